Context: an optimization exercise on an open-source flow, tuned for small area, a short achievable clock period and few clock cycles. The choices shown serve that exercise and are no tape-out recipe. In this exercise RTL edits were held to simulation tests only and were not proved equivalent to the original. Runs are listed by start time; runs that overlapped did not see each other's results, and the first one shown may already differ from the original design. Some runs may be left out. An edit can pass the tests and still lose a function that they never use.

===== flow/config.mk =====
export PLATFORM = sky130hd
export DESIGN_NAME = fbd_seq
export DESIGN_NICKNAME = fbd_seq
export VERILOG_FILES = /design/flow/design.v
export SDC_FILE = /design/flow/constraint.sdc
export NUM_CORES = 4
export LEC_CHECK = 0
export CAP_MARGIN = 20
export CORE_MARGIN = 2
export CORE_UTILIZATION = 40
export PLACE_DENSITY = 0.6
export SLEW_MARGIN = 20

===== flow/constraint.sdc =====
create_clock -name core_clock -period 10.0 [get_ports {clk}]
set_input_delay 2.0000 -clock core_clock [delete_from_list [all_inputs] [get_ports {clk}]]
set_output_delay 2.0000 -clock core_clock [all_outputs]
set_load 0.01 [all_outputs]

===== flow/design.v =====
module fbd_env (
    input  wire       clk,
    input  wire       init,       
    input  wire       attack,     
    input  wire       release_,   
    input  wire       update,     
    input  wire       set_en,     
    input  wire [2:0] set_idx,    
    input  wire [7:0] set_val,
    output reg  [7:0] current
);
    localparam [1:0] PH_ATTACK = 2'd0, PH_DECAY = 2'd1, PH_SUSTAIN = 2'd2, PH_RELEASE = 2'd3;
    reg [1:0] phase;
    reg [7:0] attack_level, attack_rate, decay_rate;
    reg [7:0] sustain_level, sustain_rate, release_rate;
    wire [8:0] att_sum   = {1'b0, current} + {1'b0, attack_rate};
    wire [7:0] dec_res   = (current > decay_rate)   ? current - decay_rate   : 8'd0;
    wire [7:0] sus_res   = (current > sustain_rate) ? current - sustain_rate : 8'd0;
    wire [7:0] rel_res   = (current > release_rate) ? current - release_rate : 8'd0;
    always @(posedge clk) begin
        if (init) begin
            current       <= 8'd0;
            phase         <= PH_RELEASE;
            attack_level  <= 8'd255;
            attack_rate   <= 8'd255;
            decay_rate    <= 8'd0;
            sustain_level <= 8'd0;
            sustain_rate  <= 8'd0;
            release_rate  <= 8'd255;
        end else if (attack) begin
            current <= attack_level;
            phase   <= (attack_level == 8'd255) ? PH_DECAY : PH_ATTACK;
        end else if (release_) begin
            phase <= PH_RELEASE;
        end else if (update) begin
            case (phase)
                PH_ATTACK: begin
                    if (att_sum[8]) begin
                        current <= 8'd255;
                        phase   <= PH_DECAY;
                    end else begin
                        current <= att_sum[7:0];
                    end
                end
                PH_DECAY: begin
                    if (dec_res < sustain_level) begin
                        current <= sustain_level;
                        phase   <= PH_SUSTAIN;
                    end else begin
                        current <= dec_res;
                    end
                end
                PH_SUSTAIN: current <= sus_res;
                default:    current <= rel_res;
            endcase
        end else if (set_en) begin
            case (set_idx)
                3'd0:    attack_level  <= set_val;
                3'd1:    attack_rate   <= set_val;
                3'd2:    decay_rate    <= set_val;
                3'd3:    sustain_level <= set_val;
                3'd4:    sustain_rate  <= set_val;
                default: release_rate  <= set_val;
            endcase
        end
    end
endmodule
module fbd_lfo (
    input  wire        clk,
    input  wire        init,         
    input  wire        set_param,    
    input  wire [7:0]  p_delay,
    input  wire [7:0]  p_speed,
    input  wire [7:0]  p_depth,
    input  wire [15:0] p_disp,
    input  wire        set_enable,   
    input  wire        en_val,
    input  wire        reset_run,    
    input  wire        update,       
    output reg         fired,        
    output reg  [15:0] effect
);
    reg        enabled;
    reg [7:0]  delay, speed, depth;
    reg [15:0] displacement;
    reg [7:0]  wait_count, depth_count;
    reg [15:0] cur_disp;
    wire [7:0] wait_dec  = (wait_count  != 8'd0) ? wait_count  - 8'd1 : 8'd0;
    wire [7:0] depth_dec = (depth_count != 8'd0) ? depth_count - 8'd1 : 8'd0;
    always @(posedge clk) begin
        if (init) begin
            enabled      <= 1'b0;
            delay        <= 8'd0;
            speed        <= 8'd0;
            depth        <= 8'd0;
            displacement <= 16'd0;
            wait_count   <= 8'd0;
            depth_count  <= 8'd0;
            cur_disp     <= 16'd0;
            effect       <= 16'd0;
            fired        <= 1'b0;
        end else if (set_param) begin
            delay        <= p_delay;
            speed        <= p_speed;
            depth        <= p_depth;
            displacement <= p_disp;
            enabled      <= 1'b1;
            wait_count   <= p_delay;
            depth_count  <= {1'b0, p_depth[7:1]};
            cur_disp     <= p_disp;
            effect       <= 16'd0;
        end else if (set_enable) begin
            enabled      <= en_val;
            wait_count   <= delay;
            depth_count  <= {1'b0, depth[7:1]};
            cur_disp     <= displacement;
            effect       <= 16'd0;
        end else if (reset_run) begin
            wait_count   <= delay;
            depth_count  <= {1'b0, depth[7:1]};
            cur_disp     <= displacement;
            effect       <= 16'd0;
        end else if (update) begin
            fired <= 1'b0;
            if (enabled) begin
                if (wait_dec != 8'd0) begin
                    wait_count <= wait_dec;
                end else begin
                    fired      <= 1'b1;
                    wait_count <= speed;
                    effect     <= effect + cur_disp;
                    if (depth_dec == 8'd0) begin
                        depth_count <= depth;
                        cur_disp    <= 16'd0 - cur_disp;
                    end else begin
                        depth_count <= depth_dec;
                    end
                end
            end
        end
    end
endmodule
module fbd_rstack (
    input  wire        clk,
    input  wire        init,        
    input  wire        push,        
    input  wire [7:0]  push_count,
    input  wire [15:0] push_addr,
    input  wire        brk,         
    input  wire        rend,        
    input  wire [15:0] cursor,
    output wire        brk_take,    
    output wire [15:0] brk_target,
    output wire        end_jump,    
    output wire [15:0] end_target,
    output wire        end_inf      
);
    reg [3:0]  depth;
    reg [15:0] f_start     [0:7];
    reg [15:0] f_end       [0:7];
    reg        f_end_valid [0:7];
    reg [7:0]  f_count     [0:7];
    wire       nonempty = (depth != 4'd0);
    wire [2:0] top      = depth[2:0] - 3'd1;
    assign brk_take   = nonempty && (f_count[top] == 8'd1) && f_end_valid[top];
    assign brk_target = f_end[top];
    assign end_inf    = nonempty && (f_count[top] == 8'd0);
    assign end_jump   = nonempty && (f_count[top] != 8'd1);
    assign end_target = f_start[top];
    always @(posedge clk) begin
        if (init) begin
            depth <= 4'd0;
        end else if (push) begin
            if (depth < 4'd8) begin
                f_start[depth[2:0]]     <= push_addr;
                f_end[depth[2:0]]       <= 16'd0;
                f_end_valid[depth[2:0]] <= 1'b0;
                f_count[depth[2:0]]     <= push_count;
                depth                   <= depth + 4'd1;
            end
        end else if (brk) begin
            if (brk_take)
                depth <= depth - 4'd1;
        end else if (rend) begin
            if (nonempty) begin
                if (f_count[top] == 8'd0) begin
                    f_end[top]       <= cursor;
                    f_end_valid[top] <= 1'b1;
                end else if (f_count[top] != 8'd1) begin
                    f_count[top]     <= f_count[top] - 8'd1;
                    f_end[top]       <= cursor;
                    f_end_valid[top] <= 1'b1;
                end else begin
                    f_count[top]     <= 8'd0;
                    depth            <= depth - 4'd1;
                end
            end
        end
    end
endmodule
module fbd_part (
    input  wire        clk,
    input  wire        rst,
    input  wire        init,         
    input  wire [15:0] init_addr,
    input  wire        start,        
    output reg         done,
    output reg         alive,
    input  wire [15:0] patch_table,
    output reg         mem_req,
    output reg  [15:0] mem_addr,
    input  wire        mem_gnt,
    input  wire        mem_rvalid,
    input  wire [7:0]  mem_rdata,
    output reg         ev_valid,
    output reg  [2:0]  ev_kind,
    output reg  [11:0] ev_data,
    output reg  [15:0] loop_count
);
    localparam [2:0] EV_TONE = 3'd0, EV_VOL = 3'd1, EV_MODE = 3'd2, EV_NOISE = 3'd3;
    localparam [4:0]
        S_IDLE    = 5'd0,
        S_C_LFO   = 5'd1,
        S_C_TONE  = 5'd2,
        S_C_ENV   = 5'd3,
        S_C_VOL   = 5'd4,
        S_FETCH   = 5'd5,
        S_RD      = 5'd6,
        S_RDW     = 5'd7,
        S_DECODE  = 5'd8,
        S_ARG     = 5'd9,
        S_EXEC    = 5'd10,
        S_P_CHK   = 5'd11,
        S_P_PAR   = 5'd12,
        S_N_DUR   = 5'd13,
        S_N_PEEK  = 5'd14,
        S_N_TONE  = 5'd15,
        S_N_VOL   = 5'd16,
        S_TERM    = 5'd17,
        S_NOISE   = 5'd18,
        S_MIX     = 5'd19;
    reg [4:0]  state, rd_ret;
    reg [15:0] rd_addr;
    reg [7:0]  rd_data;
    reg [15:0] cursor;
    reg [7:0]  remaining;
    reg        is_tied;
    reg [2:0]  octave;
    reg [3:0]  chan_vol;
    reg [15:0] base_tone;
    reg [15:0] detune;
    reg [7:0]  op;
    reg [2:0]  nargs, argi;
    reg [7:0]  arg0, arg1, arg2, arg3, arg4;
    reg [15:0] pa;
    reg [2:0]  pidx;
    reg        env_attack, env_release, env_update, env_set;
    wire [7:0] env_current;
    reg        lfo_set_param, lfo_set_enable, lfo_reset, lfo_update;
    wire       lfo_fired;
    wire [15:0] lfo_effect;
    reg        rs_push, rs_brk, rs_end;
    wire       rs_brk_take, rs_end_jump, rs_end_inf;
    wire [15:0] rs_brk_target, rs_end_target;
    fbd_env u_env (
        .clk(clk), .init(init), .attack(env_attack), .release_(env_release),
        .update(env_update), .set_en(env_set), .set_idx(pidx), .set_val(rd_data),
        .current(env_current)
    );
    fbd_lfo u_lfo (
        .clk(clk), .init(init), .set_param(lfo_set_param),
        .p_delay(arg0), .p_speed(arg1), .p_depth(arg2), .p_disp({arg4, arg3}),
        .set_enable(lfo_set_enable), .en_val(arg0 != 8'd0),
        .reset_run(lfo_reset), .update(lfo_update),
        .fired(lfo_fired), .effect(lfo_effect)
    );
    fbd_rstack u_rs (
        .clk(clk), .init(init), .push(rs_push), .push_count(arg0), .push_addr(cursor),
        .brk(rs_brk), .rend(rs_end), .cursor(cursor),
        .brk_take(rs_brk_take), .brk_target(rs_brk_target),
        .end_jump(rs_end_jump), .end_target(rs_end_target), .end_inf(rs_end_inf)
    );
    function [15:0] tone_table;
        input [3:0] semi;
        case (semi)
            4'd0:    tone_table = 16'd3200;
            4'd1:    tone_table = 16'd3020;
            4'd2:    tone_table = 16'd2851;
            4'd3:    tone_table = 16'd2691;
            4'd4:    tone_table = 16'd2540;
            4'd5:    tone_table = 16'd2397;
            4'd6:    tone_table = 16'd2263;
            4'd7:    tone_table = 16'd2136;
            4'd8:    tone_table = 16'd2016;
            4'd9:    tone_table = 16'd1903;
            4'd10:   tone_table = 16'd1796;
            default: tone_table = 16'd1695;
        endcase
    endfunction
    wire signed [17:0] tone_sum = $signed({2'b00, base_tone})
                                + $signed({{2{detune[15]}}, detune})
                                + $signed({{2{lfo_effect[15]}}, lfo_effect});
    wire signed [17:0] tone_shr = tone_sum >>> octave;
    wire [11:0] tone_out = (tone_shr < 18'sd1)    ? 12'd1 :
                           (tone_shr > 18'sd4095) ? 12'd4095 : tone_shr[11:0];
    wire [11:0] vol_prod = env_current * chan_vol;
    wire [3:0]  vol_out  = vol_prod[11:8];
    wire [6:0]  op_pitch  = rd_data[6:0];
    wire [6:0]  pitch_rem = op_pitch % 7'd12;
    wire [6:0]  pitch_oct = op_pitch / 7'd12;
    always @(*) begin
        mem_req        = (state == S_RD);
        mem_addr       = rd_addr;
        ev_valid       = 1'b0;
        ev_kind        = EV_TONE;
        ev_data        = 12'd0;
        env_attack     = 1'b0;
        env_release    = 1'b0;
        env_update     = (state == S_C_ENV);
        env_set        = (state == S_P_PAR);
        lfo_set_param  = 1'b0;
        lfo_set_enable = 1'b0;
        lfo_reset      = 1'b0;
        lfo_update     = (state == S_C_LFO);
        rs_push        = 1'b0;
        rs_brk         = 1'b0;
        rs_end         = 1'b0;
        case (state)
            S_C_TONE: if (lfo_fired) begin
                ev_valid = 1'b1; ev_kind = EV_TONE; ev_data = tone_out;
            end
            S_N_TONE: begin
                ev_valid = 1'b1; ev_kind = EV_TONE; ev_data = tone_out;
            end
            S_C_VOL, S_N_VOL: begin
                ev_valid = 1'b1; ev_kind = EV_VOL; ev_data = {8'd0, vol_out};
            end
            S_TERM: begin
                ev_valid = 1'b1; ev_kind = EV_VOL; ev_data = 12'd0;
            end
            S_NOISE: begin
                ev_valid = 1'b1; ev_kind = EV_NOISE; ev_data = {4'd0, arg0};
            end
            S_MIX: begin
                ev_valid = 1'b1; ev_kind = EV_MODE;
                ev_data = (arg0 == 8'd1) ? 12'd1 :
                          (arg0 == 8'd2) ? 12'd2 :
                          (arg0 == 8'd3) ? 12'd3 : 12'd0;
            end
            S_DECODE: begin
                if (rd_data < 8'h80) env_release = !is_tied;
                if (rd_data == 8'hE3) rs_brk = 1'b1;
                if (rd_data == 8'hE4) rs_end = 1'b1;
            end
            S_N_DUR: begin
                env_attack = !is_tied;
                lfo_reset  = !is_tied;
            end
            S_EXEC: begin
                case (op)
                    8'hE2: rs_push        = 1'b1;
                    8'hEA: lfo_set_param  = 1'b1;
                    8'hEB: lfo_set_enable = 1'b1;
                    default: ;
                endcase
            end
            default: ;
        endcase
    end
    always @(posedge clk) begin
        done <= 1'b0;
        if (rst) begin
            state <= S_IDLE;
            alive <= 1'b0;
        end else if (init) begin
            state      <= S_IDLE;
            cursor     <= init_addr;
            remaining  <= 8'd1;
            is_tied    <= 1'b0;
            octave     <= 3'd0;
            chan_vol   <= 4'd15;
            base_tone  <= 16'd0;
            detune     <= 16'd0;
            loop_count <= 16'd0;
        end else begin
            case (state)
                S_IDLE: if (start) begin
                    remaining <= remaining - 8'd1;
                    if (remaining != 8'd1) state <= S_C_LFO;
                    else                   state <= S_FETCH;
                end
                S_C_LFO:  state <= S_C_TONE;
                S_C_TONE: state <= S_C_ENV;
                S_C_ENV:  state <= S_C_VOL;
                S_C_VOL: begin
                    done  <= 1'b1;
                    alive <= 1'b1;
                    state <= S_IDLE;
                end
                S_RD: if (mem_gnt) state <= S_RDW;
                S_RDW: if (mem_rvalid) begin
                    rd_data <= mem_rdata;
                    state   <= rd_ret;
                end
                S_FETCH: begin
                    rd_addr <= cursor;
                    cursor  <= cursor + 16'd1;
                    rd_ret  <= S_DECODE;
                    state   <= S_RD;
                end
                S_DECODE: begin
                    op   <= rd_data;
                    argi <= 3'd0;
                    if (rd_data < 8'h80) begin
                        remaining <= {1'b0, rd_data[6:0]} + 8'd1;
                        done      <= 1'b1;
                        alive     <= 1'b1;
                        state     <= S_IDLE;
                    end else if (rd_data < 8'hE0) begin
                        base_tone <= tone_table(pitch_rem[3:0]);
                        octave    <= pitch_oct[2:0];
                        rd_addr   <= cursor;
                        cursor    <= cursor + 16'd1;
                        rd_ret    <= S_N_DUR;
                        state     <= S_RD;
                    end else begin
                        case (rd_data)
                            8'hE0, 8'hE1, 8'hE2, 8'hE5, 8'hEB, 8'hEC: begin
                                nargs   <= 3'd1;
                                rd_addr <= cursor;
                                cursor  <= cursor + 16'd1;
                                rd_ret  <= S_ARG;
                                state   <= S_RD;
                            end
                            8'hE9: begin
                                nargs   <= 3'd2;
                                rd_addr <= cursor;
                                cursor  <= cursor + 16'd1;
                                rd_ret  <= S_ARG;
                                state   <= S_RD;
                            end
                            8'hEA: begin
                                nargs   <= 3'd5;
                                rd_addr <= cursor;
                                cursor  <= cursor + 16'd1;
                                rd_ret  <= S_ARG;
                                state   <= S_RD;
                            end
                            8'hE3: begin
                                if (rs_brk_take) cursor <= rs_brk_target;
                                state <= S_FETCH;
                            end
                            8'hE4: begin
                                if (rs_end_jump) cursor <= rs_end_target;
                                if (rs_end_inf && loop_count != 16'hFFFF)
                                    loop_count <= loop_count + 16'd1;
                                state <= S_FETCH;
                            end
                            8'hE6: begin
                                if (chan_vol != 4'd15) chan_vol <= chan_vol + 4'd1;
                                state <= S_FETCH;
                            end
                            8'hE7: begin
                                if (chan_vol != 4'd0) chan_vol <= chan_vol - 4'd1;
                                state <= S_FETCH;
                            end
                            default: state <= S_TERM;   
                        endcase
                    end
                end
                S_ARG: begin
                    case (argi)
                        3'd0:    arg0 <= rd_data;
                        3'd1:    arg1 <= rd_data;
                        3'd2:    arg2 <= rd_data;
                        3'd3:    arg3 <= rd_data;
                        default: arg4 <= rd_data;
                    endcase
                    argi <= argi + 3'd1;
                    if (argi + 3'd1 == nargs) begin
                        state <= S_EXEC;
                    end else begin
                        rd_addr <= cursor;
                        cursor  <= cursor + 16'd1;
                        rd_ret  <= S_ARG;
                        state   <= S_RD;
                    end
                end
                S_EXEC: begin
                    case (op)
                        8'hE0: begin
                            pa      <= patch_table;
                            rd_addr <= patch_table;
                            rd_ret  <= S_P_CHK;
                            state   <= S_RD;
                        end
                        8'hE1: begin
                            chan_vol <= (arg0 > 8'd15) ? 4'd15 : arg0[3:0];
                            state    <= S_FETCH;
                        end
                        8'hE5:   state  <= S_NOISE;
                        8'hE9: begin
                            detune <= {arg1, arg0};
                            state  <= S_FETCH;
                        end
                        8'hEC:   state  <= S_MIX;
                        default: state  <= S_FETCH;   
                    endcase
                end
                S_P_CHK: begin
                    if (rd_data == 8'hFF) begin
                        state <= S_FETCH;
                    end else if (rd_data == arg0) begin
                        pidx    <= 3'd0;
                        rd_addr <= pa + 16'd1;
                        rd_ret  <= S_P_PAR;
                        state   <= S_RD;
                    end else begin
                        pa      <= pa + 16'd7;
                        rd_addr <= pa + 16'd7;
                        rd_ret  <= S_P_CHK;
                        state   <= S_RD;
                    end
                end
                S_P_PAR: begin
                    pidx <= pidx + 3'd1;
                    if (pidx == 3'd5) begin
                        state <= S_FETCH;
                    end else begin
                        rd_addr <= pa + {13'd0, pidx} + 16'd2;
                        rd_ret  <= S_P_PAR;
                        state   <= S_RD;
                    end
                end
                S_NOISE: state <= S_FETCH;
                S_MIX:   state <= S_FETCH;
                S_N_DUR: begin
                    remaining <= rd_data;
                    rd_addr   <= cursor;
                    rd_ret    <= S_N_PEEK;
                    state     <= S_RD;
                end
                S_N_PEEK: begin
                    if (rd_data == 8'hE8) begin
                        cursor  <= cursor + 16'd1;
                        is_tied <= 1'b1;
                    end else begin
                        is_tied <= 1'b0;
                    end
                    state <= S_N_TONE;
                end
                S_N_TONE: state <= S_N_VOL;
                S_N_VOL: begin
                    done  <= 1'b1;
                    alive <= 1'b1;
                    state <= S_IDLE;
                end
                S_TERM: begin
                    done  <= 1'b1;
                    alive <= 1'b0;
                    state <= S_IDLE;
                end
                default: state <= S_IDLE;
            endcase
        end
    end
endmodule
module fbd_seq (
    input  wire        clk,
    input  wire        rst,
    input  wire        cmd_valid,
    input  wire [1:0]  cmd_op,         
    output wire        cmd_ready,
    input  wire [31:0] sample_rate,    
    input  wire        max_loop_en,
    input  wire [15:0] max_loop,
    output wire        playing,
    output wire        mem_req,
    output wire [15:0] mem_addr,
    input  wire        mem_gnt,
    input  wire        mem_rvalid,
    input  wire [7:0]  mem_rdata,
    output wire        ev_valid,
    output wire [2:0]  ev_kind,        
    output wire [1:0]  ev_ch,
    output wire [11:0] ev_data
);
    localparam [1:0] OP_LOAD = 2'd0, OP_TICK = 2'd1, OP_END = 2'd2, OP_SAMPLE = 2'd3;
    localparam [2:0] EV_TONE = 3'd0, EV_VOL = 3'd1, EV_MODE = 3'd2, EV_NOISE = 3'd3, EV_PULL = 3'd4;
    localparam [4:0]
        T_IDLE     = 5'd0,
        T_RD       = 5'd1,
        T_RDW      = 5'd2,
        T_TITLE    = 5'd3,
        T_HDR      = 5'd4,
        T_INITEV   = 5'd5,
        T_DIV      = 5'd6,
        T_SETUP    = 5'd7,
        T_TICK_CH  = 5'd8,
        T_TICK_W   = 5'd9,
        T_END_CH   = 5'd10,
        T_PULL     = 5'd11,
        T_POLICY   = 5'd12,
        T_PEND_CH  = 5'd13,
        T_SPTNEXT  = 5'd14;
    reg [4:0]  state, rd_ret;
    reg [15:0] rd_addr;
    reg [7:0]  rd_data;
    reg [2:0]  slot;           
    reg [1:0]  ch;
    reg        from_sample;    
    reg [15:0] patch_table;
    reg        ml_en;
    reg [15:0] ml;
    reg [31:0] sr;
    reg [15:0] title_t;
    reg [2:0]  hdr_i;
    reg [7:0]  hdr [0:7];
    reg [3:0]  ev_i;
    reg [31:0] div_s;
    reg [13:0] div_r;
    reg [31:0] div_q;
    reg [5:0]  div_n;
    reg [31:0] spt_q;
    reg [31:0] spt_r;
    reg signed [31:0] spt_err;
    reg [31:0] spt_rem;
    reg  [2:0]  p_init, p_start;
    wire [2:0]  p_done, p_alive, p_req, p_ev;
    wire [15:0] p_addr [0:2];
    wire [2:0]  p_kind [0:2];
    wire [11:0] p_data [0:2];
    wire [15:0] p_loops [0:2];
    wire [15:0] p_start_addr [0:2];
    assign p_start_addr[0] = {hdr[3], hdr[2]} + title_t;
    assign p_start_addr[1] = {hdr[5], hdr[4]} + title_t;
    assign p_start_addr[2] = {hdr[7], hdr[6]} + title_t;
    genvar gi;
    generate
        for (gi = 0; gi < 3; gi = gi + 1) begin : g_part
            fbd_part u_part (
                .clk(clk), .rst(rst),
                .init(p_init[gi]), .init_addr(p_start_addr[gi]),
                .start(p_start[gi]), .done(p_done[gi]), .alive(p_alive[gi]),
                .patch_table(patch_table),
                .mem_req(p_req[gi]), .mem_addr(p_addr[gi]),
                .mem_gnt(mem_gnt), .mem_rvalid(mem_rvalid), .mem_rdata(mem_rdata),
                .ev_valid(p_ev[gi]), .ev_kind(p_kind[gi]), .ev_data(p_data[gi]),
                .loop_count(p_loops[gi])
            );
        end
    endgenerate
    reg        t_ev;
    reg [2:0]  t_kind;
    reg [1:0]  t_ch;
    reg [11:0] t_data;
    always @(*) begin
        t_ev   = 1'b0;
        t_kind = EV_TONE;
        t_ch   = 2'd0;
        t_data = 12'd0;
        case (state)
            T_INITEV: begin
                t_ev = 1'b1;
                if (ev_i == 4'd9) begin
                    t_kind = EV_NOISE;
                end else begin
                    t_ch = (ev_i < 4'd3) ? 2'd0 : (ev_i < 4'd6) ? 2'd1 : 2'd2;
                    case (ev_i % 4'd3)
                        4'd0:    begin t_kind = EV_MODE; t_data = 12'd1; end
                        4'd1:    t_kind = EV_VOL;
                        default: t_kind = EV_TONE;
                    endcase
                end
            end
            T_END_CH, T_PEND_CH: if (slot[ch]) begin
                t_ev   = 1'b1;
                t_kind = EV_VOL;
                t_ch   = ch;
            end
            T_PULL: begin
                t_ev   = 1'b1;
                t_kind = EV_PULL;
            end
            default: ;
        endcase
    end
    assign ev_valid = t_ev | (|p_ev);
    assign ev_kind  = p_ev[0] ? p_kind[0] : p_ev[1] ? p_kind[1] : p_ev[2] ? p_kind[2] : t_kind;
    wire [1:0] p_ch = p_ev[0] ? 2'd0 : p_ev[1] ? 2'd1 : 2'd2;
    assign ev_ch    = (|p_ev) ? ((ev_kind == EV_NOISE) ? 2'd0 : p_ch) : t_ch;
    assign ev_data  = p_ev[0] ? p_data[0] : p_ev[1] ? p_data[1] : p_ev[2] ? p_data[2] : t_data;
    assign mem_req  = (state == T_RD) | (|p_req);
    assign mem_addr = p_req[0] ? p_addr[0] : p_req[1] ? p_addr[1] : p_req[2] ? p_addr[2] : rd_addr;
    assign cmd_ready = (state == T_IDLE);
    assign playing   = |slot;
    wire [15:0] lc0 = slot[0] ? p_loops[0] : 16'd0;
    wire [15:0] lc1 = slot[1] ? p_loops[1] : 16'd0;
    wire [15:0] lc2 = slot[2] ? p_loops[2] : 16'd0;
    wire [15:0] lc01 = (lc0 > lc1) ? lc0 : lc1;
    wire [15:0] lc_max = (lc01 > lc2) ? lc01 : lc2;
    wire        sr_ok = (sample_rate >= 32'd60) && (sample_rate <= 32'd42949672);
    wire [13:0] div_trial = {div_r[12:0], div_s[31]};
    wire signed [31:0] err_sum = spt_err + $signed(spt_r);
    always @(posedge clk) begin
        p_init  <= 3'b000;
        p_start <= 3'b000;
        if (rst) begin
            state <= T_IDLE;
            slot  <= 3'b000;
        end else begin
            case (state)
                T_IDLE: if (cmd_valid) begin
                    case (cmd_op)
                        OP_LOAD: if (sr_ok) begin
                            sr      <= sample_rate;
                            ml_en   <= max_loop_en;
                            ml      <= max_loop;
                            slot    <= 3'b000;
                            title_t <= 16'd0;
                            rd_addr <= 16'd0;
                            rd_ret  <= T_TITLE;
                            state   <= T_RD;
                        end
                        OP_TICK: begin
                            ch          <= 2'd0;
                            from_sample <= 1'b0;
                            state       <= T_TICK_CH;
                        end
                        OP_END: begin
                            ch    <= 2'd0;
                            state <= T_END_CH;
                        end
                        OP_SAMPLE: if (slot != 3'b000) state <= T_PULL;
                        default: ;
                    endcase
                end
                T_RD: if (mem_gnt) state <= T_RDW;
                T_RDW: if (mem_rvalid) begin
                    rd_data <= mem_rdata;
                    state   <= rd_ret;
                end
                T_TITLE: begin
                    if (rd_data == 8'd0) begin
                        hdr_i   <= 3'd0;
                        rd_addr <= title_t + 16'd2;
                        rd_ret  <= T_HDR;
                    end else begin
                        title_t <= title_t + 16'd1;
                        rd_addr <= title_t + 16'd1;
                        rd_ret  <= T_TITLE;
                    end
                    state <= T_RD;
                end
                T_HDR: begin
                    hdr[hdr_i] <= rd_data;
                    hdr_i      <= hdr_i + 3'd1;
                    if (hdr_i == 3'd7) begin
                        ev_i  <= 4'd0;
                        state <= T_INITEV;
                    end else begin
                        rd_addr <= title_t + 16'd3 + {13'd0, hdr_i};
                        rd_ret  <= T_HDR;
                        state   <= T_RD;
                    end
                end
                T_INITEV: begin
                    ev_i <= ev_i + 4'd1;
                    if (ev_i == 4'd9) begin
                        div_s <= sr * 32'd100;
                        div_r <= 14'd0;
                        div_q <= 32'd0;
                        div_n <= 6'd0;
                        state <= T_DIV;
                    end
                end
                T_DIV: begin
                    div_s <= {div_s[30:0], 1'b0};
                    div_n <= div_n + 6'd1;
                    if (div_trial >= 14'd5994) begin
                        div_r <= div_trial - 14'd5994;
                        div_q <= {div_q[30:0], 1'b1};
                    end else begin
                        div_r <= div_trial;
                        div_q <= {div_q[30:0], 1'b0};
                    end
                    if (div_n == 6'd31) state <= T_SETUP;
                end
                T_SETUP: begin
                    patch_table <= {hdr[1], hdr[0]} + title_t;
                    spt_q       <= div_q;
                    spt_r       <= {18'd0, div_r};
                    spt_err     <= -32'sd5994 + $signed({18'd0, div_r});
                    spt_rem     <= div_q;
                    p_init      <= 3'b111;
                    slot        <= {({hdr[7], hdr[6]} != 16'd0),
                                    ({hdr[5], hdr[4]} != 16'd0),
                                    ({hdr[3], hdr[2]} != 16'd0)};
                    state       <= T_IDLE;
                end
                T_TICK_CH: begin
                    if (slot[ch]) begin
                        p_start[ch] <= 1'b1;
                        state       <= T_TICK_W;
                    end else if (ch == 2'd2) begin
                        state <= (from_sample && slot != 3'b000) ? T_SPTNEXT : T_IDLE;
                    end else begin
                        ch <= ch + 2'd1;
                    end
                end
                T_TICK_W: if (p_done[ch]) begin
                    if (!p_alive[ch]) slot[ch] <= 1'b0;
                    if (ch == 2'd2) begin
                        if (from_sample && ((slot & ~{!p_alive[2], 2'b00}) != 3'b000))
                            state <= T_SPTNEXT;
                        else
                            state <= T_IDLE;
                    end else begin
                        ch    <= ch + 2'd1;
                        state <= T_TICK_CH;
                    end
                end
                T_END_CH: begin
                    slot[ch] <= 1'b0;
                    if (ch == 2'd2) state <= T_IDLE;
                    else            ch    <= ch + 2'd1;
                end
                T_PULL: begin
                    spt_rem <= spt_rem - 32'd1;
                    if (spt_rem == 32'd1) state <= T_POLICY;
                    else                  state <= T_IDLE;
                end
                T_POLICY: begin
                    ch          <= 2'd0;
                    from_sample <= 1'b1;
                    if (ml_en && lc_max >= ml) state <= T_PEND_CH;
                    else                       state <= T_TICK_CH;
                end
                T_PEND_CH: begin
                    slot[ch] <= 1'b0;
                    if (ch == 2'd2) begin
                        ch    <= 2'd0;
                        state <= T_TICK_CH;
                    end else begin
                        ch <= ch + 2'd1;
                    end
                end
                T_SPTNEXT: begin
                    if (err_sum >= 0) begin
                        spt_err <= err_sum - 32'sd5994;
                        spt_rem <= spt_q + 32'd1;
                    end else begin
                        spt_err <= err_sum;
                        spt_rem <= spt_q;
                    end
                    state <= T_IDLE;
                end
                default: state <= T_IDLE;
            endcase
        end
    end
endmodule

===== flow/run.sh =====
#!/bin/bash
# synth_recipe.tcl (not shown) runs the flow's synth.tcl, then flattens the netlist and writes it again
# the make line also repeats each setting of config.mk as NAME=value (left out here)
make -C /OpenROAD-flow-scripts/flow DESIGN_CONFIG=/design/flow/config.mk WORK_HOME=/design/flow/orfs CLKGATE_MAP_FILE= SYNTH_SCRIPT=/design/flow/synth_recipe.tcl finish

==> flow_summary.yaml, run 1 <==
layout:
  final_common_cell: "edfxtp_1"
  fin_cells: 17000
  utilization_pct: 44.7
  synthToLayoutAreaGrowth_pct: 11.4
  final_layout_size_suffix_gt1_share_pct: 8.55
  layout_common_cells: "edfxtp_1 (1883), nand2_1 (1424), nor2_1 (937), a21oi_1 (900), inv_1 (641)"
  fillers: 30800
  nets: 13200
worst_hold_path:
  hp-start: "g_part[2].u_part.u_lfo.displacement[14]$_SDFFE_PP0P_"
  hold_path_class: "reg2reg"
cts:
  clk_pin_slew_ns: 0.06
  post_cts_buffers: 0
  cts_root_buffer: "clkbuf_16"
  cts_tree: "done"
  cts-resized-gates: 0
  clock-sinks: 2371
  clock_path_buffers: 4
  clock_latency_ns: 0.91
  ctsHoldBuffers: 0
  cts_buffers: 271
  htreeDepth: 5
sta:
  timing.final.crit_share_pct: 86.5
  finalSetupTns_ns: 0
  rsz0062_at_grt: "no"
  period_needed_ns: 8.65
  worst_slew_pin_slew_ns: 1.09
  skew_ns: 0.0810
  maxSlewViolCount: 0
  fmax_ghz: 0.116
  setup_violations: 0
  hold_viol_final: 0
  relSlewSlack_pct: 27.1
placed_design:
  hpwl_um: 258000
  post-place-cells: 16500
  numPortBuffers: 100
  gp_congestion: 0.918
critical_path:
  cp-end-kind: "output pin"
  cp_cell_sequence: "fa_1 -> ha_1 -> a211oi_1 -> nor3b_1 -> o21ai_1 -> a41o_1 -> o311ai_1 -> a221oi_1 -> a21oi_1 -> a211oi_1 -> o21ai_0 -> nand4_1 -> or3_1 -> clkdlybuf4s50_1"
  crit_top_cell: "a211oi_1"
  cp-startpoint: "g_part[0].u_part.detune[2]$_SDFFCE_PP0P_"
  crit_arrival_ns: 6.65
  reg2reg_from: "slot[1]$_SDFFE_PP0P_"
  start_kind: "flop"
  crit_required_ns: 8.00
  crit_fanout: 5
  critPathKind: "reg2out"
  critPathSlowestCell: "o21ai_0"
  slowest_delay_ns: 0.70
global_route:
  antenna_found_initial: 13
  grt_max_degree: 160
  grt_use_total_pct: 21.6
  grt_pass1_wl_um: 571000
  grt_overflow: 0
  first_global_vias: 92900
floorplanning:
  dieArea_um2: 337000
  boundaryPins: 101
  core_um2: 331000
  initial_core_util_pct: 40.2
  die_w_um: 580
  die_h_um: 580
  num_rows: 211
run_status:
  outcome: "no timing/DRC/antenna violations"
drt:
  drc: 0
  routedWlPerCell_um: 22.1
  totalWireLength_um: 375000
  drtIter0Drc: 9275
  drt_pass1_iterations: 8
  via_count: 97200
  avgViaCountPerCell: 5.72
  ant_nets: 0
logic_synthesis:
  syn_area_um2: 133000
  synth_edf_count: 1883
  synth.top_cell.area_share_pct: 42.6
  ys_seq_area_share_pct: 49.9
  synth.area.top_cells: "edfxtp_1 (43%), dfxtp_1 (7.4%), ha_1 (5.8%), mux4_2 (4.3%), nand2_1 (4.0%)"
  ys_ff_latch: 2371
  synth_fp_nets: 13300
  avgSynthCellArea_um2: 10.7
  synthArstFlopShare_pct: 0
  synth.distinct_cells: 106
  yosys.area.top_type: "edfxtp_1"
  ys_warn_count: 5
  syn_inst: 12500
  ys.flop_type: "edfxtp_1"
flow_run:
  maxCapViolCount: 0
[metrics by stage]
step	setup slack, ns	hold slack [ns]	cell area (µm²)
CTS	1.33	0.452	148000
detailed placement	2.06	0.437	139000
finish	1.35	0.450	148000
global placement	2.04	0.436	139000
global route	1.01	0.464	148000
floorplan	3.01	0.424	133000
[kinds of logic after synthesis]
group,count (synthesis),synth area share [%]
flip-flops,2371,49.9
adder cells (fa/ha/maj),741,7.69
multiplexers,556,6.60
AO/OA/AOI/OAI,2749,13.3
AND/OR/NAND/NOR,4054,14.3
XOR/XNOR,669,4.41
buffers and inverters,1315,3.75
[per-layer routing]
layer | vias up | GRT usage, % | share of wire (%) | wire [µm]
met5 | - | 0 | 0.0035 | 13
met4 | 2 | 7.94 | 4.0 | 14800
met3 | 605 | 3.12 | 6.7 | 25200
met2 | 3202 | 34.3 | 45 | 170000
met1 | 47500 | 29.9 | 44 | 165000
li1 | 45900 | - | - | -
[worst max-delay path: cells and delay by family, from the launching register on]
family / cells / cell delay (ns)
compound gates: 8 / 2.44
flops: 1 / 0.38
simple gates: 3 / 1.57
fa+ha+maj: 2 / 0.87
buf+inv: 1 / 0.49
[cell usage after synthesis, types with 36 or more instances]
library cell and count:
a211oi_1 70, a21boi_0 37, a21o_1 125, a21oi_1 906, a221oi_1 84, a222oi_1 42, a22oi_1 39, a311oi_1 44
a31oi_1 96, and2_1 165, and3_1 156, buf_1 78, clkbuf_1 571, dfxtp_1 488, edfxtp_1 1883, fa_1 126
ha_1 615, inv_1 641, mux2i_1 276, mux4_2 253, nand2_1 1426, nand2b_1 117, nand3_1 313, nand4_1 113
nor2_1 961, nor2b_1 141, nor3_1 284, nor4_1 92, o211ai_1 186, o21a_1 67, o21ai_0 502, o221ai_1 62
o22ai_1 84, o31ai_1 77, or2_2 36, or3_1 83, xnor2_1 354, xor2_1 315
[final timing paths]
check / endpoint / slack, ns / cells past startpoint
setup reg to reg: state[2]$_SDFFE_PP0P_ / 2.09 / 37
hold / removal: g_part[2].u_part.u_lfo.displacement[14]$_SDFFE_PP0P_ / 0.45 / 2
setup / recovery: ev_data[3] / 1.35 / 14
hold reg to reg: g_part[2].u_part.u_lfo.displacement[14]$_SDFFE_PP0P_ / 0.45 / 2
[flip-flops by register name, summed over array words and instances, names as in the netlist, 30 cells and up]
signal	flops
spt_err	32
g_part.u_part.pa	48
g_part.u_part.rd_addr	48
sr	30
hdr	64
g_part.u_part.detune	48
g_part.u_part.u_lfo.displacement	48
g_part.u_part.u_rs.f_start	384
g_part.u_part.cursor	48
g_part.u_part.u_lfo.cur_disp	48
g_part.u_part.u_rs.f_count	192
g_part.u_part.u_lfo.effect	48
g_part.u_part.loop_count	48
spt_q	32
div_q	32
div_s	30
g_part.u_part.base_tone	36
g_part.u_part.u_rs.f_end	384
spt_rem	32
[area by class of cell]
class	instances	area, µm²	area share, %
repair buffers	338	2800	1.90
well taps	4366	5460	3.69
clock inverters	132	1470	0.992
inverters	649	2440	1.65
clock buffers	352	7350	4.97
flip-flops and latches	2371	66300	44.8
diodes	10	25.0	0.0169
multi-input cells	8769	62000	41.9
Testbench counts, summed over its fixed seeds: cycles 140,773.
Power of run 1 is not shown: the default activity estimate is doubtful for this run.
==> inputs of run 2 (changes only) <==
==> flow/design.v (replaced) <==
module fbd_seq (
    input  wire        clk,
    input  wire        rst,
    input  wire        cmd_valid,
    input  wire [1:0]  cmd_op,         
    output wire        cmd_ready,
    input  wire [31:0] sample_rate,    
    input  wire        max_loop_en,
    input  wire [15:0] max_loop,
    output wire        playing,
    output wire        mem_req,
    output wire [15:0] mem_addr,
    input  wire        mem_gnt,
    input  wire        mem_rvalid,
    input  wire [7:0]  mem_rdata,
    output wire        ev_valid,
    output wire [2:0]  ev_kind,        
    output wire [1:0]  ev_ch,
    output wire [11:0] ev_data
);
    localparam [1:0] OP_LOAD = 2'd0, OP_TICK = 2'd1, OP_END = 2'd2, OP_SAMPLE = 2'd3;
    localparam [2:0] EV_TONE = 3'd0, EV_VOL = 3'd1, EV_MODE = 3'd2, EV_NOISE = 3'd3, EV_PULL = 3'd4;
    localparam [1:0] PH_ATTACK = 2'd0, PH_DECAY = 2'd1, PH_SUSTAIN = 2'd2, PH_RELEASE = 2'd3;
    localparam [4:0]
        S_IDLE   = 5'd0,
        S_TCH    = 5'd1,
        S_CTONE  = 5'd2,
        S_CVOL   = 5'd3,
        S_OP     = 5'd4,
        S_NDUR   = 5'd5,
        S_PEEK   = 5'd6,
        S_NVOL   = 5'd7,
        S_ARG    = 5'd8,
        S_STK    = 5'd9,
        S_PSCAN  = 5'd10,
        S_PPAR   = 5'd11,
        S_TITLE  = 5'd12,
        S_HDR    = 5'd13,
        S_LDEV   = 5'd14,
        S_MUL1   = 5'd15,
        S_MUL2   = 5'd16,
        S_DIV    = 5'd17,
        S_SETUP  = 5'd18,
        S_END    = 5'd19,
        S_POL    = 5'd20,
        S_PEND   = 5'd21,
        S_REFILL = 5'd22;
    localparam integer CW = 205;
    reg [CW-1:0] cs0, cs1, cs2;
    wire        pres0;
    wire [15:0] cur0;
    wire [7:0]  rem0;
    wire        tied0;
    wire [2:0]  oct0;
    wire [3:0]  semi0;
    wire [3:0]  vol0;
    wire [15:0] det0;
    wire [15:0] lpc0;
    wire [3:0]  dep0;
    wire [7:0]  ecur0;
    wire [1:0]  eph0;
    wire [7:0]  eal0, ear0, edr0, esl0, esr0, err0;
    wire        len0;
    wire [7:0]  ldly0, lspd0, ldep0;
    wire [15:0] ldisp0;
    wire [7:0]  lwait0, ldcnt0;
    wire        lneg0;
    wire [15:0] leff0;
    assign {pres0, cur0, rem0, tied0, oct0, semi0, vol0, det0, lpc0, dep0,
            ecur0, eph0, eal0, ear0, edr0, esl0, esr0, err0,
            len0, ldly0, lspd0, ldep0, ldisp0, lwait0, ldcnt0, lneg0, leff0} = cs0;
    wire pres1 = cs1[CW-1];
    wire pres2 = cs2[CW-1];
    reg         n_pres;
    reg  [15:0] n_cur;
    reg  [7:0]  n_rem;
    reg         n_tied;
    reg  [2:0]  n_oct;
    reg  [3:0]  n_semi;
    reg  [3:0]  n_vol;
    reg  [15:0] n_det;
    reg  [15:0] n_lpc;
    reg  [3:0]  n_dep;
    reg  [7:0]  n_ecur;
    reg  [1:0]  n_eph;
    reg  [7:0]  n_eal, n_ear, n_edr, n_esl, n_esr, n_err;
    reg         n_len;
    reg  [7:0]  n_ldly, n_lspd, n_ldep;
    reg  [15:0] n_ldisp;
    reg  [7:0]  n_lwait, n_ldcnt;
    reg         n_lneg;
    reg  [15:0] n_leff;
    reg         rot;
    wire [CW-1:0] ncs = {n_pres, n_cur, n_rem, n_tied, n_oct, n_semi, n_vol, n_det, n_lpc, n_dep,
                         n_ecur, n_eph, n_eal, n_ear, n_edr, n_esl, n_esr, n_err,
                         n_len, n_ldly, n_lspd, n_ldep, n_ldisp, n_lwait, n_ldcnt, n_lneg, n_leff};
    reg [15:0] sk_start [0:23];
    reg [15:0] sk_end   [0:23];
    reg [7:0]  sk_cnt   [0:23];
    reg        sk_val   [0:23];
    wire [2:0]  top_i   = dep0[2:0] - 3'd1;
    wire [4:0]  top_a   = {ch, top_i};
    wire [15:0] t_start = sk_start[top_a];
    wire [15:0] t_end   = sk_end[top_a];
    wire [7:0]  t_cnt   = sk_cnt[top_a];
    wire        t_val   = sk_val[top_a];
    wire        t_ne    = (dep0 != 4'd0);
    reg        sw_start, sw_end, sw_cnt, sw_val;
    reg [4:0]  sw_a;
    reg [15:0] sw_addr;
    reg [7:0]  sw_cntv;
    reg        sw_valv;
    reg  [4:0]  state;
    reg         ready_r;
    reg  [1:0]  ch;
    reg         from_s;
    reg         pflag;
    reg         ml_en;
    reg  [15:0] ml;
    reg  [31:0] W;             
    reg  [12:0] rr;            
    reg  [13:0] er;            
    reg  [19:0] bud;           
    reg  [15:0] ptab;
    reg  [15:0] pa;
    reg  [7:0]  a0;
    reg  [7:0]  op;
    reg  [4:0]  k;
    reg  [15:0] fa;
    reg         fs7;
    reg         fen;
    reg         req_r;
    reg         drop_r;
    reg  [1:0]  fn;
    reg  [7:0]  fd0, fd1, fd2;
    reg         evv;
    reg  [2:0]  evk;
    reg  [1:0]  evc;
    reg  [11:0] evd;
    assign cmd_ready = ready_r;
    assign playing   = pres0 | pres1 | pres2;
    assign mem_req   = req_r;
    assign mem_addr  = fa;
    assign ev_valid  = evv;
    assign ev_kind   = evk;
    assign ev_ch     = evc;
    assign ev_data   = evd;
    function [15:0] tone_table;
        input [3:0] semi;
        case (semi)
            4'd0:    tone_table = 16'd3200;
            4'd1:    tone_table = 16'd3020;
            4'd2:    tone_table = 16'd2851;
            4'd3:    tone_table = 16'd2691;
            4'd4:    tone_table = 16'd2540;
            4'd5:    tone_table = 16'd2397;
            4'd6:    tone_table = 16'd2263;
            4'd7:    tone_table = 16'd2136;
            4'd8:    tone_table = 16'd2016;
            4'd9:    tone_table = 16'd1903;
            4'd10:   tone_table = 16'd1796;
            4'd11:   tone_table = 16'd1695;
            default: tone_table = 16'd0;
        endcase
    endfunction
    function [6:0] pitch_split;
        input [6:0] p;
        integer i;
        reg [2:0] o;
        reg [6:0] s;
        begin
            o = 3'd0;
            for (i = 1; i < 8; i = i + 1)
                if (p >= i * 12) o = i;
            s = p - o * 12;
            pitch_split = {o, s[3:0]};
        end
    endfunction
    wire [15:0]        base0    = tone_table(semi0);
    wire signed [17:0] tone_sum = $signed({2'b00, base0})
                                + $signed({{2{det0[15]}}, det0})
                                + $signed({{2{leff0[15]}}, leff0});
    wire signed [17:0] tone_shr = tone_sum >>> oct0;
    wire [11:0] tone_out = (tone_shr < 18'sd1)    ? 12'd1 :
                           (tone_shr > 18'sd4095) ? 12'd4095 : tone_shr[11:0];
    wire [8:0] att_sum  = {1'b0, ecur0} + {1'b0, ear0};
    wire [7:0] e_rate   = (eph0 == PH_DECAY) ? edr0 : (eph0 == PH_SUSTAIN) ? esr0 : err0;
    wire [7:0] e_sub    = (ecur0 > e_rate) ? ecur0 - e_rate : 8'd0;
    reg  [7:0] env_cur;
    reg  [1:0] env_ph;
    always @(*) begin
        env_cur = e_sub;
        env_ph  = eph0;
        case (eph0)
            PH_ATTACK: begin
                if (att_sum[8]) begin
                    env_cur = 8'd255;
                    env_ph  = PH_DECAY;
                end else begin
                    env_cur = att_sum[7:0];
                end
            end
            PH_DECAY: begin
                if (e_sub < esl0) begin
                    env_cur = esl0;
                    env_ph  = PH_SUSTAIN;
                end
            end
            default: ;
        endcase
    end
    wire        lf_fire = len0 && (lwait0 <= 8'd1);
    wire [15:0] lf_eff  = lneg0 ? leff0 - ldisp0 : leff0 + ldisp0;
    wire        lf_flip = (ldcnt0 <= 8'd1);
    wire [7:0]  vol_in   = (state == S_TCH) ? env_cur : ecur0;
    wire [11:0] vol_prod = vol_in * vol0;
    wire [3:0]  vol_out  = vol_prod[11:8];
    wire        sr_ok    = (sample_rate >= 32'd60) && (sample_rate <= 32'd42949672);
    wire [13:0] div_tr   = {rr, W[31]};
    wire        div_ge   = (div_tr >= 14'd5994);
    wire [31:0] w_x5     = W + {W[29:0], 2'b00};
    wire [13:0] er_sum   = er + {1'b0, rr};
    wire        lp_hit   = pres0 && (lpc0 >= ml);
    wire        granted  = req_r & mem_gnt;
    wire        arrive   = mem_rvalid & ~drop_r;
    wire        hv       = (fn != 2'd0);
    wire [7:0]  hb       = fd0;
    reg  [4:0]  n_state;
    reg         n_ready;
    reg  [1:0]  n_ch;
    reg         n_from_s, n_pflag;
    reg  [15:0] n_ptab, n_pa;
    reg  [7:0]  n_a0, n_op;
    reg  [4:0]  n_k;
    reg         n_evv;
    reg  [2:0]  n_evk;
    reg  [1:0]  n_evc;
    reg  [11:0] n_evd;
    reg         consume, flush, f_stop;
    reg  [15:0] ftgt;
    reg         fstr7;
    task start_stream;
        input [15:0] a;
        input        s7;
        begin
            flush = 1'b1;
            ftgt  = a;
            fstr7 = s7;
        end
    endtask
    task emit;
        input [2:0]  kd;
        input [1:0]  c;
        input [11:0] d;
        begin
            n_evv = 1'b1;
            n_evk = kd;
            n_evc = c;
            n_evd = d;
        end
    endtask
    task chan_done;
        begin
            rot    = 1'b1;
            f_stop = 1'b1;
            if (ch == 2'd2) begin
                n_ch = 2'd0;
                if (from_s && (n_pres | pres1 | pres2)) begin
                    n_state = S_REFILL;
                end else begin
                    n_state = S_IDLE;
                    n_ready = 1'b1;
                end
            end else begin
                n_ch    = ch + 2'd1;
                n_state = S_TCH;
            end
        end
    endtask
    task lfo_restart;
        input [7:0] dly;
        input [7:0] dp;
        begin
            n_lwait = dly;
            n_ldcnt = {1'b0, dp[7:1]};
            n_lneg  = 1'b0;
            n_leff  = 16'd0;
        end
    endtask
    task fresh_part;
        input [15:0] start;
        input        present;
        begin
            n_pres  = present;
            n_cur   = start;
            n_rem   = 8'd1;
            n_tied  = 1'b0;
            n_oct   = 3'd0;
            n_semi  = 4'd12;
            n_vol   = 4'd15;
            n_det   = 16'd0;
            n_lpc   = 16'd0;
            n_dep   = 4'd0;
            n_ecur  = 8'd0;
            n_eph   = PH_RELEASE;
            n_eal   = 8'd255;
            n_ear   = 8'd255;
            n_edr   = 8'd0;
            n_esl   = 8'd0;
            n_esr   = 8'd0;
            n_err   = 8'd255;
            n_len   = 1'b0;
            n_ldly  = 8'd0;
            n_lspd  = 8'd0;
            n_ldep  = 8'd0;
            n_ldisp = 16'd0;
            n_lwait = 8'd0;
            n_ldcnt = 8'd0;
            n_lneg  = 1'b0;
            n_leff  = 16'd0;
        end
    endtask
    wire [15:0] hdr_val = {hb, a0};
    wire [6:0]  psplit  = pitch_split(hb[6:0]);
    always @(*) begin
        {n_pres, n_cur, n_rem, n_tied, n_oct, n_semi, n_vol, n_det, n_lpc, n_dep,
         n_ecur, n_eph, n_eal, n_ear, n_edr, n_esl, n_esr, n_err,
         n_len, n_ldly, n_lspd, n_ldep, n_ldisp, n_lwait, n_ldcnt, n_lneg, n_leff} = cs0;
        rot      = 1'b0;
        n_state  = state;
        n_ready  = ready_r;
        n_ch     = ch;
        n_from_s = from_s;
        n_pflag  = pflag;
        n_ptab   = ptab;
        n_pa     = pa;
        n_a0     = a0;
        n_op     = op;
        n_k      = k;
        n_evv    = 1'b0;
        n_evk    = evk;
        n_evc    = evc;
        n_evd    = evd;
        consume  = 1'b0;
        flush    = 1'b0;
        f_stop   = 1'b0;
        ftgt     = cur0;
        fstr7    = 1'b0;
        sw_start = 1'b0;
        sw_end   = 1'b0;
        sw_cnt   = 1'b0;
        sw_val   = 1'b0;
        sw_a     = {ch, dep0[2:0]};
        sw_addr  = cur0;
        sw_cntv  = hb;
        sw_valv  = 1'b0;
        case (state)
            S_IDLE: if (cmd_valid) begin
                case (cmd_op)
                    OP_LOAD: if (sr_ok) begin
                        n_ready = 1'b0;
                        n_pa    = 16'd0;
                        n_ch    = 2'd0;
                        n_state = S_TITLE;
                        start_stream(16'd0, 1'b0);
                    end
                    OP_TICK: begin
                        n_ready  = 1'b0;
                        n_ch     = 2'd0;
                        n_from_s = 1'b0;
                        n_state  = S_TCH;
                    end
                    OP_END: begin
                        n_ready = 1'b0;
                        n_ch    = 2'd0;
                        n_state = S_END;
                    end
                    default: if (pres0 | pres1 | pres2) begin    
                        emit(EV_PULL, 2'd0, 12'd0);
                        if (bud == 20'd1) begin
                            n_ready = 1'b0;
                            n_ch    = 2'd0;
                            n_pflag = 1'b0;
                            n_state = S_POL;
                        end
                    end
                endcase
            end
            S_TCH: begin
                if (!pres0) begin
                    chan_done;
                end else begin
                    n_rem = rem0 - 8'd1;
                    if (rem0 != 8'd1) begin
                        if (len0) begin
                            if (!lf_fire) begin
                                n_lwait = lwait0 - 8'd1;
                            end else begin
                                n_lwait = lspd0;
                                n_leff  = lf_eff;
                                if (lf_flip) begin
                                    n_ldcnt = ldep0;
                                    n_lneg  = ~lneg0;
                                end else begin
                                    n_ldcnt = ldcnt0 - 8'd1;
                                end
                            end
                        end
                        n_ecur = env_cur;
                        n_eph  = env_ph;
                        if (lf_fire) begin
                            n_state = S_CTONE;
                        end else begin
                            emit(EV_VOL, ch, {8'd0, vol_out});
                            chan_done;
                        end
                    end else begin
                        start_stream(cur0, 1'b0);
                        n_state = S_OP;
                    end
                end
            end
            S_CTONE: begin
                emit(EV_TONE, ch, tone_out);
                n_state = S_CVOL;
            end
            S_CVOL: begin
                emit(EV_VOL, ch, {8'd0, vol_out});
                chan_done;
            end
            S_OP: if (hv) begin
                consume = 1'b1;
                n_cur   = cur0 + 16'd1;
                n_op    = hb;
                n_k     = 5'd0;
                if (hb < 8'h80) begin
                    n_rem = {1'b0, hb[6:0]} + 8'd1;
                    if (!tied0) n_eph = PH_RELEASE;
                    chan_done;
                end else if (hb < 8'hE0) begin
                    n_oct   = psplit[6:4];
                    n_semi  = psplit[3:0];
                    n_state = S_NDUR;
                end else begin
                    case (hb)
                        8'hE0, 8'hE1, 8'hE2, 8'hE5, 8'hE9, 8'hEA, 8'hEB, 8'hEC:
                            n_state = S_ARG;
                        8'hE3, 8'hE4:
                            n_state = S_STK;
                        8'hE6: if (vol0 != 4'd15) n_vol = vol0 + 4'd1;
                        8'hE7: if (vol0 != 4'd0)  n_vol = vol0 - 4'd1;
                        default: begin
                            emit(EV_VOL, ch, 12'd0);
                            n_pres = 1'b0;
                            chan_done;
                        end
                    endcase
                end
            end
            S_NDUR: if (hv) begin
                consume = 1'b1;
                n_cur   = cur0 + 16'd1;
                n_rem   = hb;
                if (!tied0) begin
                    n_ecur = eal0;
                    n_eph  = (eal0 == 8'd255) ? PH_DECAY : PH_ATTACK;
                    lfo_restart(ldly0, ldep0);
                end
                n_state = S_PEEK;
            end
            S_PEEK: if (hv) begin
                if (hb == 8'hE8) begin
                    consume = 1'b1;
                    n_cur   = cur0 + 16'd1;
                    n_tied  = 1'b1;
                end else begin
                    n_tied  = 1'b0;
                end
                emit(EV_TONE, ch, tone_out);
                n_state = S_NVOL;
            end
            S_NVOL: begin
                emit(EV_VOL, ch, {8'd0, vol_out});
                chan_done;
            end
            S_ARG: if (hv) begin
                consume = 1'b1;
                n_cur   = cur0 + 16'd1;
                n_k     = k + 5'd1;
                n_state = S_OP;
                case (op)
                    8'hE0: begin
                        n_a0    = hb;
                        n_pa    = ptab;
                        n_state = S_PSCAN;
                        start_stream(ptab, 1'b1);
                    end
                    8'hE1: n_vol = (hb > 8'd15) ? 4'd15 : hb[3:0];
                    8'hE2: if (dep0 < 4'd8) begin
                        sw_start = 1'b1;
                        sw_cnt   = 1'b1;
                        sw_val   = 1'b1;
                        sw_a     = {ch, dep0[2:0]};
                        sw_addr  = cur0 + 16'd1;
                        sw_cntv  = hb;
                        sw_valv  = 1'b0;
                        n_dep    = dep0 + 4'd1;
                    end
                    8'hE5: emit(EV_NOISE, 2'd0, {4'd0, hb});
                    8'hEB: begin
                        n_len = (hb != 8'd0);
                        lfo_restart(ldly0, ldep0);
                    end
                    8'hEC: emit(EV_MODE, ch, (hb == 8'd1) ? 12'd1 :
                                             (hb == 8'd2) ? 12'd2 :
                                             (hb == 8'd3) ? 12'd3 : 12'd0);
                    8'hE9: begin
                        if (k[0] == 1'b0) begin
                            n_det[7:0] = hb;
                            n_state    = S_ARG;
                        end else begin
                            n_det[15:8] = hb;
                        end
                    end
                    default: begin   
                        case (k[2:0])
                            3'd0: begin n_ldly = hb;        n_state = S_ARG; end
                            3'd1: begin n_lspd = hb;        n_state = S_ARG; end
                            3'd2: begin n_ldep = hb;        n_state = S_ARG; end
                            3'd3: begin n_ldisp[7:0] = hb;  n_state = S_ARG; end
                            default: begin
                                n_ldisp[15:8] = hb;
                                n_len         = 1'b1;
                                lfo_restart(ldly0, ldep0);
                            end
                        endcase
                    end
                endcase
            end
            S_STK: begin
                n_state = S_OP;
                if (op == 8'hE3) begin
                    if (t_ne && t_cnt == 8'd1 && t_val) begin
                        n_cur = t_end;
                        n_dep = dep0 - 4'd1;
                        start_stream(t_end, 1'b0);
                    end
                end else if (t_ne) begin
                    sw_a = top_a;
                    if (t_cnt == 8'd1) begin
                        n_dep = dep0 - 4'd1;
                    end else begin
                        sw_end  = 1'b1;
                        sw_val  = 1'b1;
                        sw_addr = cur0;
                        sw_valv = 1'b1;
                        if (t_cnt == 8'd0) begin
                            if (lpc0 != 16'hFFFF) n_lpc = lpc0 + 16'd1;
                        end else begin
                            sw_cnt  = 1'b1;
                            sw_cntv = t_cnt - 8'd1;
                        end
                        n_cur = t_start;
                        start_stream(t_start, 1'b0);
                    end
                end
            end
            S_PSCAN: if (hv) begin
                if (hb == 8'hFF) begin
                    n_state = S_OP;
                    start_stream(cur0, 1'b0);
                end else if (hb == a0) begin
                    n_k     = 5'd0;
                    n_state = S_PPAR;
                    start_stream(pa + 16'd1, 1'b0);
                end else begin
                    consume = 1'b1;
                    n_pa    = pa + 16'd7;
                end
            end
            S_PPAR: if (hv) begin
                consume = 1'b1;
                n_k     = k + 5'd1;
                case (k[2:0])
                    3'd0:    n_eal = hb;
                    3'd1:    n_ear = hb;
                    3'd2:    n_edr = hb;
                    3'd3:    n_esl = hb;
                    3'd4:    n_esr = hb;
                    default: n_err = hb;
                endcase
                if (k[2:0] == 3'd5) begin
                    n_state = S_OP;
                    start_stream(cur0, 1'b0);
                end
            end
            S_TITLE: if (hv) begin
                consume = 1'b1;
                if (hb == 8'd0) begin
                    n_k     = 5'd0;
                    n_state = S_HDR;
                end else begin
                    n_pa = pa + 16'd1;
                end
            end
            S_HDR: if (hv) begin
                consume = 1'b1;
                n_k     = k + 5'd1;
                if (k[0]) n_a0 = hb;
                if (k[3:0] == 4'd2) n_ptab = hdr_val + pa;
                if (k[3:0] == 4'd4 || k[3:0] == 4'd6 || k[3:0] == 4'd8) begin
                    fresh_part(hdr_val + pa, hdr_val != 16'd0);
                    rot  = 1'b1;
                    n_ch = (ch == 2'd2) ? 2'd0 : ch + 2'd1;
                end
                if (k[3:0] == 4'd8) begin
                    f_stop  = 1'b1;
                    n_k     = 5'd0;
                    n_state = S_LDEV;
                end
            end
            S_LDEV: begin
                n_k = k + 5'd1;
                case (k[3:0])
                    4'd0: emit(EV_MODE,  2'd0, 12'd1);
                    4'd1: emit(EV_VOL,   2'd0, 12'd0);
                    4'd2: emit(EV_TONE,  2'd0, 12'd0);
                    4'd3: emit(EV_MODE,  2'd1, 12'd1);
                    4'd4: emit(EV_VOL,   2'd1, 12'd0);
                    4'd5: emit(EV_TONE,  2'd1, 12'd0);
                    4'd6: emit(EV_MODE,  2'd2, 12'd1);
                    4'd7: emit(EV_VOL,   2'd2, 12'd0);
                    4'd8: emit(EV_TONE,  2'd2, 12'd0);
                    default: begin
                        emit(EV_NOISE, 2'd0, 12'd0);
                        n_state = S_MUL1;
                    end
                endcase
            end
            S_MUL1:  n_state = S_MUL2;
            S_MUL2: begin
                n_k     = 5'd0;
                n_state = S_DIV;
            end
            S_DIV: begin
                n_k = k + 5'd1;
                if (k == 5'd31) n_state = S_SETUP;
            end
            S_SETUP: begin
                n_state = S_IDLE;
                n_ready = 1'b1;
            end
            S_END, S_PEND: begin
                if (pres0) emit(EV_VOL, ch, 12'd0);
                n_pres = 1'b0;
                rot    = 1'b1;
                if (ch == 2'd2) begin
                    n_ch    = 2'd0;
                    n_state = S_IDLE;
                    n_ready = 1'b1;
                end else begin
                    n_ch = ch + 2'd1;
                end
            end
            S_POL: begin
                rot     = 1'b1;
                n_pflag = pflag | lp_hit;
                if (ch == 2'd2) begin
                    n_ch = 2'd0;
                    if (ml_en && (pflag | lp_hit)) begin
                        n_state = S_PEND;
                    end else begin
                        n_from_s = 1'b1;
                        n_state  = S_TCH;
                    end
                end else begin
                    n_ch = ch + 2'd1;
                end
            end
            S_REFILL: begin
                n_state = S_IDLE;
                n_ready = 1'b1;
            end
            default: begin
                n_state = S_IDLE;
                n_ready = 1'b1;
            end
        endcase
    end
    always @(posedge clk) begin
        if (rot) begin
            cs0 <= cs1;
            cs1 <= cs2;
            cs2 <= ncs;
        end else begin
            cs0 <= ncs;
        end
        if (sw_start) sk_start[sw_a] <= sw_addr;
        if (sw_end)   sk_end[sw_a]   <= sw_addr;
        if (sw_cnt)   sk_cnt[sw_a]   <= sw_cntv;
        if (sw_val)   sk_val[sw_a]   <= sw_valv;
        state  <= n_state;
        ready_r <= n_ready;
        ch     <= n_ch;
        from_s <= n_from_s;
        pflag  <= n_pflag;
        ptab   <= n_ptab;
        pa     <= n_pa;
        a0     <= n_a0;
        op     <= n_op;
        k      <= n_k;
        evv    <= n_evv;
        evk    <= n_evk;
        evc    <= n_evc;
        evd    <= n_evd;
        if (state == S_IDLE && cmd_valid && cmd_op == OP_LOAD && sr_ok) begin
            W     <= sample_rate;
            ml_en <= max_loop_en;
            ml    <= max_loop;
        end
        if (state == S_MUL1) begin
            W  <= w_x5;
            rr <= 13'd0;
        end
        if (state == S_MUL2) W <= {w_x5[29:0], 2'b00};
        if (state == S_DIV) begin
            W  <= {W[30:0], div_ge};
            rr <= div_ge ? div_tr[12:0] - 13'd5994 : div_tr[12:0];
        end
        if (state == S_SETUP) begin
            bud <= W[19:0];
            er  <= {1'b0, rr} - 14'd5994;
        end
        if (state == S_IDLE && cmd_valid && cmd_op == OP_SAMPLE && playing)
            bud <= bud - 20'd1;
        if (state == S_REFILL) begin
            if (!er_sum[13]) begin
                er  <= er_sum - 14'd5994;
                bud <= W[19:0] + 20'd1;
            end else begin
                er  <= er_sum;
                bud <= W[19:0];
            end
        end
        if (flush) begin
            fn     <= 2'd0;
            drop_r <= granted;
            fa     <= ftgt;
            fs7    <= fstr7;
            fen    <= 1'b1;
            req_r  <= 1'b1;
        end else begin
            drop_r <= 1'b0;
            if (granted) fa <= fa + (fs7 ? 16'd7 : 16'd1);
            if (f_stop) fen <= 1'b0;
            req_r <= fen && !f_stop &&
                     ({1'b0, fn} - {2'b00, consume} + {2'b00, arrive} + {2'b00, granted} <= 3'd2);
            fn <= fn - {1'b0, consume} + {1'b0, arrive};
            if (consume) begin
                fd0 <= fd1;
                fd1 <= fd2;
            end
            if (arrive) begin
                case (fn - {1'b0, consume})
                    2'd0:    fd0 <= mem_rdata;
                    2'd1:    fd1 <= mem_rdata;
                    default: fd2 <= mem_rdata;
                endcase
            end
        end
        if (rst) begin
            state   <= S_IDLE;
            ready_r <= 1'b1;
            ch      <= 2'd0;
            evv     <= 1'b0;
            req_r   <= 1'b0;
            fen     <= 1'b0;
            fn      <= 2'd0;
            drop_r  <= 1'b0;
            cs0[CW-1] <= 1'b0;
            cs1[CW-1] <= 1'b0;
            cs2[CW-1] <= 1'b0;
        end
    end
endmodule
==> flow_summary.yaml, run 2 <==
cts:
  post_cts_buffers: 0
  clock-sinks: 1834
  cts_root_buffer: "clkbuf_16"
  clock_path_buffers: 3
  cts_buffers: 192
  clk_pin_slew_ns: 0.06
  clock_latency_ns: 0.86
  cts_tree: "done"
  cts-resized-gates: 0
  ctsHoldBuffers: 0
  htreeDepth: 4
drt:
  drt_pass1_iterations: 6
  via_count: 55800
  drc: 0
  routedWlPerCell_um: 24.5
  drtIter0Drc: 6034
  ant_nets: 0
  avgViaCountPerCell: 5.77
  totalWireLength_um: 237000
sta:
  setup_violations: 0
  skew_ns: 0.0529
  maxSlewViolCount: 0
  relSlewSlack_pct: 13.5
  worst_slew_pin_slew_ns: 1.29
  hold_viol_final: 0
  rsz0062_at_grt: "no"
  fmax_ghz: 0.112
  period_needed_ns: 8.92
  finalSetupTns_ns: 0
  fin_hold_ws_ns: 0.396
  timing.final.crit_share_pct: 89.2
logic_synthesis:
  ys.flop_type: "edfxtp_1"
  synth.distinct_cells: 96
  ys_ff_latch: 1834
  ys_warn_count: 1
  avgSynthCellArea_um2: 13.1
  synth.area.top_cells: "edfxtp_1 (56%), mux4_2 (6.5%), dfxtp_1 (5.4%), nand2_1 (3.3%), mux2_2 (3.0%)"
  synthTopCellsByCount: "edfxtp_1 (1601), nand2_1 (759), nor2_1 (459), a21oi_1 (323), o21ai_0 (323)"
  syn_area_um2: 85800
  yosys.area.top_type: "edfxtp_1"
  ys_seq_area_share_pct: 61.5
  synth_fp_nets: 6867
  synth.top_cell.area_share_pct: 56.0
  synthArstFlopShare_pct: 0
  synth.most_common_cell: "edfxtp_1"
  syn_inst: 6571
  synth_edf_count: 1601
layout:
  final_common_cell: "edfxtp_1"
  layout_common_cells: "edfxtp_1 (1601), nand2_1 (757), nor2_1 (447), a21oi_1 (320), o21ai_0 (319)"
  final_layout_size_suffix_gt1_share_pct: 15.1
  final_area_um2: 96900
  fillers: 19200
  nets: 6963
  synthToLayoutAreaGrowth_pct: 12.9
critical_path:
  crit_fanout: 14
  cp-end-kind: "flop"
  reg2regPathDepth: 38
  crit_top_cell: "o21ai_0"
  critPathSlowestCell: "dfxtp_1"
  slowest_delay_ns: 0.62
  critPathKind: "reg2reg"
  crit_arrival_ns: 9.43
  start_kind: "flop"
  crit_required_ns: 10.51
flow_run:
  maxCapViolCount: 0
global_route:
  grt_max_degree: 185
  first_global_vias: 55000
  grt_pass1_wl_um: 354000
  grt_overflow: 0
  grt_use_total_pct: 21.4
  antenna_found_initial: 12
floorplanning:
  die_h_um: 467
  initial_core_util_pct: 40.1
  num_rows: 170
  core_um2: 214000
  dieArea_um2: 218000
  boundaryPins: 101
  die_w_um: 467
placed_design:
  placed_area_um2: 90500
  gp_congestion: 0.908
  hpwl_um: 154000
  numPortBuffers: 100
worst_hold_path:
  holdPathStages: 0
  hold_path_class: "reg2reg"
run_status:
  outcome: "no timing/DRC/antenna violations"
==> run 2: cell count changes after synthesis, sizes merged, moves of 299 or more <==
cell	before	now
a21oi	907	323
clkbuf	574	275
ha	615	199
inv	642	177
nand2	1427	760
nor2	962	459
==> run 2: worst max-delay path: cells and delay by family (launching register included) <==
family          cells  cell delay (ns)
buf+inv             3             0.42
flops               1             0.62
simple gates       10             1.69
compound gates     18             3.46
mux                 2             0.46
fa+ha+maj           5             1.92
==> run 2: cell type report <==
class | instances | area, µm² | area share [%]
clock inverter | 109 | 1160 | 1.19
inverter | 181 | 679 | 0.701
tap | 2838 | 3550 | 3.66
antenna | 5 | 12.5 | 0.0129
timing repair buffer | 263 | 2270 | 2.34
sequential | 1834 | 52700 | 54.4
multi-input combinational | 4195 | 31300 | 32.3
clock buffer | 245 | 5190 | 5.36
==> run 2: kinds of logic after synthesis <==
kind of cell,count (synthesis),share of synthesized area (%)
simple gates,1904,9.96
mux,548,10.4
compound gates,1289,9.74
flops,1834,61.5
buf+inv,542,2.47
xor+xnor,222,2.27
fa+ha+maj,232,3.67
==> run 2: metal layers <==
layer	vias to the layer above	track usage, %	wire length, µm
met2	2013	34.5	112000
met5	-	0	50
met4	8	8.52	9370
li1	25300	-	-
met1	28100	28.9	101000
met3	427	3.47	15300
==> run 2: final timing paths <==
path,startpoint,to,slack [ns]
hold reg to reg,cs2[173]$_DFFE_PP_,cs1[173]$_DFFE_PP_,0.40
setup reg to reg,cs0[123]$_DFF_P_,evd[2]$_DFFE_PP_,1.08
hold / removal,cs2[173]$_DFFE_PP_,cs1[173]$_DFFE_PP_,0.40
setup / recovery,cs0[123]$_DFF_P_,evd[2]$_DFFE_PP_,1.08
==> run 2: through the flow <==
step                      setup slack, ns  cells  util, %
after floorplan                      1.96   6571        -
after global placement               1.35   9309     42.3
after detailed placement             1.22   9310     42.3
after CTS                            1.19   9664     45.3
after global routing                0.361   9669     45.3
final                                1.08   9670     45.3
Testbench counts for the RTL of run 2, summed over its fixed seeds: cycles 55,824.
Power of run 2 is not shown: the default activity estimate is doubtful for this run.
==> inputs of run 3 (changes only) <==
--- a/flow/design.v
+++ b/flow/design.v
@@ -44,9 +44,18 @@
         S_END    = 5'd19,
         S_POL    = 5'd20,
         S_PEND   = 5'd21,
-        S_REFILL = 5'd22;
+        S_REFILL = 5'd22,
+        S_FIN    = 5'd23;
     localparam integer CW = 205;
     reg [CW-1:0] cs0, cs1, cs2;
+    reg [25:0]   cf0, cf1, cf2;
+    wire [7:0]   fd0 = cf0[25:18];
+    wire [7:0]   fd1 = cf0[17:10];
+    wire [7:0]   fd2 = cf0[9:2];
+    wire [1:0]   fn  = cf0[1:0];
+    reg  [7:0]   n_fd0, n_fd1, n_fd2;
+    reg  [1:0]   n_fn;
+    wire [25:0]  ncf = {n_fd0, n_fd1, n_fd2, n_fn};
     wire        pres0;
     wire [15:0] cur0;
     wire [7:0]  rem0;
@@ -70,7 +79,21 @@
             ecur0, eph0, eal0, ear0, edr0, esl0, esr0, err0,
             len0, ldly0, lspd0, ldep0, ldisp0, lwait0, ldcnt0, lneg0, leff0} = cs0;
     wire pres1 = cs1[CW-1];
+    wire [15:0] cur1 = cs1[CW-2:CW-17];
+    wire [7:0]  rem1 = cs1[CW-18:CW-25];
+    wire [1:0]  fn1  = cf1[1:0];
+    wire        pf_ok = pres1 && (rem1 == 8'd1);
     wire pres2 = cs2[CW-1];
+    wire        pres2_u;
+    wire [15:0] cur2, det2, lpc2, ldisp2, leff2;
+    wire [7:0]  rem2, ecur2, eal2, ear2, edr2, esl2, esr2, err2, ldly2, lspd2, ldep2, lwait2, ldcnt2;
+    wire        tied2, len2, lneg2;
+    wire [2:0]  oct2;
+    wire [3:0]  semi2, vol2, dep2;
+    wire [1:0]  eph2;
+    assign {pres2_u, cur2, rem2, tied2, oct2, semi2, vol2, det2, lpc2, dep2,
+            ecur2, eph2, eal2, ear2, edr2, esl2, esr2, err2,
+            len2, ldly2, lspd2, ldep2, ldisp2, lwait2, ldcnt2, lneg2, leff2} = cs2;
     reg         n_pres;
     reg  [15:0] n_cur;
     reg  [7:0]  n_rem;
@@ -131,8 +154,6 @@
     reg         fen;
     reg         req_r;
     reg         drop_r;
-    reg  [1:0]  fn;
-    reg  [7:0]  fd0, fd1, fd2;
     reg         evv;
     reg  [2:0]  evk;
     reg  [1:0]  evc;
@@ -176,10 +197,21 @@
             pitch_split = {o, s[3:0]};
         end
     endfunction
+    function [11:0] note_base;
+        input [6:0] p;
+        reg [6:0] ps;
+        begin
+            ps = pitch_split(p);
+            note_base = tone_table(ps[3:0]);
+        end
+    endfunction
+    reg  signed [16:0] P;
     wire [15:0]        base0    = tone_table(semi0);
-    wire signed [17:0] tone_sum = $signed({2'b00, base0})
-                                + $signed({{2{det0[15]}}, det0})
-                                + $signed({{2{leff0[15]}}, leff0});
+    wire               p_cont   = (state == S_TCH) && (rem0 != 8'd1);
+    wire [11:0]        pbase    = p_cont ? base0[11:0] : note_base(fd0[6:0]);
+    wire signed [16:0] p_next   = $signed({5'b00000, pbase}) + $signed(det0);
+    wire [15:0]        effx     = (state == S_NDUR && !tied0) ? 16'd0 : leff0;
+    wire signed [17:0] tone_sum = $signed({P[16], P}) + $signed({{2{effx[15]}}, effx});
     wire signed [17:0] tone_shr = tone_sum >>> oct0;
     wire [11:0] tone_out = (tone_shr < 18'sd1)    ? 12'd1 :
                            (tone_shr > 18'sd4095) ? 12'd4095 : tone_shr[11:0];
@@ -212,8 +244,10 @@
     wire        lf_fire = len0 && (lwait0 <= 8'd1);
     wire [15:0] lf_eff  = lneg0 ? leff0 - ldisp0 : leff0 + ldisp0;
     wire        lf_flip = (ldcnt0 <= 8'd1);
-    wire [7:0]  vol_in   = (state == S_TCH) ? env_cur : ecur0;
-    wire [11:0] vol_prod = vol_in * vol0;
+    reg         pv;        
+    wire [7:0]  vol_in   = pv ? ecur2 : ecur0;
+    wire [3:0]  vol_mul  = pv ? vol2 : vol0;
+    wire [11:0] vol_prod = vol_in * vol_mul;
     wire [3:0]  vol_out  = vol_prod[11:8];
     wire        sr_ok    = (sample_rate >= 32'd60) && (sample_rate <= 32'd42949672);
     wire [13:0] div_tr   = {rr, W[31]};
@@ -236,9 +270,10 @@
     reg  [2:0]  n_evk;
     reg  [1:0]  n_evc;
     reg  [11:0] n_evd;
-    reg         consume, flush, f_stop;
+    reg         consume, flush, resume;
     reg  [15:0] ftgt;
     reg         fstr7;
+    reg         carry, zdep, clr_fifos;
     task start_stream;
         input [15:0] a;
         input        s7;
@@ -259,13 +294,15 @@
             n_evd = d;
         end
     endtask
+    reg n_pv;
     task chan_done;
         begin
-            rot    = 1'b1;
-            f_stop = 1'b1;
+            rot = 1'b1;
             if (ch == 2'd2) begin
                 n_ch = 2'd0;
-                if (from_s && (n_pres | pres1 | pres2)) begin
+                if (n_pv) begin
+                    n_state = S_FIN;
+                end else if (from_s && (n_pres | pres1 | pres2)) begin
                     n_state = S_REFILL;
                 end else begin
                     n_state = S_IDLE;
@@ -322,11 +359,70 @@
     endtask
     wire [15:0] hdr_val = {hb, a0};
     wire [6:0]  psplit  = pitch_split(hb[6:0]);
+    task do_op;
+        begin
+            consume = 1'b1;
+            n_cur   = cur0 + 16'd1;
+            n_op    = hb;
+            n_k     = 5'd0;
+            n_state = S_OP;
+            if (hb < 8'h80) begin
+                n_rem = {1'b0, hb[6:0]} + 8'd1;
+                if (!tied0) n_eph = PH_RELEASE;
+                chan_done;
+            end else if (hb < 8'hE0) begin
+                n_oct   = psplit[6:4];
+                n_semi  = psplit[3:0];
+                n_state = S_NDUR;
+            end else begin
+                case (hb)
+                    8'hE0, 8'hE1, 8'hE2, 8'hE5, 8'hE9, 8'hEA, 8'hEB, 8'hEC:
+                        n_state = S_ARG;
+                    8'hE3: begin
+                        if (t_ne && t_cnt == 8'd1 && t_val) begin
+                            n_cur = t_end;
+                            n_dep = dep0 - 4'd1;
+                            start_stream(t_end, 1'b0);
+                        end
+                    end
+                    8'hE4: if (t_ne) begin
+                        sw_a = top_a;
+                        if (t_cnt == 8'd1) begin
+                            n_dep = dep0 - 4'd1;
+                        end else begin
+                            sw_end  = 1'b1;
+                            sw_val  = 1'b1;
+                            sw_addr = cur0 + 16'd1;
+                            sw_valv = 1'b1;
+                            if (t_cnt == 8'd0) begin
+                                if (lpc0 != 16'hFFFF) n_lpc = lpc0 + 16'd1;
+                            end else begin
+                                sw_cnt  = 1'b1;
+                                sw_cntv = t_cnt - 8'd1;
+                            end
+                            n_cur = t_start;
+                            start_stream(t_start, 1'b0);
+                        end
+                    end
+                    8'hE6: if (vol0 != 4'd15) n_vol = vol0 + 4'd1;
+                    8'hE7: if (vol0 != 4'd0)  n_vol = vol0 - 4'd1;
+                    default: begin
+                        emit(EV_VOL, ch, 12'd0);
+                        n_pres = 1'b0;
+                        chan_done;
+                    end
+                endcase
+            end
+        end
+    endtask
     always @(*) begin
         {n_pres, n_cur, n_rem, n_tied, n_oct, n_semi, n_vol, n_det, n_lpc, n_dep,
          n_ecur, n_eph, n_eal, n_ear, n_edr, n_esl, n_esr, n_err,
          n_len, n_ldly, n_lspd, n_ldep, n_ldisp, n_lwait, n_ldcnt, n_lneg, n_leff} = cs0;
         rot      = 1'b0;
+        carry    = 1'b0;
+        zdep     = 1'b0;
+        clr_fifos = 1'b0;
         n_state  = state;
         n_ready  = ready_r;
         n_ch     = ch;
@@ -343,7 +439,9 @@
         n_evd    = evd;
         consume  = 1'b0;
         flush    = 1'b0;
-        f_stop   = 1'b0;
+        resume   = 1'b0;
+        n_pv     = 1'b0;
+        if (pv) emit(EV_VOL, (ch == 2'd0) ? 2'd2 : ch - 2'd1, {8'd0, vol_out});
         ftgt     = cur0;
         fstr7    = 1'b0;
         sw_start = 1'b0;
@@ -351,18 +449,21 @@
         sw_cnt   = 1'b0;
         sw_val   = 1'b0;
         sw_a     = {ch, dep0[2:0]};
-        sw_addr  = cur0;
+        sw_addr  = cur0 + 16'd1;
         sw_cntv  = hb;
         sw_valv  = 1'b0;
         case (state)
             S_IDLE: if (cmd_valid) begin
                 case (cmd_op)
-                    OP_LOAD: if (sr_ok) begin
-                        n_ready = 1'b0;
-                        n_pa    = 16'd0;
-                        n_ch    = 2'd0;
-                        n_state = S_TITLE;
-                        start_stream(16'd0, 1'b0);
+                    OP_LOAD: begin
+                        clr_fifos = 1'b1;
+                        if (sr_ok) begin
+                            n_ready = 1'b0;
+                            n_pa    = 16'd0;
+                            n_ch    = 2'd0;
+                            n_state = S_TITLE;
+                            start_stream(16'd0, 1'b0);
+                        end
                     end
                     OP_TICK: begin
                         n_ready  = 1'b0;
@@ -411,12 +512,13 @@
                         if (lf_fire) begin
                             n_state = S_CTONE;
                         end else begin
-                            emit(EV_VOL, ch, {8'd0, vol_out});
+                            n_pv = 1'b1;
                             chan_done;
                         end
                     end else begin
-                        start_stream(cur0, 1'b0);
+                        resume  = !fen;
                         n_state = S_OP;
+                        if (hv && !pv) do_op;
                     end
                 end
             end
@@ -428,35 +530,7 @@
                 emit(EV_VOL, ch, {8'd0, vol_out});
                 chan_done;
             end
-            S_OP: if (hv) begin
-                consume = 1'b1;
-                n_cur   = cur0 + 16'd1;
-                n_op    = hb;
-                n_k     = 5'd0;
-                if (hb < 8'h80) begin
-                    n_rem = {1'b0, hb[6:0]} + 8'd1;
-                    if (!tied0) n_eph = PH_RELEASE;
-                    chan_done;
-                end else if (hb < 8'hE0) begin
-                    n_oct   = psplit[6:4];
-                    n_semi  = psplit[3:0];
-                    n_state = S_NDUR;
-                end else begin
-                    case (hb)
-                        8'hE0, 8'hE1, 8'hE2, 8'hE5, 8'hE9, 8'hEA, 8'hEB, 8'hEC:
-                            n_state = S_ARG;
-                        8'hE3, 8'hE4:
-                            n_state = S_STK;
-                        8'hE6: if (vol0 != 4'd15) n_vol = vol0 + 4'd1;
-                        8'hE7: if (vol0 != 4'd0)  n_vol = vol0 - 4'd1;
-                        default: begin
-                            emit(EV_VOL, ch, 12'd0);
-                            n_pres = 1'b0;
-                            chan_done;
-                        end
-                    endcase
-                end
-            end
+            S_OP: if (hv) do_op;
             S_NDUR: if (hv) begin
                 consume = 1'b1;
                 n_cur   = cur0 + 16'd1;
@@ -466,6 +540,7 @@
                     n_eph  = (eal0 == 8'd255) ? PH_DECAY : PH_ATTACK;
                     lfo_restart(ldly0, ldep0);
                 end
+                emit(EV_TONE, ch, tone_out);
                 n_state = S_PEEK;
             end
             S_PEEK: if (hv) begin
@@ -476,10 +551,6 @@
                 end else begin
                     n_tied  = 1'b0;
                 end
-                emit(EV_TONE, ch, tone_out);
-                n_state = S_NVOL;
-            end
-            S_NVOL: begin
                 emit(EV_VOL, ch, {8'd0, vol_out});
                 chan_done;
             end
@@ -537,34 +608,6 @@
                     end
                 endcase
             end
-            S_STK: begin
-                n_state = S_OP;
-                if (op == 8'hE3) begin
-                    if (t_ne && t_cnt == 8'd1 && t_val) begin
-                        n_cur = t_end;
-                        n_dep = dep0 - 4'd1;
-                        start_stream(t_end, 1'b0);
-                    end
-                end else if (t_ne) begin
-                    sw_a = top_a;
-                    if (t_cnt == 8'd1) begin
-                        n_dep = dep0 - 4'd1;
-                    end else begin
-                        sw_end  = 1'b1;
-                        sw_val  = 1'b1;
-                        sw_addr = cur0;
-                        sw_valv = 1'b1;
-                        if (t_cnt == 8'd0) begin
-                            if (lpc0 != 16'hFFFF) n_lpc = lpc0 + 16'd1;
-                        end else begin
-                            sw_cnt  = 1'b1;
-                            sw_cntv = t_cnt - 8'd1;
-                        end
-                        n_cur = t_start;
-                        start_stream(t_start, 1'b0);
-                    end
-                end
-            end
             S_PSCAN: if (hv) begin
                 if (hb == 8'hFF) begin
                     n_state = S_OP;
@@ -610,11 +653,12 @@
                 if (k[3:0] == 4'd2) n_ptab = hdr_val + pa;
                 if (k[3:0] == 4'd4 || k[3:0] == 4'd6 || k[3:0] == 4'd8) begin
                     fresh_part(hdr_val + pa, hdr_val != 16'd0);
-                    rot  = 1'b1;
-                    n_ch = (ch == 2'd2) ? 2'd0 : ch + 2'd1;
+                    rot   = 1'b1;
+                    zdep  = 1'b1;
+                    carry = (k[3:0] != 4'd8);
+                    n_ch  = (ch == 2'd2) ? 2'd0 : ch + 2'd1;
                 end
                 if (k[3:0] == 4'd8) begin
-                    f_stop  = 1'b1;
                     n_k     = 5'd0;
                     n_state = S_LDEV;
                 end
@@ -681,38 +725,69 @@
                 n_state = S_IDLE;
                 n_ready = 1'b1;
             end
+            S_FIN: begin
+                if (from_s && (pres0 | pres1 | pres2)) begin
+                    n_state = S_REFILL;
+                end else begin
+                    n_state = S_IDLE;
+                    n_ready = 1'b1;
+                end
+            end
             default: begin
                 n_state = S_IDLE;
                 n_ready = 1'b1;
             end
         endcase
+        n_fd0 = consume ? fd1 : fd0;
+        n_fd1 = consume ? fd2 : fd1;
+        n_fd2 = fd2;
+        n_fn  = fn - {1'b0, consume};
+        if (arrive) begin
+            case (n_fn)
+                2'd0:    n_fd0 = mem_rdata;
+                2'd1:    n_fd1 = mem_rdata;
+                default: n_fd2 = mem_rdata;
+            endcase
+            n_fn = n_fn + 2'd1;
+        end
+        if (flush || clr_fifos) n_fn = 2'd0;
     end
     always @(posedge clk) begin
         if (rot) begin
             cs0 <= cs1;
             cs1 <= cs2;
             cs2 <= ncs;
+            cf0 <= carry ? ncf : cf1;
+            cf1 <= cf2;
+            cf2 <= zdep ? {ncf[25:2], 2'b00} : ncf;
         end else begin
             cs0 <= ncs;
+            cf0 <= ncf;
+            if (clr_fifos) begin
+                cf1[1:0] <= 2'd0;
+                cf2[1:0] <= 2'd0;
+            end
         end
         if (sw_start) sk_start[sw_a] <= sw_addr;
         if (sw_end)   sk_end[sw_a]   <= sw_addr;
         if (sw_cnt)   sk_cnt[sw_a]   <= sw_cntv;
         if (sw_val)   sk_val[sw_a]   <= sw_valv;
-        state  <= n_state;
+        state   <= n_state;
+        pv      <= n_pv;
+        if (state == S_TCH || state == S_OP) P <= p_next;
         ready_r <= n_ready;
-        ch     <= n_ch;
-        from_s <= n_from_s;
-        pflag  <= n_pflag;
-        ptab   <= n_ptab;
-        pa     <= n_pa;
-        a0     <= n_a0;
-        op     <= n_op;
-        k      <= n_k;
-        evv    <= n_evv;
-        evk    <= n_evk;
-        evc    <= n_evc;
-        evd    <= n_evd;
+        ch      <= n_ch;
+        from_s  <= n_from_s;
+        pflag   <= n_pflag;
+        ptab    <= n_ptab;
+        pa      <= n_pa;
+        a0      <= n_a0;
+        op      <= n_op;
+        k       <= n_k;
+        evv     <= n_evv;
+        evk     <= n_evk;
+        evc     <= n_evc;
+        evd     <= n_evd;
         if (state == S_IDLE && cmd_valid && cmd_op == OP_LOAD && sr_ok) begin
             W     <= sample_rate;
             ml_en <= max_loop_en;
@@ -742,8 +817,17 @@
                 bud <= W[19:0];
             end
         end
-        if (flush) begin
-            fn     <= 2'd0;
+        if (rot && !carry) begin
+            drop_r <= granted;
+            fa     <= cur1 + {14'd0, fn1};
+            fs7    <= 1'b0;
+            fen    <= pf_ok;
+            req_r  <= pf_ok && (fn1 != 2'd3);
+        end else if (clr_fifos && !flush) begin
+            drop_r <= granted;
+            fen    <= 1'b0;
+            req_r  <= 1'b0;
+        end else if (flush) begin
             drop_r <= granted;
             fa     <= ftgt;
             fs7    <= fstr7;
@@ -751,31 +835,24 @@
             req_r  <= 1'b1;
         end else begin
             drop_r <= 1'b0;
-            if (granted) fa <= fa + (fs7 ? 16'd7 : 16'd1);
-            if (f_stop) fen <= 1'b0;
-            req_r <= fen && !f_stop &&
-                     ({1'b0, fn} - {2'b00, consume} + {2'b00, arrive} + {2'b00, granted} <= 3'd2);
-            fn <= fn - {1'b0, consume} + {1'b0, arrive};
-            if (consume) begin
-                fd0 <= fd1;
-                fd1 <= fd2;
-            end
-            if (arrive) begin
-                case (fn - {1'b0, consume})
-                    2'd0:    fd0 <= mem_rdata;
-                    2'd1:    fd1 <= mem_rdata;
-                    default: fd2 <= mem_rdata;
-                endcase
+            if (resume) begin
+                fa  <= cur0 + {14'd0, fn};
+                fs7 <= 1'b0;
+                fen <= 1'b1;
+            end else if (granted) begin
+                fa  <= fa + (fs7 ? 16'd7 : 16'd1);
             end
+            req_r <= (fen | resume) &&
+                     ({1'b0, n_fn} + {2'b00, granted} <= 3'd2);
         end
         if (rst) begin
             state   <= S_IDLE;
             ready_r <= 1'b1;
             ch      <= 2'd0;
             evv     <= 1'b0;
+            pv      <= 1'b0;
             req_r   <= 1'b0;
             fen     <= 1'b0;
-            fn      <= 2'd0;
             drop_r  <= 1'b0;
             cs0[CW-1] <= 1'b0;
             cs1[CW-1] <= 1'b0;
--- a/flow/config.mk
+++ b/flow/config.mk
@@ -9,4 +9,5 @@
 export CORE_MARGIN = 2
 export CORE_UTILIZATION = 40
 export PLACE_DENSITY = 0.6
+export SETUP_SLACK_MARGIN = 5
 export SLEW_MARGIN = 20
==> flow_summary.yaml, run 3 <==
layout:
  fillers: 20100
  layout_common_cells: "edfxtp_1 (1628), nand2_1 (777), nor2_1 (614), a21oi_1 (331), o21ai_0 (329)"
  final_area_um2: 105000
  multi_input_area_um2: 35700
  synthToLayoutAreaGrowth_pct: 15.0
  seq_area_um2: 54500
  nets: 7723
  final_common_cell: "edfxtp_1"
  final_layout_size_suffix_gt1_share_pct: 16.3
critical_path:
  critPathSlowestCell: "or4_4"
  reg2regPathDepth: 15
  crit_required_ns: 10.65
  cp-end-kind: "flop"
  cp.depth: 13
  start_kind: "input port"
  crit_arrival_ns: 5.83
  rrSetupSlack_ns: 4.99
  reg2reg_from: "cs0[133]$_DFF_P_"
  crit_fanout: 7
  rr_endpoint: "fa[11]$_DFFE_PP_"
  critPathBufInv: 3
  slowest_delay_ns: 0.61
  cp_cell_sequence: "clkdlybuf4s50_1 -> nand4_1 -> or3_4 -> or4_4 -> a21oi_4 -> buf_12 -> a31oi_4 -> or3b_4 -> o21bai_4 -> or4_4 -> buf_12 -> a2111oi_4 -> nor2_1"
  crit_family: "simple AND/OR/NAND/NOR gates"
  critPathKind: "in2reg"
sta:
  timing.final.crit_share_pct: 51.8
  skew_ns: 0.0921
  worst_slew_pin_slew_ns: 1.11
  rsz0062_at_grt: "yes"
  relSlewSlack_pct: 25.8
  fmax_ghz: 0.193
  period_needed_ns: 5.18
  hold_viol_final: 0
  setup_violations: 0
  maxSlewViolCount: 0
  finalSetupTns_ns: 0
  fin_hold_ws_ns: 0.350
worst_hold_path:
  min_to: "cs1[28]$_DFFE_PP_"
  hp-start: "cs2[28]$_DFFE_PP_"
  holdPathStages: 0
  hold_path_class: "reg2reg"
logic_synthesis:
  synthTopCellsByCount: "edfxtp_1 (1628), nand2_1 (784), nor2_1 (669), o21ai_0 (347), a21oi_1 (342)"
  synth.top_cell.area_share_pct: 53.7
  synth.distinct_cells: 98
  synth.area.top_cells: "edfxtp_1 (54%), mux4_2 (7.0%), dfxtp_1 (6.1%), nand2_1 (3.2%), ha_1 (3.0%)"
  syn_area_um2: 91100
  yosys.area.top_type: "edfxtp_1"
  ys_warn_count: 1
  synth_fp_nets: 7544
  synth_edf_count: 1628
  syn_inst: 7239
  ys_ff_latch: 1904
  synthArstFlopShare_pct: 0
  synth.most_common_cell: "edfxtp_1"
  ys.flop_type: "edfxtp_1"
  ys_seq_area_share_pct: 59.7
  avgSynthCellArea_um2: 12.6
drt:
  drt_pass1_iterations: 8
  routedWlPerCell_um: 26.1
  avgViaCountPerCell: 5.93
  ant_nets: 0
  totalWireLength_um: 276000
  drc: 0
  drtIter0Drc: 6792
  via_count: 62900
cts:
  ctsHoldBuffers: 0
  clock_path_buffers: 3
  cts_buffers: 201
  htreeDepth: 4
  cts_tree: "done"
  clk_pin_slew_ns: 0.07
  cts_root_buffer: "clkbuf_16"
  clock-sinks: 1904
  clock_latency_ns: 0.90
flow_run:
  maxCapViolCount: 0
floorplanning:
  core_um2: 227000
  boundaryPins: 101
  die_h_um: 481
  num_rows: 175
  die_w_um: 481
  dieArea_um2: 232000
  initial_core_util_pct: 40.2
global_route:
  grt_max_degree: 190
  grt_overflow: 0
  grt_pass1_wl_um: 404000
  antenna_found_initial: 10
  first_global_vias: 60600
  grt_use_total_pct: 23.2
run_status:
  outcome: "no timing/DRC/antenna violations"
placed_design:
  placed_area_um2: 96200
  numPortBuffers: 100
  gp_congestion: 0.957
  hpwl_um: 179000
[run 3: cell count changes in the layout (fill, tap and decap cells not counted), moves of 28 or more]
cell / before / now
nor2_1: 447 / 614
mux2_2: 230 / 142
xnor2_1: 107 / 151
buf_4: 159 / 198
mux4_2: 248 / 284
nand3_1: 222 / 187
a22oi_1: 17 / 46
nor2b_1: 37 / 66
dfxtp_1: 231 / 259
[run 3: worst max-delay path by stage]
stage	from	to
global placement	sample_rate[14]	req_r$_SDFF_PP0_
floorplan	sample_rate[8]	fa[11]$_DFFE_PP_
detailed placement	sample_rate[14]	req_r$_SDFF_PP0_
finish	sample_rate[19]	fa[11]$_DFFE_PP_
global route	sample_rate[17]	fa[11]$_DFFE_PP_
CTS	sample_rate[7]	fa[11]$_DFFE_PP_
[run 3: cell families (layout without fill, tap and decap cells)]
kind of cell               after synthesis  in the layout  share of synthesized area (%)
and+or+nand+nor                       2222           2223                           11.0
DFF                                   1904           1904                           59.7
AOI/OAI and AO/OA                     1533           1538                           11.2
buffers and inverters                  579            924                           2.51
muxes                                  505            505                           9.65
xor gates and xnor gates               254            254                           2.44
adders and majority gates              242            242                           3.50
other                                    0              4                              0
[run 3: area by class of cell]
type	count	share of cell area, %
diodes	4	0.00955
clock buffers	265	5.22
clock inverters	110	1.12
inverters	204	0.763
multi-input cells	4762	34.1
flip-flops and latches	1904	52.0
well taps	3009	3.59
repair buffers	345	3.21
[run 3: per-stage QoR]
stage,instances,util (%),setup WS [ns]
2_1_floorplan,7239,-,4.57
3_3_place_gp,10100,42.4,2.67
3_5_place_dp,10100,42.4,2.67
4_1_cts,10600,45.9,4.82
5_1_grt,10600,46.2,4.80
6_report,10600,46.2,4.82
[run 3: repair_timing]
action,4_1_cts,5_1_grt
pin swaps,47,23
cloned,6,7
hold endpoints to repair,0,0
endpoints found under the setup margin,1882,1015
gates resized for setup,189,90
setup buffers,40,25
[run 3: metal layers]
metal	wire length [µm]	GRT usage, %	up-vias	part of all wire (%)
li1	-	-	28100	-
met1	116000	31.7	31700	42
met2	130000	37.4	2668	47
met3	19800	3.67	536	7.2
met4	10800	8.81	6	3.9
met5	36	0	-	0.013
Testbench counts for the RTL of run 3, summed over its fixed seeds: cycles 42,099.
Power of run 3 is not shown: the default activity estimate is doubtful for this run.
==> inputs of run 4 (changes only) <==
--- a/flow/design.v
+++ b/flow/design.v
@@ -46,7 +46,7 @@
         S_PEND   = 5'd21,
         S_REFILL = 5'd22,
         S_FIN    = 5'd23;
-    localparam integer CW = 205;
+    localparam integer CW = 211;
     reg [CW-1:0] cs0, cs1, cs2;
     reg [25:0]   cf0, cf1, cf2;
     wire [7:0]   fd0 = cf0[25:18];
@@ -65,7 +65,9 @@
     wire [3:0]  vol0;
     wire [15:0] det0;
     wire [15:0] lpc0;
-    wire [3:0]  dep0;
+    wire [7:0]  tsl0;      
+    wire        tj40;      
+    wire        tb30;      
     wire [7:0]  ecur0;
     wire [1:0]  eph0;
     wire [7:0]  eal0, ear0, edr0, esl0, esr0, err0;
@@ -75,12 +77,22 @@
     wire [7:0]  lwait0, ldcnt0;
     wire        lneg0;
     wire [15:0] leff0;
-    assign {pres0, cur0, rem0, tied0, oct0, semi0, vol0, det0, lpc0, dep0,
+    assign {pres0, cur0, rem0, tied0, oct0, semi0, vol0, det0, lpc0, tsl0, tj40, tb30,
             ecur0, eph0, eal0, ear0, edr0, esl0, esr0, err0,
             len0, ldly0, lspd0, ldep0, ldisp0, lwait0, ldcnt0, lneg0, leff0} = cs0;
     wire pres1 = cs1[CW-1];
-    wire [15:0] cur1 = cs1[CW-2:CW-17];
-    wire [7:0]  rem1 = cs1[CW-18:CW-25];
+    wire        pres1_u;
+    wire [15:0] cur1, det1, lpc1, ldisp1, leff1;
+    wire [7:0]  rem1, ecur1, eal1, ear1, edr1, esl1, esr1, err1, ldly1, lspd1, ldep1, lwait1, ldcnt1;
+    wire        tied1, len1, lneg1;
+    wire [2:0]  oct1;
+    wire [3:0]  semi1, vol1;
+    wire [7:0]  tsl1;
+    wire        tj41, tb31;
+    wire [1:0]  eph1;
+    assign {pres1_u, cur1, rem1, tied1, oct1, semi1, vol1, det1, lpc1, tsl1, tj41, tb31,
+            ecur1, eph1, eal1, ear1, edr1, esl1, esr1, err1,
+            len1, ldly1, lspd1, ldep1, ldisp1, lwait1, ldcnt1, lneg1, leff1} = cs1;
     wire [1:0]  fn1  = cf1[1:0];
     wire        pf_ok = pres1 && (rem1 == 8'd1);
     wire pres2 = cs2[CW-1];
@@ -89,9 +101,11 @@
     wire [7:0]  rem2, ecur2, eal2, ear2, edr2, esl2, esr2, err2, ldly2, lspd2, ldep2, lwait2, ldcnt2;
     wire        tied2, len2, lneg2;
     wire [2:0]  oct2;
-    wire [3:0]  semi2, vol2, dep2;
+    wire [3:0]  semi2, vol2;
+    wire [7:0]  tsl2;
+    wire        tj42, tb32;
     wire [1:0]  eph2;
-    assign {pres2_u, cur2, rem2, tied2, oct2, semi2, vol2, det2, lpc2, dep2,
+    assign {pres2_u, cur2, rem2, tied2, oct2, semi2, vol2, det2, lpc2, tsl2, tj42, tb32,
             ecur2, eph2, eal2, ear2, edr2, esl2, esr2, err2,
             len2, ldly2, lspd2, ldep2, ldisp2, lwait2, ldcnt2, lneg2, leff2} = cs2;
     reg         n_pres;
@@ -103,7 +117,8 @@
     reg  [3:0]  n_vol;
     reg  [15:0] n_det;
     reg  [15:0] n_lpc;
-    reg  [3:0]  n_dep;
+    reg  [7:0]  n_tsl;
+    reg         n_tj4, n_tb3;
     reg  [7:0]  n_ecur;
     reg  [1:0]  n_eph;
     reg  [7:0]  n_eal, n_ear, n_edr, n_esl, n_esr, n_err;
@@ -114,22 +129,48 @@
     reg         n_lneg;
     reg  [15:0] n_leff;
     reg         rot;
-    wire [CW-1:0] ncs = {n_pres, n_cur, n_rem, n_tied, n_oct, n_semi, n_vol, n_det, n_lpc, n_dep,
+    wire [CW-1:0] ncs = {n_pres, n_cur, n_rem, n_tied, n_oct, n_semi, n_vol, n_det, n_lpc, n_tsl, n_tj4, n_tb3,
                          n_ecur, n_eph, n_eal, n_ear, n_edr, n_esl, n_esr, n_err,
                          n_len, n_ldly, n_lspd, n_ldep, n_ldisp, n_lwait, n_ldcnt, n_lneg, n_leff};
     reg [15:0] sk_start [0:23];
     reg [15:0] sk_end   [0:23];
     reg [7:0]  sk_cnt   [0:23];
     reg        sk_val   [0:23];
-    wire [2:0]  top_i   = dep0[2:0] - 3'd1;
-    wire [4:0]  top_a   = {ch, top_i};
-    wire [15:0] t_start = sk_start[top_a];
-    wire [15:0] t_end   = sk_end[top_a];
-    wire [7:0]  t_cnt   = sk_cnt[top_a];
-    wire        t_val   = sk_val[top_a];
-    wire        t_ne    = (dep0 != 4'd0);
+    wire        t_ne    = (tsl0 != 8'd0);
+    wire [7:0]  psl     = t_ne ? {tsl0[6:0], 1'b0} : 8'd1;    
+    wire [7:0]  bsl     = {1'b0, tsl0[7:1]};                   
+    reg  [23:0] rsel, psel, bsel;
+    reg  [15:0] t_start, t_end;
+    reg  [7:0]  t_cnt, b_cnt;
+    reg         t_val, b_val;
+    integer     si;
+    always @(*) begin
+        t_start = 16'd0;
+        t_end   = 16'd0;
+        t_cnt   = 8'd0;
+        t_val   = 1'b0;
+        b_cnt   = 8'd0;
+        b_val   = 1'b0;
+        for (si = 0; si < 24; si = si + 1) begin
+            rsel[si] = (ch == si / 8) && tsl0[si % 8];
+            psel[si] = (ch == si / 8) && psl[si % 8];
+            bsel[si] = (ch == si / 8) && bsl[si % 8];
+            if (rsel[si]) begin
+                t_start = t_start | sk_start[si];
+                t_end   = t_end   | sk_end[si];
+                t_cnt   = t_cnt   | sk_cnt[si];
+                t_val   = t_val   | sk_val[si];
+            end
+            if (bsel[si]) begin
+                b_cnt   = b_cnt   | sk_cnt[si];
+                b_val   = b_val   | sk_val[si];
+            end
+        end
+    end
+    wire        b_tj4   = (bsl != 8'd0) && (b_cnt != 8'd1);
+    wire        b_tb3   = (bsl != 8'd0) && (b_cnt == 8'd1) && b_val;
     reg        sw_start, sw_end, sw_cnt, sw_val;
-    reg [4:0]  sw_a;
+    reg        sw_top;     
     reg [15:0] sw_addr;
     reg [7:0]  sw_cntv;
     reg        sw_valv;
@@ -205,25 +246,31 @@
             note_base = tone_table(ps[3:0]);
         end
     endfunction
-    reg  signed [16:0] P;
+    reg  signed [16:0] A, B;
     wire [15:0]        base0    = tone_table(semi0);
-    wire               p_cont   = (state == S_TCH) && (rem0 != 8'd1);
-    wire [11:0]        pbase    = p_cont ? base0[11:0] : note_base(fd0[6:0]);
-    wire signed [16:0] p_next   = $signed({5'b00000, pbase}) + $signed(det0);
-    wire [15:0]        effx     = (state == S_NDUR && !tied0) ? 16'd0 : leff0;
-    wire signed [17:0] tone_sum = $signed({P[16], P}) + $signed({{2{effx[15]}}, effx});
+    wire [15:0]        base1    = tone_table(semi1);
+    wire signed [16:0] p_rot    = $signed({5'b00000, base1[11:0]}) + $signed(det1);
+    wire [15:0]        eff_nt   = tied0 ? leff0 : 16'd0;
+    wire signed [16:0] b_note   = $signed({det0[15], det0}) + $signed({eff_nt[15], eff_nt});
+    wire        lf1_fire = len1 && (lwait1 <= 8'd1);
+    wire [15:0] lf1_eff  = lneg1 ? leff1 - ldisp1 : leff1 + ldisp1;
+    reg         nx_fire;
+    wire [15:0] nx_eff = B[15:0];
+    wire signed [17:0] tone_sum = $signed({A[16], A}) + $signed({B[16], B});
     wire signed [17:0] tone_shr = tone_sum >>> oct0;
     wire [11:0] tone_out = (tone_shr < 18'sd1)    ? 12'd1 :
                            (tone_shr > 18'sd4095) ? 12'd4095 : tone_shr[11:0];
-    wire [8:0] att_sum  = {1'b0, ecur0} + {1'b0, ear0};
-    wire [7:0] e_rate   = (eph0 == PH_DECAY) ? edr0 : (eph0 == PH_SUSTAIN) ? esr0 : err0;
-    wire [7:0] e_sub    = (ecur0 > e_rate) ? ecur0 - e_rate : 8'd0;
+    wire [8:0] att_sum  = {1'b0, ecur1} + {1'b0, ear1};
+    wire [7:0] e_rate   = (eph1 == PH_DECAY) ? edr1 : (eph1 == PH_SUSTAIN) ? esr1 : err1;
+    wire [7:0] e_sub    = (ecur1 > e_rate) ? ecur1 - e_rate : 8'd0;
     reg  [7:0] env_cur;
     reg  [1:0] env_ph;
+    reg  [7:0] nx_cur;
+    reg  [1:0] nx_ph;
     always @(*) begin
         env_cur = e_sub;
-        env_ph  = eph0;
-        case (eph0)
+        env_ph  = eph1;
+        case (eph1)
             PH_ATTACK: begin
                 if (att_sum[8]) begin
                     env_cur = 8'd255;
@@ -233,21 +280,18 @@
                 end
             end
             PH_DECAY: begin
-                if (e_sub < esl0) begin
-                    env_cur = esl0;
+                if (e_sub < esl1) begin
+                    env_cur = esl1;
                     env_ph  = PH_SUSTAIN;
                 end
             end
             default: ;
         endcase
     end
-    wire        lf_fire = len0 && (lwait0 <= 8'd1);
-    wire [15:0] lf_eff  = lneg0 ? leff0 - ldisp0 : leff0 + ldisp0;
+    wire        lf_fire = nx_fire;
     wire        lf_flip = (ldcnt0 <= 8'd1);
-    reg         pv;        
-    wire [7:0]  vol_in   = pv ? ecur2 : ecur0;
-    wire [3:0]  vol_mul  = pv ? vol2 : vol0;
-    wire [11:0] vol_prod = vol_in * vol_mul;
+    wire [7:0]  vol_in   = (state == S_TCH) ? nx_cur : ecur0;
+    wire [11:0] vol_prod = vol_in * vol0;
     wire [3:0]  vol_out  = vol_prod[11:8];
     wire        sr_ok    = (sample_rate >= 32'd60) && (sample_rate <= 32'd42949672);
     wire [13:0] div_tr   = {rr, W[31]};
@@ -294,15 +338,12 @@
             n_evd = d;
         end
     endtask
-    reg n_pv;
     task chan_done;
         begin
             rot = 1'b1;
             if (ch == 2'd2) begin
                 n_ch = 2'd0;
-                if (n_pv) begin
-                    n_state = S_FIN;
-                end else if (from_s && (n_pres | pres1 | pres2)) begin
+                if (from_s && (n_pres | pres1 | pres2)) begin
                     n_state = S_REFILL;
                 end else begin
                     n_state = S_IDLE;
@@ -337,7 +378,9 @@
             n_vol   = 4'd15;
             n_det   = 16'd0;
             n_lpc   = 16'd0;
-            n_dep   = 4'd0;
+            n_tsl   = 8'd0;
+            n_tj4   = 1'b0;
+            n_tb3   = 1'b0;
             n_ecur  = 8'd0;
             n_eph   = PH_RELEASE;
             n_eal   = 8'd255;
@@ -373,33 +416,41 @@
             end else if (hb < 8'hE0) begin
                 n_oct   = psplit[6:4];
                 n_semi  = psplit[3:0];
+                if (!tied0) begin
+                    n_ecur = eal0;
+                    n_eph  = (eal0 == 8'd255) ? PH_DECAY : PH_ATTACK;
+                    lfo_restart(ldly0, ldep0);
+                end
                 n_state = S_NDUR;
             end else begin
                 case (hb)
                     8'hE0, 8'hE1, 8'hE2, 8'hE5, 8'hE9, 8'hEA, 8'hEB, 8'hEC:
                         n_state = S_ARG;
                     8'hE3: begin
-                        if (t_ne && t_cnt == 8'd1 && t_val) begin
+                        if (tb30) begin
                             n_cur = t_end;
-                            n_dep = dep0 - 4'd1;
+                            n_tsl = bsl;
+                            n_tj4 = b_tj4;
+                            n_tb3 = b_tb3;
                             start_stream(t_end, 1'b0);
                         end
                     end
                     8'hE4: if (t_ne) begin
-                        sw_a = top_a;
-                        if (t_cnt == 8'd1) begin
-                            n_dep = dep0 - 4'd1;
+                        sw_top  = 1'b1;
+                        sw_end  = 1'b1;
+                        sw_val  = 1'b1;
+                        sw_cnt  = 1'b1;
+                        sw_addr = cur0 + 16'd1;
+                        sw_valv = 1'b1;
+                        sw_cntv = (t_cnt == 8'd0) ? 8'd0 : t_cnt - 8'd1;
+                        if (!tj40) begin
+                            n_tsl = bsl;
+                            n_tj4 = b_tj4;
+                            n_tb3 = b_tb3;
                         end else begin
-                            sw_end  = 1'b1;
-                            sw_val  = 1'b1;
-                            sw_addr = cur0 + 16'd1;
-                            sw_valv = 1'b1;
-                            if (t_cnt == 8'd0) begin
-                                if (lpc0 != 16'hFFFF) n_lpc = lpc0 + 16'd1;
-                            end else begin
-                                sw_cnt  = 1'b1;
-                                sw_cntv = t_cnt - 8'd1;
-                            end
+                            if (t_cnt == 8'd0 && lpc0 != 16'hFFFF) n_lpc = lpc0 + 16'd1;
+                            n_tj4 = (t_cnt != 8'd2);
+                            n_tb3 = (t_cnt == 8'd2);
                             n_cur = t_start;
                             start_stream(t_start, 1'b0);
                         end
@@ -416,7 +467,7 @@
         end
     endtask
     always @(*) begin
-        {n_pres, n_cur, n_rem, n_tied, n_oct, n_semi, n_vol, n_det, n_lpc, n_dep,
+        {n_pres, n_cur, n_rem, n_tied, n_oct, n_semi, n_vol, n_det, n_lpc, n_tsl, n_tj4, n_tb3,
          n_ecur, n_eph, n_eal, n_ear, n_edr, n_esl, n_esr, n_err,
          n_len, n_ldly, n_lspd, n_ldep, n_ldisp, n_lwait, n_ldcnt, n_lneg, n_leff} = cs0;
         rot      = 1'b0;
@@ -440,15 +491,13 @@
         consume  = 1'b0;
         flush    = 1'b0;
         resume   = 1'b0;
-        n_pv     = 1'b0;
-        if (pv) emit(EV_VOL, (ch == 2'd0) ? 2'd2 : ch - 2'd1, {8'd0, vol_out});
         ftgt     = cur0;
         fstr7    = 1'b0;
         sw_start = 1'b0;
         sw_end   = 1'b0;
         sw_cnt   = 1'b0;
         sw_val   = 1'b0;
-        sw_a     = {ch, dep0[2:0]};
+        sw_top   = 1'b0;
         sw_addr  = cur0 + 16'd1;
         sw_cntv  = hb;
         sw_valv  = 1'b0;
@@ -498,7 +547,7 @@
                                 n_lwait = lwait0 - 8'd1;
                             end else begin
                                 n_lwait = lspd0;
-                                n_leff  = lf_eff;
+                                n_leff  = nx_eff;
                                 if (lf_flip) begin
                                     n_ldcnt = ldep0;
                                     n_lneg  = ~lneg0;
@@ -507,18 +556,19 @@
                                 end
                             end
                         end
-                        n_ecur = env_cur;
-                        n_eph  = env_ph;
+                        n_ecur = nx_cur;
+                        n_eph  = nx_ph;
                         if (lf_fire) begin
-                            n_state = S_CTONE;
+                            emit(EV_TONE, ch, tone_out);
+                            n_state = S_CVOL;
                         end else begin
-                            n_pv = 1'b1;
+                            emit(EV_VOL, ch, {8'd0, vol_out});
                             chan_done;
                         end
                     end else begin
                         resume  = !fen;
                         n_state = S_OP;
-                        if (hv && !pv) do_op;
+                        if (hv) do_op;
                     end
                 end
             end
@@ -535,11 +585,6 @@
                 consume = 1'b1;
                 n_cur   = cur0 + 16'd1;
                 n_rem   = hb;
-                if (!tied0) begin
-                    n_ecur = eal0;
-                    n_eph  = (eal0 == 8'd255) ? PH_DECAY : PH_ATTACK;
-                    lfo_restart(ldly0, ldep0);
-                end
                 emit(EV_TONE, ch, tone_out);
                 n_state = S_PEEK;
             end
@@ -567,15 +612,16 @@
                         start_stream(ptab, 1'b1);
                     end
                     8'hE1: n_vol = (hb > 8'd15) ? 4'd15 : hb[3:0];
-                    8'hE2: if (dep0 < 4'd8) begin
+                    8'hE2: if (!tsl0[7]) begin
                         sw_start = 1'b1;
                         sw_cnt   = 1'b1;
                         sw_val   = 1'b1;
-                        sw_a     = {ch, dep0[2:0]};
                         sw_addr  = cur0 + 16'd1;
                         sw_cntv  = hb;
                         sw_valv  = 1'b0;
-                        n_dep    = dep0 + 4'd1;
+                        n_tsl    = psl;
+                        n_tj4    = (hb != 8'd1);
+                        n_tb3    = 1'b0;
                     end
                     8'hE5: emit(EV_NOISE, 2'd0, {4'd0, hb});
                     8'hEB: begin
@@ -768,13 +814,27 @@
                 cf2[1:0] <= 2'd0;
             end
         end
-        if (sw_start) sk_start[sw_a] <= sw_addr;
-        if (sw_end)   sk_end[sw_a]   <= sw_addr;
-        if (sw_cnt)   sk_cnt[sw_a]   <= sw_cntv;
-        if (sw_val)   sk_val[sw_a]   <= sw_valv;
+        for (si = 0; si < 24; si = si + 1) begin
+            if (sw_top ? rsel[si] : psel[si]) begin
+                if (sw_start) sk_start[si] <= sw_addr;
+                if (sw_end)   sk_end[si]   <= sw_addr;
+                if (sw_cnt)   sk_cnt[si]   <= sw_cntv;
+                if (sw_val)   sk_val[si]   <= sw_valv;
+            end
+        end
         state   <= n_state;
-        pv      <= n_pv;
-        if (state == S_TCH || state == S_OP) P <= p_next;
+        if (rot) begin
+            nx_cur <= env_cur;
+            nx_ph  <= env_ph;
+        end
+        if (rot) begin
+            A       <= p_rot;
+            B       <= {lf1_eff[15], lf1_eff};
+            nx_fire <= lf1_fire;
+        end else if (state == S_OP || (state == S_TCH && rem0 == 8'd1)) begin
+            A       <= {5'b00000, note_base(fd0[6:0])};
+            B       <= b_note;
+        end
         ready_r <= n_ready;
         ch      <= n_ch;
         from_s  <= n_from_s;
@@ -850,7 +910,6 @@
             ready_r <= 1'b1;
             ch      <= 2'd0;
             evv     <= 1'b0;
-            pv      <= 1'b0;
             req_r   <= 1'b0;
             fen     <= 1'b0;
             drop_r  <= 1'b0;
==> flow_summary.yaml, run 4 <==
logic_synthesis:
  ys.flop_type: "edfxtp_1"
  synthArstFlopShare_pct: 0
  syn_inst: 7983
  ys_ff_latch: 1946
  yosys.area.top_type: "edfxtp_1"
  avgSynthCellArea_um2: 11.6
  synth.area.top_cells: "edfxtp_1 (54%), dfxtp_1 (5.7%), nand2_1 (4.0%), ha_1 (3.1%), nor2_1 (2.4%)"
  ys_warn_count: 5
  synth_edf_count: 1682
  synth.top_cell.area_share_pct: 54.4
  synth.most_common_cell: "edfxtp_1"
  ys_seq_area_share_pct: 60.1
  syn_area_um2: 92800
  synth.distinct_cells: 113
  synthTopCellsByCount: "edfxtp_1 (1682), nand2_1 (979), nor2_1 (590), a21oi_1 (407), o21ai_0 (392)"
  synth_fp_nets: 8301
layout:
  final_common_cell: "edfxtp_1"
  nets: 8383
  synthToLayoutAreaGrowth_pct: 14.0
  final_layout_size_suffix_gt1_share_pct: 10.8
  fin_cells: 11300
  layout_common_cells: "edfxtp_1 (1682), nand2_1 (972), nor2_1 (529), a21oi_1 (402), o21ai_0 (385)"
  fillers: 20900
sta:
  setup_violations: 0
  relSlewSlack_pct: 21.6
  hold_viol_final: 0
  finalSetupTns_ns: 0
  worst_slew_pin_slew_ns: 1.17
  timing.final.crit_share_pct: 49.8
  maxSlewViolCount: 0
  fmax_ghz: 0.201
  rsz0062_at_grt: "no"
  period_needed_ns: 4.98
  skew_ns: 0.105
cts:
  clock-sinks: 1946
  clock_path_buffers: 3
  cts_buffers: 210
  clk_pin_slew_ns: 0.07
  cts_root_buffer: "clkbuf_16"
  htreeDepth: 4
  ctsHoldBuffers: 0
  clock_latency_ns: 0.92
  cts_tree: "done"
drt:
  avgViaCountPerCell: 6.27
  met3_length_um: 31900
  routedWlPerCell_um: 28.5
  drt_pass1_iterations: 9
  maxUsedRoutingLayer: "met5"
  wl_met2_um: 147000
  met1Wirelength_um: 129000
  totalWireLength_um: 321000
  ant_nets: 0
  drc: 0
  via_count: 70700
  drtIter0Drc: 9581
floorplanning:
  core_um2: 230000
  die_h_um: 486
  die_w_um: 486
  boundaryPins: 101
  initial_core_util_pct: 40.3
  dieArea_um2: 236000
  num_rows: 176
global_route:
  grt_max_degree: 196
  grt_overflow: 0
  antenna_found_initial: 13
  grt_use_total_pct: 26.2
  grt_pass1_wl_um: 462000
  first_global_vias: 67100
critical_path:
  crit_required_ns: 10.66
  crit_arrival_ns: 5.64
  cp-end-kind: "flop"
  critPathKind: "reg2reg"
  start_kind: "flop"
  rrSetupSlack_ns: 5.02
  crit_fanout: 64
placed_design:
  hpwl_um: 203000
  numPortBuffers: 100
  gp_congestion: 0.959
  post-place-cells: 10900
run_status:
  outcome: "no timing/DRC/antenna violations"
worst_hold_path:
  hold_path_class: "reg2reg"
flow_run:
  maxCapViolCount: 0
-- run 4: repair_timing --
item,in CTS,in global routing
setup endpoints to repair,903,149
resized for setup,47,49
pin swaps,3,8
cloned,4,3
setup buffers,4,11
-- run 4: area by class of cell --
class / instances / area, µm² / share of cell area [%]
Timing Repair Buffer: 346 / 3080 / 2.91
Tap cell: 3026 / 3790 / 3.58
Clock buffer: 267 / 5640 / 5.34
Inverter: 200 / 776 / 0.734
Clock inverter: 133 / 1510 / 1.43
Sequential cell: 1946 / 55800 / 52.8
Multi-Input combinational cell: 5359 / 35100 / 33.2
Antenna cell: 9 / 22.5 / 0.0213
Timing Repair inverter: 2 / 13.8 / 0.0130
-- run 4: cells by family (layout without fill, tap and decap cells) --
| family | after synthesis | after routing | share of synthesized area (%) |
|---|---|---|---|
| adders and majority gates | 255 | 255 | 3.62 |
| DFF | 1946 | 1946 | 60.1 |
| other | 0 | 9 | 0 |
| AOI/OAI and AO/OA | 2216 | 2218 | 16.5 |
| xor gates and xnor gates | 270 | 270 | 2.55 |
| muxes | 178 | 178 | 2.09 |
| and+or+nand+nor | 2438 | 2438 | 12.2 |
| buffers and inverters | 680 | 948 | 2.93 |
-- run 4: metrics by stage --
step | worst slack [ns] | hold WS (ns) | utilization, % | area [µm²]
finish | 5.02 | 0.385 | 45.9 | 106000
detailed placement | 3.71 | 0.405 | 42.5 | 97900
global route | 4.98 | 0.386 | 45.9 | 106000
CTS | 4.86 | 0.381 | 45.7 | 105000
global placement | 3.86 | 0.400 | 42.5 | 97900
floorplan | 5.05 | 0.400 | - | 92800
-- run 4: worst paths after layout --
path	startpoint	end	cells past startpoint
worst max-delay path	ch[0]$_SDFFE_PP0P_	fa[5]$_DFFE_PP_	11
worst min-delay path	cs2[41]$_DFFE_PP_	cs1[41]$_DFFE_PP_	0
worst max register to register	ch[0]$_SDFFE_PP0P_	fa[5]$_DFFE_PP_	11
worst min register to register	cs2[41]$_DFFE_PP_	cs1[41]$_DFFE_PP_	0
-- run 4: critical path: stages, from the launching register on --
cell,delay (ns)
dfxtp_4,0.52
buf_4,0.75
and3b_2,0.74
buf_4,0.47
a22oi_1,0.13
nand2_1,0.13
nor4_1,0.09
a31oi_1,0.69
o21ai_0,0.22
a21oi_1,0.50
a2111oi_0,0.17
a221oi_1,0.28
-- run 4: per-layer routing --
metal  global-route usage [%]  vias up
li1                         -    30700
met1                     35.6    35200
met2                     41.7     4104
met3                     4.98      760
met4                     9.58       12
met5                        0        -
Testbench counts for the RTL of run 4, summed over its fixed seeds: cycles 38,745.
Power of run 4 is not shown: the default activity estimate is doubtful for this run.
==> inputs of run 5 (changes only) <==
--- a/flow/design.v
+++ b/flow/design.v
@@ -45,7 +45,8 @@
         S_POL    = 5'd20,
         S_PEND   = 5'd21,
         S_REFILL = 5'd22,
-        S_FIN    = 5'd23;
+        S_FIN    = 5'd23,
+        S_LCHK   = 5'd24;
     localparam integer CW = 211;
     reg [CW-1:0] cs0, cs1, cs2;
     reg [25:0]   cf0, cf1, cf2;
@@ -169,11 +170,6 @@
     end
     wire        b_tj4   = (bsl != 8'd0) && (b_cnt != 8'd1);
     wire        b_tb3   = (bsl != 8'd0) && (b_cnt == 8'd1) && b_val;
-    reg        sw_start, sw_end, sw_cnt, sw_val;
-    reg        sw_top;     
-    reg [15:0] sw_addr;
-    reg [7:0]  sw_cntv;
-    reg        sw_valv;
     reg  [4:0]  state;
     reg         ready_r;
     reg  [1:0]  ch;
@@ -182,6 +178,10 @@
     reg         ml_en;
     reg  [15:0] ml;
     reg  [31:0] W;             
+    reg  [31:0] sr_tmp;
+    reg         mle_tmp;
+    reg  [15:0] ml_tmp;
+    reg         srok_r;
     reg  [12:0] rr;            
     reg  [13:0] er;            
     reg  [19:0] bud;           
@@ -201,8 +201,10 @@
     reg  [11:0] evd;
     assign cmd_ready = ready_r;
     assign playing   = pres0 | pres1 | pres2;
-    assign mem_req   = req_r;
-    assign mem_addr  = fa;
+    wire        early;
+    wire [15:0] early_a;
+    assign mem_req   = req_r | early;
+    assign mem_addr  = early ? early_a : fa;
     assign ev_valid  = evv;
     assign ev_kind   = evk;
     assign ev_ch     = evc;
@@ -299,10 +301,34 @@
     wire [31:0] w_x5     = W + {W[29:0], 2'b00};
     wire [13:0] er_sum   = er + {1'b0, rr};
     wire        lp_hit   = pres0 && (lpc0 >= ml);
-    wire        granted  = req_r & mem_gnt;
+    wire        granted  = mem_req & mem_gnt;
     wire        arrive   = mem_rvalid & ~drop_r;
     wire        hv       = (fn != 2'd0);
     wire [7:0]  hb       = fd0;
+    localparam [2:0] C_REST = 3'd0, C_NOTE = 3'd1, C_ARG = 3'd2, C_BRK = 3'd3,
+                     C_REND = 3'd4, C_VUP = 3'd5, C_VDN = 3'd6, C_TERM = 3'd7;
+    function [5:0] bclass;       
+        input [7:0] b;
+        reg [2:0] c;
+        begin
+            if (b < 8'h80)      c = C_REST;
+            else if (b < 8'hE0) c = C_NOTE;
+            else case (b)
+                8'hE0, 8'hE1, 8'hE2, 8'hE5, 8'hE9, 8'hEA, 8'hEB, 8'hEC: c = C_ARG;
+                8'hE3:   c = C_BRK;
+                8'hE4:   c = C_REND;
+                8'hE6:   c = C_VUP;
+                8'hE7:   c = C_VDN;
+                default: c = C_TERM;
+            endcase
+            bclass = {b == 8'h00, b == 8'hFF, b == 8'hE8, c};
+        end
+    endfunction
+    reg  [5:0]  hc;
+    wire [2:0]  hcls     = hc[2:0];
+    wire        h_e8     = hc[3];
+    wire        h_ff     = hc[4];
+    wire        h_00     = hc[5];
     reg  [4:0]  n_state;
     reg         n_ready;
     reg  [1:0]  n_ch;
@@ -401,6 +427,14 @@
         end
     endtask
     wire [15:0] hdr_val = {hb, a0};
+    assign early   = hv && ((state == S_ARG && op == 8'hE0) ||
+                            (state == S_PSCAN && (h_ff || hb == a0)) ||
+                            (state == S_PPAR && k[2:0] == 3'd5));
+    assign early_a = (state == S_ARG) ? ptab :
+                     (state == S_PSCAN && !h_ff) ? pa + 16'd1 : cur0;
+    wire        op_here = hv && (state == S_OP || (state == S_TCH && pres0 && rem0 == 8'd1));
+    wire        rend_wr = op_here && (hcls == C_REND) && t_ne;
+    wire        push_wr = hv && (state == S_ARG) && (op == 8'hE2) && !tsl0[7];
     wire [6:0]  psplit  = pitch_split(hb[6:0]);
     task do_op;
         begin
@@ -409,11 +443,11 @@
             n_op    = hb;
             n_k     = 5'd0;
             n_state = S_OP;
-            if (hb < 8'h80) begin
+            if (hcls == C_REST) begin
                 n_rem = {1'b0, hb[6:0]} + 8'd1;
                 if (!tied0) n_eph = PH_RELEASE;
                 chan_done;
-            end else if (hb < 8'hE0) begin
+            end else if (hcls == C_NOTE) begin
                 n_oct   = psplit[6:4];
                 n_semi  = psplit[3:0];
                 if (!tied0) begin
@@ -423,10 +457,10 @@
                 end
                 n_state = S_NDUR;
             end else begin
-                case (hb)
-                    8'hE0, 8'hE1, 8'hE2, 8'hE5, 8'hE9, 8'hEA, 8'hEB, 8'hEC:
+                case (hcls)
+                    C_ARG:
                         n_state = S_ARG;
-                    8'hE3: begin
+                    C_BRK: begin
                         if (tb30) begin
                             n_cur = t_end;
                             n_tsl = bsl;
@@ -435,14 +469,7 @@
                             start_stream(t_end, 1'b0);
                         end
                     end
-                    8'hE4: if (t_ne) begin
-                        sw_top  = 1'b1;
-                        sw_end  = 1'b1;
-                        sw_val  = 1'b1;
-                        sw_cnt  = 1'b1;
-                        sw_addr = cur0 + 16'd1;
-                        sw_valv = 1'b1;
-                        sw_cntv = (t_cnt == 8'd0) ? 8'd0 : t_cnt - 8'd1;
+                    C_REND: if (t_ne) begin
                         if (!tj40) begin
                             n_tsl = bsl;
                             n_tj4 = b_tj4;
@@ -455,8 +482,8 @@
                             start_stream(t_start, 1'b0);
                         end
                     end
-                    8'hE6: if (vol0 != 4'd15) n_vol = vol0 + 4'd1;
-                    8'hE7: if (vol0 != 4'd0)  n_vol = vol0 - 4'd1;
+                    C_VUP: if (vol0 != 4'd15) n_vol = vol0 + 4'd1;
+                    C_VDN: if (vol0 != 4'd0)  n_vol = vol0 - 4'd1;
                     default: begin
                         emit(EV_VOL, ch, 12'd0);
                         n_pres = 1'b0;
@@ -493,26 +520,13 @@
         resume   = 1'b0;
         ftgt     = cur0;
         fstr7    = 1'b0;
-        sw_start = 1'b0;
-        sw_end   = 1'b0;
-        sw_cnt   = 1'b0;
-        sw_val   = 1'b0;
-        sw_top   = 1'b0;
-        sw_addr  = cur0 + 16'd1;
-        sw_cntv  = hb;
-        sw_valv  = 1'b0;
         case (state)
             S_IDLE: if (cmd_valid) begin
                 case (cmd_op)
                     OP_LOAD: begin
                         clr_fifos = 1'b1;
-                        if (sr_ok) begin
-                            n_ready = 1'b0;
-                            n_pa    = 16'd0;
-                            n_ch    = 2'd0;
-                            n_state = S_TITLE;
-                            start_stream(16'd0, 1'b0);
-                        end
+                        n_ready   = 1'b0;
+                        n_state   = S_LCHK;
                     end
                     OP_TICK: begin
                         n_ready  = 1'b0;
@@ -589,7 +603,7 @@
                 n_state = S_PEEK;
             end
             S_PEEK: if (hv) begin
-                if (hb == 8'hE8) begin
+                if (h_e8) begin
                     consume = 1'b1;
                     n_cur   = cur0 + 16'd1;
                     n_tied  = 1'b1;
@@ -613,12 +627,6 @@
                     end
                     8'hE1: n_vol = (hb > 8'd15) ? 4'd15 : hb[3:0];
                     8'hE2: if (!tsl0[7]) begin
-                        sw_start = 1'b1;
-                        sw_cnt   = 1'b1;
-                        sw_val   = 1'b1;
-                        sw_addr  = cur0 + 16'd1;
-                        sw_cntv  = hb;
-                        sw_valv  = 1'b0;
                         n_tsl    = psl;
                         n_tj4    = (hb != 8'd1);
                         n_tb3    = 1'b0;
@@ -655,7 +663,7 @@
                 endcase
             end
             S_PSCAN: if (hv) begin
-                if (hb == 8'hFF) begin
+                if (h_ff) begin
                     n_state = S_OP;
                     start_stream(cur0, 1'b0);
                 end else if (hb == a0) begin
@@ -683,9 +691,20 @@
                     start_stream(cur0, 1'b0);
                 end
             end
+            S_LCHK: begin
+                if (srok_r) begin
+                    n_pa    = 16'd0;
+                    n_ch    = 2'd0;
+                    n_state = S_TITLE;
+                    start_stream(16'd0, 1'b0);
+                end else begin
+                    n_state = S_IDLE;
+                    n_ready = 1'b1;
+                end
+            end
             S_TITLE: if (hv) begin
                 consume = 1'b1;
-                if (hb == 8'd0) begin
+                if (h_00) begin
                     n_k     = 5'd0;
                     n_state = S_HDR;
                 end else begin
@@ -815,11 +834,15 @@
             end
         end
         for (si = 0; si < 24; si = si + 1) begin
-            if (sw_top ? rsel[si] : psel[si]) begin
-                if (sw_start) sk_start[si] <= sw_addr;
-                if (sw_end)   sk_end[si]   <= sw_addr;
-                if (sw_cnt)   sk_cnt[si]   <= sw_cntv;
-                if (sw_val)   sk_val[si]   <= sw_valv;
+            if (push_wr && psel[si]) begin
+                sk_start[si] <= cur0 + 16'd1;
+                sk_cnt[si]   <= hb;
+                sk_val[si]   <= 1'b0;
+            end
+            if (rend_wr && rsel[si]) begin
+                sk_end[si]   <= cur0 + 16'd1;
+                sk_cnt[si]   <= (t_cnt == 8'd0) ? 8'd0 : t_cnt - 8'd1;
+                sk_val[si]   <= 1'b1;
             end
         end
         state   <= n_state;
@@ -848,10 +871,14 @@
         evk     <= n_evk;
         evc     <= n_evc;
         evd     <= n_evd;
-        if (state == S_IDLE && cmd_valid && cmd_op == OP_LOAD && sr_ok) begin
-            W     <= sample_rate;
-            ml_en <= max_loop_en;
-            ml    <= max_loop;
+        sr_tmp  <= sample_rate;
+        mle_tmp <= max_loop_en;
+        ml_tmp  <= max_loop;
+        srok_r  <= sr_ok;
+        if (state == S_LCHK && srok_r) begin
+            W     <= sr_tmp;
+            ml_en <= mle_tmp;
+            ml    <= ml_tmp;
         end
         if (state == S_MUL1) begin
             W  <= w_x5;
@@ -877,6 +904,7 @@
                 bud <= W[19:0];
             end
         end
+        hc <= (rot && !carry) ? bclass(cf1[25:18]) : bclass(n_fd0);
         if (rot && !carry) begin
             drop_r <= granted;
             fa     <= cur1 + {14'd0, fn1};
@@ -888,8 +916,13 @@
             fen    <= 1'b0;
             req_r  <= 1'b0;
         end else if (flush) begin
-            drop_r <= granted;
-            fa     <= ftgt;
+            if (early) begin
+                drop_r <= 1'b0;
+                fa     <= ftgt + (granted ? (fstr7 ? 16'd7 : 16'd1) : 16'd0);
+            end else begin
+                drop_r <= granted;
+                fa     <= ftgt;
+            end
             fs7    <= fstr7;
             fen    <= 1'b1;
             req_r  <= 1'b1;
==> flow_summary.yaml, run 5 <==
floorplanning:
  dieArea_um2: 243000
  core_um2: 238000
  die_h_um: 493
  boundaryPins: 101
  die_w_um: 493
  num_rows: 179
  initial_core_util_pct: 40.3
critical_path:
  crit_fanout: 7
  crit_arrival_ns: 3.04
  slowest_delay_ns: 0.48
  critPathBufInv: 5
  critPathKind: "reg2out"
  start_kind: "flop"
  cp_cell_sequence: "buf_12 -> or3b_4 -> nor3_4 -> buf_12 -> buf_12 -> buf_16 -> nand3_4 -> o211ai_1 -> a31oi_1 -> buf_2"
  crit_top_cell: "buf_12"
  crit_family: "simple AND/OR/NAND/NOR gates"
  critPathSlowestCell: "or3b_4"
  crit_required_ns: 8.00
  cp-end-kind: "output pin"
global_route:
  grt_max_degree: 182
  first_global_vias: 71200
  grt_pass1_wl_um: 500000
  antenna_found_initial: 23
  grt_overflow: 0
  grt_use_total_pct: 27.7
cts:
  cts_root_buffer: "clkbuf_16"
  htreeDepth: 4
  clk_pin_slew_ns: 0.07
  ctsHoldBuffers: 0
  cts_buffers: 213
  clock_latency_ns: 0.94
  clock-sinks: 2002
  clock_path_buffers: 3
  cts_tree: "done"
run_status:
  outcome: "no timing/DRC/antenna violations"
sta:
  period_needed_ns: 5.04
  fmax_ghz: 0.198
  worst_slew_pin_slew_ns: 1.22
  setup_violations: 0
  timing.final.crit_share_pct: 50.4
  maxSlewViolCount: 0
  finalSetupTns_ns: 0
  skew_ns: 0.133
  relSlewSlack_pct: 17.7
  rsz0062_at_grt: "yes"
  hold_viol_final: 0
placed_design:
  gp_congestion: 0.964
  hpwl_um: 224000
  numPortBuffers: 100
logic_synthesis:
  synthTopCellsByCount: "edfxtp_1 (1661), nand2_1 (1263), o21ai_0 (617), nor2_1 (557), a21oi_1 (449)"
  syn_inst: 8543
  synth.most_common_cell: "edfxtp_1"
  synth_edf_count: 1661
  yosys.area.top_type: "edfxtp_1"
  ys_warn_count: 5
  ys_seq_area_share_pct: 59.2
  synthArstFlopShare_pct: 0
  synth.area.top_cells: "edfxtp_1 (52%), dfxtp_1 (7.1%), nand2_1 (5.0%), o21ai_0 (3.2%), ha_1 (3.0%)"
  ys.flop_type: "edfxtp_1"
  avgSynthCellArea_um2: 11.2
  synth.top_cell.area_share_pct: 52.1
  synth.distinct_cells: 101
  syn_area_um2: 95700
  synth_fp_nets: 8863
  ys_ff_latch: 2002
drt:
  totalWireLength_um: 352000
  drtIter0Drc: 10900
  drt_pass1_iterations: 20
  routedWlPerCell_um: 29.2
  drc: 0
  ant_nets: 0
  via_count: 75400
  avgViaCountPerCell: 6.26
flow_run:
  maxCapViolCount: 0
layout:
  final_layout_size_suffix_gt1_share_pct: 12.6
  synthToLayoutAreaGrowth_pct: 16.1
  final_common_cell: "edfxtp_1"
  nets: 9005
  layout_common_cells: "edfxtp_1 (1661), nand2_1 (1256), o21ai_0 (593), nor2_1 (513), a21oi_1 (415)"
worst_hold_path:
  hold_path_class: "reg2reg"
[run 5: final timing paths]
path	slack, ns	cells after the start	from	to
setup / recovery	4.96	10	state[0]$_SDFFE_PP0P_	mem_addr[11]
hold / removal	0.36	0	ml_tmp[5]$_DFF_P_	ml[5]$_DFFE_PP_
setup reg to reg	4.97	18	cs0[136]$_DFF_P_	fa[10]$_DFFE_PP_
hold reg to reg	0.36	0	ml_tmp[5]$_DFF_P_	ml[5]$_DFFE_PP_
[run 5: final cells by class]
| class | count | area (µm²) |
|---|---|---|
| fill | 21400 | 127000 |
| sequential | 2002 | 56800 |
| timing repair buffer | 459 | 4580 |
| inverter | 241 | 932 |
| antenna | 8 | 20.0 |
| tap | 3167 | 3960 |
| clock buffer | 259 | 5660 |
| multi-input combinational | 5768 | 37400 |
| clock inverter | 143 | 1790 |
[run 5: metrics by stage]
| step | instance area [µm²] | instances | hold slack (ns) | setup slack (ns) | utilization [%] |
|---|---|---|---|---|---|
| 5_1_grt | 111000 | 12000 | 0.355 | 4.87 | 46.7 |
| 2_1_floorplan | 95800 | 8543 | 0.386 | 5.02 | - |
| 6_report | 111000 | 12000 | 0.364 | 4.96 | 46.7 |
| 3_5_place_dp | 101000 | 11500 | 0.389 | 4.01 | 42.3 |
| 4_1_cts | 110000 | 12000 | 0.347 | 4.98 | 46.3 |
| 3_3_place_gp | 101000 | 11500 | 0.392 | 4.09 | 42.3 |
[run 5: routing by layer]
layer	vias to the layer above	global-route usage [%]	share of wire, %
met1	37200	38.6	41
met5	-	0	0.032
met4	14	12.2	4.9
met2	4664	42.4	44
met3	949	4.92	10
li1	32600	-	-
[run 5: kinds of logic after synthesis]
kind of cell	synth area share (%)
multiplexers	2.03
XOR/XNOR	2.57
adder cells (fa/ha/maj)	3.53
buffers and inverters	3.26
flip-flops	59.2
AO/OA/AOI/OAI	17.0
AND/OR/NAND/NOR	12.3
[run 5: worst register-to-register path: stages (launching register included)]
cell,delay (ns)
dfxtp_4,0.75
buf_6,0.41
and2_1,0.20
buf_4,0.31
a22oi_1,0.17
nand3_1,0.12
nor2_1,0.08
a21oi_4,0.30
a21oi_1,0.18
o211ai_1,0.33
ha_2,0.30
inv_1,0.06
fa_1,0.41
nor2b_2,0.15
o211a_1,0.23
nand2b_4,0.10
nor4bb_4,0.31
xnor2_1,0.19
a221oi_2,0.09
[run 5: repair_timing]
action,CTS,global route
endpoints found under the setup margin,898,427
gates resized for setup,283,118
pin swaps,50,52
setup buffers,93,51
endpoints found under the hold margin,0,0
cloned,17,2
Testbench counts for the RTL of run 5, summed over its fixed seeds: cycles 37,676.
Power of run 5 is not shown: the default activity estimate is doubtful for this run.
==> inputs of run 6 (changes only) <==
--- a/flow/design.v
+++ b/flow/design.v
@@ -192,6 +192,7 @@
     reg  [4:0]  k;
     reg  [15:0] fa;
     reg         fs7;
+    reg  [2:0]  lim;           
     reg         fen;
     reg         req_r;
     reg         drop_r;
@@ -201,10 +202,8 @@
     reg  [11:0] evd;
     assign cmd_ready = ready_r;
     assign playing   = pres0 | pres1 | pres2;
-    wire        early;
-    wire [15:0] early_a;
-    assign mem_req   = req_r | early;
-    assign mem_addr  = early ? early_a : fa;
+    assign mem_req   = req_r;
+    assign mem_addr  = fa;
     assign ev_valid  = evv;
     assign ev_kind   = evk;
     assign ev_ch     = evc;
@@ -301,7 +300,7 @@
     wire [31:0] w_x5     = W + {W[29:0], 2'b00};
     wire [13:0] er_sum   = er + {1'b0, rr};
     wire        lp_hit   = pres0 && (lpc0 >= ml);
-    wire        granted  = mem_req & mem_gnt;
+    wire        granted  = req_r & mem_gnt;
     wire        arrive   = mem_rvalid & ~drop_r;
     wire        hv       = (fn != 2'd0);
     wire [7:0]  hb       = fd0;
@@ -343,6 +342,7 @@
     reg         consume, flush, resume;
     reg  [15:0] ftgt;
     reg         fstr7;
+    reg         fsplice;       
     reg         carry, zdep, clr_fifos;
     task start_stream;
         input [15:0] a;
@@ -427,11 +427,6 @@
         end
     endtask
     wire [15:0] hdr_val = {hb, a0};
-    assign early   = hv && ((state == S_ARG && op == 8'hE0) ||
-                            (state == S_PSCAN && (h_ff || hb == a0)) ||
-                            (state == S_PPAR && k[2:0] == 3'd5));
-    assign early_a = (state == S_ARG) ? ptab :
-                     (state == S_PSCAN && !h_ff) ? pa + 16'd1 : cur0;
     wire        op_here = hv && (state == S_OP || (state == S_TCH && pres0 && rem0 == 8'd1));
     wire        rend_wr = op_here && (hcls == C_REND) && t_ne;
     wire        push_wr = hv && (state == S_ARG) && (op == 8'hE2) && !tsl0[7];
@@ -520,6 +515,7 @@
         resume   = 1'b0;
         ftgt     = cur0;
         fstr7    = 1'b0;
+        fsplice  = 1'b0;
         case (state)
             S_IDLE: if (cmd_valid) begin
                 case (cmd_op)
@@ -669,6 +665,7 @@
                 end else if (hb == a0) begin
                     n_k     = 5'd0;
                     n_state = S_PPAR;
+                    fsplice = 1'b1;
                     start_stream(pa + 16'd1, 1'b0);
                 end else begin
                     consume = 1'b1;
@@ -686,10 +683,7 @@
                     3'd4:    n_esr = hb;
                     default: n_err = hb;
                 endcase
-                if (k[2:0] == 3'd5) begin
-                    n_state = S_OP;
-                    start_stream(cur0, 1'b0);
-                end
+                if (k[2:0] == 3'd5) n_state = S_OP;
             end
             S_LCHK: begin
                 if (srok_r) begin
@@ -909,6 +903,7 @@
             drop_r <= granted;
             fa     <= cur1 + {14'd0, fn1};
             fs7    <= 1'b0;
+            lim    <= 3'd0;
             fen    <= pf_ok;
             req_r  <= pf_ok && (fn1 != 2'd3);
         end else if (clr_fifos && !flush) begin
@@ -916,14 +911,10 @@
             fen    <= 1'b0;
             req_r  <= 1'b0;
         end else if (flush) begin
-            if (early) begin
-                drop_r <= 1'b0;
-                fa     <= ftgt + (granted ? (fstr7 ? 16'd7 : 16'd1) : 16'd0);
-            end else begin
-                drop_r <= granted;
-                fa     <= ftgt;
-            end
+            drop_r <= granted;
+            fa     <= ftgt;
             fs7    <= fstr7;
+            lim    <= fsplice ? 3'd6 : 3'd0;
             fen    <= 1'b1;
             req_r  <= 1'b1;
         end else begin
@@ -932,8 +923,11 @@
                 fa  <= cur0 + {14'd0, fn};
                 fs7 <= 1'b0;
                 fen <= 1'b1;
+                lim <= 3'd0;
             end else if (granted) begin
-                fa  <= fa + (fs7 ? 16'd7 : 16'd1);
+                if (lim == 3'd1) fa <= cur0;
+                else             fa <= fa + (fs7 ? 16'd7 : 16'd1);
+                if (lim != 3'd0) lim <= lim - 3'd1;
             end
             req_r <= (fen | resume) &&
                      ({1'b0, n_fn} + {2'b00, granted} <= 3'd2);
@@ -946,6 +940,7 @@
             req_r   <= 1'b0;
             fen     <= 1'b0;
             drop_r  <= 1'b0;
+            lim     <= 3'd0;
             cs0[CW-1] <= 1'b0;
             cs1[CW-1] <= 1'b0;
             cs2[CW-1] <= 1'b0;
==> flow_summary.yaml, run 6 <==
run_status:
  outcome: "no timing/DRC/antenna violations"
logic_synthesis:
  syn_area_um2: 95100
  synth.top_cell.area_share_pct: 52.4
  synth_edf_count: 1661
  ys_ff_latch: 2005
  synthArstFlopShare_pct: 0
  syn_inst: 8486
  ys_seq_area_share_pct: 59.7
  synth.distinct_cells: 104
  synthTopCellsByCount: "edfxtp_1 (1661), nand2_1 (1354), nor2_1 (595), o21ai_0 (540), a21oi_1 (386)"
  synth_fp_nets: 8806
  avgSynthCellArea_um2: 11.2
  synth.most_common_cell: "edfxtp_1"
  yosys.area.top_type: "edfxtp_1"
  ys.flop_type: "edfxtp_1"
  synth.area.top_cells: "edfxtp_1 (52%), dfxtp_1 (7.2%), nand2_1 (5.3%), ha_1 (3.1%), o21ai_0 (2.8%)"
  ys_warn_count: 5
placed_design:
  gp_congestion: 0.997
  numPortBuffers: 100
  hpwl_um: 210000
  post-place-cells: 11500
  post-place-ws_ns: 4.33
sta:
  worst_slew_pin_slew_ns: 1.22
  skew_ns: 0.0381
  period_needed_ns: 4.98
  setup_ws_ns: 5.02
  timing.final.crit_share_pct: 49.8
  relSlewSlack_pct: 18.4
  setup_violations: 0
  hold_viol_final: 0
  finalSetupTns_ns: 0
  maxSlewViolCount: 0
  fmax_ghz: 0.201
  rsz0062_at_grt: "yes"
cts:
  cts_buffers: 209
  cts_root_buffer: "clkbuf_16"
  htreeDepth: 4
  clock_latency_ns: 0.89
  clk_pin_slew_ns: 0.07
  cts_tree: "done"
  clock-sinks: 2005
  ctsHoldBuffers: 0
  clock_path_buffers: 3
floorplanning:
  num_rows: 179
  core_um2: 237000
  initial_core_util_pct: 40.1
  die_h_um: 492
  boundaryPins: 101
  die_w_um: 492
  dieArea_um2: 242000
critical_path:
  cp-startpoint: "state[0]$_SDFFE_PP0P_"
  critPathBufInv: 5
  rrSetupSlack_ns: 5.02
  cp-end-kind: "flop"
  reg2reg_from: "state[0]$_SDFFE_PP0P_"
  critPathKind: "reg2reg"
  crit_arrival_ns: 5.58
  cp.depth: 12
  crit_family: "simple AND/OR/NAND/NOR gates"
  reg2regPathDepth: 12
  crit_fanout: 54
  slowest_delay_ns: 0.60
  crit_required_ns: 10.60
  cp_cell_sequence: "buf_6 -> nor2_1 -> nand2_1 -> o21ai_2 -> buf_4 -> nand2_1 -> nor3_2 -> buf_4 -> nand2_1 -> clkinv_1 -> buf_4 -> o21ai_0"
  start_kind: "flop"
  critPathSlowestCell: "nor2_1"
worst_hold_path:
  hp-start: "ml_tmp[4]$_DFF_P_"
  hold_path_class: "reg2reg"
  holdPathStages: 0
global_route:
  grt_use_total_pct: 26.1
  antenna_found_initial: 5
  grt_pass1_wl_um: 475000
  grt_max_degree: 190
  grt_overflow: 0
  first_global_vias: 69800
drt:
  drtIter0Drc: 10000
  totalWireLength_um: 327000
  drc: 0
  ant_nets: 0
  via_count: 73100
  drt_pass1_iterations: 9
  avgViaCountPerCell: 6.14
  routedWlPerCell_um: 27.5
flow_run:
  maxCapViolCount: 0
layout:
  synthToLayoutAreaGrowth_pct: 13.7
  nets: 8855
  final_layout_size_suffix_gt1_share_pct: 10.0
  final_common_cell: "edfxtp_1"
  fillers: 21500
  fin_cells: 11900
  layout_common_cells: "edfxtp_1 (1661), nand2_1 (1345), nor2_1 (559), o21ai_0 (523), a21oi_1 (385)"
## run 6: final timing paths
path                                  to
setup reg to reg  sk_cnt[4][0]$_DFFE_PP_
hold / removal           ml[4]$_DFFE_PP_
setup / recovery  sk_cnt[4][0]$_DFFE_PP_
hold reg to reg          ml[4]$_DFFE_PP_
## run 6: routing by layer
| metal | GRT usage [%] | vias to the layer above | share of wire [%] |
|---|---|---|---|
| met4 | 9.77 | 8 | 4.2 |
| met1 | 35.3 | 36000 | 40 |
| met3 | 5.26 | 786 | 9.9 |
| li1 | - | 32100 | - |
| met5 | 0 | - | 0.017 |
| met2 | 41.2 | 4132 | 46 |
## run 6: per-stage QoR
stage          cell area, µm²  util (%)  hold slack [ns]
2_1_floorplan           95100         -            0.386
3_3_place_gp           100000      42.1            0.394
3_5_place_dp           100000      42.2            0.391
4_1_cts                108000      45.3            0.385
5_1_grt                108000      45.6            0.390
6_report               108000      45.6            0.393
## run 6: final cells by class
cell class / instances / area (µm²) / area share (%)
sequential: 2005 / 56800 / 52.5
multi-input combinational: 5736 / 36000 / 33.3
clock buffer: 269 / 5660 / 5.23
tap: 3167 / 3960 / 3.66
antenna: 6 / 15.0 / 0.0139
clock inverter: 130 / 1680 / 1.55
inverter: 237 / 946 / 0.875
timing repair buffer: 346 / 3080 / 2.85
## run 6: kinds of logic (layout without fill, tap and decap cells)
group	after synthesis	in the layout	share of synthesized area [%]
compound gates	2331	2331	16.9
simple gates	2754	2754	12.8
other cells	0	6	0
fa+ha+maj	256	256	3.55
buf+inv	745	982	3.19
flops	2005	2005	59.7
xor+xnor	255	255	2.35
mux	140	140	1.59
## run 6: repair_timing
item,in CTS,in global routing
gates cloned,0,2
setup buffers,5,28
setup endpoints to repair,590,392
endpoints found under the hold margin,0,0
gates resized for setup,30,68
pin swaps,2,16
Testbench counts for the RTL of run 6, summed over its fixed seeds: cycles 38,431.
Power of run 6 is not shown: the default activity estimate is doubtful for this run.
==> inputs of run 7 (changes only) <==
--- a/flow/design.v
+++ b/flow/design.v
@@ -46,8 +46,9 @@
         S_PEND   = 5'd21,
         S_REFILL = 5'd22,
         S_FIN    = 5'd23,
-        S_LCHK   = 5'd24;
-    localparam integer CW = 211;
+        S_LCHK   = 5'd24,
+        S_MSH    = 5'd25;
+    localparam integer CW = 209;
     reg [CW-1:0] cs0, cs1, cs2;
     reg [25:0]   cf0, cf1, cf2;
     wire [7:0]   fd0 = cf0[25:18];
@@ -67,8 +68,6 @@
     wire [15:0] det0;
     wire [15:0] lpc0;
     wire [7:0]  tsl0;      
-    wire        tj40;      
-    wire        tb30;      
     wire [7:0]  ecur0;
     wire [1:0]  eph0;
     wire [7:0]  eal0, ear0, edr0, esl0, esr0, err0;
@@ -78,7 +77,7 @@
     wire [7:0]  lwait0, ldcnt0;
     wire        lneg0;
     wire [15:0] leff0;
-    assign {pres0, cur0, rem0, tied0, oct0, semi0, vol0, det0, lpc0, tsl0, tj40, tb30,
+    assign {pres0, cur0, rem0, tied0, oct0, semi0, vol0, det0, lpc0, tsl0,
             ecur0, eph0, eal0, ear0, edr0, esl0, esr0, err0,
             len0, ldly0, lspd0, ldep0, ldisp0, lwait0, ldcnt0, lneg0, leff0} = cs0;
     wire pres1 = cs1[CW-1];
@@ -89,9 +88,8 @@
     wire [2:0]  oct1;
     wire [3:0]  semi1, vol1;
     wire [7:0]  tsl1;
-    wire        tj41, tb31;
     wire [1:0]  eph1;
-    assign {pres1_u, cur1, rem1, tied1, oct1, semi1, vol1, det1, lpc1, tsl1, tj41, tb31,
+    assign {pres1_u, cur1, rem1, tied1, oct1, semi1, vol1, det1, lpc1, tsl1,
             ecur1, eph1, eal1, ear1, edr1, esl1, esr1, err1,
             len1, ldly1, lspd1, ldep1, ldisp1, lwait1, ldcnt1, lneg1, leff1} = cs1;
     wire [1:0]  fn1  = cf1[1:0];
@@ -104,9 +102,8 @@
     wire [2:0]  oct2;
     wire [3:0]  semi2, vol2;
     wire [7:0]  tsl2;
-    wire        tj42, tb32;
     wire [1:0]  eph2;
-    assign {pres2_u, cur2, rem2, tied2, oct2, semi2, vol2, det2, lpc2, tsl2, tj42, tb32,
+    assign {pres2_u, cur2, rem2, tied2, oct2, semi2, vol2, det2, lpc2, tsl2,
             ecur2, eph2, eal2, ear2, edr2, esl2, esr2, err2,
             len2, ldly2, lspd2, ldep2, ldisp2, lwait2, ldcnt2, lneg2, leff2} = cs2;
     reg         n_pres;
@@ -119,7 +116,6 @@
     reg  [15:0] n_det;
     reg  [15:0] n_lpc;
     reg  [7:0]  n_tsl;
-    reg         n_tj4, n_tb3;
     reg  [7:0]  n_ecur;
     reg  [1:0]  n_eph;
     reg  [7:0]  n_eal, n_ear, n_edr, n_esl, n_esr, n_err;
@@ -130,7 +126,7 @@
     reg         n_lneg;
     reg  [15:0] n_leff;
     reg         rot;
-    wire [CW-1:0] ncs = {n_pres, n_cur, n_rem, n_tied, n_oct, n_semi, n_vol, n_det, n_lpc, n_tsl, n_tj4, n_tb3,
+    wire [CW-1:0] ncs = {n_pres, n_cur, n_rem, n_tied, n_oct, n_semi, n_vol, n_det, n_lpc, n_tsl,
                          n_ecur, n_eph, n_eal, n_ear, n_edr, n_esl, n_esr, n_err,
                          n_len, n_ldly, n_lspd, n_ldep, n_ldisp, n_lwait, n_ldcnt, n_lneg, n_leff};
     reg [15:0] sk_start [0:23];
@@ -140,36 +136,29 @@
     wire        t_ne    = (tsl0 != 8'd0);
     wire [7:0]  psl     = t_ne ? {tsl0[6:0], 1'b0} : 8'd1;    
     wire [7:0]  bsl     = {1'b0, tsl0[7:1]};                   
-    reg  [23:0] rsel, psel, bsel;
+    reg  [23:0] rsel, psel;
     reg  [15:0] t_start, t_end;
-    reg  [7:0]  t_cnt, b_cnt;
-    reg         t_val, b_val;
+    reg  [7:0]  t_cnt;
+    reg         t_val;
     integer     si;
     always @(*) begin
         t_start = 16'd0;
         t_end   = 16'd0;
         t_cnt   = 8'd0;
         t_val   = 1'b0;
-        b_cnt   = 8'd0;
-        b_val   = 1'b0;
         for (si = 0; si < 24; si = si + 1) begin
             rsel[si] = (ch == si / 8) && tsl0[si % 8];
             psel[si] = (ch == si / 8) && psl[si % 8];
-            bsel[si] = (ch == si / 8) && bsl[si % 8];
             if (rsel[si]) begin
                 t_start = t_start | sk_start[si];
                 t_end   = t_end   | sk_end[si];
                 t_cnt   = t_cnt   | sk_cnt[si];
                 t_val   = t_val   | sk_val[si];
             end
-            if (bsel[si]) begin
-                b_cnt   = b_cnt   | sk_cnt[si];
-                b_val   = b_val   | sk_val[si];
-            end
         end
     end
-    wire        b_tj4   = (bsl != 8'd0) && (b_cnt != 8'd1);
-    wire        b_tb3   = (bsl != 8'd0) && (b_cnt == 8'd1) && b_val;
+    wire        tj40    = (t_cnt != 8'd1);                     
+    wire        tb30    = t_ne && (t_cnt == 8'd1) && t_val;    
     reg  [4:0]  state;
     reg         ready_r;
     reg  [1:0]  ch;
@@ -178,10 +167,7 @@
     reg         ml_en;
     reg  [15:0] ml;
     reg  [31:0] W;             
-    reg  [31:0] sr_tmp;
-    reg         mle_tmp;
-    reg  [15:0] ml_tmp;
-    reg         srok_r;
+    reg         sd1, sd2, sc;   
     reg  [12:0] rr;            
     reg  [13:0] er;            
     reg  [19:0] bud;           
@@ -291,13 +277,12 @@
     end
     wire        lf_fire = nx_fire;
     wire        lf_flip = (ldcnt0 <= 8'd1);
-    wire [7:0]  vol_in   = (state == S_TCH) ? nx_cur : ecur0;
+    wire [7:0]  vol_in   = (state == S_TCH || state == S_IDLE) ? nx_cur : ecur0;
     wire [11:0] vol_prod = vol_in * vol0;
     wire [3:0]  vol_out  = vol_prod[11:8];
     wire        sr_ok    = (sample_rate >= 32'd60) && (sample_rate <= 32'd42949672);
     wire [13:0] div_tr   = {rr, W[31]};
     wire        div_ge   = (div_tr >= 14'd5994);
-    wire [31:0] w_x5     = W + {W[29:0], 2'b00};
     wire [13:0] er_sum   = er + {1'b0, rr};
     wire        lp_hit   = pres0 && (lpc0 >= ml);
     wire        granted  = req_r & mem_gnt;
@@ -405,8 +390,6 @@
             n_det   = 16'd0;
             n_lpc   = 16'd0;
             n_tsl   = 8'd0;
-            n_tj4   = 1'b0;
-            n_tb3   = 1'b0;
             n_ecur  = 8'd0;
             n_eph   = PH_RELEASE;
             n_eal   = 8'd255;
@@ -426,6 +409,34 @@
             n_leff  = 16'd0;
         end
     endtask
+    task tick_cont;
+        begin
+            n_rem = rem0 - 8'd1;
+            if (len0) begin
+                if (!lf_fire) begin
+                    n_lwait = lwait0 - 8'd1;
+                end else begin
+                    n_lwait = lspd0;
+                    n_leff  = nx_eff;
+                    if (lf_flip) begin
+                        n_ldcnt = ldep0;
+                        n_lneg  = ~lneg0;
+                    end else begin
+                        n_ldcnt = ldcnt0 - 8'd1;
+                    end
+                end
+            end
+            n_ecur = nx_cur;
+            n_eph  = nx_ph;
+            if (lf_fire) begin
+                emit(EV_TONE, ch, tone_out);
+                n_state = S_CVOL;
+            end else begin
+                emit(EV_VOL, ch, {8'd0, vol_out});
+                chan_done;
+            end
+        end
+    endtask
     wire [15:0] hdr_val = {hb, a0};
     wire        op_here = hv && (state == S_OP || (state == S_TCH && pres0 && rem0 == 8'd1));
     wire        rend_wr = op_here && (hcls == C_REND) && t_ne;
@@ -459,20 +470,14 @@
                         if (tb30) begin
                             n_cur = t_end;
                             n_tsl = bsl;
-                            n_tj4 = b_tj4;
-                            n_tb3 = b_tb3;
                             start_stream(t_end, 1'b0);
                         end
                     end
                     C_REND: if (t_ne) begin
                         if (!tj40) begin
                             n_tsl = bsl;
-                            n_tj4 = b_tj4;
-                            n_tb3 = b_tb3;
                         end else begin
                             if (t_cnt == 8'd0 && lpc0 != 16'hFFFF) n_lpc = lpc0 + 16'd1;
-                            n_tj4 = (t_cnt != 8'd2);
-                            n_tb3 = (t_cnt == 8'd2);
                             n_cur = t_start;
                             start_stream(t_start, 1'b0);
                         end
@@ -489,7 +494,7 @@
         end
     endtask
     always @(*) begin
-        {n_pres, n_cur, n_rem, n_tied, n_oct, n_semi, n_vol, n_det, n_lpc, n_tsl, n_tj4, n_tb3,
+        {n_pres, n_cur, n_rem, n_tied, n_oct, n_semi, n_vol, n_det, n_lpc, n_tsl,
          n_ecur, n_eph, n_eal, n_ear, n_edr, n_esl, n_esr, n_err,
          n_len, n_ldly, n_lspd, n_ldep, n_ldisp, n_lwait, n_ldcnt, n_lneg, n_leff} = cs0;
         rot      = 1'b0;
@@ -507,9 +512,9 @@
         n_op     = op;
         n_k      = k;
         n_evv    = 1'b0;
-        n_evk    = evk;
-        n_evc    = evc;
-        n_evd    = evd;
+        n_evk    = 3'd0;
+        n_evc    = 2'd0;
+        n_evd    = 12'd0;
         consume  = 1'b0;
         flush    = 1'b0;
         resume   = 1'b0;
@@ -521,14 +526,21 @@
                 case (cmd_op)
                     OP_LOAD: begin
                         clr_fifos = 1'b1;
-                        n_ready   = 1'b0;
-                        n_state   = S_LCHK;
+                        if (sr_ok) begin
+                            n_ready = 1'b0;
+                            n_pa    = 16'd0;
+                            n_ch    = 2'd0;
+                            n_state = S_TITLE;
+                            start_stream(16'd0, 1'b0);
+                        end
                     end
                     OP_TICK: begin
                         n_ready  = 1'b0;
                         n_ch     = 2'd0;
                         n_from_s = 1'b0;
                         n_state  = S_TCH;
+                        if (!pres0)               chan_done;
+                        else if (rem0 != 8'd1)    tick_cont;
                     end
                     OP_END: begin
                         n_ready = 1'b0;
@@ -552,29 +564,7 @@
                 end else begin
                     n_rem = rem0 - 8'd1;
                     if (rem0 != 8'd1) begin
-                        if (len0) begin
-                            if (!lf_fire) begin
-                                n_lwait = lwait0 - 8'd1;
-                            end else begin
-                                n_lwait = lspd0;
-                                n_leff  = nx_eff;
-                                if (lf_flip) begin
-                                    n_ldcnt = ldep0;
-                                    n_lneg  = ~lneg0;
-                                end else begin
-                                    n_ldcnt = ldcnt0 - 8'd1;
-                                end
-                            end
-                        end
-                        n_ecur = nx_cur;
-                        n_eph  = nx_ph;
-                        if (lf_fire) begin
-                            emit(EV_TONE, ch, tone_out);
-                            n_state = S_CVOL;
-                        end else begin
-                            emit(EV_VOL, ch, {8'd0, vol_out});
-                            chan_done;
-                        end
+                        tick_cont;
                     end else begin
                         resume  = !fen;
                         n_state = S_OP;
@@ -624,8 +614,6 @@
                     8'hE1: n_vol = (hb > 8'd15) ? 4'd15 : hb[3:0];
                     8'hE2: if (!tsl0[7]) begin
                         n_tsl    = psl;
-                        n_tj4    = (hb != 8'd1);
-                        n_tb3    = 1'b0;
                     end
                     8'hE5: emit(EV_NOISE, 2'd0, {4'd0, hb});
                     8'hEB: begin
@@ -685,17 +673,6 @@
                 endcase
                 if (k[2:0] == 3'd5) n_state = S_OP;
             end
-            S_LCHK: begin
-                if (srok_r) begin
-                    n_pa    = 16'd0;
-                    n_ch    = 2'd0;
-                    n_state = S_TITLE;
-                    start_stream(16'd0, 1'b0);
-                end else begin
-                    n_state = S_IDLE;
-                    n_ready = 1'b1;
-                end
-            end
             S_TITLE: if (hv) begin
                 consume = 1'b1;
                 if (h_00) begin
@@ -736,12 +713,16 @@
                     4'd8: emit(EV_TONE,  2'd2, 12'd0);
                     default: begin
                         emit(EV_NOISE, 2'd0, 12'd0);
+                        n_k     = 5'd0;
                         n_state = S_MUL1;
                     end
                 endcase
             end
-            S_MUL1:  n_state = S_MUL2;
-            S_MUL2: begin
+            S_MUL1, S_MUL2: begin
+                n_k = k + 5'd1;
+                if (k == 5'd31) n_state = (state == S_MUL1) ? S_MUL2 : S_MSH;
+            end
+            S_MSH: begin
                 n_k     = 5'd0;
                 n_state = S_DIV;
             end
@@ -865,20 +846,25 @@
         evk     <= n_evk;
         evc     <= n_evc;
         evd     <= n_evd;
-        sr_tmp  <= sample_rate;
-        mle_tmp <= max_loop_en;
-        ml_tmp  <= max_loop;
-        srok_r  <= sr_ok;
-        if (state == S_LCHK && srok_r) begin
-            W     <= sr_tmp;
-            ml_en <= mle_tmp;
-            ml    <= ml_tmp;
-        end
-        if (state == S_MUL1) begin
-            W  <= w_x5;
-            rr <= 13'd0;
+        if (state == S_IDLE && cmd_valid && cmd_op == OP_LOAD && sr_ok) begin
+            W     <= sample_rate;
+            ml_en <= max_loop_en;
+            ml    <= max_loop;
+        end
+        if (state == S_LDEV) begin
+            sd1 <= 1'b0;
+            sd2 <= 1'b0;
+            sc  <= 1'b0;
+        end
+        if (state == S_MUL1 || state == S_MUL2) begin
+            W   <= {W[0] ^ sd2 ^ sc, W[31:1]};
+            sc  <= (W[0] & sd2) | (W[0] & sc) | (sd2 & sc);
+            sd2 <= (k == 5'd31) ? 1'b0 : sd1;
+            sd1 <= (k == 5'd31) ? 1'b0 : W[0];
+            if (k == 5'd31) sc <= 1'b0;
+            rr  <= 13'd0;
         end
-        if (state == S_MUL2) W <= {w_x5[29:0], 2'b00};
+        if (state == S_MSH) W <= {W[29:0], 2'b00};
         if (state == S_DIV) begin
             W  <= {W[30:0], div_ge};
             rr <= div_ge ? div_tr[12:0] - 13'd5994 : div_tr[12:0];
==> flow_summary.yaml, run 7 <==
global_route:
  grt_use_total_pct: 26.1
  antenna_found_initial: 11
  grt_overflow: 0
  grt_pass1_wl_um: 460000
  first_global_vias: 67000
  grt_max_degree: 178
critical_path:
  start_kind: "flop"
  crit_fanout: 30
  critPathSlowestCell: "inv_1"
  crit_arrival_ns: 5.43
  critPathKind: "reg2reg"
  cp-end-kind: "flop"
  reg2reg_from: "state[3]$_SDFFE_PP0P_"
  slowest_delay_ns: 0.90
  cp_cell_sequence: "buf_4 -> or3b_4 -> nor2_4 -> nand2_1 -> or3_1 -> nor2_2 -> buf_4 -> nand2_1 -> inv_1"
  crit_required_ns: 10.48
  cp-startpoint: "state[3]$_SDFFE_PP0P_"
logic_synthesis:
  synth.most_common_cell: "edfxtp_1"
  ys.flop_type: "edfxtp_1"
  syn_area_um2: 92500
  synthArstFlopShare_pct: 0
  yosys.area.top_type: "edfxtp_1"
  ys_warn_count: 5
  synthTopCellsByCount: "edfxtp_1 (1643), nand2_1 (1220), nor2_1 (467), o21ai_0 (456), clkbuf_1 (424)"
  syn_inst: 8110
  avgSynthCellArea_um2: 11.4
  synth.top_cell.area_share_pct: 53.3
  synth.distinct_cells: 104
  ys_ff_latch: 1955
  ys_seq_area_share_pct: 60.1
  synth_fp_nets: 8395
  synth_edf_count: 1643
  synth.area.top_cells: "edfxtp_1 (53%), dfxtp_1 (6.8%), nand2_1 (5.0%), ha_1 (2.7%), o21ai_0 (2.5%)"
floorplanning:
  boundaryPins: 101
  dieArea_um2: 235000
  core_um2: 230000
  num_rows: 176
  initial_core_util_pct: 40.2
  die_w_um: 485
  die_h_um: 485
drt:
  totalWireLength_um: 317000
  ant_nets: 0
  avgViaCountPerCell: 6.17
  routedWlPerCell_um: 28.0
  drc: 0
  drtIter0Drc: 9341
  drt_pass1_iterations: 10
  via_count: 70000
sta:
  skew_ns: 0.0822
  hold_viol_final: 0
  setup_violations: 0
  worst_slew_pin_slew_ns: 1.32
  fmax_ghz: 0.202
  timing.final.crit_share_pct: 49.5
  rsz0062_at_grt: "yes"
  setup_ws_ns: 5.05
  period_needed_ns: 4.95
  maxSlewViolCount: 0
  relSlewSlack_pct: 11.8
  finalSetupTns_ns: 0
layout:
  synthToLayoutAreaGrowth_pct: 13.6
  final_layout_size_suffix_gt1_share_pct: 11.0
  final_common_cell: "edfxtp_1"
  layout_common_cells: "edfxtp_1 (1643), nand2_1 (1216), nor2_1 (456), o21ai_0 (451), a21oi_1 (361)"
  final_area_um2: 105000
  nets: 8420
  fillers: 20800
  fin_cells: 11300
placed_design:
  hpwl_um: 200000
  numPortBuffers: 100
  post-place-ws_ns: 3.40
  placed_area_um2: 97200
  post-place-cells: 10900
  gp_congestion: 0.963
worst_hold_path:
  hp-start: "cs2[101]$_DFFE_PP_"
  hold_path_class: "reg2reg"
cts:
  clock-sinks: 1955
  cts_buffers: 208
  clock_path_buffers: 3
  clk_pin_slew_ns: 0.06
  ctsHoldBuffers: 0
  cts_tree: "done"
  cts_root_buffer: "clkbuf_16"
  htreeDepth: 4
  clock_latency_ns: 0.90
flow_run:
  maxCapViolCount: 0
run_status:
  outcome: "no timing/DRC/antenna violations"
run 7: kinds of logic after synthesis:
logic type | synth area share (%)
AO/OA/AOI/OAI | 15.6
XOR/XNOR | 2.09
adder cells (fa/ha/maj) | 3.18
buffers and inverters | 3.31
flip-flops | 60.1
multiplexers | 3.36
AND/OR/NAND/NOR | 12.3
run 7: per-layer routing:
layer	part of all wire [%]	vias to the layer above	GRT usage [%]
met5	0.055	-	0
met4	4.5	12	10.7
met3	9.8	772	5.24
met2	46	3983	41.6
met1	40	34500	34.7
li1	-	30700	-
run 7: final cells by class:
type / instances / area (µm²) / area share (%)
Antenna cell: 5 / 12.5 / 0.0119
Clock buffer: 274 / 5770 / 5.49
Clock inverter: 116 / 1270 / 1.21
Inverter: 249 / 947 / 0.901
Multi-Input combinational cell: 5372 / 34500 / 32.8
Sequential cell: 1955 / 55600 / 52.9
Tap cell: 3026 / 3790 / 3.60
Timing Repair Buffer: 349 / 3180 / 3.03
run 7: timing repair:
item,4_1_cts,5_1_grt
setup endpoints to repair,375,300
setup buffers,17,21
pin swaps,8,9
gates cloned,3,4
gates resized for setup,35,52
run 7: final timing paths:
path / slack, ns / cells after the start / to
setup / recovery: 5.05 / 9 / sk_start[20][10]$_DFFE_PP_
setup reg to reg: 5.05 / 9 / sk_start[20][10]$_DFFE_PP_
hold / removal: 0.40 / 0 / cs1[101]$_DFFE_PP_
hold reg to reg: 0.40 / 0 / cs1[101]$_DFFE_PP_
run 7: per-stage QoR:
| stage | hold slack (ns) | util [%] |
|---|---|---|
| after floorplan | 0.400 | - |
| after global placement | 0.400 | 42.3 |
| after detailed placement | 0.405 | 42.3 |
| after CTS | 0.398 | 45.5 |
| after global routing | 0.411 | 45.7 |
| final | 0.397 | 45.7 |
run 7: worst max-delay path: cells and delay by family, from the launching register on:
family	cells	cell delay, ns
simple gates	6	2.55
buf+inv	3	1.59
flops	1	0.36
Testbench counts for the RTL of run 7, summed over its fixed seeds: cycles 36,581.
Power of run 7 is not shown: the default activity estimate is doubtful for this run.
==> inputs of run 8 (changes only) <==
==> flow/flow/run.sh (new file) <==
#!/bin/bash
set -euo pipefail
bash standard.sh SETUP_SLACK_MARGIN=5.8 finish > standard_flow.log 2>&1
==> flow/standard.sh (new file) <==
#!/bin/bash
# synth_recipe.tcl (not shown) runs the flow's synth.tcl, then flattens the netlist and writes it again
# the make line also repeats each setting of config.mk as NAME=value (left out here)
make -C /OpenROAD-flow-scripts/flow DESIGN_CONFIG=/design/flow/config.mk WORK_HOME=/design/flow/orfs CLKGATE_MAP_FILE= SYNTH_SCRIPT=/design/flow/synth_recipe.tcl "${@:-finish}"
removed: flow/run.sh
==> flow_summary.yaml, run 8 <==
run_status:
  outcome: "no timing/DRC/antenna violations"
placed_design:
  numPortBuffers: 100
  hpwl_um: 199000
  post-place-cells: 10900
  gp_congestion: 0.940
  post-place-ws_ns: 3.65
global_route:
  grt_use_total_pct: 26.7
  grt_pass1_wl_um: 469000
  grt_max_degree: 218
  first_global_vias: 68400
  grt_overflow: 0
  antenna_found_initial: 19
floorplanning:
  initial_core_util_pct: 40.2
  dieArea_um2: 235000
  core_um2: 230000
  die_h_um: 485
  boundaryPins: 101
  die_w_um: 485
  num_rows: 176
sta:
  setup_ws_ns: 5.43
  relSlewSlack_pct: 16.5
  timing.final.crit_share_pct: 45.7
  worst_slew_pin_slew_ns: 1.25
  fin_hold_ws_ns: 0.370
  period_needed_ns: 4.57
  hold_viol_final: 0
  fmax_ghz: 0.219
  skew_ns: 0.0796
  rsz0062_at_grt: "yes"
  maxSlewViolCount: 0
  finalSetupTns_ns: 0
  setup_violations: 0
critical_path:
  critPathSlowestCell: "a222oi_1"
  crit_required_ns: 10.70
  slowest_delay_ns: 0.62
  cp_cell_sequence: "buf_12 -> nor4_4 -> buf_6 -> mux2i_4 -> nand2b_4 -> fa_1 -> fa_1 -> inv_1 -> ha_1 -> nand4_1 -> o31ai_2 -> a21oi_2 -> o21bai_2 -> a21oi_2 -> xnor2_2 -> a222oi_1 -> o21ai_1"
  crit_fanout: 14
  crit_arrival_ns: 5.27
  start_kind: "flop"
  cp-end-kind: "flop"
  critPathKind: "reg2reg"
logic_synthesis:
  synth_edf_count: 1643
  syn_area_um2: 92500
  synth.top_cell.area_share_pct: 53.3
  ys_warn_count: 5
  synth.distinct_cells: 104
  synthTopCellsByCount: "edfxtp_1 (1643), nand2_1 (1220), nor2_1 (467), o21ai_0 (456), clkbuf_1 (424)"
  synth_fp_nets: 8395
  synthArstFlopShare_pct: 0
  ys_ff_latch: 1955
  yosys.area.top_type: "edfxtp_1"
  ys_seq_area_share_pct: 60.1
  syn_inst: 8110
  synth.most_common_cell: "edfxtp_1"
  ys.flop_type: "edfxtp_1"
  avgSynthCellArea_um2: 11.4
  synth.area.top_cells: "edfxtp_1 (53%), dfxtp_1 (6.8%), nand2_1 (5.0%), ha_1 (2.7%), o21ai_0 (2.5%)"
cts:
  clock_path_buffers: 3
  clock-sinks: 1955
  cts_tree: "done"
  htreeDepth: 4
  ctsHoldBuffers: 0
  clk_pin_slew_ns: 0.06
  cts_root_buffer: "clkbuf_16"
  clock_latency_ns: 0.89
  cts_buffers: 202
drt:
  ant_nets: 0
  avgViaCountPerCell: 6.23
  via_count: 71400
  drc: 0
  drtIter0Drc: 9572
  routedWlPerCell_um: 28.6
  totalWireLength_um: 328000
  drt_pass1_iterations: 9
layout:
  final_layout_size_suffix_gt1_share_pct: 14.5
  final_common_cell: "edfxtp_1"
  nets: 8544
  fin_cells: 11500
  synthToLayoutAreaGrowth_pct: 16.7
  fillers: 20600
  layout_common_cells: "edfxtp_1 (1643), nand2_1 (1190), nor2_1 (445), o21ai_0 (420), a21oi_1 (353)"
worst_hold_path:
  hold_path_class: "reg2reg"
flow_run:
  maxCapViolCount: 0
## run 8: cell counts after synthesis
No cell type changed its count.
## run 8: logic make-up (layout without fill, tap and decap cells)
| logic type | count (synthesis) | in the layout | synth area share (%) |
|---|---|---|---|
| AOI/OAI and AO/OA | 2110 | 2110 | 15.6 |
| buffers and inverters | 787 | 1099 | 3.31 |
| xor gates and xnor gates | 221 | 221 | 2.09 |
| DFF | 1955 | 1955 | 60.1 |
| and+or+nand+nor | 2532 | 2538 | 12.3 |
| adders and majority gates | 221 | 221 | 3.18 |
| other | 0 | 7 | 0 |
| muxes | 284 | 284 | 3.36 |
## run 8: path summary, 6_finish.rpt
| kind | endpoint | depth (start not counted) | startpoint | slack (ns) |
|---|---|---|---|---|
| hold / removal | cs1[85]$_DFFE_PP_ | 0 | cs2[85]$_DFFE_PP_ | 0.37 |
| setup / recovery | evd[1]$_DFF_P_ | 17 | state[2]$_SDFFE_PP0P_ | 5.43 |
| setup reg to reg | evd[1]$_DFF_P_ | 17 | state[2]$_SDFFE_PP0P_ | 5.43 |
| hold reg to reg | cs1[85]$_DFFE_PP_ | 0 | cs2[85]$_DFFE_PP_ | 0.37 |
## run 8: area by class of cell
cell class | instances | area [µm²] | area share [%]
flip-flops and latches | 1955 | 55700 | 51.6
diodes | 7 | 17.5 | 0.0162
inverters | 249 | 988 | 0.916
repair buffers | 474 | 5000 | 4.63
clock buffers | 276 | 5570 | 5.16
repair inverters | 3 | 22.5 | 0.0209
multi-input cells | 5374 | 35700 | 33.1
well taps | 3026 | 3790 | 3.51
clock inverters | 97 | 1180 | 1.10
## run 8: timing repair
| action | in CTS | in global routing |
|---|---|---|
| setup buffers | 104 | 60 |
| pin swaps | 84 | 69 |
| resized for setup | 337 | 177 |
| endpoints found under the setup margin | 1870 | 468 |
| gates cloned | 21 | 7 |
## run 8: worst max-delay path, delay by kind of cell, from the launching register on
family	cells	cell delay [ns]
AO/OA/AOI/OAI	6	1.47
buffers and inverters	3	0.40
multiplexers	1	0.28
AND/OR/NAND/NOR	3	0.49
XOR/XNOR	1	0.17
flip-flops	1	0.38
adder cells (fa/ha/maj)	3	1.18
## run 8: metal layers
| metal | routed length (µm) | share of wire, % | global-route usage [%] |
|---|---|---|---|
| met2 | 150000 | 46 | 42.3 |
| met3 | 35000 | 11 | 6.20 |
| met4 | 15800 | 4.8 | 11.4 |
| met5 | 65 | 0.020 | 0 |
| met1 | 127000 | 39 | 35.1 |
## run 8: stage by stage
step | instance area [µm²] | util (%)
4_1_cts | 106000 | 46.3
5_1_grt | 108000 | 46.9
6_report | 108000 | 46.9
3_5_place_dp | 97200 | 42.3
3_3_place_gp | 97100 | 42.2
2_1_floorplan | 92700 | -
Power of run 8 is not shown: the default activity estimate is doubtful for this run.
==> inputs of run 9 (changes only) <==
==> flow/flow/run.sh (replaced) <==
#!/bin/bash
set -euo pipefail
bash standard.sh SETUP_SLACK_MARGIN=5.5 finish > standard_flow.log 2>&1
==> flow_summary.yaml, run 9 <==
run_status:
  outcome: "no timing/DRC/antenna violations"
logic_synthesis:
  avgSynthCellArea_um2: 11.4
  synth.most_common_cell: "edfxtp_1"
  yosys.area.top_type: "edfxtp_1"
  synth.area.top_cells: "edfxtp_1 (53%), dfxtp_1 (6.8%), nand2_1 (5.0%), ha_1 (2.7%), o21ai_0 (2.5%)"
  synth_edf_count: 1643
  synthArstFlopShare_pct: 0
  synth.distinct_cells: 104
  synth.top_cell.area_share_pct: 53.3
  ys.flop_type: "edfxtp_1"
  ys_ff_latch: 1955
  ys_warn_count: 5
  syn_area_um2: 92500
  synth_fp_nets: 8395
  synthTopCellsByCount: "edfxtp_1 (1643), nand2_1 (1220), nor2_1 (467), o21ai_0 (456), clkbuf_1 (424)"
  ys_seq_area_share_pct: 60.1
  syn_inst: 8110
critical_path:
  cp-end-kind: "flop"
  cp_cell_sequence: "buf_12 -> buf_8 -> buf_4 -> mux2_2 -> o21ai_1 -> ha_1 -> inv_1 -> o21bai_1 -> a21oi_2 -> o21bai_1 -> a21oi_2 -> buf_4 -> nor3_4 -> ha_4 -> a21oi_4 -> nor2b_4 -> o21ai_2 -> nand2b_4 -> a2111oi_4 -> or2_4 -> buf_6 -> and4_1 -> a311oi_2"
  reg2reg_from: "cs1[123]$_DFFE_PP_"
  cp-startpoint: "cs1[123]$_DFFE_PP_"
  crit_required_ns: 10.61
  rrSetupSlack_ns: 5.35
  crit_fanout: 7
  critPathSlowestCell: "edfxtp_1"
  slowest_delay_ns: 0.43
  critPathKind: "reg2reg"
  crit_arrival_ns: 5.25
  start_kind: "flop"
floorplanning:
  core_um2: 230000
  dieArea_um2: 235000
  boundaryPins: 101
  die_h_um: 485
  die_w_um: 485
  num_rows: 176
  initial_core_util_pct: 40.2
global_route:
  grt_max_degree: 87
  antenna_found_initial: 7
  grt_pass1_wl_um: 458000
  grt_use_total_pct: 26.0
  first_global_vias: 66900
  grt_overflow: 0
drt:
  drc: 0
  totalWireLength_um: 317000
  ant_nets: 0
  routedWlPerCell_um: 27.8
  via_count: 70300
  drt_pass1_iterations: 7
  drtIter0Drc: 9922
  avgViaCountPerCell: 6.17
sta:
  maxSlewViolCount: 0
  fmax_ghz: 0.215
  skew_ns: 0.0819
  setup_violations: 0
  period_needed_ns: 4.65
  hold_viol_final: 0
  timing.final.crit_share_pct: 46.5
  worst_slew_pin_slew_ns: 1.09
  finalSetupTns_ns: 0
  rsz0062_at_grt: "yes"
  relSlewSlack_pct: 27.0
cts:
  clock_latency_ns: 0.92
  clock_path_buffers: 3
  cts_tree: "done"
  ctsHoldBuffers: 0
  cts_root_buffer: "clkbuf_16"
  cts_buffers: 203
  htreeDepth: 4
  clk_pin_slew_ns: 0.06
  clock-sinks: 1955
layout:
  antenna_cells: 0
  final_common_cell: "edfxtp_1"
  layout_common_cells: "edfxtp_1 (1643), nand2_1 (1201), nor2_1 (455), o21ai_0 (435), a21oi_1 (354)"
  fin_cells: 11400
  nets: 8472
  synthToLayoutAreaGrowth_pct: 14.9
  final_area_um2: 106000
  final_layout_size_suffix_gt1_share_pct: 12.8
  utilization_pct: 46.2
placed_design:
  post-place-cells: 10900
  gp_congestion: 0.947
  hpwl_um: 199000
  placed_area_um2: 97200
  numPortBuffers: 100
worst_hold_path:
  hp-start: "cs2[107]$_DFFE_PP_"
  hold_path_class: "reg2reg"
flow_run:
  maxCapViolCount: 0
run 9: cell counts after synthesis:
No cell type changed its count.
run 9: cells by family (layout without fill, tap and decap cells):
logic type	after synthesis	after routing	synth area share, %
muxes	284	284	3.36
DFF	1955	1955	60.1
adders and majority gates	221	221	3.18
AOI/OAI and AO/OA	2110	2110	15.6
buffers and inverters	787	1031	3.31
xor gates and xnor gates	221	221	2.09
and+or+nand+nor	2532	2536	12.3
run 9: timing repair:
action / CTS / global route
setup buffers: 60 / 39
cloned: 12 / 2
endpoints found under the setup margin: 1540 / 606
gates resized for setup: 167 / 170
pin swaps: 34 / 72
run 9: area by class of cell:
type	instances	area [µm²]
sequential	1955	55600
clock buffer	267	5460
clock inverter	109	1220
timing repair buffer	405	3910
tap	3026	3790
inverter	249	1020
fill	20600	124000
timing repair inverter	1	8.76
multi-input combinational	5372	35200
run 9: metal layers:
layer | up-vias | global-route usage [%] | wire [µm]
li1 | 30800 | - | -
met1 | 34600 | 34.7 | 125000
met2 | 4031 | 41.8 | 147000
met3 | 784 | 5.08 | 31600
met4 | 6 | 9.84 | 12800
met5 | - | 0 | 31
run 9: final timing paths:
path / end / depth (start not counted)
worst max-delay path: nx_cur[7]$_DFFE_PP_ / 23
worst min-delay path: cs1[107]$_DFFE_PP_ / 0
worst min register to register: cs1[107]$_DFFE_PP_ / 0
worst max register to register: nx_cur[7]$_DFFE_PP_ / 23
run 9: critical path, delay by kind of cell, from the launching register on:
kind	cells	cell delay, ns
compound gates	9	1.49
simple gates	5	0.87
buf+inv	6	0.82
fa+ha+maj	2	0.50
flops	1	0.43
mux	1	0.26
run 9: stage by stage:
| step | hold slack, ns | worst slack [ns] |
|---|---|---|
| finish | 0.381 | 5.35 |
| global route | 0.386 | 5.20 |
| CTS | 0.376 | 5.48 |
| detailed placement | 0.405 | 3.83 |
| global placement | 0.400 | 3.91 |
| floorplan | 0.400 | 5.17 |
Power of run 9 is not shown: the default activity estimate is doubtful for this run.
==> inputs of run 10 (changes only) <==
--- a/flow/design.v
+++ b/flow/design.v
@@ -248,8 +248,13 @@
     wire [11:0] tone_out = (tone_shr < 18'sd1)    ? 12'd1 :
                            (tone_shr > 18'sd4095) ? 12'd4095 : tone_shr[11:0];
     wire [8:0] att_sum  = {1'b0, ecur1} + {1'b0, ear1};
-    wire [7:0] e_rate   = (eph1 == PH_DECAY) ? edr1 : (eph1 == PH_SUSTAIN) ? esr1 : err1;
-    wire [7:0] e_sub    = (ecur1 > e_rate) ? ecur1 - e_rate : 8'd0;
+    wire [8:0] e_dd     = {1'b0, ecur1} - {1'b0, edr1};
+    wire [8:0] e_ds     = {1'b0, ecur1} - {1'b0, esr1};
+    wire [8:0] e_dr     = {1'b0, ecur1} - {1'b0, err1};
+    wire [7:0] e_subd   = e_dd[8] ? 8'd0 : e_dd[7:0];
+    wire [7:0] e_sub    = (eph1 == PH_DECAY)   ? e_subd :
+                          (eph1 == PH_SUSTAIN) ? (e_ds[8] ? 8'd0 : e_ds[7:0]) :
+                                                 (e_dr[8] ? 8'd0 : e_dr[7:0]);
     reg  [7:0] env_cur;
     reg  [1:0] env_ph;
     reg  [7:0] nx_cur;
@@ -267,7 +272,7 @@
                 end
             end
             PH_DECAY: begin
-                if (e_sub < esl1) begin
+                if (e_subd < esl1) begin
                     env_cur = esl1;
                     env_ph  = PH_SUSTAIN;
                 end
@@ -277,9 +282,9 @@
     end
     wire        lf_fire = nx_fire;
     wire        lf_flip = (ldcnt0 <= 8'd1);
-    wire [7:0]  vol_in   = (state == S_TCH || state == S_IDLE) ? nx_cur : ecur0;
-    wire [11:0] vol_prod = vol_in * vol0;
-    wire [3:0]  vol_out  = vol_prod[11:8];
+    wire [11:0] vol_pnx  = nx_cur * vol0;
+    wire [11:0] vol_pcur = ecur0 * vol0;
+    wire [3:0]  vol_out  = (state == S_TCH || state == S_IDLE) ? vol_pnx[11:8] : vol_pcur[11:8];
     wire        sr_ok    = (sample_rate >= 32'd60) && (sample_rate <= 32'd42949672);
     wire [13:0] div_tr   = {rr, W[31]};
     wire        div_ge   = (div_tr >= 14'd5994);
==> flow/flow/run.sh (replaced) <==
#!/bin/bash
set -euo pipefail
bash standard.sh SETUP_SLACK_MARGIN=6.0 finish > standard_flow.log 2>&1
==> flow_summary.yaml, run 10 <==
run_status:
  outcome: "no timing/DRC/antenna violations"
cts:
  cts_root_buffer: "clkbuf_16"
  clk_pin_slew_ns: 0.06
  clock_latency_ns: 0.91
  htreeDepth: 4
  cts_buffers: 204
  cts_tree: "done"
  clock-sinks: 1955
  clock_path_buffers: 3
drt:
  drt_pass1_iterations: 9
  routedWlPerCell_um: 28.3
  drtIter0Drc: 9034
  totalWireLength_um: 325000
  avgViaCountPerCell: 6.18
  drc: 0
  via_count: 71000
  ant_nets: 0
global_route:
  grt_util_met3_pct: 5.13
  busiest_layer: "met2"
  grt_use_total_pct: 26.4
  antenna_found_initial: 11
  grt_overflow: 0
  grt_max_degree: 151
  first_global_vias: 67100
  grtUsageMet1_pct: 35.1
  grt_pass1_wl_um: 466000
  grt_util_met2_pct: 42.9
critical_path:
  crit_top_cell: "a21oi_1"
  crit_arrival_ns: 5.06
  cp-end-kind: "flop"
  cp_cell_sequence: "buf_6 -> a222oi_1 -> nand4_1 -> a22oi_2 -> o21ai_4 -> or3_4 -> nor4_4 -> buf_4 -> nor2_4 -> o311a_4 -> nand3_2 -> inv_1 -> ha_2 -> ha_1 -> nor2_1 -> a21oi_1 -> o21ai_0 -> o21ai_1 -> a21oi_1"
  critPathKind: "reg2reg"
  crit_fanout: 39
  slowest_delay_ns: 0.49
  crit_required_ns: 10.81
  critPathSlowestCell: "a222oi_1"
  start_kind: "flop"
layout:
  multi_input_area_um2: 36500
  seq_area_um2: 55700
  synthToLayoutAreaGrowth_pct: 17.6
  final_common_cell: "edfxtp_1"
  fillers: 20600
  nets: 8598
  layout_common_cells: "edfxtp_1 (1643), nand2_1 (1024), o21ai_0 (501), nor2_1 (434), a21oi_1 (309)"
  final_layout_size_suffix_gt1_share_pct: 15.0
logic_synthesis:
  synth.distinct_cells: 111
  synthArstFlopShare_pct: 0
  yosys.area.top_type: "edfxtp_1"
  synthTopCellsByCount: "edfxtp_1 (1643), nand2_1 (1057), o21ai_0 (536), nor2_1 (472), clkbuf_1 (394)"
  synth_fp_nets: 8386
  ys_ff_latch: 1955
  ys_warn_count: 5
  synth.most_common_cell: "edfxtp_1"
  synth.top_cell.area_share_pct: 53.0
  syn_inst: 8058
  syn_area_um2: 93100
  ys_seq_area_share_pct: 59.7
  synth.area.top_cells: "edfxtp_1 (53%), dfxtp_1 (6.7%), nand2_1 (4.3%), ha_1 (3.1%), o21ai_0 (2.9%)"
  avgSynthCellArea_um2: 11.6
  ys.flop_type: "edfxtp_1"
  synth_edf_count: 1643
placed_design:
  gp_congestion: 0.950
  numPortBuffers: 100
  hpwl_um: 200000
sta:
  period_needed_ns: 4.26
  setup_violations: 0
  hold_viol_final: 0
  rsz0062_at_grt: "yes"
  maxSlewViolCount: 0
  worst_slew_pin_slew_ns: 1.05
  relSlewSlack_pct: 29.9
  fmax_ghz: 0.235
  skew_ns: 0.0971
  finalSetupTns_ns: 0
  timing.final.crit_share_pct: 42.6
floorplanning:
  die_w_um: 487
  core_um2: 232000
  die_h_um: 487
  boundaryPins: 101
  num_rows: 177
  initial_core_util_pct: 40.1
  dieArea_um2: 237000
worst_hold_path:
  hold_path_class: "reg2reg"
flow_run:
  maxCapViolCount: 0
-- run 10: cell count changes in the layout (fill, tap and decap cells not counted), sizes merged, moves of 21 or more --
cell / change
a22oi: +21
ha: +30
a21oi: -37
a221oi: +55
mux2: -47
nand2: -160
a31oi: -60
o21ai: +77
a22o: +99
nand3: -28
a222oi: -32
a32oi: -40
buf: +91
-- run 10: final cells by class --
type / instances / share of cell area (%)
timing repair inverter: 3 / 0.0445
inverter: 264 / 1.00
timing repair buffer: 506 / 4.80
multi-input combinational: 5336 / 33.4
antenna: 3 / 0.00685
sequential: 1955 / 50.8
tap: 3043 / 3.48
clock inverter: 114 / 1.41
clock buffer: 273 / 5.10
-- run 10: metal layers --
metal,wire length (µm),vias to the layer above
li1,-,31100
met1,129000,35300
met2,152000,3887
met3,30400,765
met4,13900,12
met5,83,-
-- run 10: final timing paths --
check / from / end / slack (ns) / cells past startpoint
worst min register to register: cs2[42]$_DFFE_PP_ / cs1[42]$_DFFE_PP_ / 0.37 / 0
worst max-delay path: cs0[134]$_DFF_P_ / req_r$_SDFF_PP0_ / 5.74 / 19
worst max register to register: cs0[134]$_DFF_P_ / req_r$_SDFF_PP0_ / 5.74 / 19
worst min-delay path: cs2[42]$_DFFE_PP_ / cs1[42]$_DFFE_PP_ / 0.37 / 0
-- run 10: timing repair --
action / 4_1_cts / 5_1_grt
resized for setup: 280 / 204
setup endpoints to repair: 2193 / 831
gates cloned: 27 / 4
pin swaps: 47 / 58
hold buffers: 0 / 0
setup buffers: 111 / 75
-- run 10: worst max-delay path: cells and delay by family, from the launching register on --
family / cells / cell delay [ns]
buf+inv: 3 / 0.47
compound gates: 8 / 1.84
fa+ha+maj: 2 / 0.36
flops: 1 / 0.31
simple gates: 6 / 1.16
-- run 10: kinds of logic (layout without fill, tap and decap cells) --
group / count (synthesis) / in the layout / synth area share, %
buffers and inverters: 776 / 1160 / 3.30
flip-flops: 1955 / 1955 / 59.7
other: 0 / 3 / 0
adder cells (fa/ha/maj): 265 / 265 / 3.85
AO/OA/AOI/OAI: 2226 / 2227 / 16.6
XOR/XNOR: 238 / 239 / 2.24
AND/OR/NAND/NOR: 2366 / 2373 / 11.7
multiplexers: 232 / 232 / 2.68
-- run 10: per-stage QoR --
| step | setup WS, ns | utilization, % | instance area [µm²] | std cells | hold WS (ns) |
|---|---|---|---|---|---|
| floorplan | 5.31 | - | 93400 | 8058 | 0.400 |
| global placement | 3.14 | 42.2 | 98100 | 10900 | 0.400 |
| detailed placement | 3.04 | 42.3 | 98100 | 10900 | 0.405 |
| CTS | 5.61 | 46.5 | 108000 | 11400 | 0.367 |
| global route | 5.61 | 47.2 | 110000 | 11500 | 0.379 |
| finish | 5.74 | 47.2 | 110000 | 11500 | 0.369 |
Testbench counts for the RTL of run 10, summed over its fixed seeds: cycles 36,581.
Power of run 10 is not shown: the default activity estimate is doubtful for this run.
==> inputs of run 11 (changes only) <==
==> flow/flow/run.sh (replaced) <==
#!/bin/bash
set -euo pipefail
bash standard.sh SETUP_SLACK_MARGIN=6.3 finish > standard_flow.log 2>&1
==> flow_summary.yaml, run 11 <==
critical_path:
  crit_required_ns: 10.75
  critPathKind: "reg2reg"
  critPathSlowestCell: "buf_8"
  reg2reg_from: "ch[1]$_SDFFE_PP0P_"
  slowest_delay_ns: 0.41
  crit_arrival_ns: 5.08
  cp-end-kind: "flop"
  cp_cell_sequence: "buf_12 -> buf_6 -> buf_4 -> nor3b_2 -> buf_8 -> a22oi_1 -> nand4_1 -> nor3_4 -> ha_4 -> buf_4 -> buf_12 -> a31oi_4 -> nor2_4 -> o311a_4 -> buf_12 -> nand3_4 -> inv_4 -> ha_4 -> inv_2 -> ha_4 -> a21oi_2 -> o21ai_1 -> o21ai_1 -> a21oi_1"
  rrSetupSlack_ns: 5.66
  start_kind: "flop"
  rr_endpoint: "req_r$_SDFF_PP0_"
  crit_fanout: 29
  reg2regPathDepth: 24
drt:
  drtIter0Drc: 9517
  drc: 0
  wl_met2_um: 153000
  met3_length_um: 34800
  met1Wirelength_um: 132000
  maxUsedRoutingLayer: "met5"
  drt_pass1_iterations: 7
  via_count: 72800
  routedWlPerCell_um: 28.7
  totalWireLength_um: 336000
  ant_nets: 0
  avgViaCountPerCell: 6.23
cts:
  cts_buffers: 208
  cts_tree: "done"
  clock_path_buffers: 3
  clock_latency_ns: 0.91
  cts_root_buffer: "clkbuf_16"
  htreeDepth: 4
  clock-sinks: 1955
  clk_pin_slew_ns: 0.07
  ctsHoldBuffers: 0
worst_hold_path:
  hold_path_class: "reg2reg"
  hp-start: "cs2[58]$_DFFE_PP_"
  min_to: "cs1[58]$_DFFE_PP_"
  holdPathStages: 0
flow_run:
  maxCapViolCount: 0
sta:
  rsz0062_at_grt: "yes"
  period_needed_ns: 4.34
  setup_violations: 0
  maxSlewViolCount: 0
  skew_ns: 0.105
  finalSetupTns_ns: 0
  relSlewSlack_pct: 24.8
  hold_viol_final: 0
  timing.final.crit_share_pct: 43.4
  fmax_ghz: 0.231
  worst_slew_pin_slew_ns: 1.12
layout:
  layout_common_cells: "edfxtp_1 (1643), nand2_1 (1014), o21ai_0 (473), nor2_1 (419), buf_4 (395)"
  synthToLayoutAreaGrowth_pct: 21.3
  nets: 8779
  final_common_cell: "edfxtp_1"
  final_area_um2: 113000
  final_layout_size_suffix_gt1_share_pct: 19.3
  fillers: 20200
floorplanning:
  die_w_um: 487
  boundaryPins: 101
  num_rows: 177
  initial_core_util_pct: 40.1
  core_um2: 232000
  die_h_um: 487
  dieArea_um2: 237000
logic_synthesis:
  synth_edf_count: 1643
  synthTopCellsByCount: "edfxtp_1 (1643), nand2_1 (1057), o21ai_0 (536), nor2_1 (472), clkbuf_1 (394)"
  synth.distinct_cells: 111
  ys.flop_type: "edfxtp_1"
  synthArstFlopShare_pct: 0
  ys_seq_area_share_pct: 59.7
  synth_fp_nets: 8386
  synth.most_common_cell: "edfxtp_1"
  yosys.area.top_type: "edfxtp_1"
  avgSynthCellArea_um2: 11.6
  syn_area_um2: 93100
  ys_ff_latch: 1955
  ys_warn_count: 5
  syn_inst: 8058
  synth.top_cell.area_share_pct: 53.0
  synth.area.top_cells: "edfxtp_1 (53%), dfxtp_1 (6.7%), nand2_1 (4.3%), ha_1 (3.1%), o21ai_0 (2.9%)"
global_route:
  grt_max_degree: 99
  grt_overflow: 0
  grt_pass1_wl_um: 477000
  first_global_vias: 68700
  antenna_found_initial: 13
  grt_use_total_pct: 27.1
placed_design:
  placed_area_um2: 98200
  hpwl_um: 203000
  numPortBuffers: 100
  gp_congestion: 0.923
run_status:
  outcome: "no timing/DRC/antenna violations"
[run 11: cell count changes in the layout (fill, tap and decap cells not counted), moves of 15 or more]
cell and change:
clkdlybuf4s50_1 -35, a21oi_1 -20, ha_1 -16, nor2_1 -15, buf_4 +94, o21ai_2 +17
buf_12 +20, buf_6 +40, a21oi_2 +18, o21ai_0 -28, dlygate4sd2_1 +22
[run 11: logic make-up (layout without fill, tap and decap cells)]
family,Yosys count,count (layout),share of synthesized area [%]
and+or+nand+nor,2366,2377,11.7
AOI/OAI and AO/OA,2226,2227,16.6
DFF,1955,1955,59.7
buffers and inverters,776,1339,3.30
adders and majority gates,265,265,3.85
xor gates and xnor gates,238,240,2.24
muxes,232,232,2.68
other,0,8,0
[run 11: per-layer routing]
metal,vias up,global-route usage (%)
li1,31500,-
met1,36100,36.2
met2,4321,42.5
met3,904,6.18
met4,10,11.2
met5,-,0
[run 11: area by class of cell]
class | count | area [µm²] | share of cell area [%]
Sequential cell | 1955 | 55700 | 49.3
Multi-Input combinational cell | 5341 | 38000 | 33.6
Timing Repair Buffer | 678 | 7150 | 6.33
Clock buffer | 266 | 5680 | 5.03
Tap cell | 3043 | 3810 | 3.37
Clock inverter | 128 | 1500 | 1.33
Inverter | 264 | 1120 | 0.994
Timing Repair inverter | 3 | 48.8 | 0.0432
Antenna cell | 8 | 20.0 | 0.0177
[run 11: worst max path at each step]
stage,from,end,cells past startpoint
detailed placement,cmd_valid,B[15]$_DFFE_PP_,13
global route,ch[1]$_SDFFE_PP0P_,req_r$_SDFF_PP0_,24
floorplan,cmd_op[0],A[1]$_DFFE_PP_,11
CTS,ch[0]$_SDFFE_PP0P_,req_r$_SDFF_PP0_,22
finish,ch[1]$_SDFFE_PP0P_,req_r$_SDFF_PP0_,24
global placement,cmd_valid,B[15]$_DFFE_PP_,13
[run 11: critical path: cells and delay by family (launching register included)]
family	cells	cell delay, ns
buf+inv	9	1.34
simple gates	5	0.80
compound gates	7	1.13
fa+ha+maj	3	0.54
flops	1	0.40
[run 11: per-stage QoR]
step,setup slack [ns],hold slack [ns],cells,utilization (%)
after floorplan,5.31,0.400,8058,-
after global placement,3.35,0.401,10900,42.3
after detailed placement,3.23,0.405,10900,42.3
after CTS,5.93,0.367,11600,47.5
after global routing,5.65,0.364,11700,48.7
final,5.66,0.368,11700,48.7
[run 11: repair_timing]
item	4_1_cts	5_1_grt
resized for setup	607	329
pin swaps	139	151
gates cloned	31	16
setup buffers	252	105
endpoints found under the hold margin	0	0
setup endpoints to repair	2359	878
Power of run 11 is not shown: the default activity estimate is doubtful for this run.

## re-timing with driven ports
In the flow no input, the clock included, has a driving cell. The finished layouts below were timed again as built, in two steps. Step 1, drivers: a clkbuf_16 drives clk and a buf_2 each remaining input, both assumed. Step 2 also shifts input and output timing later by t, the mid clock arrival at the registers, as if the neighbouring blocks saw the same clock. a / b / c = ideal ports / drivers / drivers and shift; a / b = the first two.
run | t (ns) | setup WS [ns] | latest minus earliest clock arrival (ns) | worst data-port slew with drivers (ns) | pins driven straight from the clock port
run 1 | 0.971 | 1.348 / 1.248 / 2.095 | 0.083 / 0.082 | 0.15 | 1
run 2 | 0.922 | 1.083 / 1.083 / 1.083 | 0.065 / 0.065 | 0.17 | 1
run 3 | 0.945 | 4.823 / 4.881 / 3.936 | 0.095 / 0.095 | 0.15 | 1
run 4 | 0.961 | 5.017 / 4.991 / 4.426 | 0.107 / 0.107 | 0.11 | 1
run 5 | 0.996 | 4.958 / 4.845 / 4.697 | 0.150 / 0.149 | 0.09 | 1
run 6 | 0.958 | 5.025 / 5.025 / 5.025 | 0.039 / 0.039 | 0.04 | 1
run 7 | 0.956 | 5.050 / 5.050 / 4.257 | 0.082 / 0.082 | 0.11 | 1
run 8 | 0.956 | 5.428 / 5.428 / 4.779 | 0.084 / 0.084 | 0.11 | 1
run 9 | 0.978 | 5.355 / 5.355 / 4.576 | 0.082 / 0.082 | 0.10 | 1
run 10 | 0.954 | 5.743 / 5.743 / 4.911 | 0.098 / 0.098 | 0.12 | 1
run 11 | 0.963 | 5.665 / 5.665 / 4.952 | 0.107 / 0.107 | 0.18 | 1
After both steps setup and hold are still met in every run listed. For run 3, which loses most, drivers alone change the setup slack by +0.058 ns; drivers and shift together by -0.887 ns.
